This is an optimization exercise on Yosys and OpenROAD, whose aim is a short achievable clock period and few clock cycles, not a production implementation.
Only simulation tests tie the RTL to the original design; equivalence was not proved.
Order is by start time. A run may have started before the one above it ended, and the first run may already hold edits.
Not every run is shown, and edits may drop behaviour that the tests do not exercise.
Power is estimated from default activity; no workload was simulated.

==> flow/design.v <==
module packed_12bit_deserializer (
    input  wire        clk,
    input  wire        rst,
    input  wire        start,
    input  wire        in_valid,
    input  wire [8:0]  in_data,
    output wire        in_ready,
    output wire        busy,
    output wire        done,
    output wire        err,
    output wire        ok,
    input  wire [3:0]  reg_addr,
    output reg  [31:0] reg_rdata,
    output reg         wr_en,
    output reg  [31:0] wr_addr,
    output reg  [15:0] wr_row,
    output reg  [15:0] wr_col,
    output reg  [15:0] wr_data
);
    localparam [2:0] ST_IDLE    = 3'd0,
                     ST_HEADER  = 3'd1,
                     ST_PAYLOAD = 3'd2,
                     ST_DRAIN   = 3'd3,
                     ST_DONE    = 3'd4;
    localparam [2:0] ERR_NONE  = 3'd0,
                     ERR_TRUNC = 3'd1,
                     ERR_MAGIC = 3'd2,
                     ERR_FMT   = 3'd3,
                     ERR_SHAPE = 3'd4;
    localparam [7:0] HDR_LEN  = 8'd164;
    localparam [7:0] FMT_CODE = 8'd9;
    reg  [2:0]  st;
    reg  [7:0]  hcnt;
    reg  [1:0]  ph;
    reg  [7:0]  magic0, magic1, magic2, magic3;
    reg  [7:0]  pixfmt;
    reg  [15:0] width;
    reg  [15:0] height;
    reg         hdrv;
    reg  [31:0] expect_r;
    reg  [7:0]  b0, b1;
    reg  [31:0] scnt;
    reg  [15:0] row;
    reg  [15:0] col;
    reg  [2:0]  errc;
    reg         pend;
    reg  [11:0] pend_data;
    assign busy     = (st == ST_HEADER) || (st == ST_PAYLOAD) || (st == ST_DRAIN);
    assign in_ready = busy && !pend;
    assign done     = (st == ST_DONE);
    assign err      = (errc != ERR_NONE);
    assign ok       = (st == ST_DONE) && (errc == ERR_NONE);
    wire       xfer   = in_valid && in_ready && !start;
    wire       is_end = in_data[8];
    wire [7:0] byte_in = in_data[7:0];
    wire magic_ok = (magic0 == 8'h43) && (magic1 == 8'h4D) &&
                    (magic2 == 8'h56) && (magic3 == 8'h69);
    wire fmt_ok   = (pixfmt == FMT_CODE);
    wire [11:0] s0 = {b1[3:0], b0};
    wire [11:0] s1 = {byte_in, b1[7:4]};
    wire        emit      = pend || (xfer && !is_end && st == ST_PAYLOAD && ph == 2'd2);
    wire [11:0] emit_data = pend ? pend_data : s0;
    wire        place     = emit && (scnt < expect_r);
    always @(posedge clk) begin
        wr_en <= 1'b0;
        if (rst) begin
            st        <= ST_IDLE;
            hcnt      <= 8'd0;
            ph        <= 2'd0;
            magic0    <= 8'd0;
            magic1    <= 8'd0;
            magic2    <= 8'd0;
            magic3    <= 8'd0;
            pixfmt    <= 8'd0;
            width     <= 16'd0;
            height    <= 16'd0;
            hdrv      <= 1'b0;
            expect_r  <= 32'd0;
            b0        <= 8'd0;
            b1        <= 8'd0;
            scnt      <= 32'd0;
            row       <= 16'd0;
            col       <= 16'd0;
            errc      <= ERR_NONE;
            pend      <= 1'b0;
            pend_data <= 12'd0;
            wr_addr   <= 32'd0;
            wr_row    <= 16'd0;
            wr_col    <= 16'd0;
            wr_data   <= 16'd0;
        end else if (start && (st == ST_IDLE || st == ST_DONE)) begin
            st        <= ST_HEADER;
            hcnt      <= 8'd0;
            ph        <= 2'd0;
            magic0    <= 8'd0;
            magic1    <= 8'd0;
            magic2    <= 8'd0;
            magic3    <= 8'd0;
            pixfmt    <= 8'd0;
            width     <= 16'd0;
            height    <= 16'd0;
            hdrv      <= 1'b0;
            expect_r  <= 32'd0;
            b0        <= 8'd0;
            b1        <= 8'd0;
            scnt      <= 32'd0;
            row       <= 16'd0;
            col       <= 16'd0;
            errc      <= ERR_NONE;
        end else begin
            if (emit) begin
                if (place) begin
                    wr_en   <= 1'b1;
                    wr_addr <= scnt;
                    wr_row  <= row;
                    wr_col  <= col;
                    wr_data <= {4'd0, emit_data};
                    if (col == width - 16'd1) begin
                        col <= 16'd0;
                        row <= row + 16'd1;
                    end else begin
                        col <= col + 16'd1;
                    end
                end
                if (scnt != 32'hFFFF_FFFF)
                    scnt <= scnt + 32'd1;
            end
            if (pend)
                pend <= 1'b0;
            if (xfer) begin
                case (st)
                    ST_HEADER: begin
                        if (is_end) begin
                            errc <= ERR_TRUNC;
                            st   <= ST_DONE;
                        end else begin
                            case (hcnt)
                                8'd0:  magic0        <= byte_in;
                                8'd1:  magic1        <= byte_in;
                                8'd2:  magic2        <= byte_in;
                                8'd3:  magic3        <= byte_in;
                                8'd4:  pixfmt        <= byte_in;
                                8'd8:  width[7:0]    <= byte_in;
                                8'd9:  width[15:8]   <= byte_in;
                                8'd10: height[7:0]   <= byte_in;
                                8'd11: height[15:8]  <= byte_in;
                                default: ;
                            endcase
                            hcnt <= hcnt + 8'd1;
                            if (hcnt == HDR_LEN - 8'd1) begin
                                if (!magic_ok) begin
                                    errc <= ERR_MAGIC;
                                    st   <= ST_DRAIN;
                                end else if (!fmt_ok) begin
                                    errc <= ERR_FMT;
                                    st   <= ST_DRAIN;
                                end else begin
                                    hdrv   <= 1'b1;
                                    expect_r <= width * height;
                                    st     <= ST_PAYLOAD;
                                end
                            end
                        end
                    end
                    ST_PAYLOAD: begin
                        if (is_end) begin
                            if (scnt != expect_r)
                                errc <= ERR_SHAPE;
                            st <= ST_DONE;
                        end else begin
                            case (ph)
                                2'd0: begin
                                    b0 <= byte_in;
                                    ph <= 2'd1;
                                end
                                2'd1: begin
                                    b1 <= byte_in;
                                    ph <= 2'd2;
                                end
                                default: begin
                                    pend      <= 1'b1;
                                    pend_data <= s1;
                                    ph        <= 2'd0;
                                end
                            endcase
                        end
                    end
                    ST_DRAIN: begin
                        if (is_end)
                            st <= ST_DONE;
                    end
                    default: ;
                endcase
            end
        end
    end
    always @(*) begin
        case (reg_addr)
            4'd0:    reg_rdata = {23'd0, hdrv, 1'b0, errc, 1'b0, st};
            4'd1:    reg_rdata = {magic3, magic2, magic1, magic0};
            4'd2:    reg_rdata = {24'd0, pixfmt};
            4'd3:    reg_rdata = {16'd0, width};
            4'd4:    reg_rdata = {16'd0, height};
            4'd5:    reg_rdata = expect_r;
            4'd6:    reg_rdata = scnt;
            4'd7:    reg_rdata = {24'd0, hcnt};
            default: reg_rdata = 32'd0;
        endcase
    end
endmodule
==> flow/run.sh <==
#!/bin/bash
# synth_recipe.tcl (not shown) runs the flow's synth.tcl, then flattens the netlist and writes it again
# the make line also repeats each setting of config.mk as NAME=value (left out here)
make -C /OpenROAD-flow-scripts/flow DESIGN_CONFIG=/design/flow/config.mk WORK_HOME=/design/flow/orfs CLKGATE_MAP_FILE= SYNTH_SCRIPT=/design/flow/synth_recipe.tcl finish
==> flow/config.mk <==
export PLATFORM = sky130hd
export DESIGN_NAME = packed_12bit_deserializer
export DESIGN_NICKNAME = packed_12bit_deserializer
export VERILOG_FILES = /design/flow/design.v
export SDC_FILE = /design/flow/constraint.sdc
export NUM_CORES = 4
export LEC_CHECK = 0
export CAP_MARGIN = 20
export CORE_MARGIN = 2
export CORE_UTILIZATION = 40
export SLEW_MARGIN = 20
==> flow/constraint.sdc <==
create_clock -name core_clock -period 8.0 [get_ports {clk}]
set_input_delay 1.6000 -clock core_clock [delete_from_list [all_inputs] [get_ports {clk}]]
set_output_delay 1.6000 -clock core_clock [all_outputs]
set_load 0.01 [all_outputs]
==> results of run 1 <==
[critical path: stages, from the launching register on]
cell and delay (ns):
dfxtp_1 0.97, nand2_1 0.19, fa_1 0.55, fa_1 0.58, fa_1 0.45, fa_1 0.55, inv_1 0.06, fa_1 0.50
inv_1 0.06, fa_1 0.48, inv_1 0.04, ha_1 0.39, and3_1 0.25, nand3_1 0.08, or3_1 0.35, a221oi_1 0.84
o2111ai_1 0.20, a2111oi_0 0.45, a311o_1 0.17
[cell type report]
class                      instances  share of cell area [%]
inverter                         289                    4.28
clock buffer                      38                    3.27
timing repair buffer             165                    6.15
antenna                            1                 0.00986
clock inverter                    14                   0.794
tap                              748                    3.69
multi-input combinational       1919                    58.9
sequential                       291                    23.0
[metal layers]
metal / global-route usage (%) / up-vias / part of all wire [%]
met5: 0 / - / 0
met4: 4.21 / 0 / 1.9
met3: 2.76 / 87 / 5.6
met2: 38.0 / 556 / 47
met1: 33.0 / 9283 / 46
li1: - / 8842 / -
[logic make-up (layout without fill, tap and decap cells)]
logic type	count (synthesis)	in the layout	share of synthesized area (%)
and+or+nand+nor	995	995	20.9
buffers and inverters	461	506	8.00
AOI/OAI and AO/OA	356	356	10.3
adders and majority gates	338	338	25.3
DFF	291	291	25.9
muxes	131	131	5.84
xor gates and xnor gates	95	95	3.77
other	1	5	0.0167
[synthesized netlist by cell type, types with 7 or more instances]
library cell,count
and2_1,132
buf_4,8
nand2b_1,8
nand2_1,382
clkbuf_1,137
xnor2_1,58
a22oi_1,15
buf_2,13
nor4_1,20
a31oi_1,10
nor4b_1,7
nand3_1,45
nor3_1,31
a211oi_1,26
xor2_1,36
or3_1,13
fa_1,194
nor2b_1,11
ha_1,144
dfxtp_1,291
o21ai_0,50
nand4_1,40
buf_1,10
inv_1,289
a222oi_1,22
mux2i_1,130
nor2_1,245
a21o_1,18
and3_1,24
a21oi_1,144
[state kept, by name, indices dropped and copies added, names as in the netlist, 12 cells and up]
register / count
scnt: 32
wr_addr: 32
col: 16
wr_data: 12
height: 16
width: 16
pend_data: 12
expect_r: 32
wr_col: 16
wr_row: 16
row: 16
[through the flow]
step	hold WS [ns]	setup WS, ns	instances	power, mW
global placement	0.442	1.08	3412	1.58
detailed placement	0.447	0.877	3412	1.58
finish	0.454	0.781	3465	3.03
floorplan	0.432	1.73	2671	1.55
global route	0.467	0.385	3464	3.13
CTS	0.457	0.841	3464	3.05
[where the power goes]
part / total, mW / internal (mW) / switching [mW]
clock network: 1.48 / 0.863 / 0.615
logic: 0.101 / 0.0233 / 0.0780
registers: 1.45 / 1.45 / 0.00232
[final timing paths]
check	from	end	depth (start not counted)
hold reg to reg	wr_addr[9]$_SDFFE_PP0P_	wr_addr[9]$_SDFFE_PP0P_	2
setup / recovery	width[10]$_SDFFE_PP0P_	expect_r[26]$_SDFFE_PP0P_	18
setup reg to reg	width[10]$_SDFFE_PP0P_	expect_r[26]$_SDFFE_PP0P_	18
hold / removal	wr_addr[9]$_SDFFE_PP0P_	wr_addr[9]$_SDFFE_PP0P_	2
==> impl_metrics.py, run 1 <==
metrics = {
    "clock_network": {
        "cts.root.buffer_cell": "clkbuf_16",
        "number_of_buffers_inserted_by_post_cts_setup_repair": 0,
        "cts_repair_resized_insts": 0,
        "number_of_cts_inserted_buffers": 29,
        "hold_buffers": 0,
        "max-clock-path-buffers": 3,
        "tritoncts": "done",
        "clock_insertion_delay_worst_skew_ns": 0.59,
        "ctsHtreeMaxLevel": 1,
        "cts.sinks": 291,
        "cts.clk_slew.worst_paths_ns": 0.07,
    },
    "floorplanning": {
        "initial_core_util_pct": 40.7,
        "core_region_area_mm2": 0.0553,
        "top_level_ports": 135,
        "die_w_um": 241,
        "chipHeight_um": 241,
        "dieArea_mm2": 0.0581,
        "std_cell_rows": 86,
    },
    "critical_path": {
        "critical_path_arrival_ns": 7.75,
        "worstPathMaxFanout": 21,
        "kind_of_start_point_of_the_critical_path": "register",
        "timing.reg2reg.setup_slack_ns": 0.78,
        "timing.setup.critical_path_class": "register to register",
        "cp_data_required_time_ns": 8.53,
        "setup.worst_path.end_class": "register",
    },
    "logic_synthesis": {
        "async_reset_ff_share_pct": 0,
        "ys.warnings.count": 1,
        "ys_seq_elements": 291,
        "synth_largest_type_area_fraction_pct": 25.9,
        "netlist_instances": 2668,
        "synth_top_cells_by_area": "dfxtp_1 (26%), fa_1 (17%), ha_1 (8.0%)",
        "mappedNetlistArea_mm2": 0.0225,
        "netlist.top_cell.by_area": "dfxtp_1",
        "yosys.cell_types.count": 80,
        "synth_ff_type": "dfxtp_1",
        "synth-edff-count": 0,
        "postSynthAreaPerCell_um2": 8.43,
        "yosysSeqAreaShare_pct": 25.9,
    },
    "global_routing": {
        "number_of_antenna_violations_at_the_first_check_in_global_routing": 1,
        "grt_max_degree": 94,
        "grt_remaining_overflow": 0,
        "grt_pass1_vias": 18632,
        "grt_first_pass_wirelength_mm": 106,
        "grtUsageTotal_pct": 23.2,
    },
    "sta": {
        "relSlewSlack_pct": 27.5,
        "final_max_slew_viol_count": 0,
        "worst_pin_slew_ns": 1.09,
        "setup_repair_after_global_routing_missed_its_margin": "false",
        "clock-skew-final_ns": 0.0259,
        "hold_viol": 0,
        "timing.setup.tns_ns": 0,
        "achievable-frequency_mhz": 139,
        "report.final.setup_viol": 0,
        "min_period_over_period_pct": 90.2,
        "timing.final.crit_period_ns": 7.22,
    },
    "cells_and_area": {
        "commonest_cells_after_routing_fill_and_taps_aside": "nand2_1 (381), dfxtp_1 (291), inv_1 (289)",
        "multi_input_area_mm2": 0.0149,
        "fin_util_pct": 45.9,
        "area_delta_synth_final_pct": 12.8,
        "layout.area.seq_mm2": 0.00583,
        "finish.net_count": 3050,
        "mostFrequentLayoutCell": "nand2_1",
        "design_area_mm2": 0.0254,
        "post_route_cells_drive_above_1_share_pct": 4.27,
        "final.fill_count": 5437,
    },
    "drt": {
        "wl_per_cell_um": 19.2,
        "detailed_route_via_count": 18768,
        "detail_route.iter0.violations": 1432,
        "finalWirelength_mm": 66.4,
        "drt_drc": 0,
        "antenna_violating_nets_post_route": 0,
        "post_drt_via_cell_ratio": 5.42,
        "detailedRoute.firstPassIterationCount": 6,
    },
    "pwr": {
        "power_per_cell_area_mw_per_mm2": 119,
        "irDropWorstVdd_mv": 0.172,
        "static-leakage-power_nw": 10.9,
    },
    "placement": {
        "total_cell_area_at_the_placement_stage_mm2": 0.0243,
        "gpl.final_weighted_congestion": 0.935,
        "numPortBuffers": 130,
        "estimated_wirelength_of_the_detail_placed_design_mm": 49.5,
    },
    "run_status": {
        "status": "no timing/DRC/antenna violations",
    },
    "run": {
        "max-cap-violations": 0,
    },
    "min_path": {
        "worstHoldPathType": "register to register",
    },
}
Testbench counts, summed over its fixed seeds: cycles 161,572.
==> run 2, diff against run 1 <==
==> flow/design.v (replaced) <==
module packed_12bit_deserializer (
    input  wire        clk,
    input  wire        rst,
    input  wire        start,
    input  wire        in_valid,
    input  wire [8:0]  in_data,
    output wire        in_ready,
    output wire        busy,
    output wire        done,
    output wire        err,
    output wire        ok,
    input  wire [3:0]  reg_addr,
    output reg  [31:0] reg_rdata,
    output reg         wr_en,
    output reg  [31:0] wr_addr,
    output reg  [15:0] wr_row,
    output reg  [15:0] wr_col,
    output reg  [15:0] wr_data
);
    localparam [2:0] ST_IDLE    = 3'd0,
                     ST_HEADER  = 3'd1,
                     ST_PAYLOAD = 3'd2,
                     ST_DRAIN   = 3'd3,
                     ST_DONE    = 3'd4;
    localparam [2:0] ERR_NONE  = 3'd0,
                     ERR_TRUNC = 3'd1,
                     ERR_MAGIC = 3'd2,
                     ERR_FMT   = 3'd3,
                     ERR_SHAPE = 3'd4;
    localparam [7:0] HDR_LAST = 8'd163;
    localparam [7:0] FMT_CODE = 8'd9;
    reg  [2:0]  st;
    reg  [7:0]  hcnt;
    reg  [7:0]  magic0, magic1, magic2, magic3;
    reg  [7:0]  pixfmt;
    reg  [15:0] width;
    reg  [15:0] height;
    reg         hdrv;
    reg  [31:0] expect_r;
    reg  [31:0] scnt;
    reg  [2:0]  errc;
    reg         busy_r, done_r, rdy_r, err_r, ok_r;
    reg         in_hdr, in_pay, in_drn;
    reg  [1:0]  ph;
    reg  [7:0]  b0, b1;
    reg         magic_ok, fmt_ok;
    reg  [31:0] mul_a;
    reg  [15:0] mul_b;
    reg  [31:0] prod;
    reg  [31:0] idx;
    reg  [15:0] row, col;
    reg         col_last, row_last, full;
    reg  [15:0] wm2, hm2;
    reg         w_is1, h_is1, wh_zero;
    assign busy     = busy_r;
    assign done     = done_r;
    assign in_ready = rdy_r;
    assign err      = err_r;
    assign ok       = ok_r;
    wire       xfer    = in_valid && rdy_r && !start;
    wire       is_end  = in_data[8];
    wire [7:0] byte_in = in_data[7:0];
    wire       xbyte   = xfer && !is_end;
    wire       xend    = xfer && is_end;
    wire       hdr_last = (hcnt == HDR_LAST);
    wire        smp_ev   = xbyte && in_pay && (ph != 2'd0);
    wire [11:0] smp_data = ph[1] ? {byte_in, b1[7:4]} : {byte_in[3:0], b0};
    wire        grp_ev   = xbyte && in_pay && ph[1];
    wire        place    = smp_ev && !full;
    wire        begin_run = start && !busy_r;
    always @(posedge clk) begin
        if (rst || begin_run) begin
            st        <= rst ? ST_IDLE : ST_HEADER;
            busy_r    <= !rst;
            rdy_r     <= !rst;
            in_hdr    <= !rst;
            done_r    <= 1'b0;
            err_r     <= 1'b0;
            ok_r      <= 1'b0;
            in_pay    <= 1'b0;
            in_drn    <= 1'b0;
            hcnt      <= 8'd0;
            magic0    <= 8'd0;
            magic1    <= 8'd0;
            magic2    <= 8'd0;
            magic3    <= 8'd0;
            pixfmt    <= 8'd0;
            width     <= 16'd0;
            height    <= 16'd0;
            hdrv      <= 1'b0;
            expect_r  <= 32'd0;
            scnt      <= 32'd0;
            errc      <= ERR_NONE;
            ph        <= 2'd0;
            b0        <= 8'd0;
            b1        <= 8'd0;
            magic_ok  <= 1'b0;
            fmt_ok    <= 1'b0;
            mul_a     <= 32'd0;
            mul_b     <= 16'd0;
            prod      <= 32'd0;
            idx       <= 32'd0;
            row       <= 16'd0;
            col       <= 16'd0;
            col_last  <= 1'b0;
            row_last  <= 1'b0;
            full      <= 1'b1;
            wm2       <= 16'd0;
            hm2       <= 16'd0;
            w_is1     <= 1'b0;
            h_is1     <= 1'b0;
            wh_zero   <= 1'b1;
            wr_en     <= 1'b0;
            wr_addr   <= 32'd0;
            wr_row    <= 16'd0;
            wr_col    <= 16'd0;
            wr_data   <= 16'd0;
        end else begin
            magic_ok <= (magic0 == 8'h43) && (magic1 == 8'h4D) &&
                        (magic2 == 8'h56) && (magic3 == 8'h69);
            fmt_ok   <= (pixfmt == FMT_CODE);
            wm2      <= width - 16'd2;
            hm2      <= height - 16'd2;
            w_is1    <= (width == 16'd1);
            h_is1    <= (height == 16'd1);
            wh_zero  <= (width == 16'd0) || (height == 16'd0);
            if (in_hdr && hcnt == 8'd12) begin
                mul_a <= {16'd0, width};
                mul_b <= height;
                prod  <= 32'd0;
            end else begin
                if (mul_b[0])
                    prod <= prod + mul_a;
                mul_a <= {mul_a[30:0], 1'b0};
                mul_b <= {1'b0, mul_b[15:1]};
            end
            wr_en <= place;
            if (place) begin
                wr_addr <= idx;
                wr_row  <= row;
                wr_col  <= col;
                wr_data <= {4'd0, smp_data};
                idx     <= idx + 32'd1;
                if (col_last) begin
                    col      <= 16'd0;
                    row      <= row + 16'd1;
                    col_last <= w_is1;
                    row_last <= (row == hm2);
                    full     <= row_last;
                end else begin
                    col      <= col + 16'd1;
                    col_last <= (col == wm2);
                end
            end
            if (grp_ev) begin
                if (scnt[31:1] != 31'h7FFF_FFFF)
                    scnt <= scnt + 32'd2;
                else
                    scnt <= 32'hFFFF_FFFF;
            end
            if (xbyte && in_pay)
                ph <= ph[1] ? 2'd0 : ph + 2'd1;
            if (xbyte && in_pay && ph == 2'd0)
                b0 <= byte_in;
            if (xbyte && in_pay && ph == 2'd1)
                b1 <= byte_in;
            if (xbyte && in_hdr) begin
                case (hcnt)
                    8'd0:  magic0       <= byte_in;
                    8'd1:  magic1       <= byte_in;
                    8'd2:  magic2       <= byte_in;
                    8'd3:  magic3       <= byte_in;
                    8'd4:  pixfmt       <= byte_in;
                    8'd8:  width[7:0]   <= byte_in;
                    8'd9:  width[15:8]  <= byte_in;
                    8'd10: height[7:0]  <= byte_in;
                    8'd11: height[15:8] <= byte_in;
                    default: ;
                endcase
                hcnt <= hcnt + 8'd1;
                if (hdr_last) begin
                    in_hdr <= 1'b0;
                    if (!magic_ok) begin
                        errc   <= ERR_MAGIC;
                        err_r  <= 1'b1;
                        st     <= ST_DRAIN;
                        in_drn <= 1'b1;
                    end else if (!fmt_ok) begin
                        errc   <= ERR_FMT;
                        err_r  <= 1'b1;
                        st     <= ST_DRAIN;
                        in_drn <= 1'b1;
                    end else begin
                        hdrv     <= 1'b1;
                        expect_r <= prod;
                        st       <= ST_PAYLOAD;
                        in_pay   <= 1'b1;
                        full     <= wh_zero;
                        col_last <= w_is1;
                        row_last <= h_is1;
                    end
                end
            end
            if (xend) begin
                st     <= ST_DONE;
                busy_r <= 1'b0;
                rdy_r  <= 1'b0;
                done_r <= 1'b1;
                in_hdr <= 1'b0;
                in_pay <= 1'b0;
                in_drn <= 1'b0;
                if (in_hdr) begin
                    errc  <= ERR_TRUNC;
                    err_r <= 1'b1;
                end else if (in_pay && scnt != expect_r) begin
                    errc  <= ERR_SHAPE;
                    err_r <= 1'b1;
                end else if (in_pay) begin
                    ok_r  <= 1'b1;
                end
            end
        end
    end
    always @(*) begin
        case (reg_addr)
            4'd0:    reg_rdata = {23'd0, hdrv, 1'b0, errc, 1'b0, st};
            4'd1:    reg_rdata = {magic3, magic2, magic1, magic0};
            4'd2:    reg_rdata = {24'd0, pixfmt};
            4'd3:    reg_rdata = {16'd0, width};
            4'd4:    reg_rdata = {16'd0, height};
            4'd5:    reg_rdata = expect_r;
            4'd6:    reg_rdata = scnt;
            4'd7:    reg_rdata = {24'd0, hcnt};
            default: reg_rdata = 32'd0;
        endcase
    end
endmodule
--- a/flow/config.mk
+++ b/flow/config.mk
@@ -5,7 +5,9 @@
 export SDC_FILE = /design/flow/constraint.sdc
 export NUM_CORES = 4
 export LEC_CHECK = 0
+export ABC_CLOCK_PERIOD_IN_PS = 3500
 export CAP_MARGIN = 20
 export CORE_MARGIN = 2
 export CORE_UTILIZATION = 40
+export SETUP_SLACK_MARGIN = 4.0
 export SLEW_MARGIN = 20
==> run 2 against run 1 <==
Synthesized area is 13% lower. Clock power up 42%. Still clean. Flip-flop and latch count increased by 141. Total power is 47% higher. Non-clock buffer count rose by 50. Hold slack got worse by 0.025 ns. Largest cell class unchanged. Highest routed layer unchanged.
==> impl_metrics.py, run 2 <==
metrics = {
    "drt": {
        "finalWirelength_mm": 59.6,
        "post_drt_via_cell_ratio": 5.51,
        "antenna_violating_nets_post_route": 0,
        "wl_per_cell_um": 19.0,
        "detail_route.iter0.violations": 1486,
        "detailedRoute.firstPassIterationCount": 7,
        "detailed_route_via_count": 17251,
        "drt_drc": 0,
    },
    "clock_network": {
        "tritoncts": "done",
        "cts.root.buffer_cell": "clkbuf_16",
        "cts.sinks": 432,
        "hold_buffers": 0,
        "clock_insertion_delay_worst_skew_ns": 0.59,
        "max-clock-path-buffers": 3,
        "ctsHtreeMaxLevel": 2,
        "cts.clk_slew.worst_paths_ns": 0.06,
        "number_of_cts_inserted_buffers": 47,
    },
    "pwr": {
        "power.share.clock_pct": 47.2,
        "power.share.combinational_pct": 3.8,
        "seq_power_share_pct": 49.0,
        "irDropWorstVdd_mv": 0.149,
        "static-leakage-power_nw": 8.93,
        "p_switching_mw": 1.00,
        "power_per_cell_area_mw_per_mm2": 187,
        "internal_power_mw": 3.44,
        "swShare_pct": 22.6,
    },
    "logic_synthesis": {
        "synth_largest_type_area_fraction_pct": 43.5,
        "postSynthAreaPerCell_um2": 8.46,
        "async_reset_ff_share_pct": 0,
        "ys_seq_elements": 432,
        "synth_top_cells_by_area": "dfxtp_1 (43%), nand2_1 (7.0%), mux2i_1 (5.9%)",
        "ys.warnings.count": 1,
        "netlist.top_cell.by_area": "dfxtp_1",
        "yosys.cell_types.count": 87,
        "yosysSeqAreaShare_pct": 44.3,
        "synth-edff-count": 5,
        "synthMostInstantiatedCell": "dfxtp_1",
        "post_synth_most_frequent_cells": "dfxtp_1 (427), nand2_1 (369), nor2_1 (263), a21oi_1 (221), clkbuf_1 (119)",
        "synth_ff_type": "dfxtp_1",
        "netlist_instances": 2324,
        "mappedNetlistArea_mm2": 0.0197,
    },
    "cells_and_area": {
        "multi_input_area_mm2": 0.0105,
        "commonest_cells_after_routing_fill_and_taps_aside": "dfxtp_1 (427), nand2_1 (367), nor2_1 (260)",
        "post_route_cells_drive_above_1_share_pct": 10.5,
        "area_delta_synth_final_pct": 20.9,
        "final-instance-count-excl-fill": 3131,
        "diodes": 0,
        "mostFrequentLayoutCell": "dfxtp_1",
        "final.fill_count": 4576,
        "layout.area.seq_mm2": 0.00870,
        "finish.net_count": 2497,
    },
    "min_path": {
        "hold_path_startpoint": "mul_b[8]$_SDFF_PP0_",
        "worstHoldPathType": "register to register",
    },
    "global_routing": {
        "number_of_antenna_violations_at_the_first_check_in_global_routing": 0,
        "grt_remaining_overflow": 0,
        "grt_max_degree": 98,
        "grt_first_pass_wirelength_mm": 90.6,
        "grt_pass1_vias": 16024,
        "grtUsageTotal_pct": 22.5,
    },
    "sta": {
        "setup_repair_after_global_routing_missed_its_margin": "true",
        "hold_viol": 0,
        "relSlewSlack_pct": 31.6,
        "achievable-frequency_mhz": 214,
        "timing.final.crit_period_ns": 4.67,
        "clock-skew-final_ns": 0.0252,
        "worst_pin_slew_ns": 1.03,
        "min_period_over_period_pct": 58.4,
        "report.final.setup_viol": 0,
        "timing.setup.tns_ns": 0,
        "final_max_slew_viol_count": 0,
    },
    "floorplanning": {
        "chipHeight_um": 226,
        "core_region_area_mm2": 0.0487,
        "std_cell_rows": 81,
        "die_w_um": 226,
        "top_level_ports": 135,
        "initial_core_util_pct": 40.3,
        "dieArea_mm2": 0.0509,
    },
    "placement": {
        "numPortBuffers": 130,
        "estimated_wirelength_of_the_detail_placed_design_mm": 39.9,
        "dpl.cell_count": 2984,
        "gpl.final_weighted_congestion": 0.949,
    },
    "critical_path": {
        "timing.reg2reg.setup_slack_ns": 4.72,
        "startpoint": "reg_addr[3]",
        "critical_path_arrival_ns": 3.07,
        "worstReg2RegStart": "ph[1]$_SDFFE_PP0N_",
        "setup.worst_path.end_class": "output pin",
        "worstPathMaxFanout": 6,
        "timing.setup.critical_path_class": "input port to output pin",
        "kind_of_start_point_of_the_critical_path": "input port",
        "cp_data_required_time_ns": 6.40,
    },
    "run_status": {
        "status": "no timing/DRC/antenna violations",
    },
    "run": {
        "max-cap-violations": 0,
    },
}
==> run 2: path summary, 6_finish.rpt <==
kind,endpoint,cells past startpoint
setup / recovery,reg_rdata[6],9
hold / removal,mul_b[7]$_SDFF_PP0_,2
setup reg to reg,col[15]$_SDFFE_PP0N_,8
hold reg to reg,mul_b[7]$_SDFF_PP0_,2
==> run 2: logic make-up after synthesis <==
group	synth area share, %
compound gates	13.1
xor+xnor	7.62
fa+ha+maj	2.71
buf+inv	4.04
flops	44.3
mux	6.09
other cells	0.0191
simple gates	22.1
==> run 2: power by group through the flow <==
stage               clock network [mW]  registers [mW]  logic [mW]
global placement                     0            2.23       0.130
finish                            2.10            2.18       0.168
CTS                               2.14            2.18       0.154
detailed placement                   0            2.23       0.132
global route                      2.23            2.18       0.178
floorplan                            0            2.22      0.0919
==> run 2: area by class of cell <==
| cell class | count | area share, % |
|---|---|---|
| clock inverter | 9 | 0.469 |
| timing repair buffer | 215 | 9.01 |
| multi-input combinational | 1699 | 44.0 |
| sequential | 432 | 36.6 |
| inverter | 43 | 0.679 |
| clock buffer | 69 | 5.76 |
| tap | 664 | 3.50 |
==> run 2: worst max-delay path, cell delays in order <==
cell and delay, ns:
buf_12 0.08, nand2b_4 0.13, buf_4 0.12, buf_6 0.11
nor2_4 0.04, buf_6 0.14, a222oi_1 0.42, o311ai_2 0.23
buf_2 0.19
==> run 2: metal layers <==
| layer | global-route usage (%) | up-vias | wire length, µm |
|---|---|---|---|
| li1 | - | 8247 | - |
| met1 | 29.5 | 8249 | 25900 |
| met2 | 36.9 | 609 | 27600 |
| met3 | 3.85 | 146 | 4000 |
| met4 | 8.55 | 0 | 2060 |
| met5 | 0 | - | 0 |
==> run 2: metrics by stage <==
step	hold slack, ns	power [mW]	util (%)	area (µm²)	setup slack [ns]
final	0.429	4.45	48.8	23800	3.33
after detailed placement	0.430	2.36	44.0	21400	1.88
after global routing	0.459	4.59	48.8	23800	3.28
after CTS	0.426	4.48	48.0	23400	3.33
after floorplan	0.422	2.32	-	19900	3.85
after global placement	0.427	2.36	44.0	21400	1.97
==> run 2: what timing repair did <==
item,CTS,global route
cloned,6,2
pin swaps,30,28
resized for setup,182,40
setup buffers,33,28
setup endpoints to repair,33,40
Testbench counts for the RTL of run 2, summed over its fixed seeds: cycles 123,173.
==> run 3, diff against run 2 <==
--- a/flow/design.v
+++ b/flow/design.v
@@ -221,17 +221,67 @@
             end
         end
     end
-    always @(*) begin
-        case (reg_addr)
-            4'd0:    reg_rdata = {23'd0, hdrv, 1'b0, errc, 1'b0, st};
-            4'd1:    reg_rdata = {magic3, magic2, magic1, magic0};
-            4'd2:    reg_rdata = {24'd0, pixfmt};
-            4'd3:    reg_rdata = {16'd0, width};
-            4'd4:    reg_rdata = {16'd0, height};
-            4'd5:    reg_rdata = expect_r;
-            4'd6:    reg_rdata = scnt;
-            4'd7:    reg_rdata = {24'd0, hcnt};
-            default: reg_rdata = 32'd0;
-        endcase
-    end
+    wire [31:0] rd_r0 = {23'd0, hdrv, 1'b0, errc, 1'b0, st};
+    wire [31:0] rd_r1 = {magic3, magic2, magic1, magic0};
+    wire [31:0] rd_r2 = {24'd0, pixfmt};
+    wire [31:0] rd_r3 = {16'd0, width};
+    wire [31:0] rd_r4 = {16'd0, height};
+    wire [31:0] rd_r5 = expect_r;
+    wire [31:0] rd_r6 = scnt;
+    wire [31:0] rd_r7 = {24'd0, hcnt};
+    wire [31:0] rd_w;
+    function [7:0] rd_use(input integer b);
+        begin
+            rd_use = 8'd0;
+            if (b == 0 || b == 1 || b == 2 || b == 4 || b == 5 || b == 6 || b == 8)
+                rd_use[0] = 1'b1;
+            rd_use[1] = 1'b1;
+            if (b < 8)  rd_use[2] = 1'b1;
+            if (b < 16) rd_use[3] = 1'b1;
+            if (b < 16) rd_use[4] = 1'b1;
+            rd_use[5] = 1'b1;
+            rd_use[6] = 1'b1;
+            if (b < 8)  rd_use[7] = 1'b1;
+        end
+    endfunction
+    genvar g, i;
+    generate
+        for (g = 0; g < 32 / 4; g = g + 1) begin : rd
+            wire [3:0] d;
+            p12_rd_dec #(.J(2'd0)) u_d0 (.a(reg_addr), .d(d[0]));
+            p12_rd_dec #(.J(2'd1)) u_d1 (.a(reg_addr), .d(d[1]));
+            p12_rd_dec #(.J(2'd2)) u_d2 (.a(reg_addr), .d(d[2]));
+            p12_rd_dec #(.J(2'd3)) u_d3 (.a(reg_addr), .d(d[3]));
+            for (i = g * 4; i < g * 4 + 4; i = i + 1) begin : b
+                p12_rd_bit #(.USE(rd_use(i))) u_b (
+                    .d  (d),
+                    .a2 (reg_addr[2]),
+                    .r  ({rd_r7[i], rd_r6[i], rd_r5[i], rd_r4[i],
+                          rd_r3[i], rd_r2[i], rd_r1[i], rd_r0[i]}),
+                    .q  (rd_w[i])
+                );
+            end
+        end
+    endgenerate
+    always @(*) reg_rdata = rd_w;
 endmodule
+module p12_rd_dec #(
+    parameter [1:0] J = 2'd0
+) (
+    input  wire [3:0] a,
+    output wire       d
+);
+    assign d = !a[3] && (a[1:0] == J);
+endmodule
+module p12_rd_bit #(
+    parameter [7:0] USE = 8'hFF
+) (
+    input  wire [3:0] d,
+    input  wire       a2,
+    input  wire [7:0] r,
+    output wire       q
+);
+    wire [7:0] ru = r & USE;
+    wire [3:0] g  = a2 ? ru[7:4] : ru[3:0];
+    assign q = |(d & g);
+endmodule
--- a/flow/config.mk
+++ b/flow/config.mk
@@ -5,9 +5,10 @@
 export SDC_FILE = /design/flow/constraint.sdc
 export NUM_CORES = 4
 export LEC_CHECK = 0
-export ABC_CLOCK_PERIOD_IN_PS = 3500
+export ABC_CLOCK_PERIOD_IN_PS = 500
 export CAP_MARGIN = 20
 export CORE_MARGIN = 2
 export CORE_UTILIZATION = 40
 export SETUP_SLACK_MARGIN = 4.0
 export SLEW_MARGIN = 20
+export SYNTH_HIERARCHICAL = 1
==> run 3 against run 2 <==
Flip-flop and latch count unchanged. Worst setup slack improved by 0.27 ns. Register-to-register slack better by 0.09 ns. Total power grew 3.8%. First-iteration DRC count down 5.8%. Clock power is 6% higher. Critical endpoint is now reg_rdata[7]. Global-route usage fell by 0.56 points. Combinational power grew about 20%. Via count decreased by 1.8%. Non-clock buffer count decreased by 10. Synthesized cell count is 0.47% lower.
==> impl_metrics.py, run 3 <==
metrics = {
    "floorplanning": {
        "initial_core_util_pct": 40.2,
        "top_level_ports": 135,
        "die_w_um": 228,
        "dieArea_mm2": 0.0519,
        "core_region_area_mm2": 0.0499,
        "chipHeight_um": 228,
        "std_cell_rows": 82,
    },
    "drt": {
        "drt_drc": 0,
        "antenna_violating_nets_post_route": 0,
        "post_drt_via_cell_ratio": 5.38,
        "detail_route.iter0.violations": 1400,
        "finalWirelength_mm": 60.2,
        "detailed_route_via_count": 16947,
        "wl_per_cell_um": 19.1,
        "detailedRoute.firstPassIterationCount": 6,
    },
    "critical_path": {
        "timing.critical_path.cells": "buf_16 -> buf_12 -> and3b_2 -> a22oi_2 -> a21oi_1 -> a221o_1 -> buf_2",
        "critical_path_arrival_ns": 2.80,
        "timing.reg2reg.setup_slack_ns": 4.81,
        "critical_path.reg2reg.endpoint": "scnt[27]$_SDFFE_PP0P_",
        "kind_of_start_point_of_the_critical_path": "input port",
        "worst_reg2reg_path_length_in_cells": 8,
        "timing.setup.critical_path_class": "input port to output pin",
        "slowest_delay_ns": 0.31,
        "cp_data_required_time_ns": 6.40,
        "worstReg2RegStart": "ph[1]$_SDFFE_PP0N_",
        "critical-path-slowest-cell": "a221o_1",
        "setup.worst_path.end_class": "output pin",
        "worstPathMaxFanout": 6,
    },
    "cells_and_area": {
        "final.fill_count": 4803,
        "area_delta_synth_final_pct": 22.1,
        "finish.net_count": 2501,
        "final-instance-count-excl-fill": 3148,
        "multi_input_area_mm2": 0.0111,
        "diodes": 0,
        "commonest_cells_after_routing_fill_and_taps_aside": "dfxtp_1 (427), nand2_1 (386), nor2_1 (271)",
        "mostFrequentLayoutCell": "dfxtp_1",
        "post_route_cells_drive_above_1_share_pct": 12.8,
        "layout.area.seq_mm2": 0.00870,
    },
    "sta": {
        "hold_viol": 0,
        "timing.final.crit_period_ns": 4.40,
        "timing.setup.tns_ns": 0,
        "min_period_over_period_pct": 55.0,
        "worst_pin_slew_ns": 1.04,
        "final.setup.worst_slack_ns": 3.60,
        "clock-skew-final_ns": 0.0163,
        "setup_repair_after_global_routing_missed_its_margin": "true",
        "relSlewSlack_pct": 30.5,
        "achievable-frequency_mhz": 227,
        "final_max_slew_viol_count": 0,
        "report.final.setup_viol": 0,
    },
    "clock_network": {
        "cts.clk_slew.worst_paths_ns": 0.06,
        "cts.root.buffer_cell": "clkbuf_16",
        "number_of_cts_inserted_buffers": 48,
        "cts.sinks": 432,
        "clock_insertion_delay_worst_skew_ns": 0.59,
        "tritoncts": "done",
        "max-clock-path-buffers": 3,
        "ctsHtreeMaxLevel": 2,
        "hold_buffers": 0,
    },
    "pwr": {
        "power_per_cell_area_mw_per_mm2": 189,
        "seq_power_share_pct": 47.2,
        "static-leakage-power_nw": 8.92,
        "power.share.clock_pct": 48.4,
        "p_switching_mw": 1.04,
        "swShare_pct": 22.6,
        "power.share.combinational_pct": 4.4,
        "internal_power_mw": 3.57,
        "irDropWorstVdd_mv": 0.145,
    },
    "placement": {
        "place_worst_setup_slack_ns": 2.01,
        "estimated_wirelength_of_the_detail_placed_design_mm": 39.8,
        "gpl.final_weighted_congestion": 0.917,
        "numPortBuffers": 130,
        "dpl.cell_count": 3003,
    },
    "global_routing": {
        "grtUsageTotal_pct": 21.9,
        "grt_first_pass_wirelength_mm": 92.0,
        "number_of_antenna_violations_at_the_first_check_in_global_routing": 0,
        "grt_pass1_vias": 16148,
        "grt_remaining_overflow": 0,
        "grt_max_degree": 102,
    },
    "min_path": {
        "hold_path_startpoint": "mul_b[15]$_SDFF_PP0_",
        "worstHoldPathType": "register to register",
        "hold-path-cell-count": 2,
        "holdPathEnd": "mul_b[14]$_SDFF_PP0_",
    },
    "logic_synthesis": {
        "mappedNetlistArea_mm2": 0.0201,
        "postSynthAreaPerCell_um2": 8.67,
        "ys.warnings.count": 7,
        "netlist_instances": 2313,
    },
    "run_status": {
        "status": "no timing/DRC/antenna violations",
    },
    "run": {
        "max-cap-violations": 0,
    },
}
## run 3: worst max path at each step
stage	endpoint	cells after the start	start
5_1_grt	reg_rdata[2]	8	reg_addr[2]
3_3_place_gp	reg_rdata[7]	7	reg_addr[3]
4_1_cts	reg_rdata[7]	7	reg_addr[3]
3_5_place_dp	reg_rdata[7]	7	reg_addr[3]
6_report	reg_rdata[7]	7	reg_addr[3]
2_1_floorplan	reg_rdata[3]	4	reg_addr[1]
## run 3: power by group through the flow
stage | Sequential (mW) | Clock (mW) | Combinational (mW)
detailed placement | 2.23 | 0 | 0.151
floorplan | 2.22 | 0 | 0.0900
finish | 2.18 | 2.23 | 0.202
global route | 2.18 | 2.36 | 0.213
global placement | 2.23 | 0 | 0.148
CTS | 2.18 | 2.27 | 0.183
## run 3: layout make-up
cell class / count / share of cell area, %
multi-input cells: 1729 / 45.3
flip-flops and latches: 432 / 35.5
repair buffers: 205 / 8.84
clock buffers: 65 / 5.58
well taps: 672 / 3.43
clock inverters: 19 / 0.910
inverters: 26 / 0.399
## run 3: timing repair
item,CTS,global route
resized for setup,184,86
pin swaps,37,36
endpoints found under the setup margin,154,183
setup buffers,29,19
gates cloned,6,7
## run 3: per-stage QoR
| stage | cell area [µm²] | power (mW) | hold WS, ns | util [%] |
|---|---|---|---|---|
| 2_1_floorplan | 20100 | 2.31 | 0.420 | - |
| 3_3_place_gp | 21800 | 2.38 | 0.424 | 43.7 |
| 3_5_place_dp | 21800 | 2.38 | 0.431 | 43.7 |
| 4_1_cts | 23900 | 4.63 | 0.441 | 48.0 |
| 5_1_grt | 24500 | 4.75 | 0.449 | 49.1 |
| 6_report | 24500 | 4.62 | 0.439 | 49.1 |
## run 3: metal layers
metal	vias to the layer above	part of all wire (%)	global-route usage (%)
li1	8270	-	-
met4	0	3.1	7.35
met5	-	0	0
met2	463	48	36.7
met1	8096	43	28.7
met3	118	5.8	3.39
## run 3: worst max-delay path: cells and delay by family
family,cells,cell delay (ns)
compound gates,3,0.56
buf+inv,3,0.39
simple gates,1,0.26
Testbench counts for the RTL of run 3, summed over its fixed seeds: cycles 123,173.
==> run 4, diff against run 3 <==
--- a/flow/design.v
+++ b/flow/design.v
@@ -221,67 +221,267 @@
             end
         end
     end
-    wire [31:0] rd_r0 = {23'd0, hdrv, 1'b0, errc, 1'b0, st};
-    wire [31:0] rd_r1 = {magic3, magic2, magic1, magic0};
-    wire [31:0] rd_r2 = {24'd0, pixfmt};
-    wire [31:0] rd_r3 = {16'd0, width};
-    wire [31:0] rd_r4 = {16'd0, height};
-    wire [31:0] rd_r5 = expect_r;
-    wire [31:0] rd_r6 = scnt;
-    wire [31:0] rd_r7 = {24'd0, hcnt};
+    wire [31:0] rd_r [0:7];
     wire [31:0] rd_w;
-    function [7:0] rd_use(input integer b);
-        begin
-            rd_use = 8'd0;
-            if (b == 0 || b == 1 || b == 2 || b == 4 || b == 5 || b == 6 || b == 8)
-                rd_use[0] = 1'b1;
-            rd_use[1] = 1'b1;
-            if (b < 8)  rd_use[2] = 1'b1;
-            if (b < 16) rd_use[3] = 1'b1;
-            if (b < 16) rd_use[4] = 1'b1;
-            rd_use[5] = 1'b1;
-            rd_use[6] = 1'b1;
-            if (b < 8)  rd_use[7] = 1'b1;
-        end
-    endfunction
-    genvar g, i;
-    generate
-        for (g = 0; g < 32 / 4; g = g + 1) begin : rd
-            wire [3:0] d;
-            p12_rd_dec #(.J(2'd0)) u_d0 (.a(reg_addr), .d(d[0]));
-            p12_rd_dec #(.J(2'd1)) u_d1 (.a(reg_addr), .d(d[1]));
-            p12_rd_dec #(.J(2'd2)) u_d2 (.a(reg_addr), .d(d[2]));
-            p12_rd_dec #(.J(2'd3)) u_d3 (.a(reg_addr), .d(d[3]));
-            for (i = g * 4; i < g * 4 + 4; i = i + 1) begin : b
-                p12_rd_bit #(.USE(rd_use(i))) u_b (
-                    .d  (d),
-                    .a2 (reg_addr[2]),
-                    .r  ({rd_r7[i], rd_r6[i], rd_r5[i], rd_r4[i],
-                          rd_r3[i], rd_r2[i], rd_r1[i], rd_r0[i]}),
-                    .q  (rd_w[i])
-                );
-            end
-        end
-    endgenerate
+    assign rd_r[0] = {23'd0, hdrv, 1'b0, errc, 1'b0, st};
+    assign rd_r[1] = {magic3, magic2, magic1, magic0};
+    assign rd_r[2] = {24'd0, pixfmt};
+    assign rd_r[3] = {16'd0, width};
+    assign rd_r[4] = {16'd0, height};
+    assign rd_r[5] = expect_r;
+    assign rd_r[6] = scnt;
+    assign rd_r[7] = {24'd0, hcnt};
+    wire [3:0] rd_f0;
+    p12_rd_dec2 #(.J(2'd0)) u_rd_f0_0 (.a1(reg_addr[1]), .a0(reg_addr[0]), .f(rd_f0[0]));
+    p12_rd_dec2 #(.J(2'd1)) u_rd_f0_1 (.a1(reg_addr[1]), .a0(reg_addr[0]), .f(rd_f0[1]));
+    p12_rd_dec2 #(.J(2'd2)) u_rd_f0_2 (.a1(reg_addr[1]), .a0(reg_addr[0]), .f(rd_f0[2]));
+    p12_rd_dec2 #(.J(2'd3)) u_rd_f0_3 (.a1(reg_addr[1]), .a0(reg_addr[0]), .f(rd_f0[3]));
+    wire [3:0] rd_f1;
+    p12_rd_dec2 #(.J(2'd0)) u_rd_f1_0 (.a1(reg_addr[1]), .a0(reg_addr[0]), .f(rd_f1[0]));
+    p12_rd_dec2 #(.J(2'd1)) u_rd_f1_1 (.a1(reg_addr[1]), .a0(reg_addr[0]), .f(rd_f1[1]));
+    p12_rd_dec2 #(.J(2'd2)) u_rd_f1_2 (.a1(reg_addr[1]), .a0(reg_addr[0]), .f(rd_f1[2]));
+    p12_rd_dec2 #(.J(2'd3)) u_rd_f1_3 (.a1(reg_addr[1]), .a0(reg_addr[0]), .f(rd_f1[3]));
+    wire [3:0] rd_f2;
+    p12_rd_dec2 #(.J(2'd0)) u_rd_f2_0 (.a1(reg_addr[1]), .a0(reg_addr[0]), .f(rd_f2[0]));
+    p12_rd_dec2 #(.J(2'd1)) u_rd_f2_1 (.a1(reg_addr[1]), .a0(reg_addr[0]), .f(rd_f2[1]));
+    p12_rd_dec2 #(.J(2'd2)) u_rd_f2_2 (.a1(reg_addr[1]), .a0(reg_addr[0]), .f(rd_f2[2]));
+    p12_rd_dec2 #(.J(2'd3)) u_rd_f2_3 (.a1(reg_addr[1]), .a0(reg_addr[0]), .f(rd_f2[3]));
+    wire [3:0] rd_f3;
+    p12_rd_dec2 #(.J(2'd0)) u_rd_f3_0 (.a1(reg_addr[1]), .a0(reg_addr[0]), .f(rd_f3[0]));
+    p12_rd_dec2 #(.J(2'd1)) u_rd_f3_1 (.a1(reg_addr[1]), .a0(reg_addr[0]), .f(rd_f3[1]));
+    p12_rd_dec2 #(.J(2'd2)) u_rd_f3_2 (.a1(reg_addr[1]), .a0(reg_addr[0]), .f(rd_f3[2]));
+    p12_rd_dec2 #(.J(2'd3)) u_rd_f3_3 (.a1(reg_addr[1]), .a0(reg_addr[0]), .f(rd_f3[3]));
+    wire [3:0] rd_f4;
+    p12_rd_dec2 #(.J(2'd0)) u_rd_f4_0 (.a1(reg_addr[1]), .a0(reg_addr[0]), .f(rd_f4[0]));
+    p12_rd_dec2 #(.J(2'd1)) u_rd_f4_1 (.a1(reg_addr[1]), .a0(reg_addr[0]), .f(rd_f4[1]));
+    p12_rd_dec2 #(.J(2'd2)) u_rd_f4_2 (.a1(reg_addr[1]), .a0(reg_addr[0]), .f(rd_f4[2]));
+    p12_rd_dec2 #(.J(2'd3)) u_rd_f4_3 (.a1(reg_addr[1]), .a0(reg_addr[0]), .f(rd_f4[3]));
+    wire [3:0] rd_f5;
+    p12_rd_dec2 #(.J(2'd0)) u_rd_f5_0 (.a1(reg_addr[1]), .a0(reg_addr[0]), .f(rd_f5[0]));
+    p12_rd_dec2 #(.J(2'd1)) u_rd_f5_1 (.a1(reg_addr[1]), .a0(reg_addr[0]), .f(rd_f5[1]));
+    p12_rd_dec2 #(.J(2'd2)) u_rd_f5_2 (.a1(reg_addr[1]), .a0(reg_addr[0]), .f(rd_f5[2]));
+    p12_rd_dec2 #(.J(2'd3)) u_rd_f5_3 (.a1(reg_addr[1]), .a0(reg_addr[0]), .f(rd_f5[3]));
+    wire [3:0] rd_f6;
+    p12_rd_dec2 #(.J(2'd0)) u_rd_f6_0 (.a1(reg_addr[1]), .a0(reg_addr[0]), .f(rd_f6[0]));
+    p12_rd_dec2 #(.J(2'd1)) u_rd_f6_1 (.a1(reg_addr[1]), .a0(reg_addr[0]), .f(rd_f6[1]));
+    p12_rd_dec2 #(.J(2'd2)) u_rd_f6_2 (.a1(reg_addr[1]), .a0(reg_addr[0]), .f(rd_f6[2]));
+    p12_rd_dec2 #(.J(2'd3)) u_rd_f6_3 (.a1(reg_addr[1]), .a0(reg_addr[0]), .f(rd_f6[3]));
+    wire [3:0] rd_f7;
+    p12_rd_dec2 #(.J(2'd0)) u_rd_f7_0 (.a1(reg_addr[1]), .a0(reg_addr[0]), .f(rd_f7[0]));
+    p12_rd_dec2 #(.J(2'd1)) u_rd_f7_1 (.a1(reg_addr[1]), .a0(reg_addr[0]), .f(rd_f7[1]));
+    p12_rd_dec2 #(.J(2'd2)) u_rd_f7_2 (.a1(reg_addr[1]), .a0(reg_addr[0]), .f(rd_f7[2]));
+    p12_rd_dec2 #(.J(2'd3)) u_rd_f7_3 (.a1(reg_addr[1]), .a0(reg_addr[0]), .f(rd_f7[3]));
+    wire rd_g0_0; p12_rd_mux2 u_rd_g0_0 (.s(reg_addr[2]), .d0(rd_r[0][0]), .d1(rd_r[4][0]), .y(rd_g0_0));
+    wire rd_g0_1; p12_rd_mux2 u_rd_g0_1 (.s(reg_addr[2]), .d0(rd_r[1][0]), .d1(rd_r[5][0]), .y(rd_g0_1));
+    wire rd_g0_2; p12_rd_mux2 u_rd_g0_2 (.s(reg_addr[2]), .d0(rd_r[2][0]), .d1(rd_r[6][0]), .y(rd_g0_2));
+    wire rd_g0_3; p12_rd_mux2 u_rd_g0_3 (.s(reg_addr[2]), .d0(rd_r[3][0]), .d1(rd_r[7][0]), .y(rd_g0_3));
+    wire rd_y0_0; p12_rd_aoi22 u_rd_y0_0 (.a1(rd_f0[0]), .a2(rd_g0_0), .b1(rd_f0[1]), .b2(rd_g0_1), .y(rd_y0_0));
+    wire rd_y0_1; p12_rd_aoi22 u_rd_y0_1 (.a1(rd_f0[2]), .a2(rd_g0_2), .b1(rd_f0[3]), .b2(rd_g0_3), .y(rd_y0_1));
+    p12_rd_aoi21 u_rd_q0 (.a1(rd_y0_0), .a2(rd_y0_1), .b1(reg_addr[3]), .y(rd_w[0]));
+    wire rd_g1_0; p12_rd_mux2 u_rd_g1_0 (.s(reg_addr[2]), .d0(rd_r[0][1]), .d1(rd_r[4][1]), .y(rd_g1_0));
+    wire rd_g1_1; p12_rd_mux2 u_rd_g1_1 (.s(reg_addr[2]), .d0(rd_r[1][1]), .d1(rd_r[5][1]), .y(rd_g1_1));
+    wire rd_g1_2; p12_rd_mux2 u_rd_g1_2 (.s(reg_addr[2]), .d0(rd_r[2][1]), .d1(rd_r[6][1]), .y(rd_g1_2));
+    wire rd_g1_3; p12_rd_mux2 u_rd_g1_3 (.s(reg_addr[2]), .d0(rd_r[3][1]), .d1(rd_r[7][1]), .y(rd_g1_3));
+    wire rd_y1_0; p12_rd_aoi22 u_rd_y1_0 (.a1(rd_f0[0]), .a2(rd_g1_0), .b1(rd_f0[1]), .b2(rd_g1_1), .y(rd_y1_0));
+    wire rd_y1_1; p12_rd_aoi22 u_rd_y1_1 (.a1(rd_f0[2]), .a2(rd_g1_2), .b1(rd_f0[3]), .b2(rd_g1_3), .y(rd_y1_1));
+    p12_rd_aoi21 u_rd_q1 (.a1(rd_y1_0), .a2(rd_y1_1), .b1(reg_addr[3]), .y(rd_w[1]));
+    wire rd_g2_0; p12_rd_mux2 u_rd_g2_0 (.s(reg_addr[2]), .d0(rd_r[0][2]), .d1(rd_r[4][2]), .y(rd_g2_0));
+    wire rd_g2_1; p12_rd_mux2 u_rd_g2_1 (.s(reg_addr[2]), .d0(rd_r[1][2]), .d1(rd_r[5][2]), .y(rd_g2_1));
+    wire rd_g2_2; p12_rd_mux2 u_rd_g2_2 (.s(reg_addr[2]), .d0(rd_r[2][2]), .d1(rd_r[6][2]), .y(rd_g2_2));
+    wire rd_g2_3; p12_rd_mux2 u_rd_g2_3 (.s(reg_addr[2]), .d0(rd_r[3][2]), .d1(rd_r[7][2]), .y(rd_g2_3));
+    wire rd_y2_0; p12_rd_aoi22 u_rd_y2_0 (.a1(rd_f0[0]), .a2(rd_g2_0), .b1(rd_f0[1]), .b2(rd_g2_1), .y(rd_y2_0));
+    wire rd_y2_1; p12_rd_aoi22 u_rd_y2_1 (.a1(rd_f0[2]), .a2(rd_g2_2), .b1(rd_f0[3]), .b2(rd_g2_3), .y(rd_y2_1));
+    p12_rd_aoi21 u_rd_q2 (.a1(rd_y2_0), .a2(rd_y2_1), .b1(reg_addr[3]), .y(rd_w[2]));
+    wire rd_g3_0; p12_rd_and2 u_rd_g3_0 (.s(reg_addr[2]), .d(rd_r[4][3]), .y(rd_g3_0));
+    wire rd_g3_1; p12_rd_mux2 u_rd_g3_1 (.s(reg_addr[2]), .d0(rd_r[1][3]), .d1(rd_r[5][3]), .y(rd_g3_1));
+    wire rd_g3_2; p12_rd_mux2 u_rd_g3_2 (.s(reg_addr[2]), .d0(rd_r[2][3]), .d1(rd_r[6][3]), .y(rd_g3_2));
+    wire rd_g3_3; p12_rd_mux2 u_rd_g3_3 (.s(reg_addr[2]), .d0(rd_r[3][3]), .d1(rd_r[7][3]), .y(rd_g3_3));
+    wire rd_y3_0; p12_rd_aoi22 u_rd_y3_0 (.a1(rd_f0[0]), .a2(rd_g3_0), .b1(rd_f0[1]), .b2(rd_g3_1), .y(rd_y3_0));
+    wire rd_y3_1; p12_rd_aoi22 u_rd_y3_1 (.a1(rd_f0[2]), .a2(rd_g3_2), .b1(rd_f0[3]), .b2(rd_g3_3), .y(rd_y3_1));
+    p12_rd_aoi21 u_rd_q3 (.a1(rd_y3_0), .a2(rd_y3_1), .b1(reg_addr[3]), .y(rd_w[3]));
+    wire rd_g4_0; p12_rd_mux2 u_rd_g4_0 (.s(reg_addr[2]), .d0(rd_r[0][4]), .d1(rd_r[4][4]), .y(rd_g4_0));
+    wire rd_g4_1; p12_rd_mux2 u_rd_g4_1 (.s(reg_addr[2]), .d0(rd_r[1][4]), .d1(rd_r[5][4]), .y(rd_g4_1));
+    wire rd_g4_2; p12_rd_mux2 u_rd_g4_2 (.s(reg_addr[2]), .d0(rd_r[2][4]), .d1(rd_r[6][4]), .y(rd_g4_2));
+    wire rd_g4_3; p12_rd_mux2 u_rd_g4_3 (.s(reg_addr[2]), .d0(rd_r[3][4]), .d1(rd_r[7][4]), .y(rd_g4_3));
+    wire rd_y4_0; p12_rd_aoi22 u_rd_y4_0 (.a1(rd_f1[0]), .a2(rd_g4_0), .b1(rd_f1[1]), .b2(rd_g4_1), .y(rd_y4_0));
+    wire rd_y4_1; p12_rd_aoi22 u_rd_y4_1 (.a1(rd_f1[2]), .a2(rd_g4_2), .b1(rd_f1[3]), .b2(rd_g4_3), .y(rd_y4_1));
+    p12_rd_aoi21 u_rd_q4 (.a1(rd_y4_0), .a2(rd_y4_1), .b1(reg_addr[3]), .y(rd_w[4]));
+    wire rd_g5_0; p12_rd_mux2 u_rd_g5_0 (.s(reg_addr[2]), .d0(rd_r[0][5]), .d1(rd_r[4][5]), .y(rd_g5_0));
+    wire rd_g5_1; p12_rd_mux2 u_rd_g5_1 (.s(reg_addr[2]), .d0(rd_r[1][5]), .d1(rd_r[5][5]), .y(rd_g5_1));
+    wire rd_g5_2; p12_rd_mux2 u_rd_g5_2 (.s(reg_addr[2]), .d0(rd_r[2][5]), .d1(rd_r[6][5]), .y(rd_g5_2));
+    wire rd_g5_3; p12_rd_mux2 u_rd_g5_3 (.s(reg_addr[2]), .d0(rd_r[3][5]), .d1(rd_r[7][5]), .y(rd_g5_3));
+    wire rd_y5_0; p12_rd_aoi22 u_rd_y5_0 (.a1(rd_f1[0]), .a2(rd_g5_0), .b1(rd_f1[1]), .b2(rd_g5_1), .y(rd_y5_0));
+    wire rd_y5_1; p12_rd_aoi22 u_rd_y5_1 (.a1(rd_f1[2]), .a2(rd_g5_2), .b1(rd_f1[3]), .b2(rd_g5_3), .y(rd_y5_1));
+    p12_rd_aoi21 u_rd_q5 (.a1(rd_y5_0), .a2(rd_y5_1), .b1(reg_addr[3]), .y(rd_w[5]));
+    wire rd_g6_0; p12_rd_mux2 u_rd_g6_0 (.s(reg_addr[2]), .d0(rd_r[0][6]), .d1(rd_r[4][6]), .y(rd_g6_0));
+    wire rd_g6_1; p12_rd_mux2 u_rd_g6_1 (.s(reg_addr[2]), .d0(rd_r[1][6]), .d1(rd_r[5][6]), .y(rd_g6_1));
+    wire rd_g6_2; p12_rd_mux2 u_rd_g6_2 (.s(reg_addr[2]), .d0(rd_r[2][6]), .d1(rd_r[6][6]), .y(rd_g6_2));
+    wire rd_g6_3; p12_rd_mux2 u_rd_g6_3 (.s(reg_addr[2]), .d0(rd_r[3][6]), .d1(rd_r[7][6]), .y(rd_g6_3));
+    wire rd_y6_0; p12_rd_aoi22 u_rd_y6_0 (.a1(rd_f1[0]), .a2(rd_g6_0), .b1(rd_f1[1]), .b2(rd_g6_1), .y(rd_y6_0));
+    wire rd_y6_1; p12_rd_aoi22 u_rd_y6_1 (.a1(rd_f1[2]), .a2(rd_g6_2), .b1(rd_f1[3]), .b2(rd_g6_3), .y(rd_y6_1));
+    p12_rd_aoi21 u_rd_q6 (.a1(rd_y6_0), .a2(rd_y6_1), .b1(reg_addr[3]), .y(rd_w[6]));
+    wire rd_g7_0; p12_rd_and2 u_rd_g7_0 (.s(reg_addr[2]), .d(rd_r[4][7]), .y(rd_g7_0));
+    wire rd_g7_1; p12_rd_mux2 u_rd_g7_1 (.s(reg_addr[2]), .d0(rd_r[1][7]), .d1(rd_r[5][7]), .y(rd_g7_1));
+    wire rd_g7_2; p12_rd_mux2 u_rd_g7_2 (.s(reg_addr[2]), .d0(rd_r[2][7]), .d1(rd_r[6][7]), .y(rd_g7_2));
+    wire rd_g7_3; p12_rd_mux2 u_rd_g7_3 (.s(reg_addr[2]), .d0(rd_r[3][7]), .d1(rd_r[7][7]), .y(rd_g7_3));
+    wire rd_y7_0; p12_rd_aoi22 u_rd_y7_0 (.a1(rd_f1[0]), .a2(rd_g7_0), .b1(rd_f1[1]), .b2(rd_g7_1), .y(rd_y7_0));
+    wire rd_y7_1; p12_rd_aoi22 u_rd_y7_1 (.a1(rd_f1[2]), .a2(rd_g7_2), .b1(rd_f1[3]), .b2(rd_g7_3), .y(rd_y7_1));
+    p12_rd_aoi21 u_rd_q7 (.a1(rd_y7_0), .a2(rd_y7_1), .b1(reg_addr[3]), .y(rd_w[7]));
+    wire rd_g8_0; p12_rd_mux2 u_rd_g8_0 (.s(reg_addr[2]), .d0(rd_r[0][8]), .d1(rd_r[4][8]), .y(rd_g8_0));
+    wire rd_g8_1; p12_rd_mux2 u_rd_g8_1 (.s(reg_addr[2]), .d0(rd_r[1][8]), .d1(rd_r[5][8]), .y(rd_g8_1));
+    wire rd_g8_2; p12_rd_and2 u_rd_g8_2 (.s(reg_addr[2]), .d(rd_r[6][8]), .y(rd_g8_2));
+    wire rd_g8_3; p12_rd_andn u_rd_g8_3 (.s(reg_addr[2]), .d(rd_r[3][8]), .y(rd_g8_3));
+    wire rd_y8_0; p12_rd_aoi22 u_rd_y8_0 (.a1(rd_f2[0]), .a2(rd_g8_0), .b1(rd_f2[1]), .b2(rd_g8_1), .y(rd_y8_0));
+    wire rd_y8_1; p12_rd_aoi22 u_rd_y8_1 (.a1(rd_f2[2]), .a2(rd_g8_2), .b1(rd_f2[3]), .b2(rd_g8_3), .y(rd_y8_1));
+    p12_rd_aoi21 u_rd_q8 (.a1(rd_y8_0), .a2(rd_y8_1), .b1(reg_addr[3]), .y(rd_w[8]));
+    wire rd_g9_0; p12_rd_and2 u_rd_g9_0 (.s(reg_addr[2]), .d(rd_r[4][9]), .y(rd_g9_0));
+    wire rd_g9_1; p12_rd_mux2 u_rd_g9_1 (.s(reg_addr[2]), .d0(rd_r[1][9]), .d1(rd_r[5][9]), .y(rd_g9_1));
+    wire rd_g9_2; p12_rd_and2 u_rd_g9_2 (.s(reg_addr[2]), .d(rd_r[6][9]), .y(rd_g9_2));
+    wire rd_g9_3; p12_rd_andn u_rd_g9_3 (.s(reg_addr[2]), .d(rd_r[3][9]), .y(rd_g9_3));
+    wire rd_y9_0; p12_rd_aoi22 u_rd_y9_0 (.a1(rd_f2[0]), .a2(rd_g9_0), .b1(rd_f2[1]), .b2(rd_g9_1), .y(rd_y9_0));
+    wire rd_y9_1; p12_rd_aoi22 u_rd_y9_1 (.a1(rd_f2[2]), .a2(rd_g9_2), .b1(rd_f2[3]), .b2(rd_g9_3), .y(rd_y9_1));
+    p12_rd_aoi21 u_rd_q9 (.a1(rd_y9_0), .a2(rd_y9_1), .b1(reg_addr[3]), .y(rd_w[9]));
+    wire rd_g10_0; p12_rd_and2 u_rd_g10_0 (.s(reg_addr[2]), .d(rd_r[4][10]), .y(rd_g10_0));
+    wire rd_g10_1; p12_rd_mux2 u_rd_g10_1 (.s(reg_addr[2]), .d0(rd_r[1][10]), .d1(rd_r[5][10]), .y(rd_g10_1));
+    wire rd_g10_2; p12_rd_and2 u_rd_g10_2 (.s(reg_addr[2]), .d(rd_r[6][10]), .y(rd_g10_2));
+    wire rd_g10_3; p12_rd_andn u_rd_g10_3 (.s(reg_addr[2]), .d(rd_r[3][10]), .y(rd_g10_3));
+    wire rd_y10_0; p12_rd_aoi22 u_rd_y10_0 (.a1(rd_f2[0]), .a2(rd_g10_0), .b1(rd_f2[1]), .b2(rd_g10_1), .y(rd_y10_0));
+    wire rd_y10_1; p12_rd_aoi22 u_rd_y10_1 (.a1(rd_f2[2]), .a2(rd_g10_2), .b1(rd_f2[3]), .b2(rd_g10_3), .y(rd_y10_1));
+    p12_rd_aoi21 u_rd_q10 (.a1(rd_y10_0), .a2(rd_y10_1), .b1(reg_addr[3]), .y(rd_w[10]));
+    wire rd_g11_0; p12_rd_and2 u_rd_g11_0 (.s(reg_addr[2]), .d(rd_r[4][11]), .y(rd_g11_0));
+    wire rd_g11_1; p12_rd_mux2 u_rd_g11_1 (.s(reg_addr[2]), .d0(rd_r[1][11]), .d1(rd_r[5][11]), .y(rd_g11_1));
+    wire rd_g11_2; p12_rd_and2 u_rd_g11_2 (.s(reg_addr[2]), .d(rd_r[6][11]), .y(rd_g11_2));
+    wire rd_g11_3; p12_rd_andn u_rd_g11_3 (.s(reg_addr[2]), .d(rd_r[3][11]), .y(rd_g11_3));
+    wire rd_y11_0; p12_rd_aoi22 u_rd_y11_0 (.a1(rd_f2[0]), .a2(rd_g11_0), .b1(rd_f2[1]), .b2(rd_g11_1), .y(rd_y11_0));
+    wire rd_y11_1; p12_rd_aoi22 u_rd_y11_1 (.a1(rd_f2[2]), .a2(rd_g11_2), .b1(rd_f2[3]), .b2(rd_g11_3), .y(rd_y11_1));
+    p12_rd_aoi21 u_rd_q11 (.a1(rd_y11_0), .a2(rd_y11_1), .b1(reg_addr[3]), .y(rd_w[11]));
+    wire rd_g12_0; p12_rd_and2 u_rd_g12_0 (.s(reg_addr[2]), .d(rd_r[4][12]), .y(rd_g12_0));
+    wire rd_g12_1; p12_rd_mux2 u_rd_g12_1 (.s(reg_addr[2]), .d0(rd_r[1][12]), .d1(rd_r[5][12]), .y(rd_g12_1));
+    wire rd_g12_2; p12_rd_and2 u_rd_g12_2 (.s(reg_addr[2]), .d(rd_r[6][12]), .y(rd_g12_2));
+    wire rd_g12_3; p12_rd_andn u_rd_g12_3 (.s(reg_addr[2]), .d(rd_r[3][12]), .y(rd_g12_3));
+    wire rd_y12_0; p12_rd_aoi22 u_rd_y12_0 (.a1(rd_f3[0]), .a2(rd_g12_0), .b1(rd_f3[1]), .b2(rd_g12_1), .y(rd_y12_0));
+    wire rd_y12_1; p12_rd_aoi22 u_rd_y12_1 (.a1(rd_f3[2]), .a2(rd_g12_2), .b1(rd_f3[3]), .b2(rd_g12_3), .y(rd_y12_1));
+    p12_rd_aoi21 u_rd_q12 (.a1(rd_y12_0), .a2(rd_y12_1), .b1(reg_addr[3]), .y(rd_w[12]));
+    wire rd_g13_0; p12_rd_and2 u_rd_g13_0 (.s(reg_addr[2]), .d(rd_r[4][13]), .y(rd_g13_0));
+    wire rd_g13_1; p12_rd_mux2 u_rd_g13_1 (.s(reg_addr[2]), .d0(rd_r[1][13]), .d1(rd_r[5][13]), .y(rd_g13_1));
+    wire rd_g13_2; p12_rd_and2 u_rd_g13_2 (.s(reg_addr[2]), .d(rd_r[6][13]), .y(rd_g13_2));
+    wire rd_g13_3; p12_rd_andn u_rd_g13_3 (.s(reg_addr[2]), .d(rd_r[3][13]), .y(rd_g13_3));
+    wire rd_y13_0; p12_rd_aoi22 u_rd_y13_0 (.a1(rd_f3[0]), .a2(rd_g13_0), .b1(rd_f3[1]), .b2(rd_g13_1), .y(rd_y13_0));
+    wire rd_y13_1; p12_rd_aoi22 u_rd_y13_1 (.a1(rd_f3[2]), .a2(rd_g13_2), .b1(rd_f3[3]), .b2(rd_g13_3), .y(rd_y13_1));
+    p12_rd_aoi21 u_rd_q13 (.a1(rd_y13_0), .a2(rd_y13_1), .b1(reg_addr[3]), .y(rd_w[13]));
+    wire rd_g14_0; p12_rd_and2 u_rd_g14_0 (.s(reg_addr[2]), .d(rd_r[4][14]), .y(rd_g14_0));
+    wire rd_g14_1; p12_rd_mux2 u_rd_g14_1 (.s(reg_addr[2]), .d0(rd_r[1][14]), .d1(rd_r[5][14]), .y(rd_g14_1));
+    wire rd_g14_2; p12_rd_and2 u_rd_g14_2 (.s(reg_addr[2]), .d(rd_r[6][14]), .y(rd_g14_2));
+    wire rd_g14_3; p12_rd_andn u_rd_g14_3 (.s(reg_addr[2]), .d(rd_r[3][14]), .y(rd_g14_3));
+    wire rd_y14_0; p12_rd_aoi22 u_rd_y14_0 (.a1(rd_f3[0]), .a2(rd_g14_0), .b1(rd_f3[1]), .b2(rd_g14_1), .y(rd_y14_0));
+    wire rd_y14_1; p12_rd_aoi22 u_rd_y14_1 (.a1(rd_f3[2]), .a2(rd_g14_2), .b1(rd_f3[3]), .b2(rd_g14_3), .y(rd_y14_1));
+    p12_rd_aoi21 u_rd_q14 (.a1(rd_y14_0), .a2(rd_y14_1), .b1(reg_addr[3]), .y(rd_w[14]));
+    wire rd_g15_0; p12_rd_and2 u_rd_g15_0 (.s(reg_addr[2]), .d(rd_r[4][15]), .y(rd_g15_0));
+    wire rd_g15_1; p12_rd_mux2 u_rd_g15_1 (.s(reg_addr[2]), .d0(rd_r[1][15]), .d1(rd_r[5][15]), .y(rd_g15_1));
+    wire rd_g15_2; p12_rd_and2 u_rd_g15_2 (.s(reg_addr[2]), .d(rd_r[6][15]), .y(rd_g15_2));
+    wire rd_g15_3; p12_rd_andn u_rd_g15_3 (.s(reg_addr[2]), .d(rd_r[3][15]), .y(rd_g15_3));
+    wire rd_y15_0; p12_rd_aoi22 u_rd_y15_0 (.a1(rd_f3[0]), .a2(rd_g15_0), .b1(rd_f3[1]), .b2(rd_g15_1), .y(rd_y15_0));
+    wire rd_y15_1; p12_rd_aoi22 u_rd_y15_1 (.a1(rd_f3[2]), .a2(rd_g15_2), .b1(rd_f3[3]), .b2(rd_g15_3), .y(rd_y15_1));
+    p12_rd_aoi21 u_rd_q15 (.a1(rd_y15_0), .a2(rd_y15_1), .b1(reg_addr[3]), .y(rd_w[15]));
+    wire rd_g16_1; p12_rd_mux2 u_rd_g16_1 (.s(reg_addr[2]), .d0(rd_r[1][16]), .d1(rd_r[5][16]), .y(rd_g16_1));
+    wire rd_g16_2; p12_rd_and2 u_rd_g16_2 (.s(reg_addr[2]), .d(rd_r[6][16]), .y(rd_g16_2));
+    wire rd_y16_0; p12_rd_aoi22 u_rd_y16_0 (.a1(rd_f4[1]), .a2(rd_g16_1), .b1(rd_f4[2]), .b2(rd_g16_2), .y(rd_y16_0));
+    p12_rd_nor2 u_rd_q16 (.a(rd_y16_0), .b(reg_addr[3]), .y(rd_w[16]));
+    wire rd_g17_1; p12_rd_mux2 u_rd_g17_1 (.s(reg_addr[2]), .d0(rd_r[1][17]), .d1(rd_r[5][17]), .y(rd_g17_1));
+    wire rd_g17_2; p12_rd_and2 u_rd_g17_2 (.s(reg_addr[2]), .d(rd_r[6][17]), .y(rd_g17_2));
+    wire rd_y17_0; p12_rd_aoi22 u_rd_y17_0 (.a1(rd_f4[1]), .a2(rd_g17_1), .b1(rd_f4[2]), .b2(rd_g17_2), .y(rd_y17_0));
+    p12_rd_nor2 u_rd_q17 (.a(rd_y17_0), .b(reg_addr[3]), .y(rd_w[17]));
+    wire rd_g18_1; p12_rd_mux2 u_rd_g18_1 (.s(reg_addr[2]), .d0(rd_r[1][18]), .d1(rd_r[5][18]), .y(rd_g18_1));
+    wire rd_g18_2; p12_rd_and2 u_rd_g18_2 (.s(reg_addr[2]), .d(rd_r[6][18]), .y(rd_g18_2));
+    wire rd_y18_0; p12_rd_aoi22 u_rd_y18_0 (.a1(rd_f4[1]), .a2(rd_g18_1), .b1(rd_f4[2]), .b2(rd_g18_2), .y(rd_y18_0));
+    p12_rd_nor2 u_rd_q18 (.a(rd_y18_0), .b(reg_addr[3]), .y(rd_w[18]));
+    wire rd_g19_1; p12_rd_mux2 u_rd_g19_1 (.s(reg_addr[2]), .d0(rd_r[1][19]), .d1(rd_r[5][19]), .y(rd_g19_1));
+    wire rd_g19_2; p12_rd_and2 u_rd_g19_2 (.s(reg_addr[2]), .d(rd_r[6][19]), .y(rd_g19_2));
+    wire rd_y19_0; p12_rd_aoi22 u_rd_y19_0 (.a1(rd_f4[1]), .a2(rd_g19_1), .b1(rd_f4[2]), .b2(rd_g19_2), .y(rd_y19_0));
+    p12_rd_nor2 u_rd_q19 (.a(rd_y19_0), .b(reg_addr[3]), .y(rd_w[19]));
+    wire rd_g20_1; p12_rd_mux2 u_rd_g20_1 (.s(reg_addr[2]), .d0(rd_r[1][20]), .d1(rd_r[5][20]), .y(rd_g20_1));
+    wire rd_g20_2; p12_rd_and2 u_rd_g20_2 (.s(reg_addr[2]), .d(rd_r[6][20]), .y(rd_g20_2));
+    wire rd_y20_0; p12_rd_aoi22 u_rd_y20_0 (.a1(rd_f5[1]), .a2(rd_g20_1), .b1(rd_f5[2]), .b2(rd_g20_2), .y(rd_y20_0));
+    p12_rd_nor2 u_rd_q20 (.a(rd_y20_0), .b(reg_addr[3]), .y(rd_w[20]));
+    wire rd_g21_1; p12_rd_mux2 u_rd_g21_1 (.s(reg_addr[2]), .d0(rd_r[1][21]), .d1(rd_r[5][21]), .y(rd_g21_1));
+    wire rd_g21_2; p12_rd_and2 u_rd_g21_2 (.s(reg_addr[2]), .d(rd_r[6][21]), .y(rd_g21_2));
+    wire rd_y21_0; p12_rd_aoi22 u_rd_y21_0 (.a1(rd_f5[1]), .a2(rd_g21_1), .b1(rd_f5[2]), .b2(rd_g21_2), .y(rd_y21_0));
+    p12_rd_nor2 u_rd_q21 (.a(rd_y21_0), .b(reg_addr[3]), .y(rd_w[21]));
+    wire rd_g22_1; p12_rd_mux2 u_rd_g22_1 (.s(reg_addr[2]), .d0(rd_r[1][22]), .d1(rd_r[5][22]), .y(rd_g22_1));
+    wire rd_g22_2; p12_rd_and2 u_rd_g22_2 (.s(reg_addr[2]), .d(rd_r[6][22]), .y(rd_g22_2));
+    wire rd_y22_0; p12_rd_aoi22 u_rd_y22_0 (.a1(rd_f5[1]), .a2(rd_g22_1), .b1(rd_f5[2]), .b2(rd_g22_2), .y(rd_y22_0));
+    p12_rd_nor2 u_rd_q22 (.a(rd_y22_0), .b(reg_addr[3]), .y(rd_w[22]));
+    wire rd_g23_1; p12_rd_mux2 u_rd_g23_1 (.s(reg_addr[2]), .d0(rd_r[1][23]), .d1(rd_r[5][23]), .y(rd_g23_1));
+    wire rd_g23_2; p12_rd_and2 u_rd_g23_2 (.s(reg_addr[2]), .d(rd_r[6][23]), .y(rd_g23_2));
+    wire rd_y23_0; p12_rd_aoi22 u_rd_y23_0 (.a1(rd_f5[1]), .a2(rd_g23_1), .b1(rd_f5[2]), .b2(rd_g23_2), .y(rd_y23_0));
+    p12_rd_nor2 u_rd_q23 (.a(rd_y23_0), .b(reg_addr[3]), .y(rd_w[23]));
+    wire rd_g24_1; p12_rd_mux2 u_rd_g24_1 (.s(reg_addr[2]), .d0(rd_r[1][24]), .d1(rd_r[5][24]), .y(rd_g24_1));
+    wire rd_g24_2; p12_rd_and2 u_rd_g24_2 (.s(reg_addr[2]), .d(rd_r[6][24]), .y(rd_g24_2));
+    wire rd_y24_0; p12_rd_aoi22 u_rd_y24_0 (.a1(rd_f6[1]), .a2(rd_g24_1), .b1(rd_f6[2]), .b2(rd_g24_2), .y(rd_y24_0));
+    p12_rd_nor2 u_rd_q24 (.a(rd_y24_0), .b(reg_addr[3]), .y(rd_w[24]));
+    wire rd_g25_1; p12_rd_mux2 u_rd_g25_1 (.s(reg_addr[2]), .d0(rd_r[1][25]), .d1(rd_r[5][25]), .y(rd_g25_1));
+    wire rd_g25_2; p12_rd_and2 u_rd_g25_2 (.s(reg_addr[2]), .d(rd_r[6][25]), .y(rd_g25_2));
+    wire rd_y25_0; p12_rd_aoi22 u_rd_y25_0 (.a1(rd_f6[1]), .a2(rd_g25_1), .b1(rd_f6[2]), .b2(rd_g25_2), .y(rd_y25_0));
+    p12_rd_nor2 u_rd_q25 (.a(rd_y25_0), .b(reg_addr[3]), .y(rd_w[25]));
+    wire rd_g26_1; p12_rd_mux2 u_rd_g26_1 (.s(reg_addr[2]), .d0(rd_r[1][26]), .d1(rd_r[5][26]), .y(rd_g26_1));
+    wire rd_g26_2; p12_rd_and2 u_rd_g26_2 (.s(reg_addr[2]), .d(rd_r[6][26]), .y(rd_g26_2));
+    wire rd_y26_0; p12_rd_aoi22 u_rd_y26_0 (.a1(rd_f6[1]), .a2(rd_g26_1), .b1(rd_f6[2]), .b2(rd_g26_2), .y(rd_y26_0));
+    p12_rd_nor2 u_rd_q26 (.a(rd_y26_0), .b(reg_addr[3]), .y(rd_w[26]));
+    wire rd_g27_1; p12_rd_mux2 u_rd_g27_1 (.s(reg_addr[2]), .d0(rd_r[1][27]), .d1(rd_r[5][27]), .y(rd_g27_1));
+    wire rd_g27_2; p12_rd_and2 u_rd_g27_2 (.s(reg_addr[2]), .d(rd_r[6][27]), .y(rd_g27_2));
+    wire rd_y27_0; p12_rd_aoi22 u_rd_y27_0 (.a1(rd_f6[1]), .a2(rd_g27_1), .b1(rd_f6[2]), .b2(rd_g27_2), .y(rd_y27_0));
+    p12_rd_nor2 u_rd_q27 (.a(rd_y27_0), .b(reg_addr[3]), .y(rd_w[27]));
+    wire rd_g28_1; p12_rd_mux2 u_rd_g28_1 (.s(reg_addr[2]), .d0(rd_r[1][28]), .d1(rd_r[5][28]), .y(rd_g28_1));
+    wire rd_g28_2; p12_rd_and2 u_rd_g28_2 (.s(reg_addr[2]), .d(rd_r[6][28]), .y(rd_g28_2));
+    wire rd_y28_0; p12_rd_aoi22 u_rd_y28_0 (.a1(rd_f7[1]), .a2(rd_g28_1), .b1(rd_f7[2]), .b2(rd_g28_2), .y(rd_y28_0));
+    p12_rd_nor2 u_rd_q28 (.a(rd_y28_0), .b(reg_addr[3]), .y(rd_w[28]));
+    wire rd_g29_1; p12_rd_mux2 u_rd_g29_1 (.s(reg_addr[2]), .d0(rd_r[1][29]), .d1(rd_r[5][29]), .y(rd_g29_1));
+    wire rd_g29_2; p12_rd_and2 u_rd_g29_2 (.s(reg_addr[2]), .d(rd_r[6][29]), .y(rd_g29_2));
+    wire rd_y29_0; p12_rd_aoi22 u_rd_y29_0 (.a1(rd_f7[1]), .a2(rd_g29_1), .b1(rd_f7[2]), .b2(rd_g29_2), .y(rd_y29_0));
+    p12_rd_nor2 u_rd_q29 (.a(rd_y29_0), .b(reg_addr[3]), .y(rd_w[29]));
+    wire rd_g30_1; p12_rd_mux2 u_rd_g30_1 (.s(reg_addr[2]), .d0(rd_r[1][30]), .d1(rd_r[5][30]), .y(rd_g30_1));
+    wire rd_g30_2; p12_rd_and2 u_rd_g30_2 (.s(reg_addr[2]), .d(rd_r[6][30]), .y(rd_g30_2));
+    wire rd_y30_0; p12_rd_aoi22 u_rd_y30_0 (.a1(rd_f7[1]), .a2(rd_g30_1), .b1(rd_f7[2]), .b2(rd_g30_2), .y(rd_y30_0));
+    p12_rd_nor2 u_rd_q30 (.a(rd_y30_0), .b(reg_addr[3]), .y(rd_w[30]));
+    wire rd_g31_1; p12_rd_mux2 u_rd_g31_1 (.s(reg_addr[2]), .d0(rd_r[1][31]), .d1(rd_r[5][31]), .y(rd_g31_1));
+    wire rd_g31_2; p12_rd_and2 u_rd_g31_2 (.s(reg_addr[2]), .d(rd_r[6][31]), .y(rd_g31_2));
+    wire rd_y31_0; p12_rd_aoi22 u_rd_y31_0 (.a1(rd_f7[1]), .a2(rd_g31_1), .b1(rd_f7[2]), .b2(rd_g31_2), .y(rd_y31_0));
+    p12_rd_nor2 u_rd_q31 (.a(rd_y31_0), .b(reg_addr[3]), .y(rd_w[31]));
     always @(*) reg_rdata = rd_w;
 endmodule
-module p12_rd_dec #(
-    parameter [1:0] J = 2'd0
-) (
-    input  wire [3:0] a,
-    output wire       d
-);
-    assign d = !a[3] && (a[1:0] == J);
-endmodule
-module p12_rd_bit #(
-    parameter [7:0] USE = 8'hFF
-) (
-    input  wire [3:0] d,
-    input  wire       a2,
-    input  wire [7:0] r,
-    output wire       q
-);
-    wire [7:0] ru = r & USE;
-    wire [3:0] g  = a2 ? ru[7:4] : ru[3:0];
-    assign q = |(d & g);
+module p12_rd_dec2 #(parameter [1:0] J = 2'd0) (input wire a1, input wire a0, output wire f);
+    assign f = ({a1, a0} == J);
+endmodule
+module p12_rd_mux2 (input wire s, input wire d0, input wire d1, output wire y);
+    assign y = s ? d1 : d0;
+endmodule
+module p12_rd_andn (input wire s, input wire d, output wire y);
+    assign y = !s && d;
+endmodule
+module p12_rd_and2 (input wire s, input wire d, output wire y);
+    assign y = s && d;
+endmodule
+module p12_rd_aoi22 (input wire a1, input wire a2, input wire b1, input wire b2, output wire y);
+    assign y = !((a1 && a2) || (b1 && b2));
+endmodule
+module p12_rd_nand2 (input wire a, input wire b, output wire y);
+    assign y = !(a && b);
+endmodule
+module p12_rd_inv (input wire a, output wire y);
+    assign y = !a;
+endmodule
+module p12_rd_aoi21 (input wire a1, input wire a2, input wire b1, output wire y);
+    assign y = !((a1 && a2) || b1);
+endmodule
+module p12_rd_nor2 (input wire a, input wire b, output wire y);
+    assign y = !(a || b);
+endmodule
+module p12_rd_muxz (input wire s, input wire z, input wire d0, input wire d1, output wire y);
+    assign y = !z && (s ? d1 : d0);
+endmodule
+module p12_rd_hiz (input wire s, input wire z, input wire d, output wire y);
+    assign y = !z && s && d;
+endmodule
+module p12_rd_loz (input wire s, input wire z, input wire d, output wire y);
+    assign y = !z && !s && d;
 endmodule
--- a/flow/config.mk
+++ b/flow/config.mk
@@ -9,6 +9,6 @@
 export CAP_MARGIN = 20
 export CORE_MARGIN = 2
 export CORE_UTILIZATION = 40
-export SETUP_SLACK_MARGIN = 4.0
+export SETUP_SLACK_MARGIN = 4.3
 export SLEW_MARGIN = 20
 export SYNTH_HIERARCHICAL = 1
==> run 4 against run 3 <==
Still clean on timing, DRC and antenna. Total power grew 2.2%. Non-clock buffer count shrank 1. Flip-flop and latch count is the same. Synthesized area grew 3.8%. Wire length grew 4.3%. Register-to-register slack gained 0.19 ns. Die area grew 3.7%. Via count grew 4.3%. Hold slack gained 0.00062 ns. Synthesized cell count grew 4.9%. Core utilization grew 0.084 points. Clock skew grew 0.0050 ns. Critical endpoint unchanged. Largest power group unchanged.
==> impl_metrics.py, run 4 <==
metrics = {
    "logic_synthesis": {
        "mappedNetlistArea_mm2": 0.0208,
        "synth_ff_type": "dfxtp_1",
        "async_reset_ff_share_pct": 0,
        "netlist_instances": 2427,
        "postSynthAreaPerCell_um2": 8.57,
        "yosysSeqAreaShare_pct": 41.8,
        "netlist.top_cell.by_area": "dfxtp_1",
        "ys.warnings.count": 7,
        "synth-edff-count": 5,
        "synthMostInstantiatedCell": "nand2_1",
        "synth_largest_type_area_fraction_pct": 41.1,
        "synth_top_cells_by_area": "dfxtp_1 (41%), nand2_1 (8.5%), a21oi_1 (6.7%)",
        "post_synth_most_frequent_cells": "nand2_1 (471), dfxtp_1 (427), a21oi_1 (278), nor2_1 (228), xor2_1 (99)",
        "ys_seq_elements": 432,
        "yosys.cell_types.count": 80,
    },
    "critical_path": {
        "timing.reg2reg.setup_slack_ns": 5.00,
        "timing.critical_path.cells": "buf_16 -> buf_12 -> buf_16 -> mux2_4 -> a22oi_2 -> a21oi_2 -> buf_2",
        "slowest_delay_ns": 0.30,
        "worst_reg2reg_path_length_in_cells": 9,
        "critical_path_arrival_ns": 2.72,
        "worstPathMaxFanout": 8,
        "cp_data_required_time_ns": 6.40,
        "kind_of_start_point_of_the_critical_path": "input port",
        "crit_top_cell": "buf_16",
        "worstReg2RegStart": "ph[1]$_SDFFE_PP0N_",
        "timing.setup.critical_path_class": "input port to output pin",
        "critical_path.reg2reg.endpoint": "idx[10]$_SDFFE_PP0N_",
        "critical-path-slowest-cell": "mux2_4",
        "setup.worst_path.end_class": "output pin",
    },
    "sta": {
        "report.final.setup_viol": 0,
        "final.setup.worst_slack_ns": 3.68,
        "min_period_over_period_pct": 54.0,
        "relSlewSlack_pct": 28.6,
        "worst_pin_slew_ns": 1.07,
        "timing.final.crit_period_ns": 4.32,
        "achievable-frequency_mhz": 231,
        "timing.setup.tns_ns": 0,
        "hold_viol": 0,
        "final_max_slew_viol_count": 0,
        "clock-skew-final_ns": 0.0213,
        "setup_repair_after_global_routing_missed_its_margin": "true",
    },
    "pwr": {
        "irDropWorstVdd_mv": 0.127,
        "static-leakage-power_nw": 9.24,
        "power_per_cell_area_mw_per_mm2": 187,
        "finalPower_mw": 4.72,
    },
    "global_routing": {
        "grt_pass1_vias": 16954,
        "grtUsageTotal_pct": 23.0,
        "grt_remaining_overflow": 0,
        "grt_first_pass_wirelength_mm": 97.4,
        "grt_max_degree": 223,
        "number_of_antenna_violations_at_the_first_check_in_global_routing": 1,
    },
    "floorplanning": {
        "initial_core_util_pct": 40.5,
        "std_cell_rows": 83,
        "dieArea_mm2": 0.0539,
        "die_w_um": 232,
        "core_region_area_mm2": 0.0514,
        "chipHeight_um": 232,
        "top_level_ports": 135,
    },
    "min_path": {
        "worstHoldPathType": "register to register",
        "hold-path-cell-count": 2,
        "holdPathEnd": "mul_b[12]$_SDFF_PP0_",
        "hold_path_startpoint": "mul_b[13]$_SDFF_PP0_",
    },
    "drt": {
        "wl_per_cell_um": 19.2,
        "detail_route.iter0.violations": 1472,
        "finalWirelength_mm": 62.8,
        "post_drt_via_cell_ratio": 5.41,
        "detailedRoute.firstPassIterationCount": 5,
        "drt_drc": 0,
        "antenna_violating_nets_post_route": 0,
        "detailed_route_via_count": 17669,
    },
    "clock_network": {
        "max-clock-path-buffers": 3,
        "cts.clk_slew.worst_paths_ns": 0.06,
        "ctsHtreeMaxLevel": 2,
        "clock_insertion_delay_worst_skew_ns": 0.60,
        "tritoncts": "done",
        "cts.sinks": 432,
        "number_of_cts_inserted_buffers": 48,
        "cts.root.buffer_cell": "clkbuf_16",
        "hold_buffers": 0,
    },
    "cells_and_area": {
        "diodes": 0,
        "commonest_cells_after_routing_fill_and_taps_aside": "nand2_1 (471), dfxtp_1 (427), a21oi_1 (278)",
        "fin_util_pct": 49.2,
        "final.fill_count": 4880,
        "mostFrequentLayoutCell": "nand2_1",
        "post_route_cells_drive_above_1_share_pct": 14.9,
        "finish.net_count": 2608,
        "area_delta_synth_final_pct": 21.5,
        "design_area_mm2": 0.0253,
    },
    "run_status": {
        "status": "no timing/DRC/antenna violations",
    },
    "placement": {
        "estimated_wirelength_of_the_detail_placed_design_mm": 41.5,
        "numPortBuffers": 130,
        "gpl.final_weighted_congestion": 0.899,
        "total_cell_area_at_the_placement_stage_mm2": 0.0226,
        "place_worst_setup_slack_ns": 2.63,
    },
    "run": {
        "max-cap-violations": 0,
    },
}
==> run 4: metal layers <==
layer | global-route usage [%] | vias to the layer above | wire, µm
met5 | 0 | - | 0
met4 | 10.2 | 0 | 2560
met3 | 4.11 | 144 | 3780
met2 | 37.4 | 522 | 28900
met1 | 29.7 | 8445 | 27600
li1 | - | 8558 | -
==> run 4: stage by stage <==
step,hold slack (ns),cells
after floorplan,0.422,2430
after global routing,0.459,3263
after global placement,0.425,3120
final,0.440,3263
after detailed placement,0.433,3120
after CTS,0.441,3254
==> run 4: cell type report <==
cell class	count	area, µm²	area share, %
inverters	29	109	0.431
repair buffers	204	2350	9.30
multi-input cells	1834	11600	46.0
clock buffers	70	1420	5.60
flip-flops and latches	432	8700	34.4
well taps	680	851	3.37
clock inverters	14	228	0.901
==> run 4: report_power, final <==
group          leakage (nW)  internal, mW  switching [mW]
sequential             3.50          2.17         0.00973
combinational          4.93        0.0876           0.134
clock                 0.809          1.39           0.927
==> run 4: how the worst max path moves through the flow <==
stage | slack, ns | startpoint | cells after the start | end
final | 3.68 | reg_addr[2] | 7 | reg_rdata[7]
after global routing | 3.66 | reg_addr[2] | 7 | reg_rdata[7]
after CTS | 3.67 | reg_addr[2] | 7 | reg_rdata[12]
after detailed placement | 2.63 | reg_addr[0] | 6 | reg_rdata[12]
after global placement | 2.66 | reg_addr[1] | 6 | reg_rdata[12]
after floorplan | 4.27 | reg_addr[2] | 3 | reg_rdata[0]
==> run 4: logic make-up after synthesis <==
family / count (synthesis) / share of synthesized area (%)
flops: 432 / 41.8
mux: 108 / 6.52
compound gates: 460 / 14.2
xor+xnor: 189 / 7.96
buf+inv: 166 / 3.27
other cells: 1 / 0.0180
simple gates: 1029 / 23.7
fa+ha+maj: 42 / 2.56
==> run 4: per-module statistics from Yosys, one instance, submodules excluded, excerpt <==
module                     times used  cells inside  flops+latches
p12_rd_and2                        33             1              0
p12_rd_andn                         8             1              0
p12_rd_aoi21                       16             1              0
p12_rd_aoi22                       48             1              0
p12_rd_mux2                        55             1              0
p12_rd_nor2                        16             1              0
packed_12bit_deserializer           1          2227            432
==> run 4: worst max-delay path: cells and delay by family <==
kind	cells	cell delay, ns
multiplexers	1	0.30
AO/OA/AOI/OAI	2	0.27
buffers and inverters	4	0.54
==> run 4: what timing repair did <==
| item | 4_1_cts | 5_1_grt |
|---|---|---|
| endpoints found under the setup margin | 129 | 102 |
| pin swaps | 39 | 32 |
| setup buffers | 31 | 7 |
| gates resized for setup | 211 | 30 |
| gates cloned | 19 | 2 |
Testbench counts for the RTL of run 4, summed over its fixed seeds: cycles 123,173.
==> run 5, diff against run 4 <==
==> flow/design.v (replaced) <==
module packed_12bit_deserializer (
    input  wire        clk,
    input  wire        rst,
    input  wire        start,
    input  wire        in_valid,
    input  wire [8:0]  in_data,
    output wire        in_ready,
    output wire        busy,
    output wire        done,
    output wire        err,
    output wire        ok,
    input  wire [3:0]  reg_addr,
    output reg  [31:0] reg_rdata,
    output reg         wr_en,
    output reg  [31:0] wr_addr,
    output reg  [15:0] wr_row,
    output reg  [15:0] wr_col,
    output reg  [15:0] wr_data
);
    localparam [2:0] ST_IDLE    = 3'd0,
                     ST_HEADER  = 3'd1,
                     ST_PAYLOAD = 3'd2,
                     ST_DRAIN   = 3'd3,
                     ST_DONE    = 3'd4;
    localparam [2:0] ERR_NONE  = 3'd0,
                     ERR_TRUNC = 3'd1,
                     ERR_MAGIC = 3'd2,
                     ERR_FMT   = 3'd3,
                     ERR_SHAPE = 3'd4;
    localparam [7:0] HDR_LAST = 8'd163;
    localparam [7:0] FMT_CODE = 8'd9;
    reg  [2:0]  st;
    reg  [7:0]  hcnt;
    reg  [7:0]  magic0, magic1, magic2, magic3;
    reg  [7:0]  pixfmt;
    reg  [15:0] width;
    reg  [15:0] height;
    reg         hdrv;
    reg  [31:0] expect_r;
    reg  [31:0] scnt;
    reg  [2:0]  errc;
    reg         busy_r, done_r, rdy_r, err_r, ok_r;
    reg         in_hdr, in_pay, in_drn;
    reg  [1:0]  ph;
    reg  [7:0]  b0, b1;
    reg         magic_ok, fmt_ok;
    reg  [31:0] mul_a;
    reg  [15:0] mul_b;
    reg  [31:0] prod;
    reg  [31:0] idx;
    reg  [15:0] row, col;
    reg         col_last, row_last, full;
    reg  [15:0] wm2, hm2;
    reg         w_is1, h_is1, wh_zero;
    assign busy     = busy_r;
    assign done     = done_r;
    assign in_ready = rdy_r;
    assign err      = err_r;
    assign ok       = ok_r;
    wire       xfer    = in_valid && rdy_r && !start;
    wire       is_end  = in_data[8];
    wire [7:0] byte_in = in_data[7:0];
    wire       xbyte   = xfer && !is_end;
    wire       xend    = xfer && is_end;
    wire       hdr_last = (hcnt == HDR_LAST);
    wire        smp_ev   = xbyte && in_pay && (ph != 2'd0);
    wire [11:0] smp_data = ph[1] ? {byte_in, b1[7:4]} : {byte_in[3:0], b0};
    wire        grp_ev   = xbyte && in_pay && ph[1];
    wire        place    = smp_ev && !full;
    wire        begin_run = start && !busy_r;
    always @(posedge clk) begin
        if (rst || begin_run) begin
            st        <= rst ? ST_IDLE : ST_HEADER;
            busy_r    <= !rst;
            rdy_r     <= !rst;
            in_hdr    <= !rst;
            done_r    <= 1'b0;
            err_r     <= 1'b0;
            ok_r      <= 1'b0;
            in_pay    <= 1'b0;
            in_drn    <= 1'b0;
            hcnt      <= 8'd0;
            magic0    <= 8'd0;
            magic1    <= 8'd0;
            magic2    <= 8'd0;
            magic3    <= 8'd0;
            pixfmt    <= 8'd0;
            width     <= 16'd0;
            height    <= 16'd0;
            hdrv      <= 1'b0;
            expect_r  <= 32'd0;
            scnt      <= 32'd0;
            errc      <= ERR_NONE;
            ph        <= 2'd0;
            b0        <= 8'd0;
            b1        <= 8'd0;
            magic_ok  <= 1'b0;
            fmt_ok    <= 1'b0;
            mul_a     <= 32'd0;
            mul_b     <= 16'd0;
            prod      <= 32'd0;
            idx       <= 32'd0;
            row       <= 16'd0;
            col       <= 16'd0;
            col_last  <= 1'b0;
            row_last  <= 1'b0;
            full      <= 1'b1;
            wm2       <= 16'd0;
            hm2       <= 16'd0;
            w_is1     <= 1'b0;
            h_is1     <= 1'b0;
            wh_zero   <= 1'b1;
            wr_en     <= 1'b0;
            wr_addr   <= 32'd0;
            wr_row    <= 16'd0;
            wr_col    <= 16'd0;
            wr_data   <= 16'd0;
        end else begin
            magic_ok <= (magic0 == 8'h43) && (magic1 == 8'h4D) &&
                        (magic2 == 8'h56) && (magic3 == 8'h69);
            fmt_ok   <= (pixfmt == FMT_CODE);
            wm2      <= width - 16'd2;
            hm2      <= height - 16'd2;
            w_is1    <= (width == 16'd1);
            h_is1    <= (height == 16'd1);
            wh_zero  <= (width == 16'd0) || (height == 16'd0);
            if (in_hdr && hcnt == 8'd12) begin
                mul_a <= {16'd0, width};
                mul_b <= height;
                prod  <= 32'd0;
            end else begin
                if (mul_b[0])
                    prod <= prod + mul_a;
                mul_a <= {mul_a[30:0], 1'b0};
                mul_b <= {1'b0, mul_b[15:1]};
            end
            wr_en <= place;
            if (place) begin
                wr_addr <= idx;
                wr_row  <= row;
                wr_col  <= col;
                wr_data <= {4'd0, smp_data};
                idx     <= idx + 32'd1;
                if (col_last) begin
                    col      <= 16'd0;
                    row      <= row + 16'd1;
                    col_last <= w_is1;
                    row_last <= (row == hm2);
                    full     <= row_last;
                end else begin
                    col      <= col + 16'd1;
                    col_last <= (col == wm2);
                end
            end
            if (grp_ev) begin
                if (scnt[31:1] != 31'h7FFF_FFFF)
                    scnt <= scnt + 32'd2;
                else
                    scnt <= 32'hFFFF_FFFF;
            end
            if (xbyte && in_pay)
                ph <= ph[1] ? 2'd0 : ph + 2'd1;
            if (xbyte && in_pay && ph == 2'd0)
                b0 <= byte_in;
            if (xbyte && in_pay && ph == 2'd1)
                b1 <= byte_in;
            if (xbyte && in_hdr) begin
                case (hcnt)
                    8'd0:  magic0       <= byte_in;
                    8'd1:  magic1       <= byte_in;
                    8'd2:  magic2       <= byte_in;
                    8'd3:  magic3       <= byte_in;
                    8'd4:  pixfmt       <= byte_in;
                    8'd8:  width[7:0]   <= byte_in;
                    8'd9:  width[15:8]  <= byte_in;
                    8'd10: height[7:0]  <= byte_in;
                    8'd11: height[15:8] <= byte_in;
                    default: ;
                endcase
                hcnt <= hcnt + 8'd1;
                if (hdr_last) begin
                    in_hdr <= 1'b0;
                    if (!magic_ok) begin
                        errc   <= ERR_MAGIC;
                        err_r  <= 1'b1;
                        st     <= ST_DRAIN;
                        in_drn <= 1'b1;
                    end else if (!fmt_ok) begin
                        errc   <= ERR_FMT;
                        err_r  <= 1'b1;
                        st     <= ST_DRAIN;
                        in_drn <= 1'b1;
                    end else begin
                        hdrv     <= 1'b1;
                        expect_r <= prod;
                        st       <= ST_PAYLOAD;
                        in_pay   <= 1'b1;
                        full     <= wh_zero;
                        col_last <= w_is1;
                        row_last <= h_is1;
                    end
                end
            end
            if (xend) begin
                st     <= ST_DONE;
                busy_r <= 1'b0;
                rdy_r  <= 1'b0;
                done_r <= 1'b1;
                in_hdr <= 1'b0;
                in_pay <= 1'b0;
                in_drn <= 1'b0;
                if (in_hdr) begin
                    errc  <= ERR_TRUNC;
                    err_r <= 1'b1;
                end else if (in_pay && scnt != expect_r) begin
                    errc  <= ERR_SHAPE;
                    err_r <= 1'b1;
                end else if (in_pay) begin
                    ok_r  <= 1'b1;
                end
            end
        end
    end
    wire [31:0] rd_r [0:7];
    wire [31:0] rd_w;
    assign rd_r[0] = {23'd0, hdrv, 1'b0, errc, 1'b0, st};
    assign rd_r[1] = {magic3, magic2, magic1, magic0};
    assign rd_r[2] = {24'd0, pixfmt};
    assign rd_r[3] = {16'd0, width};
    assign rd_r[4] = {16'd0, height};
    assign rd_r[5] = expect_r;
    assign rd_r[6] = scnt;
    assign rd_r[7] = {24'd0, hcnt};
    wire [31:0] rd_rn [0:7];
    assign rd_rn[0] = ~rd_r[0];
    assign rd_rn[1] = ~rd_r[1];
    assign rd_rn[2] = ~rd_r[2];
    assign rd_rn[3] = ~rd_r[3];
    assign rd_rn[4] = ~rd_r[4];
    assign rd_rn[5] = ~rd_r[5];
    assign rd_rn[6] = ~rd_r[6];
    assign rd_rn[7] = ~rd_r[7];
    wire [3:0] rd_f0;
    p12_rd_dec2 #(.J(2'd0)) u_rd_f0_0 (.a1(reg_addr[2]), .a0(reg_addr[1]), .f(rd_f0[0]));
    p12_rd_dec2 #(.J(2'd1)) u_rd_f0_1 (.a1(reg_addr[2]), .a0(reg_addr[1]), .f(rd_f0[1]));
    p12_rd_dec2 #(.J(2'd2)) u_rd_f0_2 (.a1(reg_addr[2]), .a0(reg_addr[1]), .f(rd_f0[2]));
    p12_rd_dec2 #(.J(2'd3)) u_rd_f0_3 (.a1(reg_addr[2]), .a0(reg_addr[1]), .f(rd_f0[3]));
    wire [3:0] rd_f1;
    p12_rd_dec2 #(.J(2'd0)) u_rd_f1_0 (.a1(reg_addr[2]), .a0(reg_addr[1]), .f(rd_f1[0]));
    p12_rd_dec2 #(.J(2'd1)) u_rd_f1_1 (.a1(reg_addr[2]), .a0(reg_addr[1]), .f(rd_f1[1]));
    p12_rd_dec2 #(.J(2'd2)) u_rd_f1_2 (.a1(reg_addr[2]), .a0(reg_addr[1]), .f(rd_f1[2]));
    p12_rd_dec2 #(.J(2'd3)) u_rd_f1_3 (.a1(reg_addr[2]), .a0(reg_addr[1]), .f(rd_f1[3]));
    wire [3:0] rd_f2;
    p12_rd_dec2 #(.J(2'd0)) u_rd_f2_0 (.a1(reg_addr[2]), .a0(reg_addr[0]), .f(rd_f2[0]));
    p12_rd_dec2 #(.J(2'd1)) u_rd_f2_1 (.a1(reg_addr[2]), .a0(reg_addr[0]), .f(rd_f2[1]));
    p12_rd_dec2 #(.J(2'd2)) u_rd_f2_2 (.a1(reg_addr[2]), .a0(reg_addr[0]), .f(rd_f2[2]));
    p12_rd_dec2 #(.J(2'd3)) u_rd_f2_3 (.a1(reg_addr[2]), .a0(reg_addr[0]), .f(rd_f2[3]));
    wire [3:0] rd_f3;
    p12_rd_dec2 #(.J(2'd0)) u_rd_f3_0 (.a1(reg_addr[2]), .a0(reg_addr[0]), .f(rd_f3[0]));
    p12_rd_dec2 #(.J(2'd1)) u_rd_f3_1 (.a1(reg_addr[2]), .a0(reg_addr[0]), .f(rd_f3[1]));
    p12_rd_dec2 #(.J(2'd2)) u_rd_f3_2 (.a1(reg_addr[2]), .a0(reg_addr[0]), .f(rd_f3[2]));
    p12_rd_dec2 #(.J(2'd3)) u_rd_f3_3 (.a1(reg_addr[2]), .a0(reg_addr[0]), .f(rd_f3[3]));
    wire [3:0] rd_f4;
    p12_rd_dec2 #(.J(2'd0)) u_rd_f4_0 (.a1(reg_addr[1]), .a0(reg_addr[0]), .f(rd_f4[0]));
    p12_rd_dec2 #(.J(2'd1)) u_rd_f4_1 (.a1(reg_addr[1]), .a0(reg_addr[0]), .f(rd_f4[1]));
    p12_rd_dec2 #(.J(2'd2)) u_rd_f4_2 (.a1(reg_addr[1]), .a0(reg_addr[0]), .f(rd_f4[2]));
    p12_rd_dec2 #(.J(2'd3)) u_rd_f4_3 (.a1(reg_addr[1]), .a0(reg_addr[0]), .f(rd_f4[3]));
    wire [3:0] rd_f5;
    p12_rd_dec2 #(.J(2'd0)) u_rd_f5_0 (.a1(reg_addr[1]), .a0(reg_addr[0]), .f(rd_f5[0]));
    p12_rd_dec2 #(.J(2'd1)) u_rd_f5_1 (.a1(reg_addr[1]), .a0(reg_addr[0]), .f(rd_f5[1]));
    p12_rd_dec2 #(.J(2'd2)) u_rd_f5_2 (.a1(reg_addr[1]), .a0(reg_addr[0]), .f(rd_f5[2]));
    p12_rd_dec2 #(.J(2'd3)) u_rd_f5_3 (.a1(reg_addr[1]), .a0(reg_addr[0]), .f(rd_f5[3]));
    wire [3:0] rd_f6;
    p12_rd_dec2 #(.J(2'd0)) u_rd_f6_0 (.a1(reg_addr[1]), .a0(reg_addr[0]), .f(rd_f6[0]));
    p12_rd_dec2 #(.J(2'd1)) u_rd_f6_1 (.a1(reg_addr[1]), .a0(reg_addr[0]), .f(rd_f6[1]));
    p12_rd_dec2 #(.J(2'd2)) u_rd_f6_2 (.a1(reg_addr[1]), .a0(reg_addr[0]), .f(rd_f6[2]));
    p12_rd_dec2 #(.J(2'd3)) u_rd_f6_3 (.a1(reg_addr[1]), .a0(reg_addr[0]), .f(rd_f6[3]));
    wire [3:0] rd_f7;
    p12_rd_dec2 #(.J(2'd0)) u_rd_f7_0 (.a1(reg_addr[1]), .a0(reg_addr[0]), .f(rd_f7[0]));
    p12_rd_dec2 #(.J(2'd1)) u_rd_f7_1 (.a1(reg_addr[1]), .a0(reg_addr[0]), .f(rd_f7[1]));
    p12_rd_dec2 #(.J(2'd2)) u_rd_f7_2 (.a1(reg_addr[1]), .a0(reg_addr[0]), .f(rd_f7[2]));
    p12_rd_dec2 #(.J(2'd3)) u_rd_f7_3 (.a1(reg_addr[1]), .a0(reg_addr[0]), .f(rd_f7[3]));
    wire rd_g0_0; p12_rd_mux2i u_rd_g0_0 (.s(reg_addr[0]), .d0n(rd_rn[0][0]), .d1n(rd_rn[1][0]), .y(rd_g0_0));
    wire rd_g0_1; p12_rd_mux2i u_rd_g0_1 (.s(reg_addr[0]), .d0n(rd_rn[2][0]), .d1n(rd_rn[3][0]), .y(rd_g0_1));
    wire rd_g0_2; p12_rd_mux2i u_rd_g0_2 (.s(reg_addr[0]), .d0n(rd_rn[4][0]), .d1n(rd_rn[5][0]), .y(rd_g0_2));
    wire rd_g0_3; p12_rd_mux2i u_rd_g0_3 (.s(reg_addr[0]), .d0n(rd_rn[6][0]), .d1n(rd_rn[7][0]), .y(rd_g0_3));
    wire rd_y0_0; p12_rd_aoi22 u_rd_y0_0 (.a1(rd_f0[0]), .a2(rd_g0_0), .b1(rd_f0[1]), .b2(rd_g0_1), .y(rd_y0_0));
    wire rd_y0_1; p12_rd_aoi22 u_rd_y0_1 (.a1(rd_f0[2]), .a2(rd_g0_2), .b1(rd_f0[3]), .b2(rd_g0_3), .y(rd_y0_1));
    p12_rd_aoi21 u_rd_q0 (.a1(rd_y0_0), .a2(rd_y0_1), .b1(reg_addr[3]), .y(rd_w[0]));
    wire rd_g1_0; p12_rd_mux2i u_rd_g1_0 (.s(reg_addr[0]), .d0n(rd_rn[0][1]), .d1n(rd_rn[1][1]), .y(rd_g1_0));
    wire rd_g1_1; p12_rd_mux2i u_rd_g1_1 (.s(reg_addr[0]), .d0n(rd_rn[2][1]), .d1n(rd_rn[3][1]), .y(rd_g1_1));
    wire rd_g1_2; p12_rd_mux2i u_rd_g1_2 (.s(reg_addr[0]), .d0n(rd_rn[4][1]), .d1n(rd_rn[5][1]), .y(rd_g1_2));
    wire rd_g1_3; p12_rd_mux2i u_rd_g1_3 (.s(reg_addr[0]), .d0n(rd_rn[6][1]), .d1n(rd_rn[7][1]), .y(rd_g1_3));
    wire rd_y1_0; p12_rd_aoi22 u_rd_y1_0 (.a1(rd_f0[0]), .a2(rd_g1_0), .b1(rd_f0[1]), .b2(rd_g1_1), .y(rd_y1_0));
    wire rd_y1_1; p12_rd_aoi22 u_rd_y1_1 (.a1(rd_f0[2]), .a2(rd_g1_2), .b1(rd_f0[3]), .b2(rd_g1_3), .y(rd_y1_1));
    p12_rd_aoi21 u_rd_q1 (.a1(rd_y1_0), .a2(rd_y1_1), .b1(reg_addr[3]), .y(rd_w[1]));
    wire rd_g2_0; p12_rd_mux2i u_rd_g2_0 (.s(reg_addr[0]), .d0n(rd_rn[0][2]), .d1n(rd_rn[1][2]), .y(rd_g2_0));
    wire rd_g2_1; p12_rd_mux2i u_rd_g2_1 (.s(reg_addr[0]), .d0n(rd_rn[2][2]), .d1n(rd_rn[3][2]), .y(rd_g2_1));
    wire rd_g2_2; p12_rd_mux2i u_rd_g2_2 (.s(reg_addr[0]), .d0n(rd_rn[4][2]), .d1n(rd_rn[5][2]), .y(rd_g2_2));
    wire rd_g2_3; p12_rd_mux2i u_rd_g2_3 (.s(reg_addr[0]), .d0n(rd_rn[6][2]), .d1n(rd_rn[7][2]), .y(rd_g2_3));
    wire rd_y2_0; p12_rd_aoi22 u_rd_y2_0 (.a1(rd_f0[0]), .a2(rd_g2_0), .b1(rd_f0[1]), .b2(rd_g2_1), .y(rd_y2_0));
    wire rd_y2_1; p12_rd_aoi22 u_rd_y2_1 (.a1(rd_f0[2]), .a2(rd_g2_2), .b1(rd_f0[3]), .b2(rd_g2_3), .y(rd_y2_1));
    p12_rd_aoi21 u_rd_q2 (.a1(rd_y2_0), .a2(rd_y2_1), .b1(reg_addr[3]), .y(rd_w[2]));
    wire rd_g3_0; p12_rd_nor2b u_rd_g3_0 (.s(reg_addr[0]), .dn(rd_rn[1][3]), .y(rd_g3_0));
    wire rd_g3_1; p12_rd_mux2i u_rd_g3_1 (.s(reg_addr[0]), .d0n(rd_rn[2][3]), .d1n(rd_rn[3][3]), .y(rd_g3_1));
    wire rd_g3_2; p12_rd_mux2i u_rd_g3_2 (.s(reg_addr[0]), .d0n(rd_rn[4][3]), .d1n(rd_rn[5][3]), .y(rd_g3_2));
    wire rd_g3_3; p12_rd_mux2i u_rd_g3_3 (.s(reg_addr[0]), .d0n(rd_rn[6][3]), .d1n(rd_rn[7][3]), .y(rd_g3_3));
    wire rd_y3_0; p12_rd_aoi22 u_rd_y3_0 (.a1(rd_f0[0]), .a2(rd_g3_0), .b1(rd_f0[1]), .b2(rd_g3_1), .y(rd_y3_0));
    wire rd_y3_1; p12_rd_aoi22 u_rd_y3_1 (.a1(rd_f0[2]), .a2(rd_g3_2), .b1(rd_f0[3]), .b2(rd_g3_3), .y(rd_y3_1));
    p12_rd_aoi21 u_rd_q3 (.a1(rd_y3_0), .a2(rd_y3_1), .b1(reg_addr[3]), .y(rd_w[3]));
    wire rd_g4_0; p12_rd_mux2i u_rd_g4_0 (.s(reg_addr[0]), .d0n(rd_rn[0][4]), .d1n(rd_rn[1][4]), .y(rd_g4_0));
    wire rd_g4_1; p12_rd_mux2i u_rd_g4_1 (.s(reg_addr[0]), .d0n(rd_rn[2][4]), .d1n(rd_rn[3][4]), .y(rd_g4_1));
    wire rd_g4_2; p12_rd_mux2i u_rd_g4_2 (.s(reg_addr[0]), .d0n(rd_rn[4][4]), .d1n(rd_rn[5][4]), .y(rd_g4_2));
    wire rd_g4_3; p12_rd_mux2i u_rd_g4_3 (.s(reg_addr[0]), .d0n(rd_rn[6][4]), .d1n(rd_rn[7][4]), .y(rd_g4_3));
    wire rd_y4_0; p12_rd_aoi22 u_rd_y4_0 (.a1(rd_f1[0]), .a2(rd_g4_0), .b1(rd_f1[1]), .b2(rd_g4_1), .y(rd_y4_0));
    wire rd_y4_1; p12_rd_aoi22 u_rd_y4_1 (.a1(rd_f1[2]), .a2(rd_g4_2), .b1(rd_f1[3]), .b2(rd_g4_3), .y(rd_y4_1));
    p12_rd_aoi21 u_rd_q4 (.a1(rd_y4_0), .a2(rd_y4_1), .b1(reg_addr[3]), .y(rd_w[4]));
    wire rd_g5_0; p12_rd_mux2i u_rd_g5_0 (.s(reg_addr[0]), .d0n(rd_rn[0][5]), .d1n(rd_rn[1][5]), .y(rd_g5_0));
    wire rd_g5_1; p12_rd_mux2i u_rd_g5_1 (.s(reg_addr[0]), .d0n(rd_rn[2][5]), .d1n(rd_rn[3][5]), .y(rd_g5_1));
    wire rd_g5_2; p12_rd_mux2i u_rd_g5_2 (.s(reg_addr[0]), .d0n(rd_rn[4][5]), .d1n(rd_rn[5][5]), .y(rd_g5_2));
    wire rd_g5_3; p12_rd_mux2i u_rd_g5_3 (.s(reg_addr[0]), .d0n(rd_rn[6][5]), .d1n(rd_rn[7][5]), .y(rd_g5_3));
    wire rd_y5_0; p12_rd_aoi22 u_rd_y5_0 (.a1(rd_f1[0]), .a2(rd_g5_0), .b1(rd_f1[1]), .b2(rd_g5_1), .y(rd_y5_0));
    wire rd_y5_1; p12_rd_aoi22 u_rd_y5_1 (.a1(rd_f1[2]), .a2(rd_g5_2), .b1(rd_f1[3]), .b2(rd_g5_3), .y(rd_y5_1));
    p12_rd_aoi21 u_rd_q5 (.a1(rd_y5_0), .a2(rd_y5_1), .b1(reg_addr[3]), .y(rd_w[5]));
    wire rd_g6_0; p12_rd_mux2i u_rd_g6_0 (.s(reg_addr[0]), .d0n(rd_rn[0][6]), .d1n(rd_rn[1][6]), .y(rd_g6_0));
    wire rd_g6_1; p12_rd_mux2i u_rd_g6_1 (.s(reg_addr[0]), .d0n(rd_rn[2][6]), .d1n(rd_rn[3][6]), .y(rd_g6_1));
    wire rd_g6_2; p12_rd_mux2i u_rd_g6_2 (.s(reg_addr[0]), .d0n(rd_rn[4][6]), .d1n(rd_rn[5][6]), .y(rd_g6_2));
    wire rd_g6_3; p12_rd_mux2i u_rd_g6_3 (.s(reg_addr[0]), .d0n(rd_rn[6][6]), .d1n(rd_rn[7][6]), .y(rd_g6_3));
    wire rd_y6_0; p12_rd_aoi22 u_rd_y6_0 (.a1(rd_f1[0]), .a2(rd_g6_0), .b1(rd_f1[1]), .b2(rd_g6_1), .y(rd_y6_0));
    wire rd_y6_1; p12_rd_aoi22 u_rd_y6_1 (.a1(rd_f1[2]), .a2(rd_g6_2), .b1(rd_f1[3]), .b2(rd_g6_3), .y(rd_y6_1));
    p12_rd_aoi21 u_rd_q6 (.a1(rd_y6_0), .a2(rd_y6_1), .b1(reg_addr[3]), .y(rd_w[6]));
    wire rd_g7_0; p12_rd_nor2b u_rd_g7_0 (.s(reg_addr[0]), .dn(rd_rn[1][7]), .y(rd_g7_0));
    wire rd_g7_1; p12_rd_mux2i u_rd_g7_1 (.s(reg_addr[0]), .d0n(rd_rn[2][7]), .d1n(rd_rn[3][7]), .y(rd_g7_1));
    wire rd_g7_2; p12_rd_mux2i u_rd_g7_2 (.s(reg_addr[0]), .d0n(rd_rn[4][7]), .d1n(rd_rn[5][7]), .y(rd_g7_2));
    wire rd_g7_3; p12_rd_mux2i u_rd_g7_3 (.s(reg_addr[0]), .d0n(rd_rn[6][7]), .d1n(rd_rn[7][7]), .y(rd_g7_3));
    wire rd_y7_0; p12_rd_aoi22 u_rd_y7_0 (.a1(rd_f1[0]), .a2(rd_g7_0), .b1(rd_f1[1]), .b2(rd_g7_1), .y(rd_y7_0));
    wire rd_y7_1; p12_rd_aoi22 u_rd_y7_1 (.a1(rd_f1[2]), .a2(rd_g7_2), .b1(rd_f1[3]), .b2(rd_g7_3), .y(rd_y7_1));
    p12_rd_aoi21 u_rd_q7 (.a1(rd_y7_0), .a2(rd_y7_1), .b1(reg_addr[3]), .y(rd_w[7]));
    wire rd_g8_0; p12_rd_nor2 u_rd_g8_0 (.a(reg_addr[1]), .b(rd_rn[0][8]), .y(rd_g8_0));
    wire rd_g8_1; p12_rd_mux2i u_rd_g8_1 (.s(reg_addr[1]), .d0n(rd_rn[1][8]), .d1n(rd_rn[3][8]), .y(rd_g8_1));
    wire rd_g8_2; p12_rd_mux2i u_rd_g8_2 (.s(reg_addr[1]), .d0n(rd_rn[4][8]), .d1n(rd_rn[6][8]), .y(rd_g8_2));
    wire rd_g8_3; p12_rd_nor2 u_rd_g8_3 (.a(reg_addr[1]), .b(rd_rn[5][8]), .y(rd_g8_3));
    wire rd_y8_0; p12_rd_aoi22 u_rd_y8_0 (.a1(rd_f2[0]), .a2(rd_g8_0), .b1(rd_f2[1]), .b2(rd_g8_1), .y(rd_y8_0));
    wire rd_y8_1; p12_rd_aoi22 u_rd_y8_1 (.a1(rd_f2[2]), .a2(rd_g8_2), .b1(rd_f2[3]), .b2(rd_g8_3), .y(rd_y8_1));
    p12_rd_aoi21 u_rd_q8 (.a1(rd_y8_0), .a2(rd_y8_1), .b1(reg_addr[3]), .y(rd_w[8]));
    wire rd_g9_1; p12_rd_mux2i u_rd_g9_1 (.s(reg_addr[1]), .d0n(rd_rn[1][9]), .d1n(rd_rn[3][9]), .y(rd_g9_1));
    wire rd_g9_2; p12_rd_mux2i u_rd_g9_2 (.s(reg_addr[1]), .d0n(rd_rn[4][9]), .d1n(rd_rn[6][9]), .y(rd_g9_2));
    wire rd_g9_3; p12_rd_nor2 u_rd_g9_3 (.a(reg_addr[1]), .b(rd_rn[5][9]), .y(rd_g9_3));
    wire rd_y9_0; p12_rd_aoi22 u_rd_y9_0 (.a1(rd_f2[1]), .a2(rd_g9_1), .b1(rd_f2[2]), .b2(rd_g9_2), .y(rd_y9_0));
    wire rd_y9_1; p12_rd_nand2 u_rd_y9_1 (.a(rd_f2[3]), .b(rd_g9_3), .y(rd_y9_1));
    p12_rd_aoi21 u_rd_q9 (.a1(rd_y9_0), .a2(rd_y9_1), .b1(reg_addr[3]), .y(rd_w[9]));
    wire rd_g10_1; p12_rd_mux2i u_rd_g10_1 (.s(reg_addr[1]), .d0n(rd_rn[1][10]), .d1n(rd_rn[3][10]), .y(rd_g10_1));
    wire rd_g10_2; p12_rd_mux2i u_rd_g10_2 (.s(reg_addr[1]), .d0n(rd_rn[4][10]), .d1n(rd_rn[6][10]), .y(rd_g10_2));
    wire rd_g10_3; p12_rd_nor2 u_rd_g10_3 (.a(reg_addr[1]), .b(rd_rn[5][10]), .y(rd_g10_3));
    wire rd_y10_0; p12_rd_aoi22 u_rd_y10_0 (.a1(rd_f2[1]), .a2(rd_g10_1), .b1(rd_f2[2]), .b2(rd_g10_2), .y(rd_y10_0));
    wire rd_y10_1; p12_rd_nand2 u_rd_y10_1 (.a(rd_f2[3]), .b(rd_g10_3), .y(rd_y10_1));
    p12_rd_aoi21 u_rd_q10 (.a1(rd_y10_0), .a2(rd_y10_1), .b1(reg_addr[3]), .y(rd_w[10]));
    wire rd_g11_1; p12_rd_mux2i u_rd_g11_1 (.s(reg_addr[1]), .d0n(rd_rn[1][11]), .d1n(rd_rn[3][11]), .y(rd_g11_1));
    wire rd_g11_2; p12_rd_mux2i u_rd_g11_2 (.s(reg_addr[1]), .d0n(rd_rn[4][11]), .d1n(rd_rn[6][11]), .y(rd_g11_2));
    wire rd_g11_3; p12_rd_nor2 u_rd_g11_3 (.a(reg_addr[1]), .b(rd_rn[5][11]), .y(rd_g11_3));
    wire rd_y11_0; p12_rd_aoi22 u_rd_y11_0 (.a1(rd_f2[1]), .a2(rd_g11_1), .b1(rd_f2[2]), .b2(rd_g11_2), .y(rd_y11_0));
    wire rd_y11_1; p12_rd_nand2 u_rd_y11_1 (.a(rd_f2[3]), .b(rd_g11_3), .y(rd_y11_1));
    p12_rd_aoi21 u_rd_q11 (.a1(rd_y11_0), .a2(rd_y11_1), .b1(reg_addr[3]), .y(rd_w[11]));
    wire rd_g12_1; p12_rd_mux2i u_rd_g12_1 (.s(reg_addr[1]), .d0n(rd_rn[1][12]), .d1n(rd_rn[3][12]), .y(rd_g12_1));
    wire rd_g12_2; p12_rd_mux2i u_rd_g12_2 (.s(reg_addr[1]), .d0n(rd_rn[4][12]), .d1n(rd_rn[6][12]), .y(rd_g12_2));
    wire rd_g12_3; p12_rd_nor2 u_rd_g12_3 (.a(reg_addr[1]), .b(rd_rn[5][12]), .y(rd_g12_3));
    wire rd_y12_0; p12_rd_aoi22 u_rd_y12_0 (.a1(rd_f3[1]), .a2(rd_g12_1), .b1(rd_f3[2]), .b2(rd_g12_2), .y(rd_y12_0));
    wire rd_y12_1; p12_rd_nand2 u_rd_y12_1 (.a(rd_f3[3]), .b(rd_g12_3), .y(rd_y12_1));
    p12_rd_aoi21 u_rd_q12 (.a1(rd_y12_0), .a2(rd_y12_1), .b1(reg_addr[3]), .y(rd_w[12]));
    wire rd_g13_1; p12_rd_mux2i u_rd_g13_1 (.s(reg_addr[1]), .d0n(rd_rn[1][13]), .d1n(rd_rn[3][13]), .y(rd_g13_1));
    wire rd_g13_2; p12_rd_mux2i u_rd_g13_2 (.s(reg_addr[1]), .d0n(rd_rn[4][13]), .d1n(rd_rn[6][13]), .y(rd_g13_2));
    wire rd_g13_3; p12_rd_nor2 u_rd_g13_3 (.a(reg_addr[1]), .b(rd_rn[5][13]), .y(rd_g13_3));
    wire rd_y13_0; p12_rd_aoi22 u_rd_y13_0 (.a1(rd_f3[1]), .a2(rd_g13_1), .b1(rd_f3[2]), .b2(rd_g13_2), .y(rd_y13_0));
    wire rd_y13_1; p12_rd_nand2 u_rd_y13_1 (.a(rd_f3[3]), .b(rd_g13_3), .y(rd_y13_1));
    p12_rd_aoi21 u_rd_q13 (.a1(rd_y13_0), .a2(rd_y13_1), .b1(reg_addr[3]), .y(rd_w[13]));
    wire rd_g14_1; p12_rd_mux2i u_rd_g14_1 (.s(reg_addr[1]), .d0n(rd_rn[1][14]), .d1n(rd_rn[3][14]), .y(rd_g14_1));
    wire rd_g14_2; p12_rd_mux2i u_rd_g14_2 (.s(reg_addr[1]), .d0n(rd_rn[4][14]), .d1n(rd_rn[6][14]), .y(rd_g14_2));
    wire rd_g14_3; p12_rd_nor2 u_rd_g14_3 (.a(reg_addr[1]), .b(rd_rn[5][14]), .y(rd_g14_3));
    wire rd_y14_0; p12_rd_aoi22 u_rd_y14_0 (.a1(rd_f3[1]), .a2(rd_g14_1), .b1(rd_f3[2]), .b2(rd_g14_2), .y(rd_y14_0));
    wire rd_y14_1; p12_rd_nand2 u_rd_y14_1 (.a(rd_f3[3]), .b(rd_g14_3), .y(rd_y14_1));
    p12_rd_aoi21 u_rd_q14 (.a1(rd_y14_0), .a2(rd_y14_1), .b1(reg_addr[3]), .y(rd_w[14]));
    wire rd_g15_1; p12_rd_mux2i u_rd_g15_1 (.s(reg_addr[1]), .d0n(rd_rn[1][15]), .d1n(rd_rn[3][15]), .y(rd_g15_1));
    wire rd_g15_2; p12_rd_mux2i u_rd_g15_2 (.s(reg_addr[1]), .d0n(rd_rn[4][15]), .d1n(rd_rn[6][15]), .y(rd_g15_2));
    wire rd_g15_3; p12_rd_nor2 u_rd_g15_3 (.a(reg_addr[1]), .b(rd_rn[5][15]), .y(rd_g15_3));
    wire rd_y15_0; p12_rd_aoi22 u_rd_y15_0 (.a1(rd_f3[1]), .a2(rd_g15_1), .b1(rd_f3[2]), .b2(rd_g15_2), .y(rd_y15_0));
    wire rd_y15_1; p12_rd_nand2 u_rd_y15_1 (.a(rd_f3[3]), .b(rd_g15_3), .y(rd_y15_1));
    p12_rd_aoi21 u_rd_q15 (.a1(rd_y15_0), .a2(rd_y15_1), .b1(reg_addr[3]), .y(rd_w[15]));
    wire rd_g16_1; p12_rd_mux2i u_rd_g16_1 (.s(reg_addr[2]), .d0n(rd_rn[1][16]), .d1n(rd_rn[5][16]), .y(rd_g16_1));
    wire rd_g16_2; p12_rd_nor2b u_rd_g16_2 (.s(reg_addr[2]), .dn(rd_rn[6][16]), .y(rd_g16_2));
    wire rd_y16_0; p12_rd_aoi22 u_rd_y16_0 (.a1(rd_f4[1]), .a2(rd_g16_1), .b1(rd_f4[2]), .b2(rd_g16_2), .y(rd_y16_0));
    p12_rd_nor2 u_rd_q16 (.a(rd_y16_0), .b(reg_addr[3]), .y(rd_w[16]));
    wire rd_g17_1; p12_rd_mux2i u_rd_g17_1 (.s(reg_addr[2]), .d0n(rd_rn[1][17]), .d1n(rd_rn[5][17]), .y(rd_g17_1));
    wire rd_g17_2; p12_rd_nor2b u_rd_g17_2 (.s(reg_addr[2]), .dn(rd_rn[6][17]), .y(rd_g17_2));
    wire rd_y17_0; p12_rd_aoi22 u_rd_y17_0 (.a1(rd_f4[1]), .a2(rd_g17_1), .b1(rd_f4[2]), .b2(rd_g17_2), .y(rd_y17_0));
    p12_rd_nor2 u_rd_q17 (.a(rd_y17_0), .b(reg_addr[3]), .y(rd_w[17]));
    wire rd_g18_1; p12_rd_mux2i u_rd_g18_1 (.s(reg_addr[2]), .d0n(rd_rn[1][18]), .d1n(rd_rn[5][18]), .y(rd_g18_1));
    wire rd_g18_2; p12_rd_nor2b u_rd_g18_2 (.s(reg_addr[2]), .dn(rd_rn[6][18]), .y(rd_g18_2));
    wire rd_y18_0; p12_rd_aoi22 u_rd_y18_0 (.a1(rd_f4[1]), .a2(rd_g18_1), .b1(rd_f4[2]), .b2(rd_g18_2), .y(rd_y18_0));
    p12_rd_nor2 u_rd_q18 (.a(rd_y18_0), .b(reg_addr[3]), .y(rd_w[18]));
    wire rd_g19_1; p12_rd_mux2i u_rd_g19_1 (.s(reg_addr[2]), .d0n(rd_rn[1][19]), .d1n(rd_rn[5][19]), .y(rd_g19_1));
    wire rd_g19_2; p12_rd_nor2b u_rd_g19_2 (.s(reg_addr[2]), .dn(rd_rn[6][19]), .y(rd_g19_2));
    wire rd_y19_0; p12_rd_aoi22 u_rd_y19_0 (.a1(rd_f4[1]), .a2(rd_g19_1), .b1(rd_f4[2]), .b2(rd_g19_2), .y(rd_y19_0));
    p12_rd_nor2 u_rd_q19 (.a(rd_y19_0), .b(reg_addr[3]), .y(rd_w[19]));
    wire rd_g20_1; p12_rd_mux2i u_rd_g20_1 (.s(reg_addr[2]), .d0n(rd_rn[1][20]), .d1n(rd_rn[5][20]), .y(rd_g20_1));
    wire rd_g20_2; p12_rd_nor2b u_rd_g20_2 (.s(reg_addr[2]), .dn(rd_rn[6][20]), .y(rd_g20_2));
    wire rd_y20_0; p12_rd_aoi22 u_rd_y20_0 (.a1(rd_f5[1]), .a2(rd_g20_1), .b1(rd_f5[2]), .b2(rd_g20_2), .y(rd_y20_0));
    p12_rd_nor2 u_rd_q20 (.a(rd_y20_0), .b(reg_addr[3]), .y(rd_w[20]));
    wire rd_g21_1; p12_rd_mux2i u_rd_g21_1 (.s(reg_addr[2]), .d0n(rd_rn[1][21]), .d1n(rd_rn[5][21]), .y(rd_g21_1));
    wire rd_g21_2; p12_rd_nor2b u_rd_g21_2 (.s(reg_addr[2]), .dn(rd_rn[6][21]), .y(rd_g21_2));
    wire rd_y21_0; p12_rd_aoi22 u_rd_y21_0 (.a1(rd_f5[1]), .a2(rd_g21_1), .b1(rd_f5[2]), .b2(rd_g21_2), .y(rd_y21_0));
    p12_rd_nor2 u_rd_q21 (.a(rd_y21_0), .b(reg_addr[3]), .y(rd_w[21]));
    wire rd_g22_1; p12_rd_mux2i u_rd_g22_1 (.s(reg_addr[2]), .d0n(rd_rn[1][22]), .d1n(rd_rn[5][22]), .y(rd_g22_1));
    wire rd_g22_2; p12_rd_nor2b u_rd_g22_2 (.s(reg_addr[2]), .dn(rd_rn[6][22]), .y(rd_g22_2));
    wire rd_y22_0; p12_rd_aoi22 u_rd_y22_0 (.a1(rd_f5[1]), .a2(rd_g22_1), .b1(rd_f5[2]), .b2(rd_g22_2), .y(rd_y22_0));
    p12_rd_nor2 u_rd_q22 (.a(rd_y22_0), .b(reg_addr[3]), .y(rd_w[22]));
    wire rd_g23_1; p12_rd_mux2i u_rd_g23_1 (.s(reg_addr[2]), .d0n(rd_rn[1][23]), .d1n(rd_rn[5][23]), .y(rd_g23_1));
    wire rd_g23_2; p12_rd_nor2b u_rd_g23_2 (.s(reg_addr[2]), .dn(rd_rn[6][23]), .y(rd_g23_2));
    wire rd_y23_0; p12_rd_aoi22 u_rd_y23_0 (.a1(rd_f5[1]), .a2(rd_g23_1), .b1(rd_f5[2]), .b2(rd_g23_2), .y(rd_y23_0));
    p12_rd_nor2 u_rd_q23 (.a(rd_y23_0), .b(reg_addr[3]), .y(rd_w[23]));
    wire rd_g24_1; p12_rd_mux2i u_rd_g24_1 (.s(reg_addr[2]), .d0n(rd_rn[1][24]), .d1n(rd_rn[5][24]), .y(rd_g24_1));
    wire rd_g24_2; p12_rd_nor2b u_rd_g24_2 (.s(reg_addr[2]), .dn(rd_rn[6][24]), .y(rd_g24_2));
    wire rd_y24_0; p12_rd_aoi22 u_rd_y24_0 (.a1(rd_f6[1]), .a2(rd_g24_1), .b1(rd_f6[2]), .b2(rd_g24_2), .y(rd_y24_0));
    p12_rd_nor2 u_rd_q24 (.a(rd_y24_0), .b(reg_addr[3]), .y(rd_w[24]));
    wire rd_g25_1; p12_rd_mux2i u_rd_g25_1 (.s(reg_addr[2]), .d0n(rd_rn[1][25]), .d1n(rd_rn[5][25]), .y(rd_g25_1));
    wire rd_g25_2; p12_rd_nor2b u_rd_g25_2 (.s(reg_addr[2]), .dn(rd_rn[6][25]), .y(rd_g25_2));
    wire rd_y25_0; p12_rd_aoi22 u_rd_y25_0 (.a1(rd_f6[1]), .a2(rd_g25_1), .b1(rd_f6[2]), .b2(rd_g25_2), .y(rd_y25_0));
    p12_rd_nor2 u_rd_q25 (.a(rd_y25_0), .b(reg_addr[3]), .y(rd_w[25]));
    wire rd_g26_1; p12_rd_mux2i u_rd_g26_1 (.s(reg_addr[2]), .d0n(rd_rn[1][26]), .d1n(rd_rn[5][26]), .y(rd_g26_1));
    wire rd_g26_2; p12_rd_nor2b u_rd_g26_2 (.s(reg_addr[2]), .dn(rd_rn[6][26]), .y(rd_g26_2));
    wire rd_y26_0; p12_rd_aoi22 u_rd_y26_0 (.a1(rd_f6[1]), .a2(rd_g26_1), .b1(rd_f6[2]), .b2(rd_g26_2), .y(rd_y26_0));
    p12_rd_nor2 u_rd_q26 (.a(rd_y26_0), .b(reg_addr[3]), .y(rd_w[26]));
    wire rd_g27_1; p12_rd_mux2i u_rd_g27_1 (.s(reg_addr[2]), .d0n(rd_rn[1][27]), .d1n(rd_rn[5][27]), .y(rd_g27_1));
    wire rd_g27_2; p12_rd_nor2b u_rd_g27_2 (.s(reg_addr[2]), .dn(rd_rn[6][27]), .y(rd_g27_2));
    wire rd_y27_0; p12_rd_aoi22 u_rd_y27_0 (.a1(rd_f6[1]), .a2(rd_g27_1), .b1(rd_f6[2]), .b2(rd_g27_2), .y(rd_y27_0));
    p12_rd_nor2 u_rd_q27 (.a(rd_y27_0), .b(reg_addr[3]), .y(rd_w[27]));
    wire rd_g28_1; p12_rd_mux2i u_rd_g28_1 (.s(reg_addr[2]), .d0n(rd_rn[1][28]), .d1n(rd_rn[5][28]), .y(rd_g28_1));
    wire rd_g28_2; p12_rd_nor2b u_rd_g28_2 (.s(reg_addr[2]), .dn(rd_rn[6][28]), .y(rd_g28_2));
    wire rd_y28_0; p12_rd_aoi22 u_rd_y28_0 (.a1(rd_f7[1]), .a2(rd_g28_1), .b1(rd_f7[2]), .b2(rd_g28_2), .y(rd_y28_0));
    p12_rd_nor2 u_rd_q28 (.a(rd_y28_0), .b(reg_addr[3]), .y(rd_w[28]));
    wire rd_g29_1; p12_rd_mux2i u_rd_g29_1 (.s(reg_addr[2]), .d0n(rd_rn[1][29]), .d1n(rd_rn[5][29]), .y(rd_g29_1));
    wire rd_g29_2; p12_rd_nor2b u_rd_g29_2 (.s(reg_addr[2]), .dn(rd_rn[6][29]), .y(rd_g29_2));
    wire rd_y29_0; p12_rd_aoi22 u_rd_y29_0 (.a1(rd_f7[1]), .a2(rd_g29_1), .b1(rd_f7[2]), .b2(rd_g29_2), .y(rd_y29_0));
    p12_rd_nor2 u_rd_q29 (.a(rd_y29_0), .b(reg_addr[3]), .y(rd_w[29]));
    wire rd_g30_1; p12_rd_mux2i u_rd_g30_1 (.s(reg_addr[2]), .d0n(rd_rn[1][30]), .d1n(rd_rn[5][30]), .y(rd_g30_1));
    wire rd_g30_2; p12_rd_nor2b u_rd_g30_2 (.s(reg_addr[2]), .dn(rd_rn[6][30]), .y(rd_g30_2));
    wire rd_y30_0; p12_rd_aoi22 u_rd_y30_0 (.a1(rd_f7[1]), .a2(rd_g30_1), .b1(rd_f7[2]), .b2(rd_g30_2), .y(rd_y30_0));
    p12_rd_nor2 u_rd_q30 (.a(rd_y30_0), .b(reg_addr[3]), .y(rd_w[30]));
    wire rd_g31_1; p12_rd_mux2i u_rd_g31_1 (.s(reg_addr[2]), .d0n(rd_rn[1][31]), .d1n(rd_rn[5][31]), .y(rd_g31_1));
    wire rd_g31_2; p12_rd_nor2b u_rd_g31_2 (.s(reg_addr[2]), .dn(rd_rn[6][31]), .y(rd_g31_2));
    wire rd_y31_0; p12_rd_aoi22 u_rd_y31_0 (.a1(rd_f7[1]), .a2(rd_g31_1), .b1(rd_f7[2]), .b2(rd_g31_2), .y(rd_y31_0));
    p12_rd_nor2 u_rd_q31 (.a(rd_y31_0), .b(reg_addr[3]), .y(rd_w[31]));
    always @(*) reg_rdata = rd_w;
endmodule
module p12_rd_dec2 #(parameter [1:0] J = 2'd0) (input wire a1, input wire a0, output wire f);
    assign f = ({a1, a0} == J);
endmodule
module p12_rd_mux2 (input wire s, input wire d0, input wire d1, output wire y);
    assign y = s ? d1 : d0;
endmodule
module p12_rd_mux2i (input wire s, input wire d0n, input wire d1n, output wire y);
    assign y = !(s ? d1n : d0n);
endmodule
module p12_rd_nor2b (input wire s, input wire dn, output wire y);
    assign y = s && !dn;
endmodule
module p12_rd_andn (input wire s, input wire d, output wire y);
    assign y = !s && d;
endmodule
module p12_rd_and2 (input wire s, input wire d, output wire y);
    assign y = s && d;
endmodule
module p12_rd_aoi22 (input wire a1, input wire a2, input wire b1, input wire b2, output wire y);
    assign y = !((a1 && a2) || (b1 && b2));
endmodule
module p12_rd_nand2 (input wire a, input wire b, output wire y);
    assign y = !(a && b);
endmodule
module p12_rd_inv (input wire a, output wire y);
    assign y = !a;
endmodule
module p12_rd_aoi21 (input wire a1, input wire a2, input wire b1, output wire y);
    assign y = !((a1 && a2) || b1);
endmodule
module p12_rd_nor2 (input wire a, input wire b, output wire y);
    assign y = !(a || b);
endmodule
module p12_rd_muxz (input wire s, input wire z, input wire d0, input wire d1, output wire y);
    assign y = !z && (s ? d1 : d0);
endmodule
module p12_rd_hiz (input wire s, input wire z, input wire d, output wire y);
    assign y = !z && s && d;
endmodule
module p12_rd_loz (input wire s, input wire z, input wire d, output wire y);
    assign y = !z && !s && d;
endmodule
==> run 5 against run 4 <==
Still clean. Clock skew up 0.0014 ns. Sequential share of layout area about the same. Global-route usage decreased by 0.44 points. Via count fell by 1.0%. Non-clock buffer count down 3. Maximum frequency up 1.7%.
==> impl_metrics.py, run 5 <==
metrics = {
    "logic_synthesis": {
        "netlist.top_cell.by_area": "dfxtp_1",
        "ys.warnings.count": 7,
        "postSynthAreaPerCell_um2": 8.42,
        "yosysSeqAreaShare_pct": 41.7,
        "synth_ff_type": "dfxtp_1",
        "yosys.cell_types.count": 61,
        "post_synth_most_frequent_cells": "dfxtp_1 (427), nand2_1 (363), nor2_1 (275), a21oi_1 (230), inv_1 (169)",
        "mappedNetlistArea_mm2": 0.0208,
        "synth_largest_type_area_fraction_pct": 41.0,
        "synthMostInstantiatedCell": "dfxtp_1",
        "synth_top_cells_by_area": "dfxtp_1 (41%), mux2i_1 (8.1%), nand2_1 (6.5%)",
        "ys_seq_elements": 432,
        "netlist_instances": 2476,
        "async_reset_ff_share_pct": 0,
        "synth-edff-count": 5,
    },
    "floorplanning": {
        "chipHeight_um": 232,
        "die_w_um": 232,
        "initial_core_util_pct": 40.5,
        "core_region_area_mm2": 0.0514,
        "dieArea_mm2": 0.0539,
        "top_level_ports": 135,
        "std_cell_rows": 83,
    },
    "drt": {
        "antenna_violating_nets_post_route": 0,
        "wl_per_cell_um": 18.7,
        "detail_route.iter0.violations": 1272,
        "drt_drc": 0,
        "detailed_route_via_count": 17489,
        "detailedRoute.firstPassIterationCount": 6,
        "post_drt_via_cell_ratio": 5.27,
        "finalWirelength_mm": 62.1,
    },
    "critical_path": {
        "cp_data_required_time_ns": 6.40,
        "timing.reg2reg.setup_slack_ns": 4.74,
        "kind_of_start_point_of_the_critical_path": "input port",
        "setup.worst_path.end_class": "output pin",
        "timing.setup.critical_path_class": "input port to output pin",
        "worstPathMaxFanout": 8,
        "critical_path.reg2reg.endpoint": "prod[30]$_SDFFE_PP0P_",
        "worstReg2RegStart": "mul_a[0]$_SDFF_PP0_",
        "critical_path_arrival_ns": 2.65,
        "worst_reg2reg_path_length_in_cells": 12,
    },
    "global_routing": {
        "grt_remaining_overflow": 0,
        "grt_max_degree": 215,
        "number_of_antenna_violations_at_the_first_check_in_global_routing": 0,
        "grt_first_pass_wirelength_mm": 95.0,
        "grt_pass1_vias": 16564,
        "grtUsageTotal_pct": 22.5,
    },
    "sta": {
        "final_max_slew_viol_count": 0,
        "timing.setup.tns_ns": 0,
        "setup_repair_after_global_routing_missed_its_margin": "true",
        "report.final.setup_viol": 0,
        "achievable-frequency_mhz": 235,
        "hold_viol": 0,
        "timing.final.crit_period_ns": 4.25,
        "clock-skew-final_ns": 0.0227,
        "min_period_over_period_pct": 53.1,
        "relSlewSlack_pct": 23.1,
        "final.setup.worst_slack_ns": 3.75,
        "worst_pin_slew_ns": 1.15,
    },
    "placement": {
        "estimated_wirelength_of_the_detail_placed_design_mm": 42.0,
        "place_worst_setup_slack_ns": 2.56,
        "gpl.final_weighted_congestion": 0.910,
        "numPortBuffers": 130,
    },
    "cells_and_area": {
        "commonest_cells_after_routing_fill_and_taps_aside": "dfxtp_1 (427), nand2_1 (363), nor2_1 (270)",
        "diodes": 0,
        "post_route_cells_drive_above_1_share_pct": 12.8,
        "mostFrequentLayoutCell": "dfxtp_1",
        "layout.area.seq_mm2": 0.00870,
        "finish.net_count": 2663,
        "area_delta_synth_final_pct": 21.3,
        "multi_input_area_mm2": 0.0114,
        "final.fill_count": 4913,
        "fin_util_pct": 49.2,
    },
    "pwr": {
        "static-leakage-power_nw": 8.92,
        "irDropWorstVdd_mv": 0.145,
        "finalPower_mw": 4.59,
        "power_per_cell_area_mw_per_mm2": 182,
    },
    "clock_network": {
        "hold_buffers": 0,
        "ctsHtreeMaxLevel": 2,
        "clock_insertion_delay_worst_skew_ns": 0.60,
        "max-clock-path-buffers": 3,
        "number_of_cts_inserted_buffers": 48,
        "tritoncts": "done",
        "cts.root.buffer_cell": "clkbuf_16",
        "cts.sinks": 432,
        "cts.clk_slew.worst_paths_ns": 0.06,
    },
    "min_path": {
        "hold_path_startpoint": "mul_b[9]$_SDFF_PP0_",
        "worstHoldPathType": "register to register",
        "hold-path-cell-count": 2,
        "holdPathEnd": "mul_b[8]$_SDFF_PP0_",
    },
    "run": {
        "max-cap-violations": 0,
    },
    "run_status": {
        "status": "no timing/DRC/antenna violations",
    },
}
run 5: cell count changes after synthesis, moves of 28 or more:
cell | previous run | this run
nor2_1 | 228 | 275
a21oi_1 | 278 | 230
mux2_4 | 55 | 0
and2_1 | 44 | 12
inv_1 | 29 | 169
xor2_1 | 99 | 66
mux2i_1 | 53 | 168
xnor2_1 | 90 | 118
nand2_1 | 471 | 363
run 5: power breakdown:
part,leakage (nW),internal (mW),switching (mW)
clock,0.787,1.30,0.907
sequential,3.50,2.17,0.00748
combinational,4.64,0.0754,0.130
total,8.92,3.55,1.04
run 5: worst max-delay path, cell delays in order:
cell and delay (ns):
buf_16 0.13, buf_16 0.16, nor2b_4 0.13, buf_6 0.12, buf_6 0.10, a22oi_2 0.18
a21oi_2 0.07, buf_2 0.14
run 5: cell type report:
cell class | count | share of cell area, %
multi-input combinational | 1752 | 45.0
clock inverter | 13 | 0.713
tap | 680 | 3.37
clock buffer | 72 | 5.63
timing repair buffer | 201 | 8.36
inverter | 169 | 2.51
sequential | 432 | 34.4
run 5: kinds of logic (layout without fill, tap and decap cells):
| family | after synthesis | after routing | share of synthesized area [%] |
|---|---|---|---|
| and+or+nand+nor | 955 | 956 | 22.1 |
| other | 1 | 4 | 0.0180 |
| adders and majority gates | 42 | 42 | 2.56 |
| buffers and inverters | 296 | 455 | 5.51 |
| AOI/OAI and AO/OA | 396 | 396 | 12.2 |
| xor gates and xnor gates | 184 | 184 | 7.73 |
| DFF | 432 | 432 | 41.7 |
| muxes | 170 | 170 | 8.18 |
run 5: through the flow:
| stage | cells | cell area (µm²) | hold WS (ns) |
|---|---|---|---|
| floorplan | 2479 | 20900 | 0.422 |
| global placement | 3178 | 22600 | 0.427 |
| detailed placement | 3178 | 22600 | 0.429 |
| CTS | 3302 | 25000 | 0.440 |
| global route | 3319 | 25300 | 0.459 |
| finish | 3319 | 25300 | 0.427 |
run 5: what timing repair did:
action,CTS,global route
pin swaps,36,20
cloned,9,1
endpoints found under the setup margin,168,74
endpoints found under the hold margin,0,0
gates resized for setup,210,32
setup buffers,30,16
run 5: how the worst max path moves through the flow:
| stage | startpoint | to | slack [ns] | cells after the start |
|---|---|---|---|---|
| global placement | reg_addr[1] | reg_rdata[15] | 2.56 | 5 |
| CTS | reg_addr[0] | reg_rdata[13] | 3.76 | 8 |
| finish | reg_addr[0] | reg_rdata[13] | 3.75 | 8 |
| global route | reg_addr[0] | reg_rdata[15] | 3.72 | 8 |
| detailed placement | reg_addr[0] | reg_rdata[9] | 2.56 | 6 |
| floorplan | reg_addr[2] | reg_rdata[0] | 4.31 | 3 |
run 5: per-layer routing:
layer | part of all wire, % | GRT usage [%] | up-vias
met5 | 0 | 0 | -
met4 | 3.2 | 7.81 | 0
met3 | 4.9 | 3.16 | 94
met2 | 46 | 36.8 | 414
met1 | 46 | 30.4 | 8407
li1 | - | - | 8574
run 5: Yosys stat by module, one instance, submodules excluded, excerpt:
module,flops+latches,times used
p12_rd_mux2i,0,62
p12_rd_nor2,0,25
p12_rd_nand2,0,7
packed_12bit_deserializer,432,1
p12_rd_nor2b,0,18
p12_rd_aoi21,0,16
p12_rd_aoi22,0,41
Testbench counts for the RTL of run 5, summed over its fixed seeds: cycles 123,173.
==> run 6, diff against run 5 <==
--- a/flow/design.v
+++ b/flow/design.v
@@ -251,35 +251,75 @@
     p12_rd_dec2 #(.J(2'd2)) u_rd_f1_2 (.a1(reg_addr[2]), .a0(reg_addr[1]), .f(rd_f1[2]));
     p12_rd_dec2 #(.J(2'd3)) u_rd_f1_3 (.a1(reg_addr[2]), .a0(reg_addr[1]), .f(rd_f1[3]));
     wire [3:0] rd_f2;
-    p12_rd_dec2 #(.J(2'd0)) u_rd_f2_0 (.a1(reg_addr[2]), .a0(reg_addr[0]), .f(rd_f2[0]));
-    p12_rd_dec2 #(.J(2'd1)) u_rd_f2_1 (.a1(reg_addr[2]), .a0(reg_addr[0]), .f(rd_f2[1]));
-    p12_rd_dec2 #(.J(2'd2)) u_rd_f2_2 (.a1(reg_addr[2]), .a0(reg_addr[0]), .f(rd_f2[2]));
-    p12_rd_dec2 #(.J(2'd3)) u_rd_f2_3 (.a1(reg_addr[2]), .a0(reg_addr[0]), .f(rd_f2[3]));
+    p12_rd_dec2 #(.J(2'd0)) u_rd_f2_0 (.a1(reg_addr[2]), .a0(reg_addr[1]), .f(rd_f2[0]));
+    p12_rd_dec2 #(.J(2'd1)) u_rd_f2_1 (.a1(reg_addr[2]), .a0(reg_addr[1]), .f(rd_f2[1]));
+    p12_rd_dec2 #(.J(2'd2)) u_rd_f2_2 (.a1(reg_addr[2]), .a0(reg_addr[1]), .f(rd_f2[2]));
+    p12_rd_dec2 #(.J(2'd3)) u_rd_f2_3 (.a1(reg_addr[2]), .a0(reg_addr[1]), .f(rd_f2[3]));
     wire [3:0] rd_f3;
-    p12_rd_dec2 #(.J(2'd0)) u_rd_f3_0 (.a1(reg_addr[2]), .a0(reg_addr[0]), .f(rd_f3[0]));
-    p12_rd_dec2 #(.J(2'd1)) u_rd_f3_1 (.a1(reg_addr[2]), .a0(reg_addr[0]), .f(rd_f3[1]));
-    p12_rd_dec2 #(.J(2'd2)) u_rd_f3_2 (.a1(reg_addr[2]), .a0(reg_addr[0]), .f(rd_f3[2]));
-    p12_rd_dec2 #(.J(2'd3)) u_rd_f3_3 (.a1(reg_addr[2]), .a0(reg_addr[0]), .f(rd_f3[3]));
+    p12_rd_dec2 #(.J(2'd0)) u_rd_f3_0 (.a1(reg_addr[2]), .a0(reg_addr[1]), .f(rd_f3[0]));
+    p12_rd_dec2 #(.J(2'd1)) u_rd_f3_1 (.a1(reg_addr[2]), .a0(reg_addr[1]), .f(rd_f3[1]));
+    p12_rd_dec2 #(.J(2'd2)) u_rd_f3_2 (.a1(reg_addr[2]), .a0(reg_addr[1]), .f(rd_f3[2]));
+    p12_rd_dec2 #(.J(2'd3)) u_rd_f3_3 (.a1(reg_addr[2]), .a0(reg_addr[1]), .f(rd_f3[3]));
     wire [3:0] rd_f4;
-    p12_rd_dec2 #(.J(2'd0)) u_rd_f4_0 (.a1(reg_addr[1]), .a0(reg_addr[0]), .f(rd_f4[0]));
-    p12_rd_dec2 #(.J(2'd1)) u_rd_f4_1 (.a1(reg_addr[1]), .a0(reg_addr[0]), .f(rd_f4[1]));
-    p12_rd_dec2 #(.J(2'd2)) u_rd_f4_2 (.a1(reg_addr[1]), .a0(reg_addr[0]), .f(rd_f4[2]));
-    p12_rd_dec2 #(.J(2'd3)) u_rd_f4_3 (.a1(reg_addr[1]), .a0(reg_addr[0]), .f(rd_f4[3]));
+    p12_rd_dec2 #(.J(2'd0)) u_rd_f4_0 (.a1(reg_addr[2]), .a0(reg_addr[0]), .f(rd_f4[0]));
+    p12_rd_dec2 #(.J(2'd1)) u_rd_f4_1 (.a1(reg_addr[2]), .a0(reg_addr[0]), .f(rd_f4[1]));
+    p12_rd_dec2 #(.J(2'd2)) u_rd_f4_2 (.a1(reg_addr[2]), .a0(reg_addr[0]), .f(rd_f4[2]));
+    p12_rd_dec2 #(.J(2'd3)) u_rd_f4_3 (.a1(reg_addr[2]), .a0(reg_addr[0]), .f(rd_f4[3]));
     wire [3:0] rd_f5;
-    p12_rd_dec2 #(.J(2'd0)) u_rd_f5_0 (.a1(reg_addr[1]), .a0(reg_addr[0]), .f(rd_f5[0]));
-    p12_rd_dec2 #(.J(2'd1)) u_rd_f5_1 (.a1(reg_addr[1]), .a0(reg_addr[0]), .f(rd_f5[1]));
-    p12_rd_dec2 #(.J(2'd2)) u_rd_f5_2 (.a1(reg_addr[1]), .a0(reg_addr[0]), .f(rd_f5[2]));
-    p12_rd_dec2 #(.J(2'd3)) u_rd_f5_3 (.a1(reg_addr[1]), .a0(reg_addr[0]), .f(rd_f5[3]));
+    p12_rd_dec2 #(.J(2'd0)) u_rd_f5_0 (.a1(reg_addr[2]), .a0(reg_addr[0]), .f(rd_f5[0]));
+    p12_rd_dec2 #(.J(2'd1)) u_rd_f5_1 (.a1(reg_addr[2]), .a0(reg_addr[0]), .f(rd_f5[1]));
+    p12_rd_dec2 #(.J(2'd2)) u_rd_f5_2 (.a1(reg_addr[2]), .a0(reg_addr[0]), .f(rd_f5[2]));
+    p12_rd_dec2 #(.J(2'd3)) u_rd_f5_3 (.a1(reg_addr[2]), .a0(reg_addr[0]), .f(rd_f5[3]));
     wire [3:0] rd_f6;
-    p12_rd_dec2 #(.J(2'd0)) u_rd_f6_0 (.a1(reg_addr[1]), .a0(reg_addr[0]), .f(rd_f6[0]));
-    p12_rd_dec2 #(.J(2'd1)) u_rd_f6_1 (.a1(reg_addr[1]), .a0(reg_addr[0]), .f(rd_f6[1]));
-    p12_rd_dec2 #(.J(2'd2)) u_rd_f6_2 (.a1(reg_addr[1]), .a0(reg_addr[0]), .f(rd_f6[2]));
-    p12_rd_dec2 #(.J(2'd3)) u_rd_f6_3 (.a1(reg_addr[1]), .a0(reg_addr[0]), .f(rd_f6[3]));
+    p12_rd_dec2 #(.J(2'd0)) u_rd_f6_0 (.a1(reg_addr[2]), .a0(reg_addr[0]), .f(rd_f6[0]));
+    p12_rd_dec2 #(.J(2'd1)) u_rd_f6_1 (.a1(reg_addr[2]), .a0(reg_addr[0]), .f(rd_f6[1]));
+    p12_rd_dec2 #(.J(2'd2)) u_rd_f6_2 (.a1(reg_addr[2]), .a0(reg_addr[0]), .f(rd_f6[2]));
+    p12_rd_dec2 #(.J(2'd3)) u_rd_f6_3 (.a1(reg_addr[2]), .a0(reg_addr[0]), .f(rd_f6[3]));
     wire [3:0] rd_f7;
-    p12_rd_dec2 #(.J(2'd0)) u_rd_f7_0 (.a1(reg_addr[1]), .a0(reg_addr[0]), .f(rd_f7[0]));
-    p12_rd_dec2 #(.J(2'd1)) u_rd_f7_1 (.a1(reg_addr[1]), .a0(reg_addr[0]), .f(rd_f7[1]));
-    p12_rd_dec2 #(.J(2'd2)) u_rd_f7_2 (.a1(reg_addr[1]), .a0(reg_addr[0]), .f(rd_f7[2]));
-    p12_rd_dec2 #(.J(2'd3)) u_rd_f7_3 (.a1(reg_addr[1]), .a0(reg_addr[0]), .f(rd_f7[3]));
+    p12_rd_dec2 #(.J(2'd0)) u_rd_f7_0 (.a1(reg_addr[2]), .a0(reg_addr[0]), .f(rd_f7[0]));
+    p12_rd_dec2 #(.J(2'd1)) u_rd_f7_1 (.a1(reg_addr[2]), .a0(reg_addr[0]), .f(rd_f7[1]));
+    p12_rd_dec2 #(.J(2'd2)) u_rd_f7_2 (.a1(reg_addr[2]), .a0(reg_addr[0]), .f(rd_f7[2]));
+    p12_rd_dec2 #(.J(2'd3)) u_rd_f7_3 (.a1(reg_addr[2]), .a0(reg_addr[0]), .f(rd_f7[3]));
+    wire [3:0] rd_f8;
+    p12_rd_dec2 #(.J(2'd0)) u_rd_f8_0 (.a1(reg_addr[1]), .a0(reg_addr[0]), .f(rd_f8[0]));
+    p12_rd_dec2 #(.J(2'd1)) u_rd_f8_1 (.a1(reg_addr[1]), .a0(reg_addr[0]), .f(rd_f8[1]));
+    p12_rd_dec2 #(.J(2'd2)) u_rd_f8_2 (.a1(reg_addr[1]), .a0(reg_addr[0]), .f(rd_f8[2]));
+    p12_rd_dec2 #(.J(2'd3)) u_rd_f8_3 (.a1(reg_addr[1]), .a0(reg_addr[0]), .f(rd_f8[3]));
+    wire [3:0] rd_f9;
+    p12_rd_dec2 #(.J(2'd0)) u_rd_f9_0 (.a1(reg_addr[1]), .a0(reg_addr[0]), .f(rd_f9[0]));
+    p12_rd_dec2 #(.J(2'd1)) u_rd_f9_1 (.a1(reg_addr[1]), .a0(reg_addr[0]), .f(rd_f9[1]));
+    p12_rd_dec2 #(.J(2'd2)) u_rd_f9_2 (.a1(reg_addr[1]), .a0(reg_addr[0]), .f(rd_f9[2]));
+    p12_rd_dec2 #(.J(2'd3)) u_rd_f9_3 (.a1(reg_addr[1]), .a0(reg_addr[0]), .f(rd_f9[3]));
+    wire [3:0] rd_f10;
+    p12_rd_dec2 #(.J(2'd0)) u_rd_f10_0 (.a1(reg_addr[1]), .a0(reg_addr[0]), .f(rd_f10[0]));
+    p12_rd_dec2 #(.J(2'd1)) u_rd_f10_1 (.a1(reg_addr[1]), .a0(reg_addr[0]), .f(rd_f10[1]));
+    p12_rd_dec2 #(.J(2'd2)) u_rd_f10_2 (.a1(reg_addr[1]), .a0(reg_addr[0]), .f(rd_f10[2]));
+    p12_rd_dec2 #(.J(2'd3)) u_rd_f10_3 (.a1(reg_addr[1]), .a0(reg_addr[0]), .f(rd_f10[3]));
+    wire [3:0] rd_f11;
+    p12_rd_dec2 #(.J(2'd0)) u_rd_f11_0 (.a1(reg_addr[1]), .a0(reg_addr[0]), .f(rd_f11[0]));
+    p12_rd_dec2 #(.J(2'd1)) u_rd_f11_1 (.a1(reg_addr[1]), .a0(reg_addr[0]), .f(rd_f11[1]));
+    p12_rd_dec2 #(.J(2'd2)) u_rd_f11_2 (.a1(reg_addr[1]), .a0(reg_addr[0]), .f(rd_f11[2]));
+    p12_rd_dec2 #(.J(2'd3)) u_rd_f11_3 (.a1(reg_addr[1]), .a0(reg_addr[0]), .f(rd_f11[3]));
+    wire [3:0] rd_f12;
+    p12_rd_dec2 #(.J(2'd0)) u_rd_f12_0 (.a1(reg_addr[1]), .a0(reg_addr[0]), .f(rd_f12[0]));
+    p12_rd_dec2 #(.J(2'd1)) u_rd_f12_1 (.a1(reg_addr[1]), .a0(reg_addr[0]), .f(rd_f12[1]));
+    p12_rd_dec2 #(.J(2'd2)) u_rd_f12_2 (.a1(reg_addr[1]), .a0(reg_addr[0]), .f(rd_f12[2]));
+    p12_rd_dec2 #(.J(2'd3)) u_rd_f12_3 (.a1(reg_addr[1]), .a0(reg_addr[0]), .f(rd_f12[3]));
+    wire [3:0] rd_f13;
+    p12_rd_dec2 #(.J(2'd0)) u_rd_f13_0 (.a1(reg_addr[1]), .a0(reg_addr[0]), .f(rd_f13[0]));
+    p12_rd_dec2 #(.J(2'd1)) u_rd_f13_1 (.a1(reg_addr[1]), .a0(reg_addr[0]), .f(rd_f13[1]));
+    p12_rd_dec2 #(.J(2'd2)) u_rd_f13_2 (.a1(reg_addr[1]), .a0(reg_addr[0]), .f(rd_f13[2]));
+    p12_rd_dec2 #(.J(2'd3)) u_rd_f13_3 (.a1(reg_addr[1]), .a0(reg_addr[0]), .f(rd_f13[3]));
+    wire [3:0] rd_f14;
+    p12_rd_dec2 #(.J(2'd0)) u_rd_f14_0 (.a1(reg_addr[1]), .a0(reg_addr[0]), .f(rd_f14[0]));
+    p12_rd_dec2 #(.J(2'd1)) u_rd_f14_1 (.a1(reg_addr[1]), .a0(reg_addr[0]), .f(rd_f14[1]));
+    p12_rd_dec2 #(.J(2'd2)) u_rd_f14_2 (.a1(reg_addr[1]), .a0(reg_addr[0]), .f(rd_f14[2]));
+    p12_rd_dec2 #(.J(2'd3)) u_rd_f14_3 (.a1(reg_addr[1]), .a0(reg_addr[0]), .f(rd_f14[3]));
+    wire [3:0] rd_f15;
+    p12_rd_dec2 #(.J(2'd0)) u_rd_f15_0 (.a1(reg_addr[1]), .a0(reg_addr[0]), .f(rd_f15[0]));
+    p12_rd_dec2 #(.J(2'd1)) u_rd_f15_1 (.a1(reg_addr[1]), .a0(reg_addr[0]), .f(rd_f15[1]));
+    p12_rd_dec2 #(.J(2'd2)) u_rd_f15_2 (.a1(reg_addr[1]), .a0(reg_addr[0]), .f(rd_f15[2]));
+    p12_rd_dec2 #(.J(2'd3)) u_rd_f15_3 (.a1(reg_addr[1]), .a0(reg_addr[0]), .f(rd_f15[3]));
     wire rd_g0_0; p12_rd_mux2i u_rd_g0_0 (.s(reg_addr[0]), .d0n(rd_rn[0][0]), .d1n(rd_rn[1][0]), .y(rd_g0_0));
     wire rd_g0_1; p12_rd_mux2i u_rd_g0_1 (.s(reg_addr[0]), .d0n(rd_rn[2][0]), .d1n(rd_rn[3][0]), .y(rd_g0_1));
     wire rd_g0_2; p12_rd_mux2i u_rd_g0_2 (.s(reg_addr[0]), .d0n(rd_rn[4][0]), .d1n(rd_rn[5][0]), .y(rd_g0_2));
@@ -298,156 +338,156 @@
     wire rd_g2_1; p12_rd_mux2i u_rd_g2_1 (.s(reg_addr[0]), .d0n(rd_rn[2][2]), .d1n(rd_rn[3][2]), .y(rd_g2_1));
     wire rd_g2_2; p12_rd_mux2i u_rd_g2_2 (.s(reg_addr[0]), .d0n(rd_rn[4][2]), .d1n(rd_rn[5][2]), .y(rd_g2_2));
     wire rd_g2_3; p12_rd_mux2i u_rd_g2_3 (.s(reg_addr[0]), .d0n(rd_rn[6][2]), .d1n(rd_rn[7][2]), .y(rd_g2_3));
-    wire rd_y2_0; p12_rd_aoi22 u_rd_y2_0 (.a1(rd_f0[0]), .a2(rd_g2_0), .b1(rd_f0[1]), .b2(rd_g2_1), .y(rd_y2_0));
-    wire rd_y2_1; p12_rd_aoi22 u_rd_y2_1 (.a1(rd_f0[2]), .a2(rd_g2_2), .b1(rd_f0[3]), .b2(rd_g2_3), .y(rd_y2_1));
+    wire rd_y2_0; p12_rd_aoi22 u_rd_y2_0 (.a1(rd_f1[0]), .a2(rd_g2_0), .b1(rd_f1[1]), .b2(rd_g2_1), .y(rd_y2_0));
+    wire rd_y2_1; p12_rd_aoi22 u_rd_y2_1 (.a1(rd_f1[2]), .a2(rd_g2_2), .b1(rd_f1[3]), .b2(rd_g2_3), .y(rd_y2_1));
     p12_rd_aoi21 u_rd_q2 (.a1(rd_y2_0), .a2(rd_y2_1), .b1(reg_addr[3]), .y(rd_w[2]));
     wire rd_g3_0; p12_rd_nor2b u_rd_g3_0 (.s(reg_addr[0]), .dn(rd_rn[1][3]), .y(rd_g3_0));
     wire rd_g3_1; p12_rd_mux2i u_rd_g3_1 (.s(reg_addr[0]), .d0n(rd_rn[2][3]), .d1n(rd_rn[3][3]), .y(rd_g3_1));
     wire rd_g3_2; p12_rd_mux2i u_rd_g3_2 (.s(reg_addr[0]), .d0n(rd_rn[4][3]), .d1n(rd_rn[5][3]), .y(rd_g3_2));
     wire rd_g3_3; p12_rd_mux2i u_rd_g3_3 (.s(reg_addr[0]), .d0n(rd_rn[6][3]), .d1n(rd_rn[7][3]), .y(rd_g3_3));
-    wire rd_y3_0; p12_rd_aoi22 u_rd_y3_0 (.a1(rd_f0[0]), .a2(rd_g3_0), .b1(rd_f0[1]), .b2(rd_g3_1), .y(rd_y3_0));
-    wire rd_y3_1; p12_rd_aoi22 u_rd_y3_1 (.a1(rd_f0[2]), .a2(rd_g3_2), .b1(rd_f0[3]), .b2(rd_g3_3), .y(rd_y3_1));
+    wire rd_y3_0; p12_rd_aoi22 u_rd_y3_0 (.a1(rd_f1[0]), .a2(rd_g3_0), .b1(rd_f1[1]), .b2(rd_g3_1), .y(rd_y3_0));
+    wire rd_y3_1; p12_rd_aoi22 u_rd_y3_1 (.a1(rd_f1[2]), .a2(rd_g3_2), .b1(rd_f1[3]), .b2(rd_g3_3), .y(rd_y3_1));
     p12_rd_aoi21 u_rd_q3 (.a1(rd_y3_0), .a2(rd_y3_1), .b1(reg_addr[3]), .y(rd_w[3]));
     wire rd_g4_0; p12_rd_mux2i u_rd_g4_0 (.s(reg_addr[0]), .d0n(rd_rn[0][4]), .d1n(rd_rn[1][4]), .y(rd_g4_0));
     wire rd_g4_1; p12_rd_mux2i u_rd_g4_1 (.s(reg_addr[0]), .d0n(rd_rn[2][4]), .d1n(rd_rn[3][4]), .y(rd_g4_1));
     wire rd_g4_2; p12_rd_mux2i u_rd_g4_2 (.s(reg_addr[0]), .d0n(rd_rn[4][4]), .d1n(rd_rn[5][4]), .y(rd_g4_2));
     wire rd_g4_3; p12_rd_mux2i u_rd_g4_3 (.s(reg_addr[0]), .d0n(rd_rn[6][4]), .d1n(rd_rn[7][4]), .y(rd_g4_3));
-    wire rd_y4_0; p12_rd_aoi22 u_rd_y4_0 (.a1(rd_f1[0]), .a2(rd_g4_0), .b1(rd_f1[1]), .b2(rd_g4_1), .y(rd_y4_0));
-    wire rd_y4_1; p12_rd_aoi22 u_rd_y4_1 (.a1(rd_f1[2]), .a2(rd_g4_2), .b1(rd_f1[3]), .b2(rd_g4_3), .y(rd_y4_1));
+    wire rd_y4_0; p12_rd_aoi22 u_rd_y4_0 (.a1(rd_f2[0]), .a2(rd_g4_0), .b1(rd_f2[1]), .b2(rd_g4_1), .y(rd_y4_0));
+    wire rd_y4_1; p12_rd_aoi22 u_rd_y4_1 (.a1(rd_f2[2]), .a2(rd_g4_2), .b1(rd_f2[3]), .b2(rd_g4_3), .y(rd_y4_1));
     p12_rd_aoi21 u_rd_q4 (.a1(rd_y4_0), .a2(rd_y4_1), .b1(reg_addr[3]), .y(rd_w[4]));
     wire rd_g5_0; p12_rd_mux2i u_rd_g5_0 (.s(reg_addr[0]), .d0n(rd_rn[0][5]), .d1n(rd_rn[1][5]), .y(rd_g5_0));
     wire rd_g5_1; p12_rd_mux2i u_rd_g5_1 (.s(reg_addr[0]), .d0n(rd_rn[2][5]), .d1n(rd_rn[3][5]), .y(rd_g5_1));
     wire rd_g5_2; p12_rd_mux2i u_rd_g5_2 (.s(reg_addr[0]), .d0n(rd_rn[4][5]), .d1n(rd_rn[5][5]), .y(rd_g5_2));
     wire rd_g5_3; p12_rd_mux2i u_rd_g5_3 (.s(reg_addr[0]), .d0n(rd_rn[6][5]), .d1n(rd_rn[7][5]), .y(rd_g5_3));
-    wire rd_y5_0; p12_rd_aoi22 u_rd_y5_0 (.a1(rd_f1[0]), .a2(rd_g5_0), .b1(rd_f1[1]), .b2(rd_g5_1), .y(rd_y5_0));
-    wire rd_y5_1; p12_rd_aoi22 u_rd_y5_1 (.a1(rd_f1[2]), .a2(rd_g5_2), .b1(rd_f1[3]), .b2(rd_g5_3), .y(rd_y5_1));
+    wire rd_y5_0; p12_rd_aoi22 u_rd_y5_0 (.a1(rd_f2[0]), .a2(rd_g5_0), .b1(rd_f2[1]), .b2(rd_g5_1), .y(rd_y5_0));
+    wire rd_y5_1; p12_rd_aoi22 u_rd_y5_1 (.a1(rd_f2[2]), .a2(rd_g5_2), .b1(rd_f2[3]), .b2(rd_g5_3), .y(rd_y5_1));
     p12_rd_aoi21 u_rd_q5 (.a1(rd_y5_0), .a2(rd_y5_1), .b1(reg_addr[3]), .y(rd_w[5]));
     wire rd_g6_0; p12_rd_mux2i u_rd_g6_0 (.s(reg_addr[0]), .d0n(rd_rn[0][6]), .d1n(rd_rn[1][6]), .y(rd_g6_0));
     wire rd_g6_1; p12_rd_mux2i u_rd_g6_1 (.s(reg_addr[0]), .d0n(rd_rn[2][6]), .d1n(rd_rn[3][6]), .y(rd_g6_1));
     wire rd_g6_2; p12_rd_mux2i u_rd_g6_2 (.s(reg_addr[0]), .d0n(rd_rn[4][6]), .d1n(rd_rn[5][6]), .y(rd_g6_2));
     wire rd_g6_3; p12_rd_mux2i u_rd_g6_3 (.s(reg_addr[0]), .d0n(rd_rn[6][6]), .d1n(rd_rn[7][6]), .y(rd_g6_3));
-    wire rd_y6_0; p12_rd_aoi22 u_rd_y6_0 (.a1(rd_f1[0]), .a2(rd_g6_0), .b1(rd_f1[1]), .b2(rd_g6_1), .y(rd_y6_0));
-    wire rd_y6_1; p12_rd_aoi22 u_rd_y6_1 (.a1(rd_f1[2]), .a2(rd_g6_2), .b1(rd_f1[3]), .b2(rd_g6_3), .y(rd_y6_1));
+    wire rd_y6_0; p12_rd_aoi22 u_rd_y6_0 (.a1(rd_f3[0]), .a2(rd_g6_0), .b1(rd_f3[1]), .b2(rd_g6_1), .y(rd_y6_0));
+    wire rd_y6_1; p12_rd_aoi22 u_rd_y6_1 (.a1(rd_f3[2]), .a2(rd_g6_2), .b1(rd_f3[3]), .b2(rd_g6_3), .y(rd_y6_1));
     p12_rd_aoi21 u_rd_q6 (.a1(rd_y6_0), .a2(rd_y6_1), .b1(reg_addr[3]), .y(rd_w[6]));
     wire rd_g7_0; p12_rd_nor2b u_rd_g7_0 (.s(reg_addr[0]), .dn(rd_rn[1][7]), .y(rd_g7_0));
     wire rd_g7_1; p12_rd_mux2i u_rd_g7_1 (.s(reg_addr[0]), .d0n(rd_rn[2][7]), .d1n(rd_rn[3][7]), .y(rd_g7_1));
     wire rd_g7_2; p12_rd_mux2i u_rd_g7_2 (.s(reg_addr[0]), .d0n(rd_rn[4][7]), .d1n(rd_rn[5][7]), .y(rd_g7_2));
     wire rd_g7_3; p12_rd_mux2i u_rd_g7_3 (.s(reg_addr[0]), .d0n(rd_rn[6][7]), .d1n(rd_rn[7][7]), .y(rd_g7_3));
-    wire rd_y7_0; p12_rd_aoi22 u_rd_y7_0 (.a1(rd_f1[0]), .a2(rd_g7_0), .b1(rd_f1[1]), .b2(rd_g7_1), .y(rd_y7_0));
-    wire rd_y7_1; p12_rd_aoi22 u_rd_y7_1 (.a1(rd_f1[2]), .a2(rd_g7_2), .b1(rd_f1[3]), .b2(rd_g7_3), .y(rd_y7_1));
+    wire rd_y7_0; p12_rd_aoi22 u_rd_y7_0 (.a1(rd_f3[0]), .a2(rd_g7_0), .b1(rd_f3[1]), .b2(rd_g7_1), .y(rd_y7_0));
+    wire rd_y7_1; p12_rd_aoi22 u_rd_y7_1 (.a1(rd_f3[2]), .a2(rd_g7_2), .b1(rd_f3[3]), .b2(rd_g7_3), .y(rd_y7_1));
     p12_rd_aoi21 u_rd_q7 (.a1(rd_y7_0), .a2(rd_y7_1), .b1(reg_addr[3]), .y(rd_w[7]));
     wire rd_g8_0; p12_rd_nor2 u_rd_g8_0 (.a(reg_addr[1]), .b(rd_rn[0][8]), .y(rd_g8_0));
     wire rd_g8_1; p12_rd_mux2i u_rd_g8_1 (.s(reg_addr[1]), .d0n(rd_rn[1][8]), .d1n(rd_rn[3][8]), .y(rd_g8_1));
     wire rd_g8_2; p12_rd_mux2i u_rd_g8_2 (.s(reg_addr[1]), .d0n(rd_rn[4][8]), .d1n(rd_rn[6][8]), .y(rd_g8_2));
     wire rd_g8_3; p12_rd_nor2 u_rd_g8_3 (.a(reg_addr[1]), .b(rd_rn[5][8]), .y(rd_g8_3));
-    wire rd_y8_0; p12_rd_aoi22 u_rd_y8_0 (.a1(rd_f2[0]), .a2(rd_g8_0), .b1(rd_f2[1]), .b2(rd_g8_1), .y(rd_y8_0));
-    wire rd_y8_1; p12_rd_aoi22 u_rd_y8_1 (.a1(rd_f2[2]), .a2(rd_g8_2), .b1(rd_f2[3]), .b2(rd_g8_3), .y(rd_y8_1));
+    wire rd_y8_0; p12_rd_aoi22 u_rd_y8_0 (.a1(rd_f4[0]), .a2(rd_g8_0), .b1(rd_f4[1]), .b2(rd_g8_1), .y(rd_y8_0));
+    wire rd_y8_1; p12_rd_aoi22 u_rd_y8_1 (.a1(rd_f4[2]), .a2(rd_g8_2), .b1(rd_f4[3]), .b2(rd_g8_3), .y(rd_y8_1));
     p12_rd_aoi21 u_rd_q8 (.a1(rd_y8_0), .a2(rd_y8_1), .b1(reg_addr[3]), .y(rd_w[8]));
     wire rd_g9_1; p12_rd_mux2i u_rd_g9_1 (.s(reg_addr[1]), .d0n(rd_rn[1][9]), .d1n(rd_rn[3][9]), .y(rd_g9_1));
     wire rd_g9_2; p12_rd_mux2i u_rd_g9_2 (.s(reg_addr[1]), .d0n(rd_rn[4][9]), .d1n(rd_rn[6][9]), .y(rd_g9_2));
     wire rd_g9_3; p12_rd_nor2 u_rd_g9_3 (.a(reg_addr[1]), .b(rd_rn[5][9]), .y(rd_g9_3));
-    wire rd_y9_0; p12_rd_aoi22 u_rd_y9_0 (.a1(rd_f2[1]), .a2(rd_g9_1), .b1(rd_f2[2]), .b2(rd_g9_2), .y(rd_y9_0));
-    wire rd_y9_1; p12_rd_nand2 u_rd_y9_1 (.a(rd_f2[3]), .b(rd_g9_3), .y(rd_y9_1));
+    wire rd_y9_0; p12_rd_aoi22 u_rd_y9_0 (.a1(rd_f4[1]), .a2(rd_g9_1), .b1(rd_f4[2]), .b2(rd_g9_2), .y(rd_y9_0));
+    wire rd_y9_1; p12_rd_nand2 u_rd_y9_1 (.a(rd_f4[3]), .b(rd_g9_3), .y(rd_y9_1));
     p12_rd_aoi21 u_rd_q9 (.a1(rd_y9_0), .a2(rd_y9_1), .b1(reg_addr[3]), .y(rd_w[9]));
     wire rd_g10_1; p12_rd_mux2i u_rd_g10_1 (.s(reg_addr[1]), .d0n(rd_rn[1][10]), .d1n(rd_rn[3][10]), .y(rd_g10_1));
     wire rd_g10_2; p12_rd_mux2i u_rd_g10_2 (.s(reg_addr[1]), .d0n(rd_rn[4][10]), .d1n(rd_rn[6][10]), .y(rd_g10_2));
     wire rd_g10_3; p12_rd_nor2 u_rd_g10_3 (.a(reg_addr[1]), .b(rd_rn[5][10]), .y(rd_g10_3));
-    wire rd_y10_0; p12_rd_aoi22 u_rd_y10_0 (.a1(rd_f2[1]), .a2(rd_g10_1), .b1(rd_f2[2]), .b2(rd_g10_2), .y(rd_y10_0));
-    wire rd_y10_1; p12_rd_nand2 u_rd_y10_1 (.a(rd_f2[3]), .b(rd_g10_3), .y(rd_y10_1));
+    wire rd_y10_0; p12_rd_aoi22 u_rd_y10_0 (.a1(rd_f5[1]), .a2(rd_g10_1), .b1(rd_f5[2]), .b2(rd_g10_2), .y(rd_y10_0));
+    wire rd_y10_1; p12_rd_nand2 u_rd_y10_1 (.a(rd_f5[3]), .b(rd_g10_3), .y(rd_y10_1));
     p12_rd_aoi21 u_rd_q10 (.a1(rd_y10_0), .a2(rd_y10_1), .b1(reg_addr[3]), .y(rd_w[10]));
     wire rd_g11_1; p12_rd_mux2i u_rd_g11_1 (.s(reg_addr[1]), .d0n(rd_rn[1][11]), .d1n(rd_rn[3][11]), .y(rd_g11_1));
     wire rd_g11_2; p12_rd_mux2i u_rd_g11_2 (.s(reg_addr[1]), .d0n(rd_rn[4][11]), .d1n(rd_rn[6][11]), .y(rd_g11_2));
     wire rd_g11_3; p12_rd_nor2 u_rd_g11_3 (.a(reg_addr[1]), .b(rd_rn[5][11]), .y(rd_g11_3));
-    wire rd_y11_0; p12_rd_aoi22 u_rd_y11_0 (.a1(rd_f2[1]), .a2(rd_g11_1), .b1(rd_f2[2]), .b2(rd_g11_2), .y(rd_y11_0));
-    wire rd_y11_1; p12_rd_nand2 u_rd_y11_1 (.a(rd_f2[3]), .b(rd_g11_3), .y(rd_y11_1));
+    wire rd_y11_0; p12_rd_aoi22 u_rd_y11_0 (.a1(rd_f5[1]), .a2(rd_g11_1), .b1(rd_f5[2]), .b2(rd_g11_2), .y(rd_y11_0));
+    wire rd_y11_1; p12_rd_nand2 u_rd_y11_1 (.a(rd_f5[3]), .b(rd_g11_3), .y(rd_y11_1));
     p12_rd_aoi21 u_rd_q11 (.a1(rd_y11_0), .a2(rd_y11_1), .b1(reg_addr[3]), .y(rd_w[11]));
     wire rd_g12_1; p12_rd_mux2i u_rd_g12_1 (.s(reg_addr[1]), .d0n(rd_rn[1][12]), .d1n(rd_rn[3][12]), .y(rd_g12_1));
     wire rd_g12_2; p12_rd_mux2i u_rd_g12_2 (.s(reg_addr[1]), .d0n(rd_rn[4][12]), .d1n(rd_rn[6][12]), .y(rd_g12_2));
     wire rd_g12_3; p12_rd_nor2 u_rd_g12_3 (.a(reg_addr[1]), .b(rd_rn[5][12]), .y(rd_g12_3));
-    wire rd_y12_0; p12_rd_aoi22 u_rd_y12_0 (.a1(rd_f3[1]), .a2(rd_g12_1), .b1(rd_f3[2]), .b2(rd_g12_2), .y(rd_y12_0));
-    wire rd_y12_1; p12_rd_nand2 u_rd_y12_1 (.a(rd_f3[3]), .b(rd_g12_3), .y(rd_y12_1));
+    wire rd_y12_0; p12_rd_aoi22 u_rd_y12_0 (.a1(rd_f6[1]), .a2(rd_g12_1), .b1(rd_f6[2]), .b2(rd_g12_2), .y(rd_y12_0));
+    wire rd_y12_1; p12_rd_nand2 u_rd_y12_1 (.a(rd_f6[3]), .b(rd_g12_3), .y(rd_y12_1));
     p12_rd_aoi21 u_rd_q12 (.a1(rd_y12_0), .a2(rd_y12_1), .b1(reg_addr[3]), .y(rd_w[12]));
     wire rd_g13_1; p12_rd_mux2i u_rd_g13_1 (.s(reg_addr[1]), .d0n(rd_rn[1][13]), .d1n(rd_rn[3][13]), .y(rd_g13_1));
     wire rd_g13_2; p12_rd_mux2i u_rd_g13_2 (.s(reg_addr[1]), .d0n(rd_rn[4][13]), .d1n(rd_rn[6][13]), .y(rd_g13_2));
     wire rd_g13_3; p12_rd_nor2 u_rd_g13_3 (.a(reg_addr[1]), .b(rd_rn[5][13]), .y(rd_g13_3));
-    wire rd_y13_0; p12_rd_aoi22 u_rd_y13_0 (.a1(rd_f3[1]), .a2(rd_g13_1), .b1(rd_f3[2]), .b2(rd_g13_2), .y(rd_y13_0));
-    wire rd_y13_1; p12_rd_nand2 u_rd_y13_1 (.a(rd_f3[3]), .b(rd_g13_3), .y(rd_y13_1));
+    wire rd_y13_0; p12_rd_aoi22 u_rd_y13_0 (.a1(rd_f6[1]), .a2(rd_g13_1), .b1(rd_f6[2]), .b2(rd_g13_2), .y(rd_y13_0));
+    wire rd_y13_1; p12_rd_nand2 u_rd_y13_1 (.a(rd_f6[3]), .b(rd_g13_3), .y(rd_y13_1));
     p12_rd_aoi21 u_rd_q13 (.a1(rd_y13_0), .a2(rd_y13_1), .b1(reg_addr[3]), .y(rd_w[13]));
     wire rd_g14_1; p12_rd_mux2i u_rd_g14_1 (.s(reg_addr[1]), .d0n(rd_rn[1][14]), .d1n(rd_rn[3][14]), .y(rd_g14_1));
     wire rd_g14_2; p12_rd_mux2i u_rd_g14_2 (.s(reg_addr[1]), .d0n(rd_rn[4][14]), .d1n(rd_rn[6][14]), .y(rd_g14_2));
     wire rd_g14_3; p12_rd_nor2 u_rd_g14_3 (.a(reg_addr[1]), .b(rd_rn[5][14]), .y(rd_g14_3));
-    wire rd_y14_0; p12_rd_aoi22 u_rd_y14_0 (.a1(rd_f3[1]), .a2(rd_g14_1), .b1(rd_f3[2]), .b2(rd_g14_2), .y(rd_y14_0));
-    wire rd_y14_1; p12_rd_nand2 u_rd_y14_1 (.a(rd_f3[3]), .b(rd_g14_3), .y(rd_y14_1));
+    wire rd_y14_0; p12_rd_aoi22 u_rd_y14_0 (.a1(rd_f7[1]), .a2(rd_g14_1), .b1(rd_f7[2]), .b2(rd_g14_2), .y(rd_y14_0));
+    wire rd_y14_1; p12_rd_nand2 u_rd_y14_1 (.a(rd_f7[3]), .b(rd_g14_3), .y(rd_y14_1));
     p12_rd_aoi21 u_rd_q14 (.a1(rd_y14_0), .a2(rd_y14_1), .b1(reg_addr[3]), .y(rd_w[14]));
     wire rd_g15_1; p12_rd_mux2i u_rd_g15_1 (.s(reg_addr[1]), .d0n(rd_rn[1][15]), .d1n(rd_rn[3][15]), .y(rd_g15_1));
     wire rd_g15_2; p12_rd_mux2i u_rd_g15_2 (.s(reg_addr[1]), .d0n(rd_rn[4][15]), .d1n(rd_rn[6][15]), .y(rd_g15_2));
     wire rd_g15_3; p12_rd_nor2 u_rd_g15_3 (.a(reg_addr[1]), .b(rd_rn[5][15]), .y(rd_g15_3));
-    wire rd_y15_0; p12_rd_aoi22 u_rd_y15_0 (.a1(rd_f3[1]), .a2(rd_g15_1), .b1(rd_f3[2]), .b2(rd_g15_2), .y(rd_y15_0));
-    wire rd_y15_1; p12_rd_nand2 u_rd_y15_1 (.a(rd_f3[3]), .b(rd_g15_3), .y(rd_y15_1));
+    wire rd_y15_0; p12_rd_aoi22 u_rd_y15_0 (.a1(rd_f7[1]), .a2(rd_g15_1), .b1(rd_f7[2]), .b2(rd_g15_2), .y(rd_y15_0));
+    wire rd_y15_1; p12_rd_nand2 u_rd_y15_1 (.a(rd_f7[3]), .b(rd_g15_3), .y(rd_y15_1));
     p12_rd_aoi21 u_rd_q15 (.a1(rd_y15_0), .a2(rd_y15_1), .b1(reg_addr[3]), .y(rd_w[15]));
     wire rd_g16_1; p12_rd_mux2i u_rd_g16_1 (.s(reg_addr[2]), .d0n(rd_rn[1][16]), .d1n(rd_rn[5][16]), .y(rd_g16_1));
     wire rd_g16_2; p12_rd_nor2b u_rd_g16_2 (.s(reg_addr[2]), .dn(rd_rn[6][16]), .y(rd_g16_2));
-    wire rd_y16_0; p12_rd_aoi22 u_rd_y16_0 (.a1(rd_f4[1]), .a2(rd_g16_1), .b1(rd_f4[2]), .b2(rd_g16_2), .y(rd_y16_0));
+    wire rd_y16_0; p12_rd_aoi22 u_rd_y16_0 (.a1(rd_f8[1]), .a2(rd_g16_1), .b1(rd_f8[2]), .b2(rd_g16_2), .y(rd_y16_0));
     p12_rd_nor2 u_rd_q16 (.a(rd_y16_0), .b(reg_addr[3]), .y(rd_w[16]));
     wire rd_g17_1; p12_rd_mux2i u_rd_g17_1 (.s(reg_addr[2]), .d0n(rd_rn[1][17]), .d1n(rd_rn[5][17]), .y(rd_g17_1));
     wire rd_g17_2; p12_rd_nor2b u_rd_g17_2 (.s(reg_addr[2]), .dn(rd_rn[6][17]), .y(rd_g17_2));
-    wire rd_y17_0; p12_rd_aoi22 u_rd_y17_0 (.a1(rd_f4[1]), .a2(rd_g17_1), .b1(rd_f4[2]), .b2(rd_g17_2), .y(rd_y17_0));
+    wire rd_y17_0; p12_rd_aoi22 u_rd_y17_0 (.a1(rd_f8[1]), .a2(rd_g17_1), .b1(rd_f8[2]), .b2(rd_g17_2), .y(rd_y17_0));
     p12_rd_nor2 u_rd_q17 (.a(rd_y17_0), .b(reg_addr[3]), .y(rd_w[17]));
     wire rd_g18_1; p12_rd_mux2i u_rd_g18_1 (.s(reg_addr[2]), .d0n(rd_rn[1][18]), .d1n(rd_rn[5][18]), .y(rd_g18_1));
     wire rd_g18_2; p12_rd_nor2b u_rd_g18_2 (.s(reg_addr[2]), .dn(rd_rn[6][18]), .y(rd_g18_2));
-    wire rd_y18_0; p12_rd_aoi22 u_rd_y18_0 (.a1(rd_f4[1]), .a2(rd_g18_1), .b1(rd_f4[2]), .b2(rd_g18_2), .y(rd_y18_0));
+    wire rd_y18_0; p12_rd_aoi22 u_rd_y18_0 (.a1(rd_f9[1]), .a2(rd_g18_1), .b1(rd_f9[2]), .b2(rd_g18_2), .y(rd_y18_0));
     p12_rd_nor2 u_rd_q18 (.a(rd_y18_0), .b(reg_addr[3]), .y(rd_w[18]));
     wire rd_g19_1; p12_rd_mux2i u_rd_g19_1 (.s(reg_addr[2]), .d0n(rd_rn[1][19]), .d1n(rd_rn[5][19]), .y(rd_g19_1));
     wire rd_g19_2; p12_rd_nor2b u_rd_g19_2 (.s(reg_addr[2]), .dn(rd_rn[6][19]), .y(rd_g19_2));
-    wire rd_y19_0; p12_rd_aoi22 u_rd_y19_0 (.a1(rd_f4[1]), .a2(rd_g19_1), .b1(rd_f4[2]), .b2(rd_g19_2), .y(rd_y19_0));
+    wire rd_y19_0; p12_rd_aoi22 u_rd_y19_0 (.a1(rd_f9[1]), .a2(rd_g19_1), .b1(rd_f9[2]), .b2(rd_g19_2), .y(rd_y19_0));
     p12_rd_nor2 u_rd_q19 (.a(rd_y19_0), .b(reg_addr[3]), .y(rd_w[19]));
     wire rd_g20_1; p12_rd_mux2i u_rd_g20_1 (.s(reg_addr[2]), .d0n(rd_rn[1][20]), .d1n(rd_rn[5][20]), .y(rd_g20_1));
     wire rd_g20_2; p12_rd_nor2b u_rd_g20_2 (.s(reg_addr[2]), .dn(rd_rn[6][20]), .y(rd_g20_2));
-    wire rd_y20_0; p12_rd_aoi22 u_rd_y20_0 (.a1(rd_f5[1]), .a2(rd_g20_1), .b1(rd_f5[2]), .b2(rd_g20_2), .y(rd_y20_0));
+    wire rd_y20_0; p12_rd_aoi22 u_rd_y20_0 (.a1(rd_f10[1]), .a2(rd_g20_1), .b1(rd_f10[2]), .b2(rd_g20_2), .y(rd_y20_0));
     p12_rd_nor2 u_rd_q20 (.a(rd_y20_0), .b(reg_addr[3]), .y(rd_w[20]));
     wire rd_g21_1; p12_rd_mux2i u_rd_g21_1 (.s(reg_addr[2]), .d0n(rd_rn[1][21]), .d1n(rd_rn[5][21]), .y(rd_g21_1));
     wire rd_g21_2; p12_rd_nor2b u_rd_g21_2 (.s(reg_addr[2]), .dn(rd_rn[6][21]), .y(rd_g21_2));
-    wire rd_y21_0; p12_rd_aoi22 u_rd_y21_0 (.a1(rd_f5[1]), .a2(rd_g21_1), .b1(rd_f5[2]), .b2(rd_g21_2), .y(rd_y21_0));
+    wire rd_y21_0; p12_rd_aoi22 u_rd_y21_0 (.a1(rd_f10[1]), .a2(rd_g21_1), .b1(rd_f10[2]), .b2(rd_g21_2), .y(rd_y21_0));
     p12_rd_nor2 u_rd_q21 (.a(rd_y21_0), .b(reg_addr[3]), .y(rd_w[21]));
     wire rd_g22_1; p12_rd_mux2i u_rd_g22_1 (.s(reg_addr[2]), .d0n(rd_rn[1][22]), .d1n(rd_rn[5][22]), .y(rd_g22_1));
     wire rd_g22_2; p12_rd_nor2b u_rd_g22_2 (.s(reg_addr[2]), .dn(rd_rn[6][22]), .y(rd_g22_2));
-    wire rd_y22_0; p12_rd_aoi22 u_rd_y22_0 (.a1(rd_f5[1]), .a2(rd_g22_1), .b1(rd_f5[2]), .b2(rd_g22_2), .y(rd_y22_0));
+    wire rd_y22_0; p12_rd_aoi22 u_rd_y22_0 (.a1(rd_f11[1]), .a2(rd_g22_1), .b1(rd_f11[2]), .b2(rd_g22_2), .y(rd_y22_0));
     p12_rd_nor2 u_rd_q22 (.a(rd_y22_0), .b(reg_addr[3]), .y(rd_w[22]));
     wire rd_g23_1; p12_rd_mux2i u_rd_g23_1 (.s(reg_addr[2]), .d0n(rd_rn[1][23]), .d1n(rd_rn[5][23]), .y(rd_g23_1));
     wire rd_g23_2; p12_rd_nor2b u_rd_g23_2 (.s(reg_addr[2]), .dn(rd_rn[6][23]), .y(rd_g23_2));
-    wire rd_y23_0; p12_rd_aoi22 u_rd_y23_0 (.a1(rd_f5[1]), .a2(rd_g23_1), .b1(rd_f5[2]), .b2(rd_g23_2), .y(rd_y23_0));
+    wire rd_y23_0; p12_rd_aoi22 u_rd_y23_0 (.a1(rd_f11[1]), .a2(rd_g23_1), .b1(rd_f11[2]), .b2(rd_g23_2), .y(rd_y23_0));
     p12_rd_nor2 u_rd_q23 (.a(rd_y23_0), .b(reg_addr[3]), .y(rd_w[23]));
     wire rd_g24_1; p12_rd_mux2i u_rd_g24_1 (.s(reg_addr[2]), .d0n(rd_rn[1][24]), .d1n(rd_rn[5][24]), .y(rd_g24_1));
     wire rd_g24_2; p12_rd_nor2b u_rd_g24_2 (.s(reg_addr[2]), .dn(rd_rn[6][24]), .y(rd_g24_2));
-    wire rd_y24_0; p12_rd_aoi22 u_rd_y24_0 (.a1(rd_f6[1]), .a2(rd_g24_1), .b1(rd_f6[2]), .b2(rd_g24_2), .y(rd_y24_0));
+    wire rd_y24_0; p12_rd_aoi22 u_rd_y24_0 (.a1(rd_f12[1]), .a2(rd_g24_1), .b1(rd_f12[2]), .b2(rd_g24_2), .y(rd_y24_0));
     p12_rd_nor2 u_rd_q24 (.a(rd_y24_0), .b(reg_addr[3]), .y(rd_w[24]));
     wire rd_g25_1; p12_rd_mux2i u_rd_g25_1 (.s(reg_addr[2]), .d0n(rd_rn[1][25]), .d1n(rd_rn[5][25]), .y(rd_g25_1));
     wire rd_g25_2; p12_rd_nor2b u_rd_g25_2 (.s(reg_addr[2]), .dn(rd_rn[6][25]), .y(rd_g25_2));
-    wire rd_y25_0; p12_rd_aoi22 u_rd_y25_0 (.a1(rd_f6[1]), .a2(rd_g25_1), .b1(rd_f6[2]), .b2(rd_g25_2), .y(rd_y25_0));
+    wire rd_y25_0; p12_rd_aoi22 u_rd_y25_0 (.a1(rd_f12[1]), .a2(rd_g25_1), .b1(rd_f12[2]), .b2(rd_g25_2), .y(rd_y25_0));
     p12_rd_nor2 u_rd_q25 (.a(rd_y25_0), .b(reg_addr[3]), .y(rd_w[25]));
     wire rd_g26_1; p12_rd_mux2i u_rd_g26_1 (.s(reg_addr[2]), .d0n(rd_rn[1][26]), .d1n(rd_rn[5][26]), .y(rd_g26_1));
     wire rd_g26_2; p12_rd_nor2b u_rd_g26_2 (.s(reg_addr[2]), .dn(rd_rn[6][26]), .y(rd_g26_2));
-    wire rd_y26_0; p12_rd_aoi22 u_rd_y26_0 (.a1(rd_f6[1]), .a2(rd_g26_1), .b1(rd_f6[2]), .b2(rd_g26_2), .y(rd_y26_0));
+    wire rd_y26_0; p12_rd_aoi22 u_rd_y26_0 (.a1(rd_f13[1]), .a2(rd_g26_1), .b1(rd_f13[2]), .b2(rd_g26_2), .y(rd_y26_0));
     p12_rd_nor2 u_rd_q26 (.a(rd_y26_0), .b(reg_addr[3]), .y(rd_w[26]));
     wire rd_g27_1; p12_rd_mux2i u_rd_g27_1 (.s(reg_addr[2]), .d0n(rd_rn[1][27]), .d1n(rd_rn[5][27]), .y(rd_g27_1));
     wire rd_g27_2; p12_rd_nor2b u_rd_g27_2 (.s(reg_addr[2]), .dn(rd_rn[6][27]), .y(rd_g27_2));
-    wire rd_y27_0; p12_rd_aoi22 u_rd_y27_0 (.a1(rd_f6[1]), .a2(rd_g27_1), .b1(rd_f6[2]), .b2(rd_g27_2), .y(rd_y27_0));
+    wire rd_y27_0; p12_rd_aoi22 u_rd_y27_0 (.a1(rd_f13[1]), .a2(rd_g27_1), .b1(rd_f13[2]), .b2(rd_g27_2), .y(rd_y27_0));
     p12_rd_nor2 u_rd_q27 (.a(rd_y27_0), .b(reg_addr[3]), .y(rd_w[27]));
     wire rd_g28_1; p12_rd_mux2i u_rd_g28_1 (.s(reg_addr[2]), .d0n(rd_rn[1][28]), .d1n(rd_rn[5][28]), .y(rd_g28_1));
     wire rd_g28_2; p12_rd_nor2b u_rd_g28_2 (.s(reg_addr[2]), .dn(rd_rn[6][28]), .y(rd_g28_2));
-    wire rd_y28_0; p12_rd_aoi22 u_rd_y28_0 (.a1(rd_f7[1]), .a2(rd_g28_1), .b1(rd_f7[2]), .b2(rd_g28_2), .y(rd_y28_0));
+    wire rd_y28_0; p12_rd_aoi22 u_rd_y28_0 (.a1(rd_f14[1]), .a2(rd_g28_1), .b1(rd_f14[2]), .b2(rd_g28_2), .y(rd_y28_0));
     p12_rd_nor2 u_rd_q28 (.a(rd_y28_0), .b(reg_addr[3]), .y(rd_w[28]));
     wire rd_g29_1; p12_rd_mux2i u_rd_g29_1 (.s(reg_addr[2]), .d0n(rd_rn[1][29]), .d1n(rd_rn[5][29]), .y(rd_g29_1));
     wire rd_g29_2; p12_rd_nor2b u_rd_g29_2 (.s(reg_addr[2]), .dn(rd_rn[6][29]), .y(rd_g29_2));
-    wire rd_y29_0; p12_rd_aoi22 u_rd_y29_0 (.a1(rd_f7[1]), .a2(rd_g29_1), .b1(rd_f7[2]), .b2(rd_g29_2), .y(rd_y29_0));
+    wire rd_y29_0; p12_rd_aoi22 u_rd_y29_0 (.a1(rd_f14[1]), .a2(rd_g29_1), .b1(rd_f14[2]), .b2(rd_g29_2), .y(rd_y29_0));
     p12_rd_nor2 u_rd_q29 (.a(rd_y29_0), .b(reg_addr[3]), .y(rd_w[29]));
     wire rd_g30_1; p12_rd_mux2i u_rd_g30_1 (.s(reg_addr[2]), .d0n(rd_rn[1][30]), .d1n(rd_rn[5][30]), .y(rd_g30_1));
     wire rd_g30_2; p12_rd_nor2b u_rd_g30_2 (.s(reg_addr[2]), .dn(rd_rn[6][30]), .y(rd_g30_2));
-    wire rd_y30_0; p12_rd_aoi22 u_rd_y30_0 (.a1(rd_f7[1]), .a2(rd_g30_1), .b1(rd_f7[2]), .b2(rd_g30_2), .y(rd_y30_0));
+    wire rd_y30_0; p12_rd_aoi22 u_rd_y30_0 (.a1(rd_f15[1]), .a2(rd_g30_1), .b1(rd_f15[2]), .b2(rd_g30_2), .y(rd_y30_0));
     p12_rd_nor2 u_rd_q30 (.a(rd_y30_0), .b(reg_addr[3]), .y(rd_w[30]));
     wire rd_g31_1; p12_rd_mux2i u_rd_g31_1 (.s(reg_addr[2]), .d0n(rd_rn[1][31]), .d1n(rd_rn[5][31]), .y(rd_g31_1));
     wire rd_g31_2; p12_rd_nor2b u_rd_g31_2 (.s(reg_addr[2]), .dn(rd_rn[6][31]), .y(rd_g31_2));
-    wire rd_y31_0; p12_rd_aoi22 u_rd_y31_0 (.a1(rd_f7[1]), .a2(rd_g31_1), .b1(rd_f7[2]), .b2(rd_g31_2), .y(rd_y31_0));
+    wire rd_y31_0; p12_rd_aoi22 u_rd_y31_0 (.a1(rd_f15[1]), .a2(rd_g31_1), .b1(rd_f15[2]), .b2(rd_g31_2), .y(rd_y31_0));
     p12_rd_nor2 u_rd_q31 (.a(rd_y31_0), .b(reg_addr[3]), .y(rd_w[31]));
     always @(*) reg_rdata = rd_w;
 endmodule
==> run 6 against run 5 <==
Critical path depth is 2 lower. Core utilization is 0.27 points higher. Sequential share of layout area is 0.87 points lower. Register-to-register slack worse by 0.09 ns. Final cell count is 0.48% higher. Flip-flop and latch count stayed put. Largest cell class unchanged. Largest power group unchanged.
==> impl_metrics.py, run 6 <==
metrics = {
    "clock_network": {
        "number_of_cts_inserted_buffers": 48,
        "ctsHtreeMaxLevel": 2,
        "cts.root.buffer_cell": "clkbuf_16",
        "tritoncts": "done",
        "clock_insertion_delay_worst_skew_ns": 0.61,
        "cts.clk_slew.worst_paths_ns": 0.06,
        "hold_buffers": 0,
        "cts.sinks": 432,
        "max-clock-path-buffers": 3,
    },
    "sta": {
        "achievable-frequency_mhz": 245,
        "holdWs_ns": 0.438,
        "hold_viol": 0,
        "min_period_over_period_pct": 51.1,
        "setup_repair_after_global_routing_missed_its_margin": "true",
        "clock-skew-final_ns": 0.0405,
        "final_max_slew_viol_count": 0,
        "timing.setup.tns_ns": 0,
        "report.final.setup_viol": 0,
        "relSlewSlack_pct": 21.2,
        "timing.final.crit_period_ns": 4.08,
        "worst_pin_slew_ns": 1.18,
        "final.setup.worst_slack_ns": 3.92,
    },
    "run": {
        "max-cap-violations": 0,
    },
    "logic_synthesis": {
        "netlist.top_cell.by_area": "dfxtp_1",
        "netlist_instances": 2495,
        "synth_top_cells_by_area": "dfxtp_1 (40%), mux2i_1 (8.2%), nand2_1 (6.2%)",
        "synth_ff_type": "dfxtp_1",
        "ys_seq_elements": 432,
        "postSynthAreaPerCell_um2": 8.48,
        "yosys.cell_types.count": 70,
        "synthMostInstantiatedCell": "dfxtp_1",
        "synth-edff-count": 5,
        "async_reset_ff_share_pct": 0,
        "synth_largest_type_area_fraction_pct": 40.4,
        "ys.warnings.count": 7,
        "yosysSeqAreaShare_pct": 41.1,
        "post_synth_most_frequent_cells": "dfxtp_1 (427), nand2_1 (348), nor2_1 (298), a21oi_1 (221), mux2i_1 (173)",
        "mappedNetlistArea_mm2": 0.0211,
    },
    "critical_path": {
        "critical_path_arrival_ns": 2.48,
        "critical-path-slowest-cell": "a22oi_2",
        "crit_top_cell": "buf_16",
        "timing.critical_path.cells": "buf_16 -> buf_16 -> mux2i_4 -> a22oi_2 -> a21oi_2 -> buf_2",
        "kind_of_start_point_of_the_critical_path": "input port",
        "slowest_delay_ns": 0.20,
        "setup.worst_path.end_class": "output pin",
        "cp_data_required_time_ns": 6.40,
        "worst_reg2reg_path_length_in_cells": 12,
        "worstPathMaxFanout": 6,
        "timing.setup.critical_path_class": "input port to output pin",
        "timing.reg2reg.setup_slack_ns": 4.65,
    },
    "cells_and_area": {
        "area_delta_synth_final_pct": 22.6,
        "final.fill_count": 4940,
        "final-instance-count-excl-fill": 3335,
        "post_route_cells_drive_above_1_share_pct": 13.8,
        "mostFrequentLayoutCell": "dfxtp_1",
        "finish.net_count": 2667,
        "commonest_cells_after_routing_fill_and_taps_aside": "dfxtp_1 (427), nand2_1 (347), nor2_1 (291)",
    },
    "placement": {
        "gpl.final_weighted_congestion": 0.978,
        "estimated_wirelength_of_the_detail_placed_design_mm": 41.8,
        "place_worst_setup_slack_ns": 2.48,
        "numPortBuffers": 130,
        "dpl.cell_count": 3209,
    },
    "min_path": {
        "hold-path-cell-count": 2,
        "worstHoldPathType": "register to register",
    },
    "run_status": {
        "status": "no timing/DRC/antenna violations",
    },
    "drt": {
        "detailed_route_via_count": 17782,
        "post_drt_via_cell_ratio": 5.33,
        "detailedRoute.firstPassIterationCount": 5,
        "antenna_violating_nets_post_route": 0,
        "finalWirelength_mm": 62.8,
        "detail_route.iter0.violations": 1304,
        "wl_per_cell_um": 18.8,
        "drt_drc": 0,
    },
    "floorplanning": {
        "top_level_ports": 135,
        "die_w_um": 234,
        "core_region_area_mm2": 0.0524,
        "std_cell_rows": 84,
        "dieArea_mm2": 0.0547,
        "initial_core_util_pct": 40.3,
        "chipHeight_um": 234,
    },
    "global_routing": {
        "grt_pass1_vias": 17159,
        "grtUsageTotal_pct": 22.5,
        "grt_first_pass_wirelength_mm": 96.4,
        "grt_max_degree": 163,
        "number_of_antenna_violations_at_the_first_check_in_global_routing": 1,
        "grt_remaining_overflow": 0,
    },
    "pwr": {
        "static-leakage-power_nw": 9.29,
        "power_per_cell_area_mw_per_mm2": 183,
        "irDropWorstVdd_mv": 0.155,
    },
}
run 6: layout make-up:
cell class	count	area, µm²	share of cell area (%)
well taps	688	861	3.32
multi-input cells	1773	11900	45.9
clock inverters	24	330	1.27
flip-flops and latches	432	8700	33.5
diodes	1	2.50	0.00965
repair buffers	182	2140	8.26
clock buffers	64	1360	5.26
inverters	171	642	2.48
run 6: logic make-up (layout without fill, tap and decap cells):
family                   count (synthesis)  after routing  synth area share [%]
buffers and inverters                  295            441                  5.40
AND/OR/NAND/NOR                        963            965                  22.6
multiplexers                           173            173                  8.19
XOR/XNOR                               190            190                  7.87
AO/OA/AOI/OAI                          399            399                  12.3
adder cells (fa/ha/maj)                 42             42                  2.52
other                                    1              5                0.0177
flip-flops                             432            432                  41.1
run 6: metal layers:
| layer | share of wire, % | track usage (%) | vias to the layer above |
|---|---|---|---|
| li1 | - | - | 8637 |
| met1 | 43 | 29.0 | 8524 |
| met2 | 48 | 37.8 | 499 |
| met3 | 5.5 | 3.33 | 120 |
| met4 | 3.4 | 8.68 | 2 |
| met5 | 0.013 | 0 | - |
run 6: final timing paths:
path	from	to
min reg2reg	mul_b[10]$_SDFF_PP0_	mul_b[9]$_SDFF_PP0_
max reg2reg	mul_a[0]$_SDFF_PP0_	prod[28]$_SDFFE_PP0P_
min	mul_b[10]$_SDFF_PP0_	mul_b[9]$_SDFF_PP0_
max	reg_addr[1]	reg_rdata[13]
run 6: timing repair:
action,4_1_cts,5_1_grt
setup buffers,13,1
gates cloned,20,2
hold endpoints to repair,0,0
setup endpoints to repair,200,81
resized for setup,278,14
pin swaps,49,15
run 6: modules after synthesis, one instance, submodules excluded, a selection:
module                     cell area [µm²]  flip-flops and latches  cells inside  times used
p12_rd_aoi21                          8.76                       0             1          16
p12_rd_aoi22                          12.5                       0             1          41
p12_rd_mux2i                          10.0                       0             1          62
p12_rd_nand2                          3.75                       0             1           7
p12_rd_nor2                           3.75                       0             1          25
p12_rd_nor2b                          13.8                       0             1          18
packed_12bit_deserializer            19000                     432          2281           1
run 6: critical path: cells and delay by family:
| family | cells | cell delay (ns) |
|---|---|---|
| AO/OA/AOI/OAI | 2 | 0.27 |
| multiplexers | 1 | 0.18 |
| buffers and inverters | 3 | 0.42 |
run 6: power by group:
part,internal (mW),switching [mW],leakage (nW)
combinational,0.0908,0.137,4.95
clock,1.40,0.944,0.834
sequential,2.17,0.00745,3.50
total,3.66,1.09,9.29
run 6: metrics by stage:
step	total power, mW	utilization [%]	instance area [µm²]
finish	4.75	49.4	25900
global route	4.89	49.4	25900
CTS	4.79	49.2	25800
detailed placement	2.40	43.8	23000
global placement	2.39	43.8	23000
floorplan	2.33	-	21200
Testbench counts for the RTL of run 6, summed over its fixed seeds: cycles 123,173.

## port drivers added, routing unchanged
Ports are ideal in the flow. The routed layouts listed here were re-timed in OpenROAD.
Step 1: set_driving_cell puts a clkbuf_16 on clk and a buf_2 on each other input, an assumption about the parent block.
Step 2, shift: input delay + t, output delay - t, t = (earliest + latest rising clock arrival at the registers) / 2. This alone moves slack from input paths to output paths.
a / b / c = no drivers / after step 1 / after step 2; a / b = the first two.
| run | t (ns) | setup slack, ns | worst setup path at the end | slew at the worst register clock pin (ns) | worst slew at a driven data input, ns |
|---|---|---|---|---|---|
| run 1 | 0.633 | 0.781 / 0.781 / 0.781 | register to register | 0.07 / 0.07 | 0.09 |
| run 2 | 0.638 | 3.326 / 3.210 / 3.210 | input to output | 0.06 / 0.06 | 0.20 |
| run 3 | 0.641 | 3.599 / 3.440 / 3.440 | input to output | 0.07 / 0.07 | 0.23 |
| run 4 | 0.653 | 3.679 / 3.509 / 3.509 | input to output | 0.06 / 0.06 | 0.20 |
| run 5 | 0.649 | 3.752 / 3.597 / 3.597 | input to output | 0.06 / 0.06 | 0.25 |
| run 6 | 0.652 | 3.915 / 3.483 / 3.483 | input to output | 0.07 / 0.07 | 0.56 |
After both steps setup and hold are still met in every run listed. For run 6, which loses most, drivers alone change the setup slack by -0.432 ns; drivers and shift together by -0.432 ns.
